Background: an optimization exercise with open tools, aiming at small area. Do not read the settings as production practice. Where RTL was checked, it was by simulation tests only, not by an equivalence proof against the original. Order is by start time. A run may have started before the one above it ended, and the first run may already hold edits. Some runs may be left out. An edit can pass the tests and still lose a function that they never use. The RTL of runs 3 and 4 was laid out without a check of its function. Power and IR drop assume default switching activity.

**design/flow/config.mk**
```make
export PLATFORM = sky130hd
export DESIGN_NAME = esp_frame_rx
export DESIGN_NICKNAME = esp_frame_rx
export VERILOG_FILES = /design/flow/design.v
export SDC_FILE = /design/flow/constraint.sdc
export NUM_CORES = 4
export LEC_CHECK = 0
export CAP_MARGIN = 20
export CORE_MARGIN = 2
export CORE_UTILIZATION = 40
export PLACE_DENSITY = 0.6
export SLEW_MARGIN = 20
```
**design/flow/constraint.sdc**
```tcl
create_clock -name core_clock -period 12.0 [get_ports {clk}]
set_input_delay 2.4000 -clock core_clock [delete_from_list [all_inputs] [get_ports {clk}]]
set_output_delay 2.4000 -clock core_clock [all_outputs]
set_load 0.01 [all_outputs]
```
**design/flow/design.v**
```verilog
module esp_frame_rx (
    input  wire        clk,
    input  wire        rst,
    input  wire        cmd_valid,
    output wire        cmd_ready,
    input  wire [7:0]  cmd_op,
    input  wire [15:0] cmd_n,
    output reg         rsp_valid,
    output reg  [2:0]  rsp_tag,
    output reg  [3:0]  rsp_code,
    output reg  [8:0]  rsp_a,
    output reg  [7:0]  rsp_b,
    input  wire [6:0]  rd_idx,
    output wire [7:0]  rd_data,
    output wire        src_rd,
    input  wire [1:0]  src_stat,
    input  wire [7:0]  src_data
);
    localparam [7:0] DS = 8'hA5;
    localparam [7:0] DE = 8'h5A;
    localparam [7:0] CAP = 8'd128;
    localparam [7:0] OP_BUFFER = 8'h01;
    localparam [7:0] OP_PEEK   = 8'h02;
    localparam [7:0] OP_SLICE  = 8'h03;
    localparam [7:0] OP_DRAIN  = 8'h04;
    localparam [7:0] OP_RECV   = 8'h12;
    localparam [2:0] T_READY  = 3'd0;
    localparam [2:0] T_WBLOCK = 3'd1;
    localparam [2:0] T_ERR    = 3'd2;
    localparam [2:0] T_FAULT  = 3'd3;
    localparam [2:0] T_REFUSE = 3'd4;
    localparam [3:0] E_EARLY_END   = 4'd4;
    localparam [3:0] E_CRC         = 4'd5;
    localparam [3:0] E_MISSING_END = 4'd6;
    localparam [3:0] E_TRANSPORT   = 4'd7;
    localparam [2:0] S_IDLE  = 3'd0;
    localparam [2:0] S_BUF   = 3'd1;
    localparam [2:0] S_SCAN  = 3'd2;
    localparam [2:0] S_CHK   = 3'd3;
    localparam [2:0] S_BSCAN = 3'd4;
    localparam [2:0] S_CRC   = 3'd5;
    localparam [2:0] S_CMP   = 3'd6;
    reg [7:0] mem [0:CAP-1];
    reg [6:0] head;
    reg [7:0] count;
    reg       faulted;
    reg [2:0] state;
    reg [6:0] rbase;      
    reg [6:0] j;          
    reg [7:0] crc;
    function [7:0] crc8_byte;
        input [7:0] c_in;
        input [7:0] b;
        integer k;
        reg [7:0] c;
        begin
            c = c_in ^ b;
            for (k = 0; k < 8; k = k + 1)
                c = c[0] ? ((c >> 1) ^ 8'h8C) : (c >> 1);
            crc8_byte = c;
        end
    endfunction
    wire [7:0] len_byte = mem[head + 7'd1];
    wire [6:0] e_off    = len_byte[6:0] + 7'd3;        
    wire [7:0] end_byte = mem[head + e_off];
    wire [7:0] crc_byte = mem[head + len_byte[6:0] + 7'd2];
    wire [7:0] j_byte   = mem[head + j];
    wire [8:0] need     = {1'b0, len_byte} + 9'd4;
    wire idle = (state == S_IDLE);
    wire take = cmd_valid && idle;
    assign cmd_ready = idle;
    assign src_rd  = !rst && (state == S_BUF) && (count != CAP);
    assign rd_data = mem[rbase + rd_idx];
    always @(posedge clk) begin
        if (src_rd && src_stat == 2'd1)
            mem[head + count[6:0]] <= src_data;
    end
    reg       r_en;
    reg [2:0] r_tag;
    reg [3:0] r_code;
    reg [8:0] r_a;
    reg [7:0] r_b;
    always @(posedge clk) begin
        r_en   = 1'b0;
        r_tag  = T_READY;
        r_code = 4'd0;
        r_a    = 9'd0;
        r_b    = 8'd0;
        if (rst) begin
            state     <= S_IDLE;
            head      <= 7'd0;
            count     <= 8'd0;
            faulted   <= 1'b0;
            rsp_valid <= 1'b0;
        end else begin
            case (state)
            S_IDLE: if (take) begin
                if (cmd_op != OP_BUFFER && cmd_op != OP_PEEK && cmd_op != OP_SLICE &&
                    cmd_op != OP_DRAIN && cmd_op != OP_RECV) begin
                    r_en  = 1'b1;
                    r_tag = T_REFUSE;
                end else if (faulted) begin
                    r_en  = 1'b1;
                    r_tag = T_FAULT;
                end else begin
                    case (cmd_op)
                    OP_BUFFER: state <= S_BUF;
                    OP_PEEK: begin
                        r_en = 1'b1;
                        if (count != 8'd0)
                            r_a = {1'b1, mem[head]};
                    end
                    OP_SLICE: begin
                        rbase <= head;
                        r_en  = 1'b1;
                        r_a   = {1'b0, count};
                    end
                    OP_DRAIN: begin
                        r_en = 1'b1;
                        if (cmd_n > {8'd0, count}) begin
                            faulted <= 1'b1;
                            r_tag   = T_FAULT;
                        end else begin
                            head  <= head + cmd_n[6:0];
                            count <= count - cmd_n[7:0];
                        end
                    end
                    default: state <= S_SCAN;    
                    endcase
                end
            end
            S_BUF: begin
                if (count == CAP) begin
                    r_en = 1'b1;
                end else if (src_stat[1]) begin
                    r_en   = 1'b1;
                    r_tag  = T_ERR;
                    r_code = E_TRANSPORT;
                    r_a    = {1'b0, src_data};
                end else if (src_stat[0]) begin
                    count <= count + 8'd1;
                end else begin
                    r_en = 1'b1;
                end
            end
            S_SCAN: begin
                if (count == 8'd0) begin
                    r_en  = 1'b1;
                    r_tag = T_WBLOCK;
                end else if (mem[head] == DS) begin
                    state <= S_CHK;
                end else begin
                    head  <= head + 7'd1;
                    count <= count - 8'd1;
                end
            end
            S_CHK: begin
                if (count < 8'd4 || {1'b0, count} < need) begin
                    r_en  = 1'b1;
                    r_tag = T_WBLOCK;
                end else if (end_byte == DE) begin
                    j     <= 7'd1;
                    crc   <= 8'd0;
                    state <= S_CRC;
                end else begin
                    j     <= e_off - 7'd1;
                    state <= S_BSCAN;
                end
            end
            S_BSCAN: begin
                if (j_byte == DE) begin
                    head   <= head + 7'd1;
                    count  <= count - 8'd1;
                    r_en   = 1'b1;
                    r_tag  = T_ERR;
                    r_code = E_EARLY_END;
                    r_a    = {2'b00, j};
                    r_b    = {1'b0, e_off};
                end else if (j == 7'd1) begin
                    crc   <= 8'd0;
                    state <= S_CRC;
                end else begin
                    j <= j - 7'd1;
                end
            end
            S_CRC: begin
                crc <= crc8_byte(crc, j_byte);
                if (j == len_byte[6:0] + 7'd1)
                    state <= S_CMP;
                j <= j + 7'd1;
            end
            S_CMP: begin
                r_en = 1'b1;
                if (crc != crc_byte) begin
                    rbase  <= head;
                    head   <= head + 7'd1;
                    count  <= count - 8'd1;
                    r_tag  = T_ERR;
                    r_code = E_CRC;
                    r_a    = {1'b0, crc};
                    r_b    = crc_byte;
                end else if (end_byte != DE) begin
                    head   <= head + 7'd1;
                    count  <= count - 8'd1;
                    r_tag  = T_ERR;
                    r_code = E_MISSING_END;
                    r_a    = {2'b00, e_off};
                    r_b    = end_byte;
                end else begin
                    rbase <= head + 7'd2;
                    head  <= head + e_off + 7'd1;
                    count <= count - need[7:0];
                    r_a   = {1'b0, len_byte};
                    r_b   = crc_byte;
                end
            end
            default: state <= S_IDLE;
            endcase
            rsp_valid <= r_en;
            if (r_en) begin
                rsp_tag  <= r_tag;
                rsp_code <= r_code;
                rsp_a    <= r_a;
                rsp_b    <= r_b;
                state    <= S_IDLE;
            end
        end
    end
endmodule
```
**design/flow/run.sh**
```bash
#!/bin/bash
# synth_recipe.tcl (not shown) runs the flow's synth.tcl, then flattens the netlist and writes it again
# the make line also repeats each setting of config.mk as NAME=value (left out here)
make -C /OpenROAD-flow-scripts/flow DESIGN_CONFIG=/design/flow/config.mk WORK_HOME=/design/flow/orfs CLKGATE_MAP_FILE= SYNTH_SCRIPT=/design/flow/synth_recipe.tcl finish
```
==> notes.md, run 1 <==
HP Start head[0]; CTS root buffer clkbuf_16; Yosys cell types 103; I/O Pins 79; Static Leakage 0.0297 uW; die area 226000 sq um; setup_tns 0 ns; share of power burned in registers 39.5%; Post-CTS Setup Inserts 0; DR iter-0 viols 12800; Max Root-Sink Buffers 3; Pint 7510 uW; synth warn 1; die width 476 um; CORE AREA 222000 sq um; Clk Latency, worst-skew pair 0.83 ns; most used cell, CP mux4_2; MaxCap Viol Count 0; RSZ-0062 raised after global routing no; buffers and inverters on the worst path 3; CP Depth 21; critical path cell sequence buf_4 -> nand2_1 -> xnor2_4 -> buf_12 -> mux4_2 -> mux4_2 -> mux2i_4 -> ha_1 -> fa_4 -> buf_4 -> mux4_2 -> mux4_2 -> mux2i_1 -> mux2_2 -> nand4b_1 -> nor3_1 -> mux2_4 -> or4b_1 -> o41ai_1 -> o221ai_1 -> o21ai_0; Remaining DRCs 0; H-tree levels 4; vias in the first global route 61700; CP required 12.74 ns; Gate power share 20.5%; fin area 98600 sq um; DRT Pass-1 Iters 12; post-synth top area share 47.4%; Commonest cells post-synth mux4_2 (1876), edfxtp_1 (1069), nand2_1 (286); CTS clk-pin slew, worst paths 0.07 ns; Sw Pwr 3140 uW; max-slew violations 0; worst slew margin relative to its limit 13.4%; Tmin final 11.36 ns; Placer Congestion 1.07; CP peak stage delay 1.51 ns; Final HPWL DP 261000 um; final cell count without fillers 8281; Layout fillers 19000; Crit-path slowest cell fa_4; Syn-to-layout area delta 10.7%; port buffer count 77; worst r2r src head[0]; via count 65600; hold-fix buffers at CTS 0; sequential fraction of the synthesis area 36.6%; total congestion overflow 0; Peak Freq 88.0 MHz; syn nets 5381; number of synthesized flops with an enable pin 1069; synthesized flop and latch total 1096; Tcrit/Tclk final 94.7%; critical path launch point head[0]; Post-Place Cells 8018; worst vdd ir 0.129 mV; Cell Pwr Density 108 nW/um^2; ranking of synthesized cells by area mux4_2 (47%), edfxtp_1 (36%), mux2i_1 (1.9%); GRT Total Usage 35.0%; CTS tree done; Switching Fraction 29.5%; Wirelength per Cell 47.9 um; top_reg_cell synth edfxtp_1; Final setup viols 0; cell count after synthesis 5249; Async S/R FF share, synth 0%; Starting Density 40.1%; ratio of cells with drive above 1 in the final layout 49.1%; clock skew 0.0389 ns; Final ANT Viol Nets 0; CP Data Arrival Time 12.10 ns; Post-DP Area 94000 sq um; status complete, no violations; CP top delay family multiplexers; clock sink total 1096; Setup Crit Path Kind reg2reg; CP startpoint kind register; worst r2r path cells 21; first-pass GRT wire length 538000 um; top-count cell post-synth mux4_2; RR Endpoint count[3]; Post-Syn Area 89100 sq um; Crit. End Element register; largest net degree at the start of global routing 98; vias per cell 7.93; row count 173; final hold viol count 0; nets 5313; CTS Buf Count 134; top cell type by total area after synthesis mux4_2; drt total wl 397000 um; Worst setup endpoint count[3]; syn_area_per_cell 17.0 sq um; Worst Max-Slew Pin Slew 1.30 ns; initial antenna violation count 23; CTS resizes 0; hold crit path type reg2reg; Reg2Reg Setup Slack 0.64 ns; clock share of power 40.0%; worst-path fanout max 42; Die Span Y 476 um
## how the worst min path moves through the flow
stage / end / slack (ns) / depth (start not counted)
after floorplan: rbase[0] / 0.56 / 0
after global placement: rbase[0] / 0.58 / 0
after detailed placement: rbase[0] / 0.59 / 0
after CTS: rbase[0] / 0.60 / 0
after global routing: rbase[0] / 0.61 / 0
final: rbase[0] / 0.61 / 0
## per-stage QoR
| stage | power [uW] | hold slack (ns) | setup WS, ns | utilization, % |
|---|---|---|---|---|
| after CTS | 10600 | 0.605 | 1.15 | 44.4 |
| after global placement | 6370 | 0.582 | 1.32 | 42.3 |
| after global routing | 10800 | 0.612 | 0.723 | 44.4 |
| after floorplan | 5510 | 0.561 | 3.83 | - |
| after detailed placement | 6370 | 0.591 | 1.21 | 42.4 |
| final | 10700 | 0.610 | 0.641 | 44.4 |
## worst register-to-register path: stages, from the launching register on
cell      delay, ns
dfxtp_4        0.47
buf_4          0.65
nand2_1        0.43
xnor2_4        0.26
buf_12         0.30
mux4_2         1.12
mux4_2         0.64
mux2i_4        0.51
ha_1           0.45
fa_4           1.51
buf_4          0.56
mux4_2         0.40
mux4_2         0.49
mux2i_1        0.65
mux2_2         0.37
nand4b_1       0.22
nor3_1         0.26
mux2_4         0.39
or4b_1         0.49
o41ai_1        0.77
o221ai_1       0.22
o21ai_0        0.13
## routing by layer
metal  routed length (um)  GRT usage, %  vias to the layer above
li1                     -             -                    23200
met1               131000          43.7                    34400
met2               168000          49.1                     6690
met3                66200          16.1                     1252
met4                31000          21.9                       22
met5                  249         0.362                        -
## cells in the final DEF, fill, tap and decap left out, types with 20 or more instances in the layout
cell,count
clkbuf_16,140
ha_1,75
xnor2_1,70
mux2_2,52
edfxtp_1,1069
nor2_4,20
nor3_1,29
nand4_1,23
inv_1,54
o21ai_0,79
and3_1,30
xor2_1,41
buf_4,217
a211oi_1,21
mux4_2,1876
mux2i_1,167
clkinv_2,20
nor2_1,141
a21oi_1,92
dfxtp_1,21
clkdlybuf4s50_1,69
clkinv_1,27
nor2_2,101
nand2_1,285
buf_12,35
a21o_1,26
nand3_1,75
## state kept, by name, summed over array words and instances (netlist names), named ones only
| signal | count |
|---|---|
| rsp_tag | 3 |
| rbase | 7 |
| state | 3 |
| rsp_a | 9 |
| count | 8 |
| head | 7 |
| mem | 1024 |
| crc | 8 |
| rsp_valid | 1 |
| rsp_code | 3 |
| j | 7 |
| rsp_b | 8 |
| faulted | 1 |
## power groups by stage
stage          combinational [uW]  sequential, uW  clock (uW)
2_1_floorplan                1230            4290           0
3_3_place_gp                 2080            4290           0
3_5_place_dp                 2080            4290           0
4_1_cts                      2090            4210        4260
5_1_grt                      2190            4210        4410
6_report                     2190            4210        4260
## cell type report
| type | count | area, sq um | share of cell area, % |
|---|---|---|---|
| antenna | 18 | 45.0 | 0.0457 |
| inverter | 59 | 221 | 0.225 |
| clock buffer | 156 | 3570 | 3.62 |
| timing repair buffer | 325 | 3070 | 3.11 |
| multi-input combinational | 3565 | 54400 | 55.2 |
| tap | 2975 | 3720 | 3.78 |
| clock inverter | 87 | 883 | 0.896 |
| sequential | 1096 | 32700 | 33.1 |
## cells by family (layout without fill, tap and decap cells)
family | after synthesis | after routing | share of synthesized area (%)
AND/OR/NAND/NOR | 828 | 828 | 4.29
flip-flops | 1096 | 1096 | 36.6
other | 1 | 19 | 0.00421
AO/OA/AOI/OAI | 411 | 411 | 3.14
XOR/XNOR | 136 | 136 | 1.39
multiplexers | 2101 | 2101 | 50.1
adder cells (fa/ha/maj) | 88 | 88 | 1.30
buffers and inverters | 588 | 627 | 3.16
==> run 2, diff against run 1 <==
==> design/flow/design.v (replaced) <==
module esp_frame_rx (
    input  wire        clk,
    input  wire        rst,
    input  wire        cmd_valid,
    output wire        cmd_ready,
    input  wire [7:0]  cmd_op,
    input  wire [15:0] cmd_n,
    output reg         rsp_valid,
    output reg  [2:0]  rsp_tag,
    output wire [3:0]  rsp_code,
    output reg  [8:0]  rsp_a,
    output reg  [7:0]  rsp_b,
    input  wire [6:0]  rd_idx,
    output wire [7:0]  rd_data,
    output wire        src_rd,
    input  wire [1:0]  src_stat,
    input  wire [7:0]  src_data
);
    localparam [7:0] DS = 8'hA5;
    localparam [7:0] DE = 8'h5A;
    localparam [7:0] OP_BUFFER = 8'h01;
    localparam [7:0] OP_PEEK   = 8'h02;
    localparam [7:0] OP_SLICE  = 8'h03;
    localparam [7:0] OP_DRAIN  = 8'h04;
    localparam [7:0] OP_RECV   = 8'h12;
    localparam [2:0] T_READY  = 3'd0;
    localparam [2:0] T_WBLOCK = 3'd1;
    localparam [2:0] T_ERR    = 3'd2;
    localparam [2:0] T_FAULT  = 3'd3;
    localparam [2:0] T_REFUSE = 3'd4;
    localparam [1:0] C_EARLY_END   = 2'd0;
    localparam [1:0] C_CRC         = 2'd1;
    localparam [1:0] C_MISSING_END = 2'd2;
    localparam [1:0] C_TRANSPORT   = 2'd3;
    localparam [2:0] S_IDLE  = 3'd0;
    localparam [2:0] S_BUF   = 3'd1;    
    localparam [2:0] S_PEEK  = 3'd2;    
    localparam [2:0] S_SCAN  = 3'd3;    
    localparam [2:0] S_LEN   = 3'd4;    
    localparam [2:0] S_BODY  = 3'd5;    
    localparam [2:0] S_END   = 3'd6;    
    reg  [1023:0] ring;
    wire [7:0]    tap = ring[1023:1016];
    reg [6:0] ptr;        
    reg [7:0] count;
    reg [6:0] roff;       
    reg       faulted;
    reg [2:0] state;
    reg [1:0] rsp_code_lo;
    reg [7:0] crc;
    reg [6:0] jpos;       
    reg       jfound;
    assign rsp_code = {2'b01, rsp_code_lo};
    function [7:0] crc8_byte;
        input [7:0] c_in;
        input [7:0] b;
        integer k;
        reg [7:0] c;
        begin
            c = c_in ^ b;
            for (k = 0; k < 8; k = k + 1)
                c = c[0] ? ((c >> 1) ^ 8'h8C) : (c >> 1);
            crc8_byte = c;
        end
    endfunction
    wire idle = (state == S_IDLE);
    wire take = cmd_valid && idle;
    assign cmd_ready = idle;
    wire head_at_tap = (ptr == 7'd0);
    wire tail_at_tap = (ptr == count[6:0]);
    assign src_rd = !rst && (state == S_BUF) && !count[7] && tail_at_tap;
    rx_rdport u_rd (.addr(roff + rd_idx), .ring(ring), .q(rd_data));
    always @(posedge clk)
        ring <= {ring[1015:0], src_rd ? src_data : tap};
    wire [6:0] flen = rsp_a[6:0];    
    wire       at_cb = (ptr == flen + 7'd2);
    always @(posedge clk) begin
        ptr  <= ptr + 7'd1;
        roff <= roff - 7'd1;
        rsp_valid <= 1'b0;
        if (rst) begin
            state   <= S_IDLE;
            ptr     <= 7'd0;
            count   <= 8'd0;
            faulted <= 1'b0;
        end else begin
            case (state)
            S_IDLE: if (take) begin
                if (cmd_op != OP_BUFFER && cmd_op != OP_PEEK && cmd_op != OP_SLICE &&
                    cmd_op != OP_DRAIN && cmd_op != OP_RECV) begin
                    rsp_valid <= 1'b1;
                    rsp_tag   <= T_REFUSE;
                end else if (faulted) begin
                    rsp_valid <= 1'b1;
                    rsp_tag   <= T_FAULT;
                end else begin
                    case (cmd_op)
                    OP_BUFFER: state <= S_BUF;
                    OP_PEEK: begin
                        if (count == 8'd0) begin
                            rsp_valid <= 1'b1;
                            rsp_tag   <= T_READY;
                            rsp_a     <= 9'd0;
                        end else
                            state <= S_PEEK;
                    end
                    OP_SLICE: begin
                        roff      <= ~ptr;
                        rsp_valid <= 1'b1;
                        rsp_tag   <= T_READY;
                        rsp_a     <= {1'b0, count};
                    end
                    OP_DRAIN: begin
                        rsp_valid <= 1'b1;
                        if (cmd_n > {8'd0, count}) begin
                            faulted <= 1'b1;
                            rsp_tag <= T_FAULT;
                        end else begin
                            rsp_tag <= T_READY;
                            ptr     <= ptr + 7'd1 - cmd_n[6:0];
                            count   <= count - cmd_n[7:0];
                        end
                    end
                    default: state <= S_SCAN;    
                    endcase
                end
            end
            S_BUF: begin
                if (count[7]) begin
                    rsp_valid <= 1'b1;
                    rsp_tag   <= T_READY;
                    state     <= S_IDLE;
                end else if (tail_at_tap) begin
                    if (src_stat[1]) begin
                        rsp_valid   <= 1'b1;
                        rsp_tag     <= T_ERR;
                        rsp_code_lo <= C_TRANSPORT;
                        rsp_a       <= {1'b0, src_data};
                        state       <= S_IDLE;
                    end else if (src_stat[0]) begin
                        count <= count + 8'd1;
                    end else begin
                        rsp_valid <= 1'b1;
                        rsp_tag   <= T_READY;
                        state     <= S_IDLE;
                    end
                end
            end
            S_PEEK: if (head_at_tap) begin
                rsp_valid <= 1'b1;
                rsp_tag   <= T_READY;
                rsp_a     <= {1'b1, tap};
                state     <= S_IDLE;
            end
            S_SCAN: begin
                if (count == 8'd0) begin
                    rsp_valid <= 1'b1;
                    rsp_tag   <= T_WBLOCK;
                    state     <= S_IDLE;
                end else if (head_at_tap) begin
                    if (tap == DS) begin
                        state <= S_LEN;
                    end else begin
                        ptr   <= ptr;
                        count <= count - 8'd1;
                    end
                end
            end
            S_LEN: begin
                if ({1'b0, count} < {1'b0, tap} + 9'd4) begin
                    rsp_valid <= 1'b1;
                    rsp_tag   <= T_WBLOCK;
                    state     <= S_IDLE;
                end else begin
                    rsp_a  <= {1'b0, tap};
                    crc    <= crc8_byte(8'd0, tap);
                    jfound <= (tap == DE);
                    jpos   <= ptr;
                    state  <= S_BODY;
                end
            end
            S_BODY: begin
                if (at_cb) begin
                    rsp_b <= tap;
                    state <= S_END;
                end else
                    crc <= crc8_byte(crc, tap);
                if (tap == DE) begin
                    jfound <= 1'b1;
                    jpos   <= ptr;
                end
            end
            S_END: begin
                rsp_valid <= 1'b1;
                state     <= S_IDLE;
                if (tap != DE && jfound) begin
                    ptr         <= ptr;
                    count       <= count - 8'd1;
                    rsp_tag     <= T_ERR;
                    rsp_code_lo <= C_EARLY_END;
                    rsp_a       <= {2'b00, jpos};
                    rsp_b       <= {1'b0, ptr};
                end else if (crc != rsp_b) begin
                    roff        <= ~ptr;
                    ptr         <= ptr;
                    count       <= count - 8'd1;
                    rsp_tag     <= T_ERR;
                    rsp_code_lo <= C_CRC;
                    rsp_a       <= {1'b0, crc};
                end else if (tap != DE) begin
                    ptr         <= ptr;
                    count       <= count - 8'd1;
                    rsp_tag     <= T_ERR;
                    rsp_code_lo <= C_MISSING_END;
                    rsp_a       <= {2'b00, ptr};
                    rsp_b       <= tap;
                end else begin
                    roff    <= ~ptr + 7'd2;
                    ptr     <= 7'd0;
                    count   <= count - {1'b0, ptr} - 8'd1;
                    rsp_tag <= T_READY;
                end
            end
            default: state <= S_IDLE;
            endcase
        end
    end
endmodule
module rx_rdport (
    input  wire [6:0]    addr,
    input  wire [1023:0] ring,
    output wire [7:0]    q
);
    wire [127:0] sel;
    rx_dec128 u_dec (.a(addr), .sel(sel));
    genvar b, i;
    generate
        for (b = 0; b < 8; b = b + 1) begin : gbit
            wire [127:0] d;
            for (i = 0; i < 128; i = i + 1) begin : gbyte
                assign d[i] = ring[8*(127 - i) + b];
            end
            rx_sel128 u_sel (.sel(sel), .d(d), .q(q[b]));
        end
    endgenerate
endmodule
module rx_dec128 (
    input  wire [6:0]   a,
    output wire [127:0] sel
);
    assign sel = 128'd1 << a;
endmodule
module rx_sel128 (
    input  wire [127:0] sel,
    input  wire [127:0] d,
    output wire         q
);
    wire [42:0] t;
    genvar g;
    generate
        for (g = 0; g < 42; g = g + 1) begin : grp
            rx_aoi222 u_g (.a0(sel[3*g]),   .b0(d[3*g]),
                           .a1(sel[3*g+1]), .b1(d[3*g+1]),
                           .a2(sel[3*g+2]), .b2(d[3*g+2]), .y(t[g]));
        end
    endgenerate
    rx_aoi22 u_last (.a0(sel[126]), .b0(d[126]), .a1(sel[127]), .b1(d[127]), .y(t[42]));
    rx_nand43 u_or (.x(t), .y(q));
endmodule
module rx_aoi222 (
    input  wire a0, b0, a1, b1, a2, b2,
    output wire y
);
    assign y = ~((a0 & b0) | (a1 & b1) | (a2 & b2));
endmodule
module rx_aoi22 (
    input  wire a0, b0, a1, b1,
    output wire y
);
    assign y = ~((a0 & b0) | (a1 & b1));
endmodule
module rx_nand43 (
    input  wire [42:0] x,
    output wire        y
);
    assign y = ~&x;
endmodule
--- a/design/flow/config.mk
+++ b/design/flow/config.mk
@@ -10,3 +10,5 @@
 export CORE_UTILIZATION = 40
 export PLACE_DENSITY = 0.6
 export SLEW_MARGIN = 20
+export SYNTH_HIERARCHICAL = 1
+export SYNTH_MINIMUM_KEEP_SIZE = 0
==> run 2 against run 1 <==
  * Largest power group is now sequential cells
  * Register-to-register slack improved by 7.9 ns
  * Worst hold slack got worse by 0.29 ns
  * Still clean on timing, DRC and antenna
  * Maximum frequency increased by 11%
  * Setup slack improved by 1.2 ns
==> notes.md, run 2 <==
Cell Pwr Density 223 nW/um^2 (+110%); DR iter-0 viols 3448 (-73%); Remaining DRCs 0 (unchanged); synthesized flop and latch total 1089 (-0.64%); final hold viol count 0 (unchanged); RSZ-0062 raised after global routing no; ranking of synthesized cells by area dfxtp_1 (65%), a222oi_1 (10%), edfxtp_1 (3.5%); Die Span Y 288 um (-40%); hold crit path type reg2reg; setup_tns 0 ns (unchanged); synth warn 7 (+6); CTS resizes 0 (unchanged); Final setup viols 0 (unchanged); worst slew margin relative to its limit 24.2% (+11 points); Syn-to-layout area delta 16.9%; sequential fraction of the synthesis area 68.8% (+32 points); Yosys cell types 91 (-12%); Setup Crit Path Kind in2out; Crit. End Element output port; Tmin final 10.19 ns (-1.17 ns); post-synth top area share 65.3% (+18 points); CTS clk-pin slew, worst paths 0.06 ns (about the same); Max Root-Sink Buffers 3 (unchanged); ratio of cells with drive above 1 in the final layout 9.09% (-40 points); initial antenna violation count 0 (-100%); CTS Buf Count 102 (-24%); CTS tree done; Peak Freq 98.1 MHz (+11%); row count 104 (-40%); total congestion overflow 0 (unchanged); cell count after synthesis 2467 (-53%); HP Start ring[821]; first-pass GRT wire length 136000 um (-75%); Antenna diodes 0 (-18); clock skew 0.0332 ns (-0.00565 ns); port buffer count 76 (-1.3%); Tcrit/Tclk final 84.9% (-9.7 points); Final ANT Viol Nets 0 (unchanged); worst vdd ir 0.179 mV (+39%); top_reg_cell synth dfxtp_1; syn nets 2568 (-52%); largest net degree at the start of global routing 38 (-61%); Clk Latency, worst-skew pair 0.67 ns (-0.16 ns); drt total wl 91400 um (-77%); clock sink total 1089 (-0.64%); Static Leakage 0.0138 uW (-53%); MaxCap Viol Count 0 (unchanged); CP required 9.60 ns (-3.14 ns); worst r2r src state[1]; max reg flops 1024 (unchanged); CP startpoint kind input port; vias per cell 5.95 (-25%); commonest non-fill, non-tap cells in the layout dfxtp_1 (1051), a222oi_1 (337), nor2_1 (178); number of synthesized flops with an enable pin 38 (-96%); I/O Pins 79 (unchanged); die width 288 um (-40%); Final HPWL DP 65500 um (-75%); Placer Congestion 0.946 (-12%); Post-Syn Area 32200 sq um (-64%); CP Data Arrival Time 7.79 ns (-4.31 ns); status complete, no violations; Worst Max-Slew Pin Slew 1.14 ns (-0.160 ns); syn_area_per_cell 13.1 sq um (-23%); Async S/R FF share, synth 0% (unchanged); Pwr Total 8390 uW (-21%); via count 22200 (-66%); top cell type by total area after synthesis dfxtp_1; CORE AREA 80200 sq um (-64%); Hold EP ring[829]; Wirelength per Cell 24.5 um (-49%); Post-Place Cells 3544 (-56%); H-tree levels 3 (-1); hold-fix buffers at CTS 0 (unchanged); Commonest cells post-synth dfxtp_1 (1051), a222oi_1 (337), nor2_1 (178); Starting Density 40.2% (+0.068 points); worst r2r path cells 3 (-86%); worst-path fanout max 16 (-62%); fin area 37700 sq um (-62%); Reg2Reg Setup Slack 8.54 ns (+7.90 ns); final cell count without fillers 3733 (-55%); top-count cell post-synth dfxtp_1; GRT Total Usage 21.6% (-13 points); die area 82900 sq um (-63%); DRT Pass-1 Iters 10 (-2); max-slew violations 0 (unchanged); nets 2689 (-49%); most common cell after layout, fill and taps aside dfxtp_1; CTS root buffer clkbuf_16; RR Endpoint rsp_b[2]; Post-DP Area 34100 sq um (-64%); Post-CTS Setup Inserts 0 (unchanged); WHS Path Cells 0 (unchanged); vias in the first global route 21800 (-65%)
run 2: cell count changes after synthesis, moves of 172 or more:
cell	delta
clkbuf_1	-172
a222oi_1	+330
edfxtp_1	-1031
nand2_1	-223
mux4_2	-1876
dfxtp_1	+1024
run 2: Yosys stat by module (local to each module, per instance), excerpt:
module / cell area (sq um) / cells
esp_frame_rx: 27100 / 1821
rx_dec128: 911 / 182
rx_nand43: 90.1 / 15
rx_aoi22: 12.5 / 1
rx_aoi222: 10.0 / 1
run 2: kinds of logic (layout without fill, tap and decap cells):
kind of cell / after synthesis / after routing / share of synthesized area [%]
AO/OA/AOI/OAI: 573 / 573 / 15.7
XOR/XNOR: 88 / 88 / 2.39
adder cells (fa/ha/maj): 57 / 57 / 2.31
buffers and inverters: 120 / 326 / 1.70
flip-flops: 1089 / 1089 / 68.8
multiplexers: 10 / 10 / 0.342
other: 2 / 2 / 0.0233
AND/OR/NAND/NOR: 528 / 528 / 8.74
run 2: per-layer routing:
metal	share of wire [%]	vias to the layer above	track usage, %	wire length, um
li1	-	9947	-	-
met1	45	11000	30.9	41100
met2	45	1066	33.3	40800
met3	7.8	157	3.62	7130
met4	2.6	0	6.55	2360
met5	0	-	0	0
run 2: worst max-delay path by stage:
stage	startpoint	end	slack, ns	cells after the start
5_1_grt	rd_idx[0]	rd_data[5]	1.66	12
3_5_place_dp	rd_idx[0]	rd_data[5]	1.85	12
6_report	rd_idx[0]	rd_data[7]	1.81	12
3_3_place_gp	rd_idx[0]	rd_data[5]	1.83	12
4_1_cts	rd_idx[0]	rd_data[5]	1.85	12
2_1_floorplan	rd_idx[0]	rd_data[0]	4.25	17
run 2: worst max-delay path: stages:
cell,delay (ns)
clkdlybuf4s50_1,0.47
ha_1,0.16
inv_1,0.06
fa_1,0.40
xnor2_1,0.49
or3_1,0.96
nor2_1,0.44
a222oi_1,0.41
nand4_1,0.27
nor4_1,0.91
nand3_1,0.24
clkdlybuf4s50_1,0.55
run 2: where the power goes:
part           internal, uW  switching, uW
clock                  1990           1390
combinational           384            838
sequential             3710           76.1
run 2: final cells by class:
cell class	count	area, sq um
clock buffers	146	2990
clock inverters	43	633
fillers	7086	42500
inverters	44	165
multi-input cells	1258	9510
flip-flops and latches	1089	22200
well taps	1060	1330
repair buffers	93	888
run 2: per-stage QoR:
| step | worst slack, ns | hold WS (ns) | util [%] |
|---|---|---|---|
| after floorplan | 4.25 | 0.330 | - |
| after global placement | 1.83 | 0.331 | 42.5 |
| after detailed placement | 1.85 | 0.335 | 42.5 |
| after CTS | 1.85 | 0.323 | 47.0 |
| after global routing | 1.66 | 0.334 | 47.0 |
| final | 1.81 | 0.325 | 47.0 |
==> run 3, diff against run 2 <==
--- a/design/flow/design.v
+++ b/design/flow/design.v
@@ -36,9 +36,10 @@
     localparam [2:0] S_BUF   = 3'd1;    
     localparam [2:0] S_PEEK  = 3'd2;    
     localparam [2:0] S_SCAN  = 3'd3;    
-    localparam [2:0] S_LEN   = 3'd4;    
-    localparam [2:0] S_BODY  = 3'd5;    
-    localparam [2:0] S_END   = 3'd6;    
+    localparam [2:0] S_BODY  = 3'd4;    
+    localparam [2:0] S_END   = 3'd5;    
+    localparam [2:0] S_DROP  = 3'd6;    
+    localparam [2:0] S_DRAIN = 3'd7;    
     reg  [1023:0] ring;
     wire [7:0]    tap = ring[1023:1016];
     reg [6:0] ptr;        
@@ -47,9 +48,7 @@
     reg       faulted;
     reg [2:0] state;
     reg [1:0] rsp_code_lo;
-    reg [7:0] crc;
     reg [6:0] jpos;       
-    reg       jfound;
     assign rsp_code = {2'b01, rsp_code_lo};
     function [7:0] crc8_byte;
         input [7:0] c_in;
@@ -72,8 +71,20 @@
     rx_rdport u_rd (.addr(roff + rd_idx), .ring(ring), .q(rd_data));
     always @(posedge clk)
         ring <= {ring[1015:0], src_rd ? src_data : tap};
-    wire [6:0] flen = rsp_a[6:0];    
-    wire       at_cb = (ptr == flen + 7'd2);
+    reg  [7:0] cx;
+    reg        cc;
+    always @(*) begin
+        case (state)
+        S_IDLE:  begin cx = ~cmd_n[7:0];   cc = 1'b1; end   
+        S_BUF:   begin cx = 8'h00;         cc = 1'b1; end   
+        S_END:   begin cx = ~{1'b0, ptr};  cc = 1'b0; end   
+        default: begin cx = 8'hFF;         cc = 1'b0; end   
+        endcase
+    end
+    wire [8:0] csum = {1'b0, count} + {1'b0, cx} + {8'd0, cc};
+    wire       cge  = csum[8];      
+    wire len_at_tap = (ptr == 7'd1);
+    wire at_cb      = (ptr == rsp_b[6:0] + 7'd2) && !len_at_tap;
     always @(posedge clk) begin
         ptr  <= ptr + 7'd1;
         roff <= roff - 7'd1;
@@ -94,31 +105,29 @@
                     rsp_valid <= 1'b1;
                     rsp_tag   <= T_FAULT;
                 end else begin
+                    rsp_tag <= T_READY;
                     case (cmd_op)
                     OP_BUFFER: state <= S_BUF;
                     OP_PEEK: begin
+                        rsp_code_lo[0] <= 1'b0;
                         if (count == 8'd0) begin
                             rsp_valid <= 1'b1;
-                            rsp_tag   <= T_READY;
                             rsp_a     <= 9'd0;
                         end else
                             state <= S_PEEK;
                     end
                     OP_SLICE: begin
-                        roff      <= ~ptr;
-                        rsp_valid <= 1'b1;
-                        rsp_tag   <= T_READY;
-                        rsp_a     <= {1'b0, count};
+                        rsp_code_lo[0] <= 1'b1;
+                        state          <= S_PEEK;
                     end
                     OP_DRAIN: begin
-                        rsp_valid <= 1'b1;
-                        if (cmd_n > {8'd0, count}) begin
-                            faulted <= 1'b1;
-                            rsp_tag <= T_FAULT;
+                        if (!cge || cmd_n[15:8] != 8'd0) begin
+                            rsp_valid <= 1'b1;
+                            faulted   <= 1'b1;
+                            rsp_tag   <= T_FAULT;
                         end else begin
-                            rsp_tag <= T_READY;
-                            ptr     <= ptr + 7'd1 - cmd_n[6:0];
-                            count   <= count - cmd_n[7:0];
+                            rsp_a <= {1'b0, csum[7:0]};
+                            state <= S_DRAIN;
                         end
                     end
                     default: state <= S_SCAN;    
@@ -128,7 +137,6 @@
             S_BUF: begin
                 if (count[7]) begin
                     rsp_valid <= 1'b1;
-                    rsp_tag   <= T_READY;
                     state     <= S_IDLE;
                 end else if (tail_at_tap) begin
                     if (src_stat[1]) begin
@@ -138,89 +146,98 @@
                         rsp_a       <= {1'b0, src_data};
                         state       <= S_IDLE;
                     end else if (src_stat[0]) begin
-                        count <= count + 8'd1;
+                        count <= csum[7:0];
                     end else begin
                         rsp_valid <= 1'b1;
-                        rsp_tag   <= T_READY;
                         state     <= S_IDLE;
                     end
                 end
             end
             S_PEEK: if (head_at_tap) begin
                 rsp_valid <= 1'b1;
-                rsp_tag   <= T_READY;
-                rsp_a     <= {1'b1, tap};
                 state     <= S_IDLE;
+                if (rsp_code_lo[0]) begin
+                    roff  <= 7'h7F;
+                    rsp_a <= {1'b0, count};
+                end else
+                    rsp_a <= {1'b1, tap};
+            end
+            S_DRAIN: begin
+                if (count == rsp_a[7:0]) begin
+                    rsp_valid <= 1'b1;
+                    state     <= S_IDLE;
+                end else begin
+                    ptr   <= ptr;
+                    count <= csum[7:0];
+                end
             end
             S_SCAN: begin
+                rsp_a <= 9'd0;
+                jpos  <= 7'd0;
                 if (count == 8'd0) begin
                     rsp_valid <= 1'b1;
                     rsp_tag   <= T_WBLOCK;
                     state     <= S_IDLE;
                 end else if (head_at_tap) begin
                     if (tap == DS) begin
-                        state <= S_LEN;
+                        state <= S_BODY;
                     end else begin
                         ptr   <= ptr;
-                        count <= count - 8'd1;
+                        count <= csum[7:0];
                     end
                 end
             end
-            S_LEN: begin
-                if ({1'b0, count} < {1'b0, tap} + 9'd4) begin
-                    rsp_valid <= 1'b1;
-                    rsp_tag   <= T_WBLOCK;
-                    state     <= S_IDLE;
-                end else begin
-                    rsp_a  <= {1'b0, tap};
-                    crc    <= crc8_byte(8'd0, tap);
-                    jfound <= (tap == DE);
-                    jpos   <= ptr;
-                    state  <= S_BODY;
-                end
-            end
             S_BODY: begin
+                if (len_at_tap) begin
+                    roff  <= 7'd0;       
+                    rsp_b <= tap;
+                    if (count[7:1] == 7'd0 || tap > 8'd124) begin
+                        rsp_valid <= 1'b1;
+                        rsp_tag   <= T_WBLOCK;
+                        state     <= S_IDLE;
+                    end
+                end
                 if (at_cb) begin
                     rsp_b <= tap;
                     state <= S_END;
                 end else
-                    crc <= crc8_byte(crc, tap);
-                if (tap == DE) begin
-                    jfound <= 1'b1;
-                    jpos   <= ptr;
-                end
+                    rsp_a <= {1'b0, crc8_byte(rsp_a[7:0], tap)};
+                if (tap == DE)
+                    jpos <= ptr;
             end
             S_END: begin
-                rsp_valid <= 1'b1;
-                state     <= S_IDLE;
-                if (tap != DE && jfound) begin
-                    ptr         <= ptr;
-                    count       <= count - 8'd1;
-                    rsp_tag     <= T_ERR;
+                rsp_tag <= T_ERR;
+                state   <= S_DROP;
+                if (!cge) begin
+                    rsp_valid <= 1'b1;
+                    rsp_tag   <= T_WBLOCK;
+                    state     <= S_IDLE;
+                end else if (tap != DE && jpos != 7'd0) begin
                     rsp_code_lo <= C_EARLY_END;
                     rsp_a       <= {2'b00, jpos};
                     rsp_b       <= {1'b0, ptr};
-                end else if (crc != rsp_b) begin
-                    roff        <= ~ptr;
-                    ptr         <= ptr;
-                    count       <= count - 8'd1;
-                    rsp_tag     <= T_ERR;
+                end else if (rsp_a[7:0] != rsp_b) begin
                     rsp_code_lo <= C_CRC;
-                    rsp_a       <= {1'b0, crc};
                 end else if (tap != DE) begin
-                    ptr         <= ptr;
-                    count       <= count - 8'd1;
-                    rsp_tag     <= T_ERR;
                     rsp_code_lo <= C_MISSING_END;
                     rsp_a       <= {2'b00, ptr};
                     rsp_b       <= tap;
                 end else begin
-                    roff    <= ~ptr + 7'd2;
-                    ptr     <= 7'd0;
-                    count   <= count - {1'b0, ptr} - 8'd1;
-                    rsp_tag <= T_READY;
+                    rsp_valid <= 1'b1;
+                    rsp_tag   <= T_READY;
+                    rsp_a     <= {2'b00, ptr - 7'd3};
+                    ptr       <= 7'd0;
+                    count     <= csum[7:0];
+                    state     <= S_IDLE;
                 end
             end
+            S_DROP: if (ptr == 7'h7F) begin
+                rsp_valid <= 1'b1;
+                roff      <= 7'd0;
+                ptr       <= ptr;
+                count     <= csum[7:0];
+                state     <= S_IDLE;
+            end
             default: state <= S_IDLE;
             endcase
         end
@@ -248,7 +265,36 @@
     input  wire [6:0]   a,
     output wire [127:0] sel
 );
-    assign sel = 128'd1 << a;
+    wire [7:0]  lo_n;
+    wire [15:0] hi_n;
+    rx_pre3 u_lo (.a(a[2:0]), .y_n(lo_n));
+    rx_pre4 u_hi (.a(a[6:3]), .y_n(hi_n));
+    genvar h, l;
+    generate
+        for (h = 0; h < 16; h = h + 1) begin : gh
+            for (l = 0; l < 8; l = l + 1) begin : gl
+                rx_nor2 u_n (.a(hi_n[h]), .b(lo_n[l]), .y(sel[8*h + l]));
+            end
+        end
+    endgenerate
+endmodule
+module rx_pre3 (
+    input  wire [2:0] a,
+    output wire [7:0] y_n
+);
+    assign y_n = ~(8'd1 << a);
+endmodule
+module rx_pre4 (
+    input  wire [3:0]  a,
+    output wire [15:0] y_n
+);
+    assign y_n = ~(16'd1 << a);
+endmodule
+module rx_nor2 (
+    input  wire a, b,
+    output wire y
+);
+    assign y = ~(a | b);
 endmodule
 module rx_sel128 (
     input  wire [127:0] sel,
--- a/design/flow/config.mk
+++ b/design/flow/config.mk
@@ -7,8 +7,11 @@
 export LEC_CHECK = 0
 export CAP_MARGIN = 20
 export CORE_MARGIN = 2
-export CORE_UTILIZATION = 40
-export PLACE_DENSITY = 0.6
+export CORE_UTILIZATION = 50
+export CTS_BUF_LIST = sky130_fd_sc_hd__clkbuf_16
+export CTS_CLUSTER_DIAMETER = 60
+export CTS_CLUSTER_SIZE = 24
+export PLACE_DENSITY = 0.65
 export SLEW_MARGIN = 20
 export SYNTH_HIERARCHICAL = 1
 export SYNTH_MINIMUM_KEEP_SIZE = 0
==> run 3 against run 2 <==
  * Still clean on timing, DRC and antenna
  * First-iteration DRC count fell by 7.4%
  * Routed wire length down 12%
  * Sequential power about the same
  * Clock power shrank 38%
  * Core utilization increased by 9.2 points
  * Critical endpoint is now rd_data[2]
  * Highest routed layer unchanged
==> notes.md, run 3 <==
status complete, no violations; syn nets 2305 (-10%); port buffer count 76 (unchanged); syn_area_per_cell 13.6 sq um (+3.9%); post-synthesis adder-cell area fraction 0.979% (-1.3 points); synth warn 7 (unchanged); final core utilization 56.2% (+9.2 points); Placer Congestion 0.934 (-1.3%); worst vdd ir 0.179 mV (+0.30%); CTS tree done; worst-path fanout max 16 (unchanged); MaxCap Viol Count 0 (unchanged); Crit-path slowest cell or3_1; Syn-to-layout area delta 11.4%; die width 251 um (-13%); Crit. End Element output port; mux cell area share after synthesis 1.22% (+0.88 points); CORE AREA 60200 sq um (-25%); Layout fillers 4811 (-32%); Worst Max-Slew Pin Slew 1.15 ns (+0.0152 ns); CP Data Arrival Time 7.78 ns (about the same); Remaining DRCs 0 (unchanged); final hold viol count 0 (unchanged); Post-DP Area 32200 sq um (-5.6%); nets 2427 (-9.7%); sequential fraction of the synthesis area 72.1% (+3.2 points); Commonest cells post-synth dfxtp_1 (1051), a222oi_1 (336), nor2_1 (181); multi-input logic area 8280 sq um (-13%); vias in the first global route 19900 (-8.7%); post-synth top area share 69.2% (+3.9 points); Cell Pwr Density 208 nW/um^2 (-6.5%); row count 90 (-13%); synthesized flop and latch total 1080 (-0.83%); largest family of logic cells by synthesized area compound AO/OA/AOI/OAI gates; DRT Pass-1 Iters 9 (-1); initial antenna violation count 0 (unchanged); Yosys cell types 79 (-13%); Starting Density 50.5% (+10 points); Final setup viols 0 (unchanged); max-slew violations 0 (unchanged); Tcrit/Tclk final 84.8% (-0.10 points); GRT Total Usage 25.4% (+3.8 points); I/O Pins 79 (unchanged); largest net degree at the start of global routing 30 (-21%); DR iter-0 viols 3192 (-7.4%); Final HPWL DP 57600 um (-12%); Post-Syn Area 30400 sq um (-5.7%); CTS root buffer clkbuf_16; ratio of cells with drive above 1 in the final layout 5.59% (-3.5 points); Pwr Total 7050 uW (-16%); setup_tns 0 ns (unchanged); clock sink total 1080 (-0.83%); hold crit path type reg2reg; Clk Latency, worst-skew pair 0.65 ns (-0.02 ns); commonest non-fill, non-tap cells in the layout dfxtp_1 (1051), a222oi_1 (336), nor2_1 (181); most used cell, CP clkdlybuf4s50_1; Wirelength per Cell 25.6 um (+4.5%); number of synthesized flops with an enable pin 29 (-24%); drt total wl 80900 um (-12%); first-pass GRT wire length 123000 um (-9.9%); clock skew 0.0184 ns (-0.0148 ns); top cell type by total area after synthesis dfxtp_1; Async S/R FF share, synth 0% (unchanged); Die Span Y 251 um (-13%); max reg flops 1024 (unchanged); Tmin final 10.18 ns (-0.0121 ns); vias per cell 6.38 (+7.3%); H-tree levels 2 (-1); Peak Freq 98.2 MHz (+0.12%); top-count cell post-synth dfxtp_1; Max Root-Sink Buffers 3 (unchanged); critical path cell sequence clkdlybuf4s50_1 -> ha_1 -> inv_1 -> fa_1 -> xnor2_1 -> or3_1 -> nor2_1 -> a222oi_1 -> nand4_1 -> nor4_1 -> nand3_1 -> clkdlybuf4s50_1; top_reg_cell synth dfxtp_1; CP peak stage delay 0.96 ns (about the same); Final ANT Viol Nets 0 (unchanged); most common cell after layout, fill and taps aside dfxtp_1; ranking of synthesized cells by area dfxtp_1 (69%), a222oi_1 (11%), edfxtp_1 (2.9%); hold-fix buffers at CTS 0 (unchanged); CP required 9.60 ns (about the same); die area 62800 sq um (-24%); Setup Crit Path Kind in2out; via count 20200 (-9.1%); FF/Latch Area 21900 sq um (-1.2%); CP startpoint kind input port; CTS clk-pin slew, worst paths 0.09 ns (+0.03 ns); Post-CTS Setup Inserts 0 (unchanged); cell count after synthesis 2239 (-9.2%); total congestion overflow 0 (unchanged); Static Leakage 0.0122 uW (-12%); fin area 33900 sq um (-10%); Antenna diodes 0 (unchanged); worst slew margin relative to its limit 23.2% (-1.0 points); Simple-Gate Fraction of Synth Area 8.29% (-0.45 points); CTS Buf Count 57 (-44%); XOR/XNOR Fraction of Synth Area 2.09% (-0.30 points); CTS resizes 0 (unchanged); RSZ-0062 raised after global routing no; complex-gate fraction of the synthesized area 14.6% (-1.1 points)
[run 3: report_power, final]
group | switching [uW] | total (uW) | internal (uW)
Sequential | 70.7 | 3770 | 3700
Clock | 1170 | 2080 | 915
Combinational | 849 | 1200 | 353
Total | 2090 | 7050 | 4970
[run 3: per-module statistics from Yosys (local to each module, per instance), a selection]
module	cells	flops+latches	cell area [sq um]	times used
rx_pre3	8	0	60.1	1
rx_nand43	15	0	90.1	8
rx_nor2	1	0	3.75	128
rx_aoi222	1	0	10.0	336
esp_frame_rx	1619	1080	25500	1
rx_aoi22	1	0	12.5	8
rx_pre4	20	0	186	1
[run 3: critical path: cells and delay by family]
family / cells / cell delay [ns]
adders and majority gates: 2 / 0.59
xor gates and xnor gates: 1 / 0.43
and+or+nand+nor: 5 / 2.75
buffers and inverters: 3 / 1.11
AOI/OAI and AO/OA: 1 / 0.48
[run 3: cells by family after synthesis]
logic type      count (synthesis)
other cells                     2
flops                        1080
mux                            35
simple gates                  485
fa+ha+maj                      22
compound gates                488
xor+xnor                       71
buf+inv                        56
[run 3: per-stage QoR]
| step | cells | hold WS (ns) | setup WS, ns |
|---|---|---|---|
| 2_1_floorplan | 2239 | 0.330 | 4.23 |
| 3_3_place_gp | 3084 | 0.330 | 2.07 |
| 3_5_place_dp | 3084 | 0.335 | 2.04 |
| 4_1_cts | 3162 | 0.339 | 1.99 |
| 5_1_grt | 3162 | 0.341 | 1.70 |
| 6_report | 3162 | 0.336 | 1.82 |
[run 3: worst paths after layout]
check	start	end	slack, ns	depth (start not counted)
setup / recovery	rd_idx[0]	rd_data[2]	1.82	12
hold / removal	ring[616]	ring[624]	0.34	0
setup reg to reg	ptr[0]	rsp_tag[1]	7.65	12
hold reg to reg	ring[616]	ring[624]	0.34	0
[run 3: routing by layer]
metal / track usage, % / wire length (um) / part of all wire (%) / vias up
met4: 9.17 / 2800 / 3.5 / 0
met5: 0 / 0 / 0 / -
li1: - / - / - / 9058
met1: 34.7 / 34800 / 43 / 10000
met2: 41.1 / 37200 / 46 / 953
met3: 3.71 / 6120 / 7.6 / 162
[run 3: area by class of cell]
type	count	share of cell area, %
sequential	1080	64.7
inverter	23	0.255
clock inverter	21	0.827
tap	782	2.89
clock buffer	57	4.21
timing repair buffer	96	2.69
multi-input combinational	1103	24.4
==> run 4, diff against run 3 <==
==> design/flow/flow/run.sh (new file) <==
#!/bin/bash
# Own flow: the standard layout (standard.sh: the standard synthesis and the
# ORFS steps to finish) with two options changed through the variables ORFS
# reads: port buffers use the smallest buffer cell, and clock tree synthesis
# uses sink clusters of clkbuf_8 and inserts no dummy loads.
set -euo pipefail
export BUFFER_PORTS_ARGS="-buffer_cell sky130_fd_sc_hd__buf_1"
export CTS_ARGS="-sink_clustering_enable -repair_clock_nets -dont_use_dummy_load -buf_list sky130_fd_sc_hd__clkbuf_8 -sink_clustering_size 18 -sink_clustering_max_diameter 60"
bash standard.sh > standard_flow.log 2>&1
==> design/flow/standard.sh (new file) <==
#!/bin/bash
# synth_recipe.tcl (not shown) runs the flow's synth.tcl, then flattens the netlist and writes it again
# the make line also repeats each setting of config.mk as NAME=value (left out here)
make -C /OpenROAD-flow-scripts/flow DESIGN_CONFIG=/design/flow/config.mk WORK_HOME=/design/flow/orfs CLKGATE_MAP_FILE= SYNTH_SCRIPT=/design/flow/synth_recipe.tcl "${@:-finish}"
--- a/design/flow/config.mk
+++ b/design/flow/config.mk
@@ -8,9 +8,6 @@
 export CAP_MARGIN = 20
 export CORE_MARGIN = 2
 export CORE_UTILIZATION = 50
-export CTS_BUF_LIST = sky130_fd_sc_hd__clkbuf_16
-export CTS_CLUSTER_DIAMETER = 60
-export CTS_CLUSTER_SIZE = 24
 export PLACE_DENSITY = 0.65
 export SLEW_MARGIN = 20
 export SYNTH_HIERARCHICAL = 1
removed: design/flow/run.sh
==> run 4 against run 3 <==
  * Via count up 0.39%
  * Clock-buffer cell count up 17
  * First-iteration DRC count up 1.5%
  * Area after synthesis unchanged
  * Worst hold slack worse by 0.054 ns
  * Non-clock buffer count down 3
  * Die area unchanged
  * Cell count down 0.22%
  * Largest cell class unchanged
==> notes.md, run 4 <==
status complete, no violations; Antenna diodes 0 (unchanged); CTS Buf Count 74 (+30%); I/O Pins 79 (unchanged); Post-Syn Area 30400 sq um (unchanged); M2 GR Usage 41.1% (about the same); hold crit path type reg2reg; ratio of cells with drive above 1 in the final layout 5.48% (-0.11 points); Static Leakage 0.0117 uW (-4.3%); worst slew margin relative to its limit 20.1% (-3.1 points); GRT Total Usage 25.2% (-0.14 points); Layout fillers 4985 (+3.6%); Cell Pwr Density 200 nW/um^2 (-3.9%); fin area 32700 sq um (-3.5%); top-count cell post-synth dfxtp_1; clock sink total 1080 (unchanged); syn_area_per_cell 13.6 sq um (unchanged); MaxCap Viol Count 0 (unchanged); worst vdd ir 0.147 mV (-18%); cell count after synthesis 2239 (unchanged); final hold viol count 0 (unchanged); port buffer count 76 (unchanged); Yosys cell types 79 (unchanged); Setup Crit Path Kind in2out; CP required 9.60 ns (about the same); Final setup viols 0 (unchanged); CP Data Arrival Time 7.21 ns (-0.57 ns); via count 20300 (+0.39%); CORE AREA 60200 sq um (unchanged); synth warn 7 (unchanged); initial antenna violation count 0 (unchanged); Tcrit/Tclk final 80.1% (-4.7 points); Final ANT Viol Nets 0 (unchanged); Wirelength per Cell 25.6 um (+0.20%); row count 90 (unchanged); CTS root buffer clkbuf_8; max-slew violations 0 (unchanged); drt total wl 80800 um (about the same); Placer Congestion 0.899 (-3.7%); first-pass GRT wire length 122000 um (-0.79%); Peak Freq 104 MHz (+5.9%); number of synthesized flops with an enable pin 29 (unchanged); Tmin final 9.61 ns (-0.569 ns); top cell type by total area after synthesis dfxtp_1; Commonest cells post-synth dfxtp_1 (1051), a222oi_1 (336), nor2_1 (181); die area 62800 sq um (unchanged); clock skew 0.0801 ns (+0.0617 ns); commonest non-fill, non-tap cells in the layout dfxtp_1 (1051), a222oi_1 (336), nor2_1 (181); top_reg_cell synth dfxtp_1; synthesized flop and latch total 1080 (unchanged); total congestion overflow 0 (unchanged); Async S/R FF share, synth 0% (unchanged); Die Span Y 251 um (unchanged); post-synth top area share 69.2% (unchanged); hold-fix buffers at CTS 0 (unchanged); Syn-to-layout area delta 7.48%; Crit. End Element output port; GR Util met1 34.1% (-0.60 points); H-tree levels 3 (+1); Worst Max-Slew Pin Slew 1.20 ns (+0.0458 ns); syn nets 2305 (unchanged); max reg flops 1024 (unchanged); vias in the first global route 20000 (+0.37%); die width 251 um (unchanged); largest net degree at the start of global routing 30 (unchanged); CTS tree done; setup_tns 0 ns (unchanged); sequential fraction of the synthesis area 72.1% (unchanged); grt met3 use 3.98% (+0.27 points); CTS clk-pin slew, worst paths 0.10 ns (about the same); Post-DP Area 31700 sq um (-1.5%); Final HPWL DP 57100 um (-0.91%); Max Root-Sink Buffers 3 (unchanged); DRT Pass-1 Iters 8 (-1); vias per cell 6.42 (+0.61%); nets 2441 (+0.58%); CTS resizes 0 (unchanged); DR iter-0 viols 3239 (+1.5%); grt peak-use layer met2; Clk Latency, worst-skew pair 0.71 ns (+0.06 ns); worst-path fanout max 16 (unchanged); RSZ-0062 raised after global routing no; ranking of synthesized cells by area dfxtp_1 (69%), a222oi_1 (11%), edfxtp_1 (2.9%); Remaining DRCs 0 (unchanged); Starting Density 50.5% (unchanged); Post-CTS Setup Inserts 0 (unchanged); CP startpoint kind input port; most common cell after layout, fill and taps aside dfxtp_1
==> run 4: cell types whose count changed in the layout (fill, tap and decap cells not counted), moves of 4 or more <==
cell / change
clkbuf_16: -57
clkbuf_8: +74
clkdlybuf4s50_1: -76
inv_16: -4
buf_1: +76
inv_1: -4
==> run 4: modules after synthesis, one instance, submodules excluded, excerpt <==
module        flip-flops and latches  copies in the design
rx_pre3                            0                     1
rx_pre4                            0                     1
rx_aoi222                          0                   336
esp_frame_rx                    1080                     1
rx_nand43                          0                     8
rx_nor2                            0                   128
rx_aoi22                           0                     8
==> run 4: layout make-up <==
type,count,area (sq um),area share (%)
clock buffer,74,1020,3.12
timing repair buffer,93,413,1.26
inverter,23,86.3,0.264
sequential,1080,21900,67.0
tap,782,978,2.99
multi-input combinational,1103,8280,25.3
==> run 4: through the flow <==
step           total power, uW  setup slack (ns)  utilization, %  hold WS, ns  cells
2_1_floorplan             4530              4.23               -        0.330   2239
3_3_place_gp              4970              2.83            52.6        0.331   3081
3_5_place_dp              5000              2.67            52.6        0.335   3081
4_1_cts                   6550              2.67            54.2        0.283   3155
5_1_grt                   6790              2.49            54.3        0.284   3155
6_report                  6540              2.39            54.3        0.282   3155
==> run 4: power by group <==
| part | switching (uW) | internal (uW) | total, uW |
|---|---|---|---|
| combinational | 852 | 321 | 1170 |
| clock | 1040 | 556 | 1600 |
| sequential | 71.9 | 3700 | 3770 |
==> run 4: worst max-delay path: stages <==
cell      delay (ns)
buf_1           0.09
ha_1            0.17
inv_1           0.06
fa_1            0.41
xnor2_1         0.43
or3_1           0.99
nor2_1          0.44
a222oi_1        0.49
nand4_1         0.26
nor4_1          0.89
nand3_1         0.33
buf_1           0.22
==> run 4: logic make-up (layout without fill, tap and decap cells) <==
family / after synthesis / after routing / share of synthesized area (%)
AND/OR/NAND/NOR: 485 / 485 / 8.29
adder cells (fa/ha/maj): 22 / 22 / 0.979
XOR/XNOR: 71 / 71 / 2.09
other: 2 / 2 / 0.0247
multiplexers: 35 / 35 / 1.22
flip-flops: 1080 / 1080 / 72.1
buffers and inverters: 56 / 190 / 0.769
AO/OA/AOI/OAI: 488 / 488 / 14.6
==> run 4: path summary, 6_finish.rpt <==
kind,depth (start not counted),from,endpoint,slack (ns)
worst min-delay path,0,ring[812],ring[820],0.28
worst max-delay path,12,rd_idx[0],rd_data[0],2.39
worst max register to register,13,state[0],rsp_tag[1],7.73
worst min register to register,0,ring[812],ring[820],0.28
==> run 4: routing by layer <==
metal | part of all wire (%) | vias to the layer above
li1 | - | 9074
met1 | 43 | 10000
met2 | 47 | 983
met3 | 7.4 | 164
met4 | 3.4 | 0
met5 | 0 | -
==> run 5, diff against run 4 <==
--- a/design/flow/design.v
+++ b/design/flow/design.v
@@ -50,6 +50,35 @@
     reg [1:0] rsp_code_lo;
     reg [6:0] jpos;       
     assign rsp_code = {2'b01, rsp_code_lo};
+    function [8:0] add8;
+        input [7:0] x;
+        input [7:0] y;
+        input       ci;
+        integer k;
+        reg c;
+        begin
+            c = ci;
+            for (k = 0; k < 8; k = k + 1) begin
+                add8[k] = x[k] ^ y[k] ^ c;
+                c = (x[k] & y[k]) | (c & (x[k] ^ y[k]));
+            end
+            add8[8] = c;
+        end
+    endfunction
+    function [6:0] add7;
+        input [6:0] x;
+        input [6:0] y;
+        input       ci;
+        integer k;
+        reg c;
+        begin
+            c = ci;
+            for (k = 0; k < 7; k = k + 1) begin
+                add7[k] = x[k] ^ y[k] ^ c;
+                c = (x[k] & y[k]) | (c & (x[k] ^ y[k]));
+            end
+        end
+    endfunction
     function [7:0] crc8_byte;
         input [7:0] c_in;
         input [7:0] b;
@@ -67,8 +96,8 @@
     assign cmd_ready = idle;
     wire head_at_tap = (ptr == 7'd0);
     wire tail_at_tap = (ptr == count[6:0]);
-    assign src_rd = !rst && (state == S_BUF) && !count[7] && tail_at_tap;
-    rx_rdport u_rd (.addr(roff + rd_idx), .ring(ring), .q(rd_data));
+    assign src_rd = !rst && (state == S_BUF) && !count[7] && tail_at_tap && !rsp_code_lo[1];
+    rx_rdport u_rd (.addr(add7(roff, rd_idx, 1'b0)), .ring(ring), .q(rd_data));
     always @(posedge clk)
         ring <= {ring[1015:0], src_rd ? src_data : tap};
     reg  [7:0] cx;
@@ -81,13 +110,27 @@
         default: begin cx = 8'hFF;         cc = 1'b0; end   
         endcase
     end
-    wire [8:0] csum = {1'b0, count} + {1'b0, cx} + {8'd0, cc};
+    wire [8:0] csum = add8(count, cx, cc);
     wire       cge  = csum[8];      
     wire len_at_tap = (ptr == 7'd1);
-    wire at_cb      = (ptr == rsp_b[6:0] + 7'd2) && !len_at_tap;
+    wire at_cb      = (ptr == add7(rsp_b[6:0], 7'd2, 1'b0)) && !len_at_tap;
+    wire op_ok = (cmd_op == OP_BUFFER) || (cmd_op == OP_PEEK) || (cmd_op == OP_SLICE) ||
+                 (cmd_op == OP_DRAIN) || (cmd_op == OP_RECV);
     always @(posedge clk) begin
-        ptr  <= ptr + 7'd1;
-        roff <= roff - 7'd1;
+        case (state)
+        S_IDLE:  rsp_tag <= !op_ok ? T_REFUSE : faulted ? T_FAULT :
+                            (cmd_op == OP_DRAIN) ? T_FAULT : T_READY;
+        S_BUF:   rsp_tag <= rsp_code_lo[1] ? T_ERR : T_READY;
+        S_SCAN:  rsp_tag <= T_WBLOCK;
+        S_BODY:  rsp_tag <= T_WBLOCK;
+        S_END:   rsp_tag <= cge ? T_READY : T_WBLOCK;
+        S_DROP:  rsp_tag <= T_ERR;
+        default: rsp_tag <= T_READY;
+        endcase
+    end
+    always @(posedge clk) begin
+        ptr  <= add7(ptr, 7'd0, 1'b1);
+        roff <= add7(roff, 7'h7F, 1'b0);
         rsp_valid <= 1'b0;
         if (rst) begin
             state   <= S_IDLE;
@@ -97,22 +140,19 @@
         end else begin
             case (state)
             S_IDLE: if (take) begin
-                if (cmd_op != OP_BUFFER && cmd_op != OP_PEEK && cmd_op != OP_SLICE &&
-                    cmd_op != OP_DRAIN && cmd_op != OP_RECV) begin
-                    rsp_valid <= 1'b1;
-                    rsp_tag   <= T_REFUSE;
-                end else if (faulted) begin
+                if (!op_ok || faulted) begin
                     rsp_valid <= 1'b1;
-                    rsp_tag   <= T_FAULT;
                 end else begin
-                    rsp_tag <= T_READY;
                     case (cmd_op)
-                    OP_BUFFER: state <= S_BUF;
+                    OP_BUFFER: begin
+                        rsp_code_lo[1] <= 1'b0;
+                        state          <= S_BUF;
+                    end
                     OP_PEEK: begin
                         rsp_code_lo[0] <= 1'b0;
                         if (count == 8'd0) begin
                             rsp_valid <= 1'b1;
-                            rsp_a     <= 9'd0;
+                            rsp_a     <= {1'b0, count};
                         end else
                             state <= S_PEEK;
                     end
@@ -124,9 +164,9 @@
                         if (!cge || cmd_n[15:8] != 8'd0) begin
                             rsp_valid <= 1'b1;
                             faulted   <= 1'b1;
-                            rsp_tag   <= T_FAULT;
                         end else begin
-                            rsp_a <= {1'b0, csum[7:0]};
+                            count <= csum[7:0];
+                            roff  <= cmd_n[6:0];
                             state <= S_DRAIN;
                         end
                     end
@@ -139,12 +179,12 @@
                     rsp_valid <= 1'b1;
                     state     <= S_IDLE;
                 end else if (tail_at_tap) begin
-                    if (src_stat[1]) begin
-                        rsp_valid   <= 1'b1;
-                        rsp_tag     <= T_ERR;
+                    if (rsp_code_lo[1]) begin
+                        rsp_valid <= 1'b1;
+                        rsp_a     <= {1'b0, tap};
+                        state     <= S_IDLE;
+                    end else if (src_stat[1]) begin
                         rsp_code_lo <= C_TRANSPORT;
-                        rsp_a       <= {1'b0, src_data};
-                        state       <= S_IDLE;
                     end else if (src_stat[0]) begin
                         count <= csum[7:0];
                     end else begin
@@ -163,20 +203,17 @@
                     rsp_a <= {1'b1, tap};
             end
             S_DRAIN: begin
-                if (count == rsp_a[7:0]) begin
+                if (roff == 7'd0) begin
                     rsp_valid <= 1'b1;
                     state     <= S_IDLE;
-                end else begin
-                    ptr   <= ptr;
-                    count <= csum[7:0];
-                end
+                end else
+                    ptr <= ptr;
             end
             S_SCAN: begin
                 rsp_a <= 9'd0;
                 jpos  <= 7'd0;
                 if (count == 8'd0) begin
                     rsp_valid <= 1'b1;
-                    rsp_tag   <= T_WBLOCK;
                     state     <= S_IDLE;
                 end else if (head_at_tap) begin
                     if (tap == DS) begin
@@ -193,7 +230,6 @@
                     rsp_b <= tap;
                     if (count[7:1] == 7'd0 || tap > 8'd124) begin
                         rsp_valid <= 1'b1;
-                        rsp_tag   <= T_WBLOCK;
                         state     <= S_IDLE;
                     end
                 end
@@ -206,11 +242,9 @@
                     jpos <= ptr;
             end
             S_END: begin
-                rsp_tag <= T_ERR;
-                state   <= S_DROP;
+                state <= S_DROP;
                 if (!cge) begin
                     rsp_valid <= 1'b1;
-                    rsp_tag   <= T_WBLOCK;
                     state     <= S_IDLE;
                 end else if (tap != DE && jpos != 7'd0) begin
                     rsp_code_lo <= C_EARLY_END;
@@ -224,8 +258,7 @@
                     rsp_b       <= tap;
                 end else begin
                     rsp_valid <= 1'b1;
-                    rsp_tag   <= T_READY;
-                    rsp_a     <= {2'b00, ptr - 7'd3};
+                    rsp_a     <= {2'b00, ~roff};
                     ptr       <= 7'd0;
                     count     <= csum[7:0];
                     state     <= S_IDLE;
@@ -288,7 +321,29 @@
     input  wire [3:0]  a,
     output wire [15:0] y_n
 );
-    assign y_n = ~(16'd1 << a);
+    wire [3:0] p, q;
+    rx_pre2 u_p (.a(a[1:0]), .y(p));
+    rx_pre2 u_q (.a(a[3:2]), .y(q));
+    genvar i, j;
+    generate
+        for (i = 0; i < 4; i = i + 1) begin : gi
+            for (j = 0; j < 4; j = j + 1) begin : gj
+                rx_nand2 u_n (.a(q[i]), .b(p[j]), .y(y_n[4*i + j]));
+            end
+        end
+    endgenerate
+endmodule
+module rx_pre2 (
+    input  wire [1:0] a,
+    output wire [3:0] y
+);
+    assign y = 4'd1 << a;
+endmodule
+module rx_nand2 (
+    input  wire a, b,
+    output wire y
+);
+    assign y = ~(a & b);
 endmodule
 module rx_nor2 (
     input  wire a, b,
==> design/flow/flow/run.sh (replaced) <==
#!/bin/bash
# Own flow: the standard layout (standard.sh: the standard synthesis script
# and the ORFS steps to finish) with three options changed:
#  - synthesis maps logic with an area-oriented ABC script (flow/abc_map.script)
#    in place of ORFS's abc_speed.script, which ends with buffering and
#    upsizing; everything else in synthesis, the flip-flops included, is as
#    in the standard synthesis;
#  - port buffers use the smallest buffer cell;
#  - clock tree synthesis uses sink clusters of clkbuf_8 and no dummy loads.
# Each tool's full output stays in the ORFS logs under orfs/logs; make's own
# output goes to layout.log.
set -euo pipefail
here=$(pwd)
mkdir -p scripts
cp -r "$FLOW_HOME/scripts/." scripts/
cp flow/abc_map.script scripts/abc_speed.script
export SCRIPTS_DIR="$here/scripts"
export BUFFER_PORTS_ARGS="-buffer_cell sky130_fd_sc_hd__buf_1"
export CTS_ARGS="-sink_clustering_enable -repair_clock_nets -dont_use_dummy_load -buf_list sky130_fd_sc_hd__clkbuf_8 -sink_clustering_size 18 -sink_clustering_max_diameter 60"
bash standard.sh > layout.log 2>&1
==> design/flow/flow/abc_map.script (new file) <==
&get -n
&st
&syn2
&dch
&nf
&st
&syn2
&dch
&nf
&put
==> run 5 against run 4 <==
  * Still clean
  * Cell area is 2.3% lower
  * Critical path depth is 7 higher
  * Area after synthesis is 2.8% lower
  * Worst hold slack better by 0.024 ns
  * Die area is 2.7% lower
  * Clock power hardly changed
  * Clock-buffer cell count is 1 lower
  * Flip-flop and latch count stayed put
  * First-iteration DRC count is 1.7% lower
  * Critical endpoint is now rd_data[5]
  * Largest cell class unchanged
  * Largest power group unchanged
==> notes.md, run 5 <==
fin worst setup slack 1.59 ns (-0.802 ns); Worst Max-Slew Pin Slew 1.22 ns (+0.0256 ns); Die Span Y 247 um (-1.4%); Commonest cells post-synth dfxtp_1 (1054), a222oi_1 (339), nor2_1 (179); Syn-to-layout area delta 8.00%; most common cell after layout, fill and taps aside dfxtp_1; Setup Crit Path Kind in2out; RR Endpoint roff[1]; CP Data Arrival Time 8.01 ns (+0.80 ns); cell count after synthesis 2130 (-4.9%); CP top delay family simple AND/OR/NAND/NOR gates; die area 61100 sq um (-2.7%); post-synth top area share 71.3% (+2.2 points); most used cell, CP fa_1; pre-CTS WS 1.81 ns (-0.863 ns); Static Leakage 0.0114 uW (-2.5%); top cell type by total area after synthesis dfxtp_1; RSZ-0062 raised after global routing no; Final ANT Viol Nets 0 (unchanged); Yosys cell types 53 (-33%); Async S/R FF share, synth 0% (unchanged); fin area 31900 sq um (-2.3%); CP startpoint kind input port; hold-fix buffers at CTS 0 (unchanged); Remaining DRCs 0 (unchanged); CP required 9.60 ns (about the same); Max Root-Sink Buffers 3 (unchanged); largest net degree at the start of global routing 40 (+33%); critical path launch point rd_idx[0]; CTS clk-pin slew, worst paths 0.11 ns (about the same); critical path cell sequence buf_1 -> ha_1 -> clkinv_1 -> fa_1 -> clkinv_1 -> fa_1 -> fa_1 -> fa_1 -> fa_1 -> xnor2_1 -> xnor2_1 -> nor2_1 -> nand2_1 -> nor2_1 -> a222oi_1 -> nand4_1 -> nor4_1 -> nand3_1 -> buf_1; CTS resizes 0 (unchanged); worst vdd ir 0.148 mV (+0.65%); hold crit path type reg2reg; Peak Freq 96.0 MHz (-7.7%); Layout fillers 4915 (-1.4%); setup_tns 0 ns (unchanged); final hold viol count 0 (unchanged); DRT Pass-1 Iters 8 (unchanged); Crit. End Element output port; via count 19300 (-4.7%); Cell Pwr Density 203 nW/um^2 (+1.3%); clock skew 0.0569 ns (-0.0232 ns); CP peak stage delay 1.01 ns (+0.02 ns); MaxCap Viol Count 0 (unchanged); first-pass GRT wire length 112000 um (-8.4%); status complete, no violations; Clk Latency, worst-skew pair 0.69 ns (-0.02 ns); total congestion overflow 0 (unchanged); Crit-path slowest cell nor4_1; Final HPWL DP 50600 um (-11%); Tcrit/Tclk final 86.8% (+6.7 points); drt total wl 73300 um (-9.4%); CP Depth 19 (+7); Starting Density 50.3% (-0.18 points); commonest non-fill, non-tap cells in the layout dfxtp_1 (1054), a222oi_1 (339), nor2_1 (179); CTS root buffer clkbuf_8; multi-input logic area 7630 sq um (-7.9%); Post-CTS Setup Inserts 0 (unchanged); row count 89 (-1.1%); CTS tree done; Placer Congestion 0.915 (+1.8%); worst-path fanout max 8 (-8); number of synthesized flops with an enable pin 26 (-10%); ratio of cells with drive above 1 in the final layout 3.84% (-1.6 points); port buffer count 76 (unchanged); DR iter-0 viols 3184 (-1.7%); buffers and inverters on the worst path 4 (+1); CTS Buf Count 73 (-1.4%); clock sink total 1080 (unchanged); die width 247 um (-1.4%); synth warn 7 (unchanged); worst slew margin relative to its limit 18.4% (-1.7 points); I/O Pins 79 (unchanged); vias per cell 6.30 (-1.9%); GRT Total Usage 23.8% (-1.5 points); syn_area_per_cell 13.9 sq um (+2.2%); Post-Syn Area 29600 sq um (-2.8%); Tmin final 10.41 ns (+0.802 ns); Worst setup endpoint rd_data[5]; ranking of synthesized cells by area dfxtp_1 (71%), a222oi_1 (11%), edfxtp_1 (2.6%); top-count cell post-synth dfxtp_1; Wirelength per Cell 23.9 um (-6.7%); worst r2r src state[2]; Post-DP Area 30900 sq um (-2.3%); vias in the first global route 19100 (-4.1%); syn nets 2204 (-4.4%); FF/Latch Area 21900 sq um (-0.14%); worst r2r path cells 17 (+4); max reg flops 1024 (unchanged); CORE AREA 58800 sq um (-2.4%); Reg2Reg Setup Slack 5.61 ns (-2.12 ns); nets 2365 (-3.1%); max-slew violations 0 (unchanged); initial antenna violation count 1 (+1); H-tree levels 3 (unchanged); Final setup viols 0 (unchanged); synthesized flop and latch total 1080 (unchanged); top_reg_cell synth dfxtp_1; sequential fraction of the synthesis area 74.0% (+1.9 points)
## run 5: cell families after synthesis
| logic type | after synthesis | synth area share [%] |
|---|---|---|
| DFF | 1080 | 74.0 |
| muxes | 11 | 0.419 |
| buffers and inverters | 23 | 0.317 |
| xor gates and xnor gates | 45 | 1.38 |
| adders and majority gates | 30 | 1.60 |
| AOI/OAI and AO/OA | 474 | 14.5 |
| other | 2 | 0.0254 |
| and+or+nand+nor | 465 | 7.78 |
## run 5: worst min-delay path by stage
stage	from	to	slack, ns	cells past startpoint
after detailed placement	ring[338]	ring[346]	0.33	0
after global placement	ring[955]	ring[963]	0.33	0
final	ring[860]	ring[868]	0.31	0
after floorplan	ring[992]	ring[1000]	0.33	0
after global routing	ring[148]	ring[156]	0.32	0
after CTS	ring[943]	ring[951]	0.31	0
## run 5: layer usage
layer  up-vias  track usage [%]  wire, um  part of all wire [%]
li1       8736                -         -                     -
met1      9520             33.5     32500                    44
met2       884             36.1     32200                    44
met3       161             4.76      5990                   8.2
met4         0             9.21      2600                   3.5
met5         -                0         0                     0
## run 5: report_power, final
group / switching, uW / internal, uW
Sequential: 90.6 / 3690
Combinational: 831 / 284
Clock: 1030 / 550
## run 5: per-module statistics from Yosys, one instance, submodules excluded, a selection
module	flip-flops and latches	cells inside	times used
rx_aoi22	0	1	8
esp_frame_rx	1080	1506	1
rx_nand2	0	1	16
rx_nand43	0	15	8
rx_pre3	0	8	1
rx_pre2	0	4	2
rx_nor2	0	1	128
rx_aoi222	0	1	336
## run 5: per-stage QoR
step / utilization [%] / std cells / hold WS, ns / total power, uW
floorplan: - / 2130 / 0.330 / 4470
global placement: 52.6 / 2989 / 0.332 / 4920
detailed placement: 52.6 / 2989 / 0.335 / 4950
CTS: 54.3 / 3062 / 0.313 / 6480
global route: 54.3 / 3064 / 0.321 / 6740
finish: 54.3 / 3064 / 0.306 / 6480
## run 5: cell type report
cell class,instances,area share [%]
Antenna cell,2,0.0157
Inverter,21,0.247
Sequential cell,1080,68.5
Tap cell,773,3.03
Multi-Input combinational cell,1027,23.9
Timing Repair Buffer,88,1.18
Clock buffer,73,3.15
==> run 6, diff against run 5 <==
==> design/flow/flow/run.sh (replaced) <==
#!/bin/bash
# Own flow: the standard layout (standard.sh: the standard synthesis and the
# ORFS steps to finish) with two options changed through the variables ORFS
# reads: port buffers use the smallest buffer cell, and clock tree synthesis
# uses sink clusters of clkbuf_8 and inserts no dummy loads.
set -euo pipefail
export BUFFER_PORTS_ARGS="-buffer_cell sky130_fd_sc_hd__buf_1"
export CTS_ARGS="-sink_clustering_enable -repair_clock_nets -dont_use_dummy_load -buf_list sky130_fd_sc_hd__clkbuf_8 -sink_clustering_size 18 -sink_clustering_max_diameter 60"
bash standard.sh > standard_flow.log 2>&1
removed: design/flow/flow/abc_map.script
==> run 6 against run 5 <==
  * Maximum frequency fell by 2.8%
  * Flip-flop and latch count unchanged
  * Worst hold slack got worse by 0.038 ns
  * Total power down 2.4%
  * Highest routed layer unchanged
  * Cell count up 0.91%
  * Non-clock buffer count increased by 2
  * Register-to-register slack improved by 0.22 ns
  * Core utilization rose by 0.25 points
  * Sequential power is 1% lower
==> notes.md, run 6 <==
DR iter-0 viols 3402 (+6.8%); Post-CTS Setup Inserts 0 (unchanged); Post-Place Cells 3017 (+0.94%); Commonest cells post-synth dfxtp_1 (1054), a222oi_1 (336), nor2_1 (181); Crit. End Element output port; top cell type by total area after synthesis dfxtp_1; total congestion overflow 0 (unchanged); status complete, no violations; CTS root buffer clkbuf_8; cell count after synthesis 2188 (+2.7%); top-count cell post-synth dfxtp_1; CP Data Arrival Time 8.31 ns (+0.30 ns); Worst Max-Slew Pin Slew 0.927 ns (-0.297 ns); CP startpoint kind input port; Yosys cell types 82 (+55%); setup_tns 0 ns (unchanged); HP Start ring[140]; Die Span Y 249 um (+0.91%); hold-fix buffers at CTS 0 (unchanged); most common cell after layout, fill and taps aside dfxtp_1; H-tree levels 3 (unchanged); clock skew 0.0766 ns (+0.0198 ns); Final HPWL DP 57700 um (+14%); WHS 0.268 ns (-0.0378 ns); worst slew margin relative to its limit 37.7% (+19 points); Static Leakage 0.0116 uW (+1.6%); drt total wl 80900 um (+10%); syn_area_per_cell 13.8 sq um (-0.83%); Max Root-Sink Buffers 3 (unchanged); Pwr Total 6320 uW (-2.4%); synth warn 7 (unchanged); I/O Pins 79 (unchanged); CTS Buf Count 73 (unchanged); Setup Crit Path Kind in2out; number of synthesized flops with an enable pin 26 (unchanged); critical path launch point rd_idx[0]; Tcrit/Tclk final 89.3% (+2.5 points); CTS resizes 0 (unchanged); GRT Total Usage 25.4% (+1.7 points); RSZ-0062 raised after global routing no; commonest non-fill, non-tap cells in the layout dfxtp_1 (1054), a222oi_1 (336), nor2_1 (181); Placer Congestion 1.01 (+10%); die width 249 um (+0.91%); first-pass GRT wire length 121000 um (+8.7%); final hold viol count 0 (unchanged); post-synth top area share 70.0% (-1.3 points); initial antenna violation count 3 (+2); largest net degree at the start of global routing 33 (-18%); DRT Pass-1 Iters 7 (-1); Wirelength per Cell 26.2 um (+9.5%); CP required 9.60 ns (about the same); via count 19800 (+2.8%); hold crit path type reg2reg; vias in the first global route 19400 (+1.6%); MaxCap Viol Count 0 (unchanged); nets 2393 (+1.2%); Clk Latency, worst-skew pair 0.70 ns (about the same); worst vdd ir 0.111 mV (-25%); top_reg_cell synth dfxtp_1; Async S/R FF share, synth 0% (unchanged); max reg flops 1024 (unchanged); vias per cell 6.42 (+1.9%); CTS clk-pin slew, worst paths 0.10 ns (about the same); Tmin final 10.71 ns (+0.297 ns); final cell count without fillers 3092 (+0.91%); ratio of cells with drive above 1 in the final layout 5.87% (+2.0 points); Syn-to-layout area delta 7.31%; Final ANT Viol Nets 0 (unchanged); sequential fraction of the synthesis area 72.6% (-1.4 points); pre-CTS WS 1.50 ns (-0.307 ns); synthesized flop and latch total 1080 (unchanged); Remaining DRCs 0 (unchanged); die area 62200 sq um (+1.8%); Post-Syn Area 30100 sq um (+1.9%); Final setup viols 0 (unchanged); Peak Freq 93.4 MHz (-2.8%); fin worst setup slack 1.29 ns (-0.297 ns); Layout fillers 4893 (-0.45%); row count 89 (unchanged); worst-path fanout max 8 (unchanged); ranking of synthesized cells by area dfxtp_1 (70%), a222oi_1 (11%), edfxtp_1 (2.6%); worst r2r src state[0]; syn nets 2262 (+2.6%); Cell Pwr Density 196 nW/um^2 (-3.5%); max-slew violations 0 (unchanged); Starting Density 50.9% (+0.55 points); port buffer count 76 (unchanged); CORE AREA 59200 sq um (+0.76%); CTS tree done; clock sink total 1080 (unchanged)
[run 6: cell count changes in the layout (fill, tap and decap cells not counted), moves of 9 or more]
cell	previous run	this run
clkinv_1	21	1
nand3_1	34	19
inv_1	0	25
a211oi_1	14	23
a22oi_1	22	0
mux2_2	0	13
mux2_1	11	0
mux2i_1	0	19
and2_0	11	1
o22ai_1	1	12
nor3_1	30	20
nand2_1	50	60
[run 6: kinds of logic after synthesis]
logic type               share of synthesized area (%)
AO/OA/AOI/OAI                                     14.6
XOR/XNOR                                          1.38
adder cells (fa/ha/maj)                           1.57
buffers and inverters                            0.926
flip-flops                                        72.6
multiplexers                                      1.22
other                                           0.0249
AND/OR/NAND/NOR                                   7.62
[run 6: power by group]
part           total, uW  switching [uW]  leakage, uW  internal (uW)
clock               1580            1030     0.000525            549
sequential          3740            68.6      0.00873           3670
combinational       1000             747      0.00232            253
[run 6: through the flow]
step                      cell area, sq um  util, %
final                                32300     54.6
after global routing                 32300     54.6
after CTS                            32300     54.5
after detailed placement             31300     52.9
after global placement               31300     52.9
after floorplan                      30100        -
[run 6: area by class of cell]
class                      count  area (sq um)  share of cell area, %
antenna                        2          5.00                 0.0155
clock buffer                  73          1000                   3.11
inverter                      27           101                  0.314
multi-input combinational   1047          7980                   24.7
sequential                  1080         21900                   67.7
tap                          773           967                   2.99
timing repair buffer          90           390                   1.21
[run 6: modules after synthesis, one instance, submodules excluded, excerpt]
module        area (sq um)  flops+latches
rx_aoi22              12.5              0
esp_frame_rx         25300           1080
rx_pre3               60.1              0
rx_nand43             90.1              0
rx_nand2              3.75              0
rx_pre2               26.3              0
rx_nor2               3.75              0
rx_aoi222             10.0              0
[run 6: critical path, stage by stage]
cell and delay, ns:
buf_1 0.10, ha_1 0.20, inv_1 0.06, fa_1 0.15, inv_1 0.05, fa_1 0.37, fa_1 0.38, fa_1 0.38
fa_1 0.38, xnor2_1 0.15, xnor2_1 0.57, and2b_2 0.34, nand2_1 0.24, nor2_1 0.26, a222oi_1 0.84, nand4_1 0.21
nor4_1 0.72, nand3_1 0.28, buf_1 0.20
[run 6: layer usage]
metal / share of wire (%) / track usage (%) / vias up
met5: 0 / 0 / -
met4: 3.1 / 8.66 / 0
met1: 44 / 36.3 / 9714
met2: 44 / 38.9 / 1084
met3: 9.1 / 4.86 / 187
li1: - / - / 8864
[run 6: final timing paths]
path	to	slack, ns	cells after the start
worst min-delay path	ring[148]	0.27	0
worst min register to register	ring[148]	0.27	0
worst max-delay path	rd_data[6]	1.29	19
worst max register to register	count[6]	5.83	18
==> run 7, diff against run 6 <==
--- a/design/flow/design.v
+++ b/design/flow/design.v
@@ -48,7 +48,6 @@
     reg       faulted;
     reg [2:0] state;
     reg [1:0] rsp_code_lo;
-    reg [6:0] jpos;       
     assign rsp_code = {2'b01, rsp_code_lo};
     function [8:0] add8;
         input [7:0] x;
@@ -210,8 +209,8 @@
                     ptr <= ptr;
             end
             S_SCAN: begin
-                rsp_a <= 9'd0;
-                jpos  <= 7'd0;
+                rsp_a          <= 9'd0;
+                rsp_code_lo[1] <= 1'b0;
                 if (count == 8'd0) begin
                     rsp_valid <= 1'b1;
                     state     <= S_IDLE;
@@ -239,16 +238,15 @@
                 end else
                     rsp_a <= {1'b0, crc8_byte(rsp_a[7:0], tap)};
                 if (tap == DE)
-                    jpos <= ptr;
+                    rsp_code_lo[1] <= 1'b1;
             end
             S_END: begin
                 state <= S_DROP;
                 if (!cge) begin
                     rsp_valid <= 1'b1;
                     state     <= S_IDLE;
-                end else if (tap != DE && jpos != 7'd0) begin
+                end else if (tap != DE && rsp_code_lo[1]) begin
                     rsp_code_lo <= C_EARLY_END;
-                    rsp_a       <= {2'b00, jpos};
                     rsp_b       <= {1'b0, ptr};
                 end else if (rsp_a[7:0] != rsp_b) begin
                     rsp_code_lo <= C_CRC;
@@ -264,12 +262,20 @@
                     state     <= S_IDLE;
                 end
             end
-            S_DROP: if (ptr == 7'h7F) begin
-                rsp_valid <= 1'b1;
-                roff      <= 7'd0;
-                ptr       <= ptr;
-                count     <= csum[7:0];
-                state     <= S_IDLE;
+            S_DROP: begin
+                if (rsp_code_lo == C_EARLY_END) begin
+                    if (head_at_tap)
+                        rsp_a <= 9'd0;
+                    else if (tap == DE)
+                        rsp_a <= {2'b00, ptr};
+                end
+                if (rsp_code_lo == C_EARLY_END ? (ptr == rsp_b[6:0]) : (ptr == 7'h7F)) begin
+                    rsp_valid <= 1'b1;
+                    roff      <= 7'd0;
+                    ptr       <= ptr;
+                    count     <= csum[7:0];
+                    state     <= S_IDLE;
+                end
             end
             default: state <= S_IDLE;
             endcase
==> design/flow/flow/run.sh (replaced) <==
#!/bin/bash
# Own flow: the standard layout (standard.sh: the standard synthesis script
# and the ORFS steps to finish) with three options changed:
#  - synthesis maps logic with an area-oriented ABC script (flow/abc_map.script)
#    in place of ORFS's abc_speed.script, which ends with buffering and
#    upsizing; everything else in synthesis, the flip-flops included, is as
#    in the standard synthesis;
#  - port buffers use the smallest buffer cell;
#  - clock tree synthesis uses sink clusters of clkbuf_8 and no dummy loads.
# Each tool's full output stays in the ORFS logs under orfs/logs; make's own
# output goes to layout.log.
set -euo pipefail
here=$(pwd)
mkdir -p scripts
cp -r "$FLOW_HOME/scripts/." scripts/
cp flow/abc_map.script scripts/abc_speed.script
export SCRIPTS_DIR="$here/scripts"
export BUFFER_PORTS_ARGS="-buffer_cell sky130_fd_sc_hd__buf_1"
export CTS_ARGS="-sink_clustering_enable -repair_clock_nets -dont_use_dummy_load -buf_list sky130_fd_sc_hd__clkbuf_8 -sink_clustering_size 18 -sink_clustering_max_diameter 60"
bash standard.sh > layout.log 2>&1
==> design/flow/flow/abc_map.script (new file) <==
&get -n
&st
&syn2
&dch
&nf
&st
&syn2
&dch
&nf
&put
==> run 7 against run 6 <==
  * Combinational power up 9%
  * Clock-buffer cell count down 1
  * Worst hold slack better by 0.020 ns
  * Cell count down 0.32%
  * First-iteration DRC count down 7.8%
  * Clock skew up 0.022 ns
  * Die area down 2.1%
==> notes.md, run 7 <==
final hold viol count 0 (unchanged); fin worst setup slack 1.11 ns (-0.175 ns); CTS tree done; Clk Latency, worst-skew pair 0.68 ns (-0.02 ns); nets 2384 (-0.38%); most common cell after layout, fill and taps aside dfxtp_1; CORE AREA 58700 sq um (-0.94%); Worst Max-Slew Pin Slew 1.17 ns (+0.241 ns); Peak Freq 91.9 MHz (-1.6%); worst slew margin relative to its limit 22.0% (-16 points); die area 60900 sq um (-2.1%); max reg flops 1024 (unchanged); Post-Syn Area 29500 sq um (-2.1%); max-slew violations 0 (unchanged); CTS Buf Count 72 (-1.4%); Die Span Y 247 um (-1.1%); synthesized flop and latch total 1073 (-0.65%); Crit. End Element output port; Sw Pwr 1920 uW (+3.8%); GRT Total Usage 23.4% (-2.0 points); Switching Fraction 29.9% (+0.72 points); Gate power share 17.0% (+1.2 points); largest net degree at the start of global routing 24 (-27%); hold-fix buffers at CTS 0 (unchanged); Wirelength per Cell 23.5 um (-10%); CTS root buffer clkbuf_8; Yosys cell types 52 (-37%); status complete, no violations; Crit-path slowest cell nor4_1; Post-CTS Setup Inserts 0 (unchanged); clock share of power 24.3% (-0.7 points); CP Data Arrival Time 8.49 ns (+0.18 ns); Final HPWL DP 50500 um (-12%); die width 247 um (-1.1%); critical path cell sequence buf_1 -> ha_1 -> clkinv_1 -> fa_1 -> clkinv_1 -> fa_1 -> fa_1 -> fa_1 -> fa_1 -> xnor2_1 -> xnor2_1 -> nor2_1 -> nand2_1 -> nor2_1 -> a222oi_1 -> nand4_1 -> nor4_1 -> nand3_1 -> buf_1; hold crit path type reg2reg; Placer Congestion 0.944 (-6.4%); CTS resizes 0 (unchanged); grt peak-use layer met2; ranking of synthesized cells by area dfxtp_1 (72%), a222oi_1 (11%), nor2_1 (2.3%); WHS 0.288 ns (+0.0201 ns); Tmin final 10.89 ns (+0.175 ns); number of synthesized flops with an enable pin 19 (-27%); setup_tns 0 ns (unchanged); Cell Pwr Density 201 nW/um^2 (+3.0%); Syn-to-layout area delta 7.91%; vias per cell 6.26 (-2.5%); Final setup viols 0 (unchanged); Starting Density 50.2% (-0.61 points); H-tree levels 3 (unchanged); grt met3 use 4.34% (-0.52 points); Async S/R FF share, synth 0% (unchanged); total congestion overflow 0 (unchanged); row count 89 (unchanged); vias in the first global route 18600 (-4.5%); MaxCap Viol Count 0 (unchanged); buffers and inverters on the worst path 4 (unchanged); M2 GR Usage 35.0% (-3.9 points); Remaining DRCs 0 (unchanged); GR Util met1 33.7% (-2.6 points); pre-CTS WS 1.51 ns (+0.00886 ns); I/O Pins 79 (unchanged); sequential fraction of the synthesis area 73.5% (+0.86 points); CP peak stage delay 1.00 ns (+0.16 ns); top-count cell post-synth dfxtp_1; port buffer count 76 (unchanged); top_reg_cell synth dfxtp_1; worst vdd ir 0.122 mV (+9.6%); initial antenna violation count 3 (unchanged); Setup Crit Path Kind in2out; ratio of cells with drive above 1 in the final layout 3.73% (-2.1 points); CP required 9.60 ns (about the same); synth warn 7 (unchanged); top cell type by total area after synthesis dfxtp_1; cell count after synthesis 2150 (-1.7%); clock sink total 1073 (-0.65%); worst-path fanout max 8 (unchanged); drt total wl 72500 um (-10%); via count 19300 (-2.8%); DRT Pass-1 Iters 8 (+1); CP top delay family simple AND/OR/NAND/NOR gates; most used cell, CP fa_1; Pint 4490 uW (+0.31%); Static Leakage 0.0114 uW (-1.8%); commonest non-fill, non-tap cells in the layout dfxtp_1 (1054), a222oi_1 (336), nor2_1 (178); syn_area_per_cell 13.7 sq um (-0.39%); CP startpoint kind input port; clock skew 0.0989 ns (+0.0223 ns); CTS clk-pin slew, worst paths 0.10 ns (about the same); Max Root-Sink Buffers 3 (unchanged); share of power burned in registers 58.6% (-0.6 points); first-pass GRT wire length 110000 um (-9.4%); Tcrit/Tclk final 90.7% (+1.5 points); DR iter-0 viols 3138 (-7.8%); RSZ-0062 raised after global routing no; post-synth top area share 71.6% (+1.5 points); Layout fillers 4846 (-0.96%); syn nets 2224 (-1.7%); Final ANT Viol Nets 0 (unchanged); Commonest cells post-synth dfxtp_1 (1054), a222oi_1 (336), nor2_1 (178)
-- run 7: cell types whose count changed after synthesis, moves of 13 or more --
cell / change
mux2_2: -13
a22oi_1: +27
clkbuf_1: -26
inv_1: -25
mux2i_1: -17
clkinv_1: +28
o21ai_0: +23
-- run 7: cell families (layout without fill, tap and decap cells) --
| family | count (synthesis) | count (layout) | synth area share (%) |
|---|---|---|---|
| buffers and inverters | 31 | 189 | 0.420 |
| xor gates and xnor gates | 43 | 43 | 1.28 |
| other | 2 | 3 | 0.0255 |
| adders and majority gates | 30 | 30 | 1.60 |
| DFF | 1073 | 1073 | 73.5 |
| and+or+nand+nor | 462 | 462 | 7.81 |
| muxes | 14 | 14 | 0.526 |
| AOI/OAI and AO/OA | 495 | 495 | 14.8 |
-- run 7: worst reg2reg max path, stage by stage (launching register included) --
cell and delay, ns:
dfxtp_1 0.78, nor2_1 0.22, buf_4 0.24, a22oi_1 0.24
fa_1 0.26, fa_1 0.21, fa_1 0.21, fa_1 0.19
clkinv_1 0.08, fa_1 0.43, fa_1 0.45, fa_1 0.56
nor4_1 0.41, and3_1 0.25, o22ai_1 0.07, or4b_1 0.52
a2111oi_1 0.50, buf_4 0.26, and3_1 0.31, a211oi_1 0.11
-- run 7: power groups by stage --
stage / Sequential [uW] / Clock, uW / Combinational [uW]
floorplan: 3810 / 0 / 606
global placement: 3830 / 0 / 1040
detailed placement: 3840 / 0 / 1060
CTS: 3760 / 1600 / 1060
global route: 3770 / 1720 / 1160
finish: 3760 / 1560 / 1090
-- run 7: cell type report --
type,count,area [sq um],share of cell area [%]
Sequential cell,1073,21700,68.1
Multi-Input combinational cell,1046,7700,24.2
Clock buffer,72,991,3.11
Tap cell,773,967,3.04
Timing Repair Buffer,88,379,1.19
Inverter,29,109,0.342
Antenna cell,1,2.50,0.00786
-- run 7: path summary, 6_finish.rpt --
path	startpoint	end	slack, ns	cells after the start
max	rd_idx[0]	rd_data[3]	1.11	19
min	ring[3]	ring[11]	0.29	0
max reg2reg	state[2]	count[1]	5.57	19
min reg2reg	ring[3]	ring[11]	0.29	0
-- run 7: modules after synthesis (local to each module, per instance), a selection --
| module | copies in the design | flops+latches |
|---|---|---|
| esp_frame_rx | 1 | 1073 |
| rx_aoi22 | 8 | 0 |
| rx_aoi222 | 336 | 0 |
| rx_nand2 | 16 | 0 |
| rx_nand43 | 8 | 0 |
| rx_nor2 | 128 | 0 |
| rx_pre2 | 2 | 0 |
| rx_pre3 | 1 | 0 |
-- run 7: through the flow --
stage	instance area (sq um)	util [%]	power (uW)	instances
floorplan	29500	-	4410	2150
global placement	30800	52.5	4880	3008
detailed placement	30800	52.5	4890	3009
CTS	31800	54.2	6420	3081
global route	31800	54.2	6660	3082
finish	31800	54.2	6410	3082
-- run 7: layer usage --
metal,part of all wire [%],vias up
met5,0,-
met3,7.8,161
met1,45,9475
met2,43,872
li1,-,8789
met4,3.8,0
==> run 8, diff against run 7 <==
--- a/design/flow/flow/run.sh
+++ b/design/flow/flow/run.sh
@@ -6,7 +6,7 @@
 #    upsizing; everything else in synthesis, the flip-flops included, is as
 #    in the standard synthesis;
 #  - port buffers use the smallest buffer cell;
-#  - clock tree synthesis uses sink clusters of clkbuf_8 and no dummy loads.
+#  - clock tree synthesis uses sink clusters of clkbuf_16 and no dummy loads.
 # Each tool's full output stays in the ORFS logs under orfs/logs; make's own
 # output goes to layout.log.
 set -euo pipefail
@@ -16,5 +16,5 @@
 cp flow/abc_map.script scripts/abc_speed.script
 export SCRIPTS_DIR="$here/scripts"
 export BUFFER_PORTS_ARGS="-buffer_cell sky130_fd_sc_hd__buf_1"
-export CTS_ARGS="-sink_clustering_enable -repair_clock_nets -dont_use_dummy_load -buf_list sky130_fd_sc_hd__clkbuf_8 -sink_clustering_size 18 -sink_clustering_max_diameter 60"
+export CTS_ARGS="-sink_clustering_enable -repair_clock_nets -dont_use_dummy_load -buf_list sky130_fd_sc_hd__clkbuf_16 -sink_clustering_size 32 -sink_clustering_max_diameter 60"
 bash standard.sh > layout.log 2>&1
==> run 8 against run 7 <==
  * Largest cell class unchanged
  * Critical endpoint unchanged
  * Setup slack gained 0.044 ns
  * Sequential share of layout area down 0.49 points
  * Maximum frequency rose by 0.40%
==> notes.md, run 8 <==
ranking of synthesized cells by area dfxtp_1 (72%), a222oi_1 (11%), nor2_1 (2.3%); worst r2r path cells 19 (unchanged); sequential fraction of the synthesis area 73.5% (unchanged); number of synthesized flops with an enable pin 19 (unchanged); FF/Latch Area 21700 sq um (unchanged); Tmin final 10.84 ns (-0.0438 ns); CTS root buffer clkbuf_16; port buffer count 76 (unchanged); die area 60900 sq um (unchanged); GRT Total Usage 23.2% (-0.18 points); H-tree levels 2 (-1); ratio of cells with drive above 1 in the final layout 2.76% (-0.97 points); worst vdd ir 0.132 mV (+8.1%); CP top delay family simple AND/OR/NAND/NOR gates; Worst Max-Slew Pin Slew 1.18 ns (+0.00812 ns); die width 247 um (unchanged); DRT Pass-1 Iters 9 (+1); hold-fix buffers at CTS 0 (unchanged); Final HPWL DP 50500 um (unchanged); setup_tns 0 ns (unchanged); top_reg_cell synth dfxtp_1; multi-input logic area 7700 sq um (unchanged); clock skew 0.0904 ns (-0.00843 ns); clock sink total 1073 (unchanged); worst slew margin relative to its limit 21.4% (-0.54 points); largest net degree at the start of global routing 33 (+38%); Static Leakage 0.0115 uW (+0.76%); Wirelength per Cell 23.6 um (+0.37%); commonest non-fill, non-tap cells in the layout dfxtp_1 (1054), a222oi_1 (336), nor2_1 (178); top-count cell post-synth dfxtp_1; critical path cell sequence buf_1 -> ha_1 -> clkinv_1 -> fa_1 -> clkinv_1 -> fa_1 -> fa_1 -> fa_1 -> fa_1 -> xnor2_1 -> xnor2_1 -> nor2_1 -> nand2_1 -> nor2_1 -> a222oi_1 -> nand4_1 -> nor4_1 -> nand3_1 -> buf_1; hold crit path type reg2reg; Async S/R FF share, synth 0% (unchanged); Tcrit/Tclk final 90.4% (-0.36 points); max-slew violations 0 (unchanged); CTS clk-pin slew, worst paths 0.09 ns (about the same); top cell type by total area after synthesis dfxtp_1; Die Span Y 247 um (unchanged); Post-Syn Area 29500 sq um (unchanged); most used cell, CP fa_1; cell count after synthesis 2150 (unchanged); Post-CTS Setup Inserts 0 (unchanged); Starting Density 50.2% (unchanged); Max Root-Sink Buffers 3 (unchanged); I/O Pins 79 (unchanged); worst r2r src state[2]; Post-DP Area 30800 sq um (unchanged); Post-Place Cells 3009 (unchanged); buffers and inverters on the worst path 4 (unchanged); first-pass GRT wire length 110000 um (-0.41%); Crit-path slowest cell nor4_1; CP peak stage delay 0.97 ns (-0.03 ns); CTS Buf Count 49 (-32%); CP Data Arrival Time 8.44 ns (-0.05 ns); CP startpoint kind input port; syn nets 2224 (unchanged); Hold EP ring[14]; CP Depth 19 (unchanged); CTS tree done; Remaining DRCs 0 (unchanged); vias in the first global route 18400 (-0.87%); WHS Path Cells 0 (unchanged); syn_area_per_cell 13.7 sq um (unchanged); Crit. End Element output port; Reg2Reg Setup Slack 5.56 ns (about the same); drt total wl 72200 um (-0.41%); row count 89 (unchanged); Peak Freq 92.2 MHz (+0.40%); final cell count without fillers 3058 (-0.78%); initial antenna violation count 2 (-1); Antenna diodes 0 (-1); CP required 9.60 ns (about the same); Setup Crit Path Kind in2out; final hold viol count 0 (unchanged); Final ANT Viol Nets 0 (unchanged); DR iter-0 viols 3134 (-0.13%); Cell Pwr Density 206 nW/um^2 (+2.3%); synthesized flop and latch total 1073 (unchanged); max reg flops 1024 (unchanged); Layout fillers 4815 (-0.64%); worst-path fanout max 8 (unchanged); Pwr Total 6600 uW (+3.0%); status complete, no violations; CORE AREA 58700 sq um (unchanged); Syn-to-layout area delta 8.70%; total congestion overflow 0 (unchanged); Final setup viols 0 (unchanged); via count 19200 (-0.34%); CTS resizes 0 (unchanged); most common cell after layout, fill and taps aside dfxtp_1; synth warn 7 (unchanged); RSZ-0062 raised after global routing no; MaxCap Viol Count 0 (unchanged); fin area 32100 sq um (+0.73%); Clk Latency, worst-skew pair 0.63 ns (-0.05 ns); nets 2361 (-0.96%); Placer Congestion 0.944 (unchanged); HP Start ring[6]; Yosys cell types 52 (unchanged); vias per cell 6.29 (+0.45%); Commonest cells post-synth dfxtp_1 (1054), a222oi_1 (336), nor2_1 (178); post-synth top area share 71.6% (unchanged); RR Endpoint count[1]
==> run 8: worst reg2reg max path, delay by kind of cell (launching register included) <==
| kind | cells | cell delay (ns) |
|---|---|---|
| fa+ha+maj | 7 | 2.31 |
| simple gates | 5 | 1.70 |
| compound gates | 4 | 0.93 |
| flops | 1 | 0.78 |
| buf+inv | 3 | 0.58 |
==> run 8: metal layers <==
metal  track usage (%)  part of all wire, %
met3              3.56                  8.0
met1              33.7                   45
met4              8.86                  3.7
met2              35.1                   44
met5                 0                    0
==> run 8: how the worst max path moves through the flow <==
stage | endpoint | startpoint | slack, ns
5_1_grt | rd_data[3] | rd_idx[0] | 1.16
6_report | rd_data[3] | rd_idx[0] | 1.16
4_1_cts | rd_data[1] | rd_idx[0] | 1.49
3_3_place_gp | rd_data[3] | rd_idx[0] | 1.36
2_1_floorplan | rd_data[0] | rd_idx[0] | 3.57
3_5_place_dp | rd_data[1] | rd_idx[0] | 1.51
==> run 8: Yosys stat by module, one instance, submodules excluded, a selection <==
module | flops+latches | times used | cells | area (sq um)
rx_nor2 | 0 | 128 | 1 | 3.75
rx_pre3 | 0 | 1 | 8 | 60.1
esp_frame_rx | 1073 | 1 | 1526 | 24700
rx_pre2 | 0 | 2 | 4 | 22.5
rx_aoi22 | 0 | 8 | 1 | 7.51
rx_nand2 | 0 | 16 | 1 | 3.75
rx_nand43 | 0 | 8 | 15 | 90.1
rx_aoi222 | 0 | 336 | 1 | 10.0
==> run 8: cells by family after synthesis <==
family,after synthesis,synth area share [%]
AO/OA/AOI/OAI,495,14.8
multiplexers,14,0.526
AND/OR/NAND/NOR,462,7.81
XOR/XNOR,43,1.28
other,2,0.0255
flip-flops,1073,73.5
adder cells (fa/ha/maj),30,1.60
buffers and inverters,31,0.420
==> run 8: layout make-up <==
type                       instances  area share (%)
sequential                      1073            67.6
multi-input combinational       1046            24.0
clock buffer                      49            3.83
tap                              773            3.02
timing repair buffer              88            1.18
inverter                          29           0.340
==> run 8: per-stage QoR <==
stage | hold slack (ns) | setup slack, ns | util (%)
2_1_floorplan | 0.330 | 3.57 | -
3_3_place_gp | 0.332 | 1.36 | 52.5
3_5_place_dp | 0.335 | 1.51 | 52.5
4_1_cts | 0.281 | 1.49 | 54.6
5_1_grt | 0.285 | 1.16 | 54.6
6_report | 0.281 | 1.16 | 54.6
==> run 8: power by group <==
group	switching, uW	total, uW	leakage, uW	internal (uW)
clock	1020	1750	0.000604	729
combinational	813	1100	0.00217	283
sequential	92.6	3760	0.00868	3670
==> run 9, diff against run 8 <==
--- a/design/flow/flow/run.sh
+++ b/design/flow/flow/run.sh
@@ -6,7 +6,7 @@
 #    upsizing; everything else in synthesis, the flip-flops included, is as
 #    in the standard synthesis;
 #  - port buffers use the smallest buffer cell;
-#  - clock tree synthesis uses sink clusters of clkbuf_16 and no dummy loads.
+#  - clock tree synthesis uses sink clusters of clkbuf_8 and no dummy loads.
 # Each tool's full output stays in the ORFS logs under orfs/logs; make's own
 # output goes to layout.log.
 set -euo pipefail
@@ -16,5 +16,5 @@
 cp flow/abc_map.script scripts/abc_speed.script
 export SCRIPTS_DIR="$here/scripts"
 export BUFFER_PORTS_ARGS="-buffer_cell sky130_fd_sc_hd__buf_1"
-export CTS_ARGS="-sink_clustering_enable -repair_clock_nets -dont_use_dummy_load -buf_list sky130_fd_sc_hd__clkbuf_16 -sink_clustering_size 32 -sink_clustering_max_diameter 60"
+export CTS_ARGS="-sink_clustering_enable -repair_clock_nets -dont_use_dummy_load -buf_list sky130_fd_sc_hd__clkbuf_8 -sink_clustering_size 18 -sink_clustering_max_diameter 60"
 bash standard.sh > layout.log 2>&1
--- a/design/flow/config.mk
+++ b/design/flow/config.mk
@@ -7,8 +7,8 @@
 export LEC_CHECK = 0
 export CAP_MARGIN = 20
 export CORE_MARGIN = 2
-export CORE_UTILIZATION = 50
-export PLACE_DENSITY = 0.65
+export CORE_UTILIZATION = 65
+export PLACE_DENSITY = 0.75
 export SLEW_MARGIN = 20
 export SYNTH_HIERARCHICAL = 1
 export SYNTH_MINIMUM_KEEP_SIZE = 0
==> run 9 against run 8 <==
  * Still clean
  * Maximum frequency is 0.85% higher
  * Core utilization is 15 points higher
  * Clock skew is 0.028 ns lower
  * First-iteration DRC count is 2.4% higher
  * Setup slack better by 0.091 ns
  * Sequential share of layout area is 1.0 points higher
  * Worst hold slack better by 0.030 ns
  * Combinational power hardly changed
  * Routed wire length is 1.2% lower
  * Clock-buffer cell count is 22 higher
  * Critical endpoint is now rd_data[0]
  * Largest power group unchanged
  * Highest routed layer unchanged
==> notes.md, run 9 <==
Final setup viols 0 (unchanged); vias per cell 6.73 (+6.9%); worst-path fanout max 8 (unchanged); post-synth top area share 71.6% (unchanged); I/O Pins 79 (unchanged); max-slew violations 0 (unchanged); synthesized flop and latch total 1073 (unchanged); worst r2r src state[0]; number of synthesized flops with an enable pin 19 (unchanged); clock skew 0.0624 ns (-0.0280 ns); sequential fraction of the synthesis area 73.5% (unchanged); Remaining DRCs 0 (unchanged); Commonest cells post-synth dfxtp_1 (1054), a222oi_1 (336), nor2_1 (178); first-pass GRT wire length 109000 um (-0.57%); Static Leakage 0.0114 uW (-0.85%); hold-fix buffers at CTS 0 (unchanged); Worst setup endpoint rd_data[0]; synth warn 7 (unchanged); ratio of cells with drive above 1 in the final layout 3.60% (+0.84 points); CORE AREA 45100 sq um (-23%); Tcrit/Tclk final 89.6% (-0.76 points); worst vdd ir 0.185 mV (+40%); Placer Congestion 0.940 (-0.50%); max reg flops 1024 (unchanged); die width 217 um (-12%); Cell Pwr Density 202 nW/um^2 (-2.1%); Wirelength per Cell 24.5 um (+4.0%); fin worst setup slack 1.25 ns (+0.0911 ns); via count 19500 (+1.6%); WHS 0.311 ns (+0.0297 ns); Post-Place Cells 2835 (-5.8%); setup_tns 0 ns (unchanged); largest net degree at the start of global routing 24 (-27%); pre-CTS WS 1.45 ns (-0.0536 ns); CTS Buf Count 71 (+45%); Syn-to-layout area delta 7.08%; DR iter-0 viols 3209 (+2.4%); Starting Density 65.4% (+15 points); Post-CTS Setup Inserts 0 (unchanged); clock sink total 1073 (unchanged); syn_area_per_cell 13.7 sq um (unchanged); port buffer count 76 (unchanged); CP Data Arrival Time 8.35 ns (-0.09 ns); Max Root-Sink Buffers 3 (unchanged); syn nets 2224 (unchanged); most common cell after layout, fill and taps aside dfxtp_1; Crit. End Element output port; Pwr Total 6370 uW (-3.5%); top-count cell post-synth dfxtp_1; cell count after synthesis 2150 (unchanged); Yosys cell types 52 (unchanged); ranking of synthesized cells by area dfxtp_1 (72%), a222oi_1 (11%), nor2_1 (2.3%); Final ANT Viol Nets 0 (unchanged); vias in the first global route 18900 (+2.5%); Die Span Y 217 um (-12%); final hold viol count 0 (unchanged); CTS tree done; commonest non-fill, non-tap cells in the layout dfxtp_1 (1054), a222oi_1 (336), nor2_1 (178); die area 47100 sq um (-23%); total congestion overflow 0 (unchanged); final cell count without fillers 2906 (-5.0%); critical path launch point rd_idx[0]; RSZ-0062 raised after global routing no; nets 2382 (+0.89%); GRT Total Usage 29.9% (+6.6 points); top_reg_cell synth dfxtp_1; Final HPWL DP 50000 um (-1.0%); RR Endpoint count[6]; Setup Crit Path Kind in2out; Antenna diodes 0 (unchanged); Worst Max-Slew Pin Slew 1.19 ns (+0.0130 ns); Peak Freq 93.0 MHz (+0.85%); CP startpoint kind input port; CTS root buffer clkbuf_8; hold crit path type reg2reg; drt total wl 71300 um (-1.2%); Post-Syn Area 29500 sq um (unchanged); CTS resizes 0 (unchanged); MaxCap Viol Count 0 (unchanged); top cell type by total area after synthesis dfxtp_1; worst slew margin relative to its limit 20.7% (-0.71 points); DRT Pass-1 Iters 7 (-2); Reg2Reg Setup Slack 5.77 ns (+0.21 ns); Tmin final 10.75 ns (-0.0911 ns); H-tree levels 3 (+1); initial antenna violation count 1 (-1); worst r2r path cells 21 (+2); Async S/R FF share, synth 0% (unchanged); CTS clk-pin slew, worst paths 0.11 ns (+0.02 ns); Clk Latency, worst-skew pair 0.65 ns (+0.02 ns); row count 78 (-12%); CP required 9.60 ns (about the same); status complete, no violations
run 9: kinds of logic (layout without fill, tap and decap cells):
logic type / Yosys count / count (layout) / share of synthesized area (%)
adders and majority gates: 30 / 30 / 1.60
xor gates and xnor gates: 43 / 43 / 1.28
and+or+nand+nor: 462 / 462 / 7.81
DFF: 1073 / 1073 / 73.5
muxes: 14 / 14 / 0.526
AOI/OAI and AO/OA: 495 / 495 / 14.8
buffers and inverters: 31 / 187 / 0.420
other: 2 / 2 / 0.0255
run 9: layout make-up:
cell class	count	area, sq um
fill	3223	13500
sequential	1073	21700
multi-input combinational	1046	7700
clock buffer	71	977
timing repair buffer	87	368
tap	600	751
inverter	29	109
run 9: metrics by stage:
step | util, % | instance area (sq um)
finish | 70.0 | 31600
global route | 70.0 | 31600
CTS | 70.0 | 31600
detailed placement | 67.8 | 30600
global placement | 67.8 | 30600
floorplan | - | 29500
run 9: per-module statistics from Yosys (local to each module, per instance), a selection:
| module | area (sq um) | flops+latches | cells inside | times used |
|---|---|---|---|---|
| esp_frame_rx | 24700 | 1073 | 1526 | 1 |
| rx_nand43 | 90.1 | 0 | 15 | 8 |
| rx_pre3 | 60.1 | 0 | 8 | 1 |
| rx_aoi22 | 7.51 | 0 | 1 | 8 |
| rx_nand2 | 3.75 | 0 | 1 | 16 |
| rx_nor2 | 3.75 | 0 | 1 | 128 |
run 9: where the power goes:
group | internal [uW] | switching, uW | total (uW)
clock | 535 | 997 | 1530
sequential | 3660 | 89.8 | 3750
combinational | 278 | 806 | 1080
total | 4480 | 1890 | 6370
run 9: how the worst min path moves through the flow:
stage | cells after the start | from | slack [ns] | endpoint
2_1_floorplan | 0 | ring[992] | 0.33 | ring[1000]
3_3_place_gp | 0 | ring[636] | 0.33 | ring[644]
3_5_place_dp | 0 | ring[388] | 0.33 | ring[396]
4_1_cts | 0 | ring[843] | 0.31 | ring[851]
5_1_grt | 0 | ring[843] | 0.32 | ring[851]
6_report | 0 | ring[843] | 0.31 | ring[851]
run 9: worst max-delay path: stages:
cell and delay [ns]:
buf_1 0.07, ha_1 0.19, clkinv_1 0.05, fa_1 0.16, clkinv_1 0.07, fa_1 0.38
fa_1 0.40, fa_1 0.39, fa_1 0.38, xnor2_1 0.15, xnor2_1 0.85, nor2_1 0.22
nand2_1 0.36, nor2_1 0.22, a222oi_1 0.53, nand4_1 0.21, nor4_1 0.89, nand3_1 0.24
buf_1 0.19
run 9: layer usage:
metal / up-vias / wire length (um) / part of all wire, % / track usage (%)
li1: 8797 / - / - / -
met1: 9568 / 30500 / 43 / 42.3
met2: 1028 / 32400 / 45 / 46.8
met3: 151 / 6360 / 8.9 / 5.81
met4: 0 / 2070 / 2.9 / 9.20
met5: - / 0 / 0 / 0
==> run 10, diff against run 9 <==
--- a/design/flow/flow/run.sh
+++ b/design/flow/flow/run.sh
@@ -16,5 +16,5 @@
 cp flow/abc_map.script scripts/abc_speed.script
 export SCRIPTS_DIR="$here/scripts"
 export BUFFER_PORTS_ARGS="-buffer_cell sky130_fd_sc_hd__buf_1"
-export CTS_ARGS="-sink_clustering_enable -repair_clock_nets -dont_use_dummy_load -buf_list sky130_fd_sc_hd__clkbuf_8 -sink_clustering_size 18 -sink_clustering_max_diameter 60"
+export CTS_ARGS="-sink_clustering_enable -repair_clock_nets -dont_use_dummy_load -buf_list sky130_fd_sc_hd__clkbuf_8 -sink_clustering_size 20 -sink_clustering_max_diameter 45"
 bash standard.sh > layout.log 2>&1
==> run 10 against run 9 <==
  * Still clean on timing, DRC and antenna
  * Setup slack got worse by 0.0060 ns
  * Die area stayed put
  * Cell count rose by 0.34%
  * Clock skew grew 0.0086 ns
  * Area after synthesis is the same
  * Critical path depth unchanged
  * Largest cell class unchanged
==> notes.md, run 10 <==
largest family of logic cells by synthesized area compound AO/OA/AOI/OAI gates; RR Endpoint count[6]; Post-Syn Area 29500 sq um (unchanged); Starting Density 65.4% (unchanged); Remaining DRCs 0 (unchanged); top-count cell post-synth dfxtp_1; final hold viol count 0 (unchanged); top_reg_cell synth dfxtp_1; clock sink total 1073 (unchanged); Tmin final 10.76 ns (+0.00597 ns); Yosys cell types 52 (unchanged); first-pass GRT wire length 109000 um (+0.25%); Worst Max-Slew Pin Slew 1.23 ns (+0.0434 ns); Cell Pwr Density 204 nW/um^2 (+1.2%); DR iter-0 viols 3112 (-3.0%); CTS tree done; worst vdd ir 0.179 mV (-3.3%); Wirelength per Cell 24.5 um (about the same); nets 2392 (+0.42%); worst-path fanout max 8 (unchanged); sequential fraction of the synthesis area 73.5% (unchanged); H-tree levels 3 (unchanged); Placer Congestion 0.940 (unchanged); hold-fix buffers at CTS 0 (unchanged); WHS Path Cells 0 (unchanged); Die Span Y 217 um (unchanged); synthesized flop and latch total 1073 (unchanged); commonest non-fill, non-tap cells in the layout dfxtp_1 (1054), a222oi_1 (336), nor2_1 (178); Pwr Total 6470 uW (+1.6%); clock skew 0.0710 ns (+0.00861 ns); Peak Freq 93.0 MHz (about the same); CTS resizes 0 (unchanged); status complete, no violations; worst r2r src state[0]; Tcrit/Tclk final 89.6% (about the same); Reg2Reg Setup Slack 5.74 ns (-0.03 ns); Simple-Gate Fraction of Synth Area 7.81% (unchanged); mux cell area share after synthesis 0.526% (unchanged); total congestion overflow 0 (unchanged); CORE AREA 45100 sq um (unchanged); Crit. End Element output port; vias in the first global route 19000 (+0.60%); hold crit path type reg2reg; Commonest cells post-synth dfxtp_1 (1054), a222oi_1 (336), nor2_1 (178); initial antenna violation count 1 (unchanged); Final setup viols 0 (unchanged); via count 19500 (+0.015%); I/O Pins 79 (unchanged); synth warn 7 (unchanged); syn_area_per_cell 13.7 sq um (unchanged); number of synthesized flops with an enable pin 19 (unchanged); CTS Buf Count 81 (+14%); vias per cell 6.70 (-0.33%); Syn-to-layout area delta 7.55%; row count 78 (unchanged); ranking of synthesized cells by area dfxtp_1 (72%), a222oi_1 (11%), nor2_1 (2.3%); Max Root-Sink Buffers 3 (unchanged); post-synth top area share 71.6% (unchanged); port buffer count 76 (unchanged); Final HPWL DP 50000 um (unchanged); syn nets 2224 (unchanged); CTS clk-pin slew, worst paths 0.11 ns (about the same); max reg flops 1024 (unchanged); Clk Latency, worst-skew pair 0.68 ns (+0.03 ns); die area 47100 sq um (unchanged); Final ANT Viol Nets 0 (unchanged); drt total wl 71500 um (+0.29%); CP Data Arrival Time 8.36 ns (about the same); GRT Total Usage 30.0% (+0.13 points); max-slew violations 0 (unchanged); CTS root buffer clkbuf_8; HP Start ring[958]; worst slew margin relative to its limit 17.8% (-2.9 points); setup_tns 0 ns (unchanged); Setup Crit Path Kind in2out; Antenna diodes 0 (unchanged); cell count after synthesis 2150 (unchanged); largest net degree at the start of global routing 24 (unchanged); top cell type by total area after synthesis dfxtp_1; RSZ-0062 raised after global routing no; ratio of cells with drive above 1 in the final layout 4.02% (+0.42 points); Static Leakage 0.0114 uW (+0.63%); DRT Pass-1 Iters 8 (+1); die width 217 um (unchanged); XOR/XNOR Fraction of Synth Area 1.28% (unchanged); Async S/R FF share, synth 0% (unchanged); post-synthesis adder-cell area fraction 1.60% (unchanged); MaxCap Viol Count 0 (unchanged); complex-gate fraction of the synthesized area 14.8% (unchanged); most common cell after layout, fill and taps aside dfxtp_1; Post-CTS Setup Inserts 0 (unchanged); CP startpoint kind input port; worst r2r path cells 21 (unchanged); CP required 9.60 ns (about the same); Hold EP ring[966]
## run 10: cell counts after synthesis
No cell type changed its count.
## run 10: worst max-delay path, stage by stage
cell and delay, ns:
buf_1 0.07, ha_1 0.19, clkinv_1 0.05, fa_1 0.16, clkinv_1 0.07, fa_1 0.38
fa_1 0.40, fa_1 0.39, fa_1 0.38, xnor2_1 0.15, xnor2_1 0.85, nor2_1 0.22
nand2_1 0.35, nor2_1 0.22, a222oi_1 0.55, nand4_1 0.21, nor4_1 0.87, nand3_1 0.24
buf_1 0.18
## run 10: metrics by stage
stage / setup WS, ns / cells / hold WS, ns / utilization, % / instance area, sq um
2_1_floorplan: 3.57 / 2150 / 0.330 / - / 29500
4_1_cts: 1.47 / 2916 / 0.302 / 70.3 / 31700
5_1_grt: 1.25 / 2916 / 0.296 / 70.3 / 31700
6_report: 1.24 / 2916 / 0.297 / 70.3 / 31700
3_3_place_gp: 1.31 / 2835 / 0.332 / 67.8 / 30600
3_5_place_dp: 1.45 / 2835 / 0.335 / 67.8 / 30600
## run 10: cell type report
cell class | instances | area (sq um)
Sequential cell | 1073 | 21700
Fill cell | 3214 | 13400
Multi-Input combinational cell | 1046 | 7700
Clock buffer | 81 | 1110
Tap cell | 600 | 751
Timing Repair Buffer | 87 | 368
Inverter | 29 | 109
## run 10: layer usage
metal | share of wire (%) | track usage [%] | routed length, um | up-vias
met5 | 0 | 0 | 0 | -
li1 | - | - | - | 8825
met3 | 9.4 | 5.63 | 6710 | 170
met1 | 43 | 42.1 | 30500 | 9527
met4 | 3.3 | 11.8 | 2340 | 0
met2 | 45 | 46.5 | 32000 | 1025
## run 10: report_power, final
group / internal [uW] / leakage [uW] / switching, uW / total [uW]
clock network: 605 / 0.000582 / 1030 / 1630
logic: 277 / 0.00217 / 807 / 1080
registers: 3670 / 0.00868 / 89.9 / 3760
## run 10: how the worst max path moves through the flow
stage | from | endpoint | slack (ns) | depth (start not counted)
after floorplan | rd_idx[0] | rd_data[0] | 3.57 | 17
after global placement | rd_idx[0] | rd_data[4] | 1.31 | 19
after detailed placement | rd_idx[0] | rd_data[4] | 1.45 | 19
after CTS | rd_idx[0] | rd_data[0] | 1.47 | 19
after global routing | rd_idx[0] | rd_data[0] | 1.25 | 19
final | rd_idx[0] | rd_data[0] | 1.24 | 19
## run 10: cells by family (layout without fill, tap and decap cells)
family	Yosys count	in the layout
XOR/XNOR	43	43
AO/OA/AOI/OAI	495	495
flip-flops	1073	1073
buffers and inverters	31	197
AND/OR/NAND/NOR	462	462
other	2	2
adder cells (fa/ha/maj)	30	30
multiplexers	14	14
## run 10: modules after synthesis, one instance, submodules excluded, excerpt
module / flip-flops and latches / cell area (sq um)
esp_frame_rx: 1073 / 24700
rx_nand43: 0 / 90.1
rx_pre2: 0 / 22.5
rx_aoi222: 0 / 10.0
rx_aoi22: 0 / 7.51
rx_nand2: 0 / 3.75
==> run 11, diff against run 10 <==
==> design/flow/run.sh (new file) <==
#!/bin/bash
# synth_recipe.tcl (not shown) runs the flow's synth.tcl, then flattens the netlist and writes it again
# the make line also repeats each setting of config.mk as NAME=value (left out here)
make -C /OpenROAD-flow-scripts/flow DESIGN_CONFIG=/design/flow/config.mk WORK_HOME=/design/flow/orfs CLKGATE_MAP_FILE= SYNTH_SCRIPT=/design/flow/synth_recipe.tcl finish
--- a/design/flow/config.mk
+++ b/design/flow/config.mk
@@ -7,8 +7,11 @@
 export LEC_CHECK = 0
 export CAP_MARGIN = 20
 export CORE_MARGIN = 2
-export CORE_UTILIZATION = 65
-export PLACE_DENSITY = 0.75
+export CORE_UTILIZATION = 50
+export CTS_BUF_LIST = sky130_fd_sc_hd__clkbuf_16
+export CTS_CLUSTER_DIAMETER = 60
+export CTS_CLUSTER_SIZE = 24
+export PLACE_DENSITY = 0.65
 export SLEW_MARGIN = 20
 export SYNTH_HIERARCHICAL = 1
 export SYNTH_MINIMUM_KEEP_SIZE = 0
removed: design/flow/flow/run.sh
removed: design/flow/flow/abc_map.script
removed: design/flow/standard.sh
==> run 11 against run 10 <==
  * Cell area is 5.0% higher
  * Sequential power is essentially flat
  * Largest power group unchanged
  * Critical path type unchanged
  * Maximum frequency down 2.9%
  * Critical path depth stayed put
  * Via count is 1.4% higher
  * Clock power is 26% higher
  * Cell count increased by 6.3%
==> notes.md, run 11 <==
CTS root buffer clkbuf_16; Worst Max-Slew Pin Slew 0.944 ns (-0.289 ns); fin area 33300 sq um (+5.0%); top_reg_cell synth dfxtp_1; grt peak-use layer met2; Cell Pwr Density 209 nW/um^2 (+2.6%); worst-path fanout max 8 (unchanged); Tmin final 11.08 ns (+0.322 ns); die width 249 um (+15%); buffers and inverters on the worst path 4 (unchanged); CP top delay family simple AND/OR/NAND/NOR gates; clock sink total 1073 (unchanged); vias per cell 6.39 (-4.7%); first-pass GRT wire length 119000 um (+8.6%); pre-CTS WS 1.06 ns (-0.396 ns); row count 89 (+14%); DR iter-0 viols 3512 (+13%); Max Root-Sink Buffers 3 (unchanged); worst vdd ir 0.139 mV (-22%); total congestion overflow 0 (unchanged); top-count cell post-synth dfxtp_1; Placer Congestion 0.925 (-1.6%); I/O Pins 79 (unchanged); Post-DP Area 31600 sq um (+3.3%); Die Span Y 249 um (+15%); final hold viol count 0 (unchanged); Setup Crit Path Kind in2out; largest net degree at the start of global routing 42 (+75%); CTS clk-pin slew, worst paths 0.09 ns (-0.02 ns); Commonest cells post-synth dfxtp_1 (1054), a222oi_1 (336), nor2_1 (183); Remaining DRCs 0 (unchanged); CP Data Arrival Time 8.68 ns (+0.32 ns); ranking of synthesized cells by area dfxtp_1 (71%), a222oi_1 (11%), nor2_1 (2.3%); Final setup viols 0 (unchanged); Wirelength per Cell 25.3 um (+3.0%); Yosys cell types 81 (+56%); GRT Total Usage 24.6% (-5.4 points); initial antenna violation count 3 (+2); Clk Latency, worst-skew pair 0.65 ns (-0.03 ns); M2 GR Usage 38.0% (-8.5 points); Post-Syn Area 29900 sq um (+1.5%); Post-CTS Setup Inserts 0 (unchanged); die area 61800 sq um (+31%); Crit. End Element output port; syn_area_per_cell 13.7 sq um (-0.36%); setup_tns 0 ns (unchanged); most common cell after layout, fill and taps aside dfxtp_1; status complete, no violations; drt total wl 78300 um (+9.5%); H-tree levels 2 (-1); final cell count without fillers 3101 (+6.3%); critical path cell sequence clkdlybuf4s50_1 -> ha_1 -> inv_1 -> fa_1 -> inv_1 -> fa_1 -> fa_1 -> fa_1 -> fa_1 -> xnor2_1 -> xnor2_1 -> and2b_2 -> nand2_1 -> nor2_1 -> a222oi_1 -> nand4_1 -> nor4_1 -> nand3_1 -> clkdlybuf4s50_1; syn nets 2263 (+1.8%); Peak Freq 90.3 MHz (-2.9%); Final HPWL DP 56300 um (+13%); Post-Place Cells 3020 (+6.5%); grt met3 use 3.89% (-1.7 points); synth warn 7 (unchanged); max reg flops 1024 (unchanged); CP startpoint kind input port; MaxCap Viol Count 0 (unchanged); Starting Density 50.6% (-15 points); number of synthesized flops with an enable pin 19 (unchanged); CP peak stage delay 0.77 ns (-0.10 ns); port buffer count 76 (unchanged); commonest non-fill, non-tap cells in the layout dfxtp_1 (1054), a222oi_1 (336), nor2_1 (183); vias in the first global route 19100 (+0.84%); fin worst setup slack 0.921 ns (-0.322 ns); RSZ-0062 raised after global routing no; cell count after synthesis 2189 (+1.8%); sequential fraction of the synthesis area 72.4% (-1.1 points); max-slew violations 0 (unchanged); CP required 9.60 ns (about the same); clock skew 0.0253 ns (-0.0458 ns); hold crit path type reg2reg; Static Leakage 0.0121 uW (+5.6%); Crit-path slowest cell nor4_1; hold-fix buffers at CTS 0 (unchanged); ratio of cells with drive above 1 in the final layout 5.68% (+1.7 points); Tcrit/Tclk final 92.3% (+2.7 points); final core utilization 56.3% (-14 points); Syn-to-layout area delta 11.3%; top cell type by total area after synthesis dfxtp_1; CTS resizes 0 (unchanged); via count 19800 (+1.4%); CTS tree done; CTS Buf Count 57 (-30%); worst slew margin relative to its limit 36.5% (+19 points); synthesized flop and latch total 1073 (unchanged); Final ANT Viol Nets 0 (unchanged); post-synth top area share 70.5% (-1.0 points); Async S/R FF share, synth 0% (unchanged); most used cell, CP fa_1; CORE AREA 59100 sq um (+31%); DRT Pass-1 Iters 25 (+17); GR Util met1 36.0% (-6.1 points); nets 2380 (-0.50%)
==> run 11: logic make-up (layout without fill, tap and decap cells) <==
kind of cell	Yosys count	after routing	share of synthesized area [%]
AOI/OAI and AO/OA	480	480	14.6
adders and majority gates	30	30	1.58
buffers and inverters	57	193	0.820
xor gates and xnor gates	50	50	1.46
other	2	5	0.0251
DFF	1073	1073	72.4
and+or+nand+nor	472	472	8.20
muxes	25	25	0.899
==> run 11: final timing paths <==
check / cells past startpoint / slack (ns) / start / end
setup / recovery: 19 / 0.92 / rd_idx[0] / rd_data[1]
hold / removal: 0 / 0.34 / ring[348] / ring[356]
setup reg to reg: 18 / 6.04 / state[1] / count[5]
hold reg to reg: 0 / 0.34 / ring[348] / ring[356]
==> run 11: per-layer routing <==
metal	vias up	part of all wire, %	routed length (um)
li1	8829	-	-
met1	9857	45	35200
met2	998	45	34900
met3	127	8.1	6360
met4	0	2.5	1930
met5	-	0	0
==> run 11: modules after synthesis (local to each module, per instance), a selection <==
| module | cells | cell area (sq um) |
|---|---|---|
| esp_frame_rx | 1565 | 25100 |
| rx_aoi22 | 1 | 12.5 |
| rx_aoi222 | 1 | 10.0 |
| rx_nand2 | 1 | 3.75 |
| rx_nand43 | 15 | 90.1 |
| rx_nor2 | 1 | 3.75 |
| rx_pre2 | 4 | 26.3 |
| rx_pre3 | 8 | 60.1 |
==> run 11: stage by stage <==
stage | total power [uW] | hold WS [ns]
6_report | 6970 | 0.340
3_5_place_dp | 4960 | 0.335
3_3_place_gp | 4940 | 0.332
5_1_grt | 7230 | 0.345
4_1_cts | 6970 | 0.340
2_1_floorplan | 4490 | 0.330
==> run 11: cell type report <==
cell class	instances	area (sq um)
Timing Repair Buffer	92	885
Sequential cell	1073	21700
Multi-Input combinational cell	1059	8000
Clock buffer	57	1430
Clock inverter	21	253
Inverter	23	86.3
Tap cell	773	967
Fill cell	4795	25800
Antenna cell	3	7.51
==> run 11: power by group <==
part	leakage [uW]	total [uW]	internal (uW)	switching [uW]
Clock	0.000824	2060	895	1160
Sequential	0.00868	3760	3670	91.4
Combinational	0.00256	1160	340	815
==> run 12, diff against run 11 <==
--- a/design/flow/design.v
+++ b/design/flow/design.v
@@ -127,7 +127,19 @@
         default: rsp_tag <= T_READY;
         endcase
     end
+    reg b_tap, b_ptr;
+    reg a_cnt, a_tap, a_8, a_crc, a_ptr, a_roff, a_clr;
+    wire [7:0] crc_next = crc8_byte(rsp_a[7:0], tap);
     always @(posedge clk) begin
+        b_tap = 1'b0;
+        b_ptr = 1'b0;
+        a_cnt = 1'b0;
+        a_tap = 1'b0;
+        a_8   = 1'b0;
+        a_crc = 1'b0;
+        a_ptr = 1'b0;
+        a_roff = 1'b0;
+        a_clr = 1'b0;
         ptr  <= add7(ptr, 7'd0, 1'b1);
         roff <= add7(roff, 7'h7F, 1'b0);
         rsp_valid <= 1'b0;
@@ -151,7 +163,7 @@
                         rsp_code_lo[0] <= 1'b0;
                         if (count == 8'd0) begin
                             rsp_valid <= 1'b1;
-                            rsp_a     <= {1'b0, count};
+                            a_cnt = 1'b1;
                         end else
                             state <= S_PEEK;
                     end
@@ -180,7 +192,7 @@
                 end else if (tail_at_tap) begin
                     if (rsp_code_lo[1]) begin
                         rsp_valid <= 1'b1;
-                        rsp_a     <= {1'b0, tap};
+                        a_tap = 1'b1;
                         state     <= S_IDLE;
                     end else if (src_stat[1]) begin
                         rsp_code_lo <= C_TRANSPORT;
@@ -197,9 +209,11 @@
                 state     <= S_IDLE;
                 if (rsp_code_lo[0]) begin
                     roff  <= 7'h7F;
-                    rsp_a <= {1'b0, count};
-                end else
-                    rsp_a <= {1'b1, tap};
+                    a_cnt = 1'b1;
+                end else begin
+                    a_tap = 1'b1;
+                    a_8   = 1'b1;
+                end
             end
             S_DRAIN: begin
                 if (roff == 7'd0) begin
@@ -209,7 +223,7 @@
                     ptr <= ptr;
             end
             S_SCAN: begin
-                rsp_a          <= 9'd0;
+                a_clr = 1'b1;
                 rsp_code_lo[1] <= 1'b0;
                 if (count == 8'd0) begin
                     rsp_valid <= 1'b1;
@@ -226,17 +240,17 @@
             S_BODY: begin
                 if (len_at_tap) begin
                     roff  <= 7'd0;       
-                    rsp_b <= tap;
+                    b_tap = 1'b1;
                     if (count[7:1] == 7'd0 || tap > 8'd124) begin
                         rsp_valid <= 1'b1;
                         state     <= S_IDLE;
                     end
                 end
                 if (at_cb) begin
-                    rsp_b <= tap;
+                    b_tap = 1'b1;
                     state <= S_END;
                 end else
-                    rsp_a <= {1'b0, crc8_byte(rsp_a[7:0], tap)};
+                    a_crc = 1'b1;
                 if (tap == DE)
                     rsp_code_lo[1] <= 1'b1;
             end
@@ -247,16 +261,16 @@
                     state     <= S_IDLE;
                 end else if (tap != DE && rsp_code_lo[1]) begin
                     rsp_code_lo <= C_EARLY_END;
-                    rsp_b       <= {1'b0, ptr};
+                    b_ptr = 1'b1;
                 end else if (rsp_a[7:0] != rsp_b) begin
                     rsp_code_lo <= C_CRC;
                 end else if (tap != DE) begin
                     rsp_code_lo <= C_MISSING_END;
-                    rsp_a       <= {2'b00, ptr};
-                    rsp_b       <= tap;
+                    a_ptr = 1'b1;
+                    b_tap = 1'b1;
                 end else begin
                     rsp_valid <= 1'b1;
-                    rsp_a     <= {2'b00, ~roff};
+                    a_roff = 1'b1;
                     ptr       <= 7'd0;
                     count     <= csum[7:0];
                     state     <= S_IDLE;
@@ -265,9 +279,9 @@
             S_DROP: begin
                 if (rsp_code_lo == C_EARLY_END) begin
                     if (head_at_tap)
-                        rsp_a <= 9'd0;
+                        a_clr = 1'b1;
                     else if (tap == DE)
-                        rsp_a <= {2'b00, ptr};
+                        a_ptr = 1'b1;
                 end
                 if (rsp_code_lo == C_EARLY_END ? (ptr == rsp_b[6:0]) : (ptr == 7'h7F)) begin
                     rsp_valid <= 1'b1;
@@ -280,6 +294,12 @@
             default: state <= S_IDLE;
             endcase
         end
+        rsp_b <= ({8{b_tap}} & tap) | ({8{b_ptr}} & {1'b0, ptr}) |
+                 ({8{!b_tap && !b_ptr}} & rsp_b);
+        rsp_a <= ({9{a_cnt}} & {1'b0, count}) | ({9{a_tap}} & {a_8, tap}) |
+                 ({9{a_crc}} & {1'b0, crc_next}) | ({9{a_ptr}} & {2'b00, ptr}) |
+                 ({9{a_roff}} & {2'b00, ~roff}) |
+                 ({9{!(a_cnt || a_tap || a_crc || a_ptr || a_roff || a_clr)}} & rsp_a);
     end
 endmodule
 module rx_rdport (
==> design/flow/flow/run.sh (new file) <==
#!/bin/bash
# Own flow: the standard layout (standard.sh: the standard synthesis script
# and the ORFS steps to finish) with three options changed:
#  - synthesis maps logic with an area-oriented ABC script (flow/abc_map.script)
#    in place of ORFS's abc_speed.script, which ends with buffering and
#    upsizing; everything else in synthesis, the flip-flops included, is as
#    in the standard synthesis;
#  - port buffers use the smallest buffer cell;
#  - clock tree synthesis uses sink clusters of clkbuf_8 and no dummy loads.
# Each tool's full output stays in the ORFS logs under orfs/logs; make's own
# output goes to layout.log.
set -euo pipefail
here=$(pwd)
mkdir -p scripts
cp -r "$FLOW_HOME/scripts/." scripts/
cp flow/abc_map.script scripts/abc_speed.script
export SCRIPTS_DIR="$here/scripts"
export BUFFER_PORTS_ARGS="-buffer_cell sky130_fd_sc_hd__buf_1"
export CTS_ARGS="-sink_clustering_enable -repair_clock_nets -dont_use_dummy_load -buf_list sky130_fd_sc_hd__clkbuf_8 -sink_clustering_size 18 -sink_clustering_max_diameter 60"
bash standard.sh > layout.log 2>&1
==> design/flow/flow/abc_map.script (new file) <==
&get -n
&st
&syn2
&dch
&nf
&st
&syn2
&dch
&nf
&put
==> design/flow/standard.sh (new file) <==
#!/bin/bash
# synth_recipe.tcl (not shown) runs the flow's synth.tcl, then flattens the netlist and writes it again
# the make line also repeats each setting of config.mk as NAME=value (left out here)
make -C /OpenROAD-flow-scripts/flow DESIGN_CONFIG=/design/flow/config.mk WORK_HOME=/design/flow/orfs CLKGATE_MAP_FILE= SYNTH_SCRIPT=/design/flow/synth_recipe.tcl "${@:-finish}"
--- a/design/flow/config.mk
+++ b/design/flow/config.mk
@@ -8,9 +8,6 @@
 export CAP_MARGIN = 20
 export CORE_MARGIN = 2
 export CORE_UTILIZATION = 50
-export CTS_BUF_LIST = sky130_fd_sc_hd__clkbuf_16
-export CTS_CLUSTER_DIAMETER = 60
-export CTS_CLUSTER_SIZE = 24
 export PLACE_DENSITY = 0.65
 export SLEW_MARGIN = 20
 export SYNTH_HIERARCHICAL = 1
removed: design/flow/run.sh
==> run 12 against run 11 <==
  * Still clean
  * Clock skew up 0.063 ns
  * Synthesized cell count fell by 1.9%
  * First-iteration DRC count decreased by 12%
  * Routed wire length is 5.0% lower
  * Register-to-register slack got worse by 0.79 ns
  * Sequential share of layout area rose by 2.7 points
  * Maximum frequency up 0.30%
  * Sequential power about the same
  * Area after synthesis decreased by 1.7%
  * Die area is 1.7% lower
  * Flip-flop and latch count unchanged
  * Non-clock buffer count down 3
  * Critical path type unchanged
  * Largest power group unchanged
==> notes.md, run 12 <==
Max Root-Sink Buffers 3 (unchanged); Post-DP Area 30700 sq um (-2.8%); Die Span Y 246 um (-0.86%); CP required 9.60 ns (about the same); number of synthesized flops with an enable pin 2 (-17); total congestion overflow 0 (unchanged); clock sink total 1073 (unchanged); WHS 0.283 ns (-0.0578 ns); Peak Freq 90.5 MHz (+0.30%); ratio of cells with drive above 1 in the final layout 3.86% (-1.8 points); commonest non-fill, non-tap cells in the layout dfxtp_1 (1071), a222oi_1 (338), nor2_1 (165); worst slew margin relative to its limit 18.8% (-18 points); Post-CTS Setup Inserts 0 (unchanged); Layout fillers 4856 (+1.3%); CP Data Arrival Time 8.65 ns (-0.03 ns); CTS root buffer clkbuf_8; most common cell after layout, fill and taps aside dfxtp_1; Pwr Total 6560 uW (-5.9%); Syn-to-layout area delta 7.98%; max reg flops 1024 (unchanged); hold-fix buffers at CTS 0 (unchanged); Cell Pwr Density 207 nW/um^2 (-1.3%); final hold viol count 0 (unchanged); Final ANT Viol Nets 0 (unchanged); synth warn 7 (unchanged); H-tree levels 3 (+1); CORE AREA 57900 sq um (-2.1%); max-slew violations 0 (unchanged); RSZ-0062 raised after global routing no; fin area 31700 sq um (-4.7%); Post-Syn Area 29400 sq um (-1.7%); Final HPWL DP 52200 um (-7.3%); GRT Total Usage 24.0% (-0.62 points); CTS tree done; nets 2384 (+0.17%); Yosys cell types 59 (-27%); clock skew 0.0884 ns (+0.0632 ns); post-synth top area share 72.9% (+2.4 points); vias per cell 6.31 (-1.2%); Tmin final 11.05 ns (-0.0328 ns); DR iter-0 viols 3086 (-12%); status complete, no violations; vias in the first global route 19200 (+0.36%); Setup Crit Path Kind in2out; worst-path fanout max 8 (unchanged); Tcrit/Tclk final 92.0% (-0.27 points); CP startpoint kind input port; Commonest cells post-synth dfxtp_1 (1071), a222oi_1 (338), nor2_1 (165); Clk Latency, worst-skew pair 0.68 ns (+0.03 ns); FF/Latch Area 21500 sq um (-0.79%); cell count after synthesis 2148 (-1.9%); DRT Pass-1 Iters 10 (-60%); largest net degree at the start of global routing 29 (-31%); Post-Place Cells 3000 (-0.66%); hold crit path type reg2reg; Remaining DRCs 0 (unchanged); row count 88 (-1.1%); Static Leakage 0.0116 uW (-4.2%); die area 60700 sq um (-1.7%); synthesized flop and latch total 1073 (unchanged); die width 246 um (-0.86%); worst vdd ir 0.135 mV (-2.8%); top cell type by total area after synthesis dfxtp_1; syn nets 2222 (-1.8%); Worst Max-Slew Pin Slew 1.21 ns (+0.266 ns); Crit. End Element output port; ranking of synthesized cells by area dfxtp_1 (73%), a222oi_1 (12%), nor2_1 (2.1%); multi-input logic area 7750 sq um (-3.1%); sequential fraction of the synthesis area 73.1% (+0.70 points); CTS clk-pin slew, worst paths 0.10 ns (about the same); CTS resizes 0 (unchanged); final cell count without fillers 3075 (-0.84%); via count 19400 (-2.0%); Wirelength per Cell 24.2 um (-4.2%); port buffer count 76 (unchanged); Placer Congestion 0.925 (about the same); CTS Buf Count 73 (+28%); top_reg_cell synth dfxtp_1; MaxCap Viol Count 0 (unchanged); Final setup viols 0 (unchanged); syn_area_per_cell 13.7 sq um (+0.14%); initial antenna violation count 2 (-1); setup_tns 0 ns (unchanged); Starting Density 50.8% (+0.16 points); first-pass GRT wire length 112000 um (-5.1%); top-count cell post-synth dfxtp_1; Async S/R FF share, synth 0% (unchanged); drt total wl 74400 um (-5.0%); I/O Pins 79 (unchanged)
-- run 12: routing by layer --
metal	routed length, um	track usage (%)	up-vias
met3	5740	4.03	156
met2	33200	37.1	870
met5	0	0	-
met4	2210	8.73	0
met1	33300	34.0	9562
li1	-	-	8826
-- run 12: cell families after synthesis --
logic type	synth area share, %
AO/OA/AOI/OAI	15.2
XOR/XNOR	1.39
flip-flops	73.1
adder cells (fa/ha/maj)	1.61
other	0.0256
AND/OR/NAND/NOR	8.13
buffers and inverters	0.511
-- run 12: layout make-up --
class	instances	area share, %
diodes	2	0.0158
clock buffers	73	3.17
inverters	36	0.426
multi-input cells	1037	24.4
flip-flops and latches	1073	67.7
well taps	765	3.02
repair buffers	89	1.21
-- run 12: metrics by stage --
| step | util, % | worst slack, ns |
|---|---|---|
| floorplan | - | 3.57 |
| global placement | 53.0 | 1.24 |
| detailed placement | 53.0 | 1.29 |
| CTS | 54.8 | 1.32 |
| global route | 54.8 | 0.727 |
| finish | 54.8 | 0.954 |
-- run 12: final timing paths --
| path | startpoint | to | slack, ns | cells past startpoint |
|---|---|---|---|---|
| setup / recovery | rd_idx[0] | rd_data[0] | 0.95 | 19 |
| hold / removal | ring[13] | ring[21] | 0.28 | 0 |
| setup reg to reg | state[2] | count[7] | 5.25 | 18 |
| hold reg to reg | ring[13] | ring[21] | 0.28 | 0 |
-- run 12: report_power, final --
group / switching [uW] / internal (uW) / leakage [uW]
clock: 1020 / 549 / 0.000525
sequential: 132 / 3660 / 0.00865
combinational: 883 / 321 / 0.00238
total: 2030 / 4530 / 0.0116
-- run 12: critical path: stages --
cell and delay (ns):
buf_1 0.08, ha_1 0.19, clkinv_1 0.05, fa_1 0.16, clkinv_1 0.07, fa_1 0.37, fa_1 0.39, fa_1 0.38
fa_1 0.38, xnor2_1 0.15, xnor2_1 0.94, nor2b_1 0.23, nand2_1 0.38, nor2_1 0.23, a222oi_1 0.46, nand4_1 0.29
nor4_1 0.84, nand3_1 0.41, buf_1 0.23
-- run 12: per-module statistics from Yosys, one instance, submodules excluded, excerpt --
| module | cells inside | flip-flops and latches | area [sq um] |
|---|---|---|---|
| rx_pre2 | 4 | 0 | 22.5 |
| rx_nand2 | 1 | 0 | 3.75 |
| esp_frame_rx | 1524 | 1073 | 24600 |
| rx_nor2 | 1 | 0 | 3.75 |
| rx_aoi22 | 1 | 0 | 7.51 |
| rx_aoi222 | 1 | 0 | 10.0 |
| rx_nand43 | 15 | 0 | 90.1 |
| rx_pre3 | 8 | 0 | 60.1 |
==> run 13, diff against run 12 <==
==> design/flow/run.sh (new file) <==
#!/bin/bash
# synth_recipe.tcl (not shown) runs the flow's synth.tcl, then flattens the netlist and writes it again
# the make line also repeats each setting of config.mk as NAME=value (left out here)
make -C /OpenROAD-flow-scripts/flow DESIGN_CONFIG=/design/flow/config.mk WORK_HOME=/design/flow/orfs CLKGATE_MAP_FILE= SYNTH_SCRIPT=/design/flow/synth_recipe.tcl finish
--- a/design/flow/config.mk
+++ b/design/flow/config.mk
@@ -8,6 +8,9 @@
 export CAP_MARGIN = 20
 export CORE_MARGIN = 2
 export CORE_UTILIZATION = 50
+export CTS_BUF_LIST = sky130_fd_sc_hd__clkbuf_16
+export CTS_CLUSTER_DIAMETER = 60
+export CTS_CLUSTER_SIZE = 24
 export PLACE_DENSITY = 0.65
 export SLEW_MARGIN = 20
 export SYNTH_HIERARCHICAL = 1
removed: design/flow/flow/run.sh
removed: design/flow/flow/abc_map.script
removed: design/flow/standard.sh
==> run 13 against run 12 <==
  * Still clean
  * Die area up 0.96%
  * Synthesized cell count up 1.1%
  * Maximum frequency down 4.2%
  * Sequential share of layout area down 2.5 points
  * Core utilization up 1.3 points
  * Cell area up 3.9%
  * Sequential power about the same
  * Total power up 7.1%
  * Setup slack worse by 0.49 ns
  * Clock skew down 0.071 ns
  * First-iteration DRC count up 7.4%
  * Highest routed layer unchanged
==> notes.md, run 13 <==
XOR/XNOR Fraction of Synth Area 1.56% (+0.17 points); Max Root-Sink Buffers 3 (unchanged); first-pass GRT wire length 116000 um (+3.3%); buffers and inverters on the worst path 4 (unchanged); Reg2Reg Setup Slack 6.40 ns (+1.15 ns); worst r2r src state[1]; pre-CTS WS 0.694 ns (-0.600 ns); RSZ-0062 raised after global routing no; Starting Density 50.5% (-0.27 points); sequential fraction of the synthesis area 72.4% (-0.71 points); CP top delay family simple AND/OR/NAND/NOR gates; syn nets 2245 (+1.0%); critical path cell sequence clkdlybuf4s50_1 -> ha_1 -> inv_1 -> fa_1 -> inv_1 -> fa_1 -> fa_1 -> fa_1 -> fa_1 -> xnor2_1 -> xnor2_1 -> and2b_2 -> nand2_1 -> nor2_1 -> a222oi_1 -> nand4_1 -> nor4_1 -> nand3_1 -> clkdlybuf4s50_1; vias in the first global route 18700 (-2.7%); worst r2r path cells 18 (unchanged); clock sink total 1073 (unchanged); MaxCap Viol Count 0 (unchanged); ratio of cells with drive above 1 in the final layout 5.39% (+1.5 points); worst vdd ir 0.144 mV (+6.9%); initial antenna violation count 0 (-2); final core utilization 56.1% (+1.3 points); synth warn 7 (unchanged); H-tree levels 2 (-1); CP startpoint kind input port; max-slew violations 0 (unchanged); Post-CTS Setup Inserts 0 (unchanged); via count 19500 (+0.59%); Gate power share 17.6% (-0.8 points); clock skew 0.0175 ns (-0.0710 ns); Switching Fraction 29.9% (-1.1 points); Remaining DRCs 0 (unchanged); row count 89 (+1.1%); syn_area_per_cell 13.7 sq um (about the same); Post-Syn Area 29700 sq um (+0.97%); share of power burned in registers 53.7% (-4.0 points); CTS tree done; status complete, no violations; worst-path fanout max 8 (unchanged); Layout fillers 4767 (-1.8%); cell count after synthesis 2171 (+1.1%); clock share of power 28.6% (+4.7 points); WHS Path Cells 0 (unchanged); mux cell area share after synthesis 0.750% (+0.75 points); Simple-Gate Fraction of Synth Area 8.21% (+0.082 points); Antenna diodes 0 (-2); setup_tns 0 ns (unchanged); Hold EP ring[854]; nets 2359 (-1.0%); Yosys cell types 79 (+34%); Tcrit/Tclk final 96.1% (+4.1 points); hold-fix buffers at CTS 0 (unchanged); die width 248 um (+0.48%); Sw Pwr 2100 uW (+3.4%); Final HPWL DP 55700 um (+6.8%); Syn-to-layout area delta 11.1%; Pint 4920 uW (+8.8%); complex-gate fraction of the synthesized area 14.7% (-0.51 points); Tmin final 11.54 ns (+0.489 ns); max reg flops 1024 (unchanged); GRT Total Usage 24.9% (+0.85 points); CP Data Arrival Time 9.14 ns (+0.49 ns); most used cell, CP fa_1; Setup Crit Path Kind in2out; port buffer count 76 (unchanged); synthesized flop and latch total 1073 (unchanged); Die Span Y 248 um (+0.48%); CTS root buffer clkbuf_16; Clk Latency, worst-skew pair 0.64 ns (-0.04 ns); Final ANT Viol Nets 0 (unchanged); DRT Pass-1 Iters 13 (+3); vias per cell 6.35 (+0.62%); Peak Freq 86.7 MHz (-4.2%); largest net degree at the start of global routing 38 (+31%); hold crit path type reg2reg; number of synthesized flops with an enable pin 2 (unchanged); Post-DP Area 31400 sq um (+2.1%); I/O Pins 79 (unchanged); Commonest cells post-synth dfxtp_1 (1071), a222oi_1 (336), nor2_1 (178); most common cell after layout, fill and taps aside dfxtp_1; post-synth top area share 72.2% (-0.70 points); CORE AREA 58800 sq um (+1.5%); CP peak stage delay 0.85 ns (-0.09 ns); Crit-path slowest cell nor4_1; die area 61300 sq um (+0.96%); ranking of synthesized cells by area dfxtp_1 (72%), a222oi_1 (11%), nor2_1 (2.3%); CTS Buf Count 55 (-25%); CTS resizes 0 (unchanged); Placer Congestion 0.955 (+3.2%); DR iter-0 viols 3314 (+7.4%); HP Start ring[846]; fin worst setup slack 0.465 ns (-0.489 ns); largest family of logic cells by synthesized area compound AO/OA/AOI/OAI gates; CTS clk-pin slew, worst paths 0.10 ns (about the same); total congestion overflow 0 (unchanged); worst slew margin relative to its limit 35.3% (+16 points); RR Endpoint count[6]; Crit. End Element output port; post-synthesis adder-cell area fraction 1.59% (-0.016 points); final hold viol count 0 (unchanged); Final setup viols 0 (unchanged); commonest non-fill, non-tap cells in the layout dfxtp_1 (1071), a222oi_1 (336), nor2_1 (178); Wirelength per Cell 25.3 um (+4.4%); Cell Pwr Density 213 nW/um^2 (+3.1%); top-count cell post-synth dfxtp_1; fin area 33000 sq um (+3.9%); Static Leakage 0.0121 uW (+4.3%); top cell type by total area after synthesis dfxtp_1; Async S/R FF share, synth 0% (unchanged); drt total wl 77700 um (+4.4%); top_reg_cell synth dfxtp_1; CP required 9.60 ns (about the same); Worst Max-Slew Pin Slew 0.962 ns (-0.248 ns)
## run 13: layout make-up
cell class | instances | area (sq um) | area share (%)
clock inverter | 17 | 214 | 0.649
timing repair buffer | 87 | 843 | 2.56
inverter | 22 | 82.6 | 0.250
clock buffer | 56 | 1400 | 4.25
multi-input combinational | 1046 | 7970 | 24.2
tap | 773 | 967 | 2.93
sequential | 1073 | 21500 | 65.2
## run 13: routing by layer
layer	track usage (%)	wire length (um)
met5	0	0
met4	7.84	2330
met3	4.12	6690
met2	37.7	34300
met1	36.4	34400
## run 13: how the worst max path moves through the flow
stage          startpoint    endpoint  slack, ns  cells past startpoint
6_report        rd_idx[0]  rd_data[7]       0.46                     19
2_1_floorplan   rd_idx[0]  rd_data[0]       3.47                     17
3_5_place_dp    rd_idx[0]  rd_data[7]       0.69                     19
4_1_cts         rd_idx[0]  rd_data[7]       0.67                     19
5_1_grt         rd_idx[0]  rd_data[3]       0.32                     19
3_3_place_gp    rd_idx[0]  rd_data[7]       0.58                     19
## run 13: cell families after synthesis
kind of cell	count (synthesis)
buf+inv	52
mux	21
other cells	2
simple gates	469
compound gates	473
xor+xnor	51
flops	1073
fa+ha+maj	30
## run 13: power by group through the flow
| stage | Clock (uW) | Sequential (uW) | Combinational, uW |
|---|---|---|---|
| final | 2010 | 3770 | 1240 |
| after global routing | 2180 | 3790 | 1320 |
| after CTS | 2050 | 3770 | 1210 |
| after detailed placement | 0 | 3850 | 1200 |
| after global placement | 0 | 3850 | 1180 |
| after floorplan | 0 | 3820 | 727 |
## run 13: per-module statistics from Yosys (local to each module, per instance), excerpt
module        cells inside  cell area (sq um)  flops+latches  copies in the design
rx_pre3                  8               60.1              0                     1
rx_aoi222                1               10.0              0                   336
esp_frame_rx          1547              24800           1073                     1
rx_nand2                 1               3.75              0                    16
rx_aoi22                 1               12.5              0                     8
rx_pre2                  4               26.3              0                     2
rx_nand43               15               90.1              0                     8
rx_nor2                  1               3.75              0                   128
## run 13: stage by stage
stage               total power [uW]  instances  hold slack [ns]
floorplan                       4540       2171            0.330
CTS                             7030       3074            0.345
global placement                5040       3001            0.331
global route                    7280       3074            0.352
detailed placement              5060       3001            0.335
finish                          7030       3074            0.341
==> run 14, diff against run 13 <==
--- a/design/flow/design.v
+++ b/design/flow/design.v
@@ -129,6 +129,7 @@
     end
     reg b_tap, b_ptr;
     reg a_cnt, a_tap, a_8, a_crc, a_ptr, a_roff, a_clr;
+    reg roff_ptr;
     wire [7:0] crc_next = crc8_byte(rsp_a[7:0], tap);
     always @(posedge clk) begin
         b_tap = 1'b0;
@@ -140,6 +141,7 @@
         a_ptr = 1'b0;
         a_roff = 1'b0;
         a_clr = 1'b0;
+        roff_ptr = 1'b0;
         ptr  <= add7(ptr, 7'd0, 1'b1);
         roff <= add7(roff, 7'h7F, 1'b0);
         rsp_valid <= 1'b0;
@@ -160,7 +162,6 @@
                         state          <= S_BUF;
                     end
                     OP_PEEK: begin
-                        rsp_code_lo[0] <= 1'b0;
                         if (count == 8'd0) begin
                             rsp_valid <= 1'b1;
                             a_cnt = 1'b1;
@@ -168,8 +169,9 @@
                             state <= S_PEEK;
                     end
                     OP_SLICE: begin
-                        rsp_code_lo[0] <= 1'b1;
-                        state          <= S_PEEK;
+                        roff_ptr = 1'b1;
+                        rsp_valid <= 1'b1;
+                        a_cnt = 1'b1;
                     end
                     OP_DRAIN: begin
                         if (!cge || cmd_n[15:8] != 8'd0) begin
@@ -177,7 +179,6 @@
                             faulted   <= 1'b1;
                         end else begin
                             count <= csum[7:0];
-                            roff  <= cmd_n[6:0];
                             state <= S_DRAIN;
                         end
                     end
@@ -207,13 +208,8 @@
             S_PEEK: if (head_at_tap) begin
                 rsp_valid <= 1'b1;
                 state     <= S_IDLE;
-                if (rsp_code_lo[0]) begin
-                    roff  <= 7'h7F;
-                    a_cnt = 1'b1;
-                end else begin
-                    a_tap = 1'b1;
-                    a_8   = 1'b1;
-                end
+                a_tap = 1'b1;
+                a_8   = 1'b1;
             end
             S_DRAIN: begin
                 if (roff == 7'd0) begin
@@ -294,6 +290,8 @@
             default: state <= S_IDLE;
             endcase
         end
+        if (take)
+            roff <= roff_ptr ? ~ptr : cmd_n[6:0];
         rsp_b <= ({8{b_tap}} & tap) | ({8{b_ptr}} & {1'b0, ptr}) |
                  ({8{!b_tap && !b_ptr}} & rsp_b);
         rsp_a <= ({9{a_cnt}} & {1'b0, count}) | ({9{a_tap}} & {a_8, tap}) |
==> design/flow/flow/run.sh (new file) <==
#!/bin/bash
# Own flow: the standard layout (standard.sh: the standard synthesis script
# and the ORFS steps to finish) with three options changed:
#  - synthesis maps logic with an area-oriented ABC script (flow/abc_map.script)
#    in place of ORFS's abc_speed.script, which ends with buffering and
#    upsizing; everything else in synthesis, the flip-flops included, is as
#    in the standard synthesis;
#  - port buffers use the smallest buffer cell;
#  - clock tree synthesis uses sink clusters of clkbuf_8 and no dummy loads.
# Each tool's full output stays in the ORFS logs under orfs/logs; make's own
# output goes to layout.log.
set -euo pipefail
here=$(pwd)
mkdir -p scripts
cp -r "$FLOW_HOME/scripts/." scripts/
cp flow/abc_map.script scripts/abc_speed.script
export SCRIPTS_DIR="$here/scripts"
export BUFFER_PORTS_ARGS="-buffer_cell sky130_fd_sc_hd__buf_1"
export CTS_ARGS="-sink_clustering_enable -repair_clock_nets -dont_use_dummy_load -buf_list sky130_fd_sc_hd__clkbuf_8 -sink_clustering_size 18 -sink_clustering_max_diameter 60"
bash standard.sh > layout.log 2>&1
==> design/flow/flow/abc_map.script (new file) <==
&get -n
&st
&syn2
&dch
&nf
&st
&syn2
&dch
&nf
&put
==> design/flow/standard.sh (new file) <==
#!/bin/bash
# synth_recipe.tcl (not shown) runs the flow's synth.tcl, then flattens the netlist and writes it again
# the make line also repeats each setting of config.mk as NAME=value (left out here)
make -C /OpenROAD-flow-scripts/flow DESIGN_CONFIG=/design/flow/config.mk WORK_HOME=/design/flow/orfs CLKGATE_MAP_FILE= SYNTH_SCRIPT=/design/flow/synth_recipe.tcl "${@:-finish}"
--- a/design/flow/config.mk
+++ b/design/flow/config.mk
@@ -8,9 +8,6 @@
 export CAP_MARGIN = 20
 export CORE_MARGIN = 2
 export CORE_UTILIZATION = 50
-export CTS_BUF_LIST = sky130_fd_sc_hd__clkbuf_16
-export CTS_CLUSTER_DIAMETER = 60
-export CTS_CLUSTER_SIZE = 24
 export PLACE_DENSITY = 0.65
 export SLEW_MARGIN = 20
 export SYNTH_HIERARCHICAL = 1
removed: design/flow/run.sh
==> run 14 against run 13 <==
  * Die area down 1.3%
  * Cell area shrank 4.0%
  * Highest routed layer unchanged
  * Setup slack improved by 1.0 ns
  * Combinational power shrank 3%
  * Largest power group unchanged
  * Flip-flop and latch count stayed put
  * Routed wire length shrank 4.3%
==> notes.md, run 14 <==
DRT Pass-1 Iters 9 (-4); syn_area_per_cell 13.7 sq um (+0.37%); MaxCap Viol Count 0 (unchanged); syn nets 2208 (-1.6%); I/O Pins 79 (unchanged); Crit-path slowest cell nor4_1; clock sink total 1073 (unchanged); vias in the first global route 18800 (+0.29%); die area 60500 sq um (-1.3%); clock skew 0.0584 ns (+0.0409 ns); Max Root-Sink Buffers 3 (unchanged); Peak Freq 95.2 MHz (+9.8%); port buffer count 76 (unchanged); largest net degree at the start of global routing 33 (-13%); worst r2r src state[2]; CP Data Arrival Time 8.11 ns (-1.03 ns); CTS resizes 0 (unchanged); Async S/R FF share, synth 0% (unchanged); CP required 9.60 ns (about the same); Final ANT Viol Nets 0 (unchanged); post-synth top area share 73.2% (+0.98 points); cell count after synthesis 2134 (-1.7%); CTS Buf Count 73 (+33%); Remaining DRCs 0 (unchanged); top-count cell post-synth dfxtp_1; clock share of power 23.9% (-4.7 points); worst-path fanout max 8 (unchanged); Die Span Y 246 um (-0.66%); Starting Density 50.7% (+0.17 points); hold crit path type reg2reg; nets 2374 (+0.64%); Post-CTS Setup Inserts 0 (unchanged); top cell type by total area after synthesis dfxtp_1; Sw Pwr 2010 uW (-4.3%); RSZ-0062 raised after global routing no; final hold viol count 0 (unchanged); row count 88 (-1.1%); setup_tns 0 ns (unchanged); Worst Max-Slew Pin Slew 1.19 ns (+0.227 ns); number of synthesized flops with an enable pin 2 (unchanged); Final HPWL DP 53000 um (-4.8%); hold-fix buffers at CTS 0 (unchanged); via count 19300 (-0.98%); initial antenna violation count 1 (+1); commonest non-fill, non-tap cells in the layout dfxtp_1 (1071), a222oi_1 (338), nor2_1 (165); HP Start ring[484]; total congestion overflow 0 (unchanged); critical path launch point rd_idx[0]; synthesized flop and latch total 1073 (unchanged); CTS root buffer clkbuf_8; H-tree levels 3 (+1); Placer Congestion 0.930 (-2.6%); Setup Crit Path Kind in2out; Wirelength per Cell 24.3 um (-4.0%); DR iter-0 viols 3046 (-8.1%); Post-Syn Area 29300 sq um (-1.3%); ranking of synthesized cells by area dfxtp_1 (73%), a222oi_1 (12%), nor2_1 (2.1%); Syn-to-layout area delta 8.15%; drt total wl 74300 um (-4.3%); max-slew violations 0 (unchanged); max reg flops 1024 (unchanged); critical path cell sequence buf_1 -> ha_1 -> clkinv_1 -> fa_1 -> clkinv_1 -> fa_1 -> fa_1 -> fa_1 -> fa_1 -> xnor2_1 -> xnor2_1 -> nor2_1 -> nand2_1 -> nor2_1 -> a222oi_1 -> nand4_1 -> nor4_1 -> nand3_1 -> buf_1; synth warn 7 (unchanged); Static Leakage 0.0115 uW (-4.6%); vias per cell 6.31 (-0.66%); Tcrit/Tclk final 87.6% (-8.6 points); Clk Latency, worst-skew pair 0.67 ns (+0.03 ns); worst slew margin relative to its limit 20.7% (-15 points); ratio of cells with drive above 1 in the final layout 4.05% (-1.3 points); Yosys cell types 56 (-29%); Crit. End Element output port; sequential fraction of the synthesis area 73.4% (+0.99 points); status complete, no violations; Pint 4520 uW (-8.1%); Final setup viols 0 (unchanged); share of power burned in registers 57.7% (+4.0 points); CP peak stage delay 0.89 ns (+0.04 ns); most common cell after layout, fill and taps aside dfxtp_1; CTS tree done; CORE AREA 57800 sq um (-1.7%); GRT Total Usage 24.1% (-0.76 points); Switching Fraction 30.8% (+0.85 points); die width 246 um (-0.66%); final core utilization 54.8% (-1.3 points); first-pass GRT wire length 113000 um (-3.0%); Commonest cells post-synth dfxtp_1 (1071), a222oi_1 (338), nor2_1 (165); most used cell, CP fa_1; Tmin final 10.51 ns (-1.03 ns); CP startpoint kind input port; Cell Pwr Density 206 nW/um^2 (-3.1%); CTS clk-pin slew, worst paths 0.10 ns (about the same); top_reg_cell synth dfxtp_1; worst vdd ir 0.118 mV (-18%); Gate power share 18.4% (+0.8 points)
-- run 14: cell count changes after synthesis, sizes merged, moves of 8 or more --
cell	delta
clkinv	+36
inv	-22
clkbuf	-19
xnor2	-16
nor2	-14
a22oi	+10
xor2	+10
buf	-9
a21o	-8
nor3	+8
-- run 14: power groups by stage --
stage	Clock (uW)	Sequential, uW	Combinational [uW]
6_report	1560	3770	1200
5_1_grt	1730	3780	1290
4_1_cts	1610	3770	1160
3_5_place_dp	0	3850	1160
3_3_place_gp	0	3850	1130
2_1_floorplan	0	3810	701
-- run 14: area by class of cell --
type	count	area, sq um
sequential	1073	21500
fill	4843	26100
tap	765	957
antenna	1	2.50
inverter	36	135
multi-input combinational	1023	7650
timing repair buffer	93	413
clock buffer	73	1000
-- run 14: worst paths after layout --
path                              endpoint  slack [ns]  cells past startpoint
worst max-delay path            rd_data[3]        1.49                     19
worst min-delay path             ring[492]        0.30                      0
worst max register to register    count[5]        5.43                     19
worst min register to register   ring[492]        0.30                      0
-- run 14: cells by family after synthesis --
logic type	Yosys count	synth area share, %
buffers and inverters	38	0.513
adders and majority gates	30	1.62
xor gates and xnor gates	45	1.39
DFF	1073	73.4
AOI/OAI and AO/OA	475	14.7
muxes	15	0.547
and+or+nand+nor	456	7.78
other	2	0.0256
-- run 14: Yosys stat by module (local to each module, per instance), a selection --
module / times used / flip-flops and latches / cells
rx_pre3: 1 / 0 / 8
rx_aoi22: 8 / 0 / 1
rx_nor2: 128 / 0 / 1
esp_frame_rx: 1 / 1073 / 1510
rx_aoi222: 336 / 0 / 1
rx_nand43: 8 / 0 / 15
rx_nand2: 16 / 0 / 1
rx_pre2: 2 / 0 / 4
-- run 14: per-layer routing --
metal	global-route usage, %	wire [um]	share of wire, %
met5	0	0	0
met4	8.81	2600	3.5
met3	3.95	5350	7.2
met2	36.7	33100	44
met1	34.6	33300	45
-- run 14: critical path, delay by kind of cell --
kind,cells,cell delay [ns]
XOR/XNOR,2,0.72
buffers and inverters,4,0.40
AND/OR/NAND/NOR,6,2.21
AO/OA/AOI/OAI,1,0.47
adder cells (fa/ha/maj),6,1.88
-- run 14: metrics by stage --
| stage | std cells | hold WS [ns] | setup slack, ns | area [sq um] | power, uW |
|---|---|---|---|---|---|
| 3_5_place_dp | 2990 | 0.335 | 1.67 | 30600 | 5000 |
| 6_report | 3064 | 0.303 | 1.49 | 31700 | 6540 |
| 4_1_cts | 3063 | 0.304 | 1.69 | 31600 | 6530 |
| 2_1_floorplan | 2134 | 0.330 | 3.57 | 29300 | 4510 |
| 3_3_place_gp | 2990 | 0.332 | 1.68 | 30600 | 4980 |
| 5_1_grt | 3064 | 0.316 | 1.35 | 31700 | 6800 |

## separate check: timing with driven ports
Ports are ideal in the flow. The routed layouts listed here were re-timed in OpenROAD.
Step 1, drivers: a clkbuf_16 drives clk and a buf_2 each remaining input, both assumed.
Step 2 also shifts input and output timing later by t, the mid clock arrival at the registers, as if the neighbouring blocks saw the same clock.
Slacks: no drivers / after step 1 / after step 2; pairs: no drivers / after step 1.
run	t (ns)	setup slack, ns	cell pins on the clock port's net
run 1	0.919	0.641 / 0.641 / 0.641	1
run 2	0.721	1.807 / 1.769 / 1.769	1
run 3	0.702	1.819 / 1.763 / 1.763	1
run 4	0.714	2.388 / 2.335 / 2.335	1
run 5	0.715	1.586 / 1.556 / 1.556	1
run 6	0.720	1.289 / 1.266 / 1.266	1
run 7	0.690	1.114 / 1.088 / 1.088	1
run 8	0.656	1.158 / 1.131 / 1.131	1
run 9	0.690	1.249 / 1.226 / 1.226	1
run 10	0.717	1.243 / 1.220 / 1.220	1
run 11	0.706	0.921 / 0.896 / 0.896	1
run 12	0.698	0.954 / 0.930 / 0.930	1
run 13	0.700	0.465 / 0.443 / 0.443	1
run 14	0.701	1.492 / 1.464 / 1.464	1
After both steps every run listed still meets setup and hold. For run 3, which loses most, drivers alone change the setup slack by -0.056 ns; drivers and shift together by -0.056 ns.
